This is an optimization exercise on Yosys and OpenROAD, whose aim is small area, not a production implementation. Only simulation tests tie the RTL to the original design; equivalence was not proved. Order is by start time. A run may have started before the one above it ended, and the first run may already hold edits. Not every run is shown, and edits may drop behaviour that the tests do not exercise. Power and IR drop assume default switching activity. The flow treats the clock pin as an ideal source, which a real chip does not have.

<file path="flow/run.sh">
#!/bin/bash
# synth_recipe.tcl (not shown) runs the flow's synth.tcl, then flattens the netlist and writes it again
# the make line also repeats each setting of config.mk as NAME=value (left out here)
make -C /OpenROAD-flow-scripts/flow DESIGN_CONFIG=/design/flow/config.mk WORK_HOME=/design/flow/orfs CLKGATE_MAP_FILE= SYNTH_SCRIPT=/design/flow/synth_recipe.tcl finish
</file>
<file path="flow/config.mk">
export PLATFORM = sky130hd
export DESIGN_NAME = pm8121_codec
export DESIGN_NICKNAME = pm8121_codec
export VERILOG_FILES = /design/flow/design.v
export SDC_FILE = /design/flow/constraint.sdc
export NUM_CORES = 4
export LEC_CHECK = 0
export CAP_MARGIN = 20
export CORE_MARGIN = 2
export CORE_UTILIZATION = 40
export SLEW_MARGIN = 20
</file>
<file path="flow/constraint.sdc">
create_clock -name core_clock -period 10.0 [get_ports {clk}]
set_input_delay 2.0000 -clock core_clock [delete_from_list [all_inputs] [get_ports {clk}]]
set_output_delay 2.0000 -clock core_clock [all_outputs]
set_load 0.01 [all_outputs]
</file>
<file path="flow/design.v">
module pm8121_crc_rom (
    input  wire [7:0] idx,
    output wire [7:0] val
);
    function automatic [7:0] crc8_table(input [7:0] i);
        case (i)
      8'h00: crc8_table = 8'h00;
      8'h01: crc8_table = 8'h5E;
      8'h02: crc8_table = 8'hBC;
      8'h03: crc8_table = 8'hE2;
      8'h04: crc8_table = 8'h61;
      8'h05: crc8_table = 8'h3F;
      8'h06: crc8_table = 8'hDD;
      8'h07: crc8_table = 8'h83;
      8'h08: crc8_table = 8'hC2;
      8'h09: crc8_table = 8'h9C;
      8'h0A: crc8_table = 8'h7E;
      8'h0B: crc8_table = 8'h20;
      8'h0C: crc8_table = 8'hA3;
      8'h0D: crc8_table = 8'hFD;
      8'h0E: crc8_table = 8'h1F;
      8'h0F: crc8_table = 8'h41;
      8'h10: crc8_table = 8'h9D;
      8'h11: crc8_table = 8'hC3;
      8'h12: crc8_table = 8'h21;
      8'h13: crc8_table = 8'h7F;
      8'h14: crc8_table = 8'hFC;
      8'h15: crc8_table = 8'hA2;
      8'h16: crc8_table = 8'h40;
      8'h17: crc8_table = 8'h1E;
      8'h18: crc8_table = 8'h5F;
      8'h19: crc8_table = 8'h01;
      8'h1A: crc8_table = 8'hE3;
      8'h1B: crc8_table = 8'hBD;
      8'h1C: crc8_table = 8'h3E;
      8'h1D: crc8_table = 8'h60;
      8'h1E: crc8_table = 8'h82;
      8'h1F: crc8_table = 8'hDC;
      8'h20: crc8_table = 8'h23;
      8'h21: crc8_table = 8'h7D;
      8'h22: crc8_table = 8'h9F;
      8'h23: crc8_table = 8'hC1;
      8'h24: crc8_table = 8'h42;
      8'h25: crc8_table = 8'h1C;
      8'h26: crc8_table = 8'hFE;
      8'h27: crc8_table = 8'hA0;
      8'h28: crc8_table = 8'hE1;
      8'h29: crc8_table = 8'hBF;
      8'h2A: crc8_table = 8'h5D;
      8'h2B: crc8_table = 8'h03;
      8'h2C: crc8_table = 8'h80;
      8'h2D: crc8_table = 8'hDE;
      8'h2E: crc8_table = 8'h3C;
      8'h2F: crc8_table = 8'h62;
      8'h30: crc8_table = 8'hBE;
      8'h31: crc8_table = 8'hE0;
      8'h32: crc8_table = 8'h02;
      8'h33: crc8_table = 8'h5C;
      8'h34: crc8_table = 8'hDF;
      8'h35: crc8_table = 8'h81;
      8'h36: crc8_table = 8'h63;
      8'h37: crc8_table = 8'h3D;
      8'h38: crc8_table = 8'h7C;
      8'h39: crc8_table = 8'h22;
      8'h3A: crc8_table = 8'hC0;
      8'h3B: crc8_table = 8'h9E;
      8'h3C: crc8_table = 8'h1D;
      8'h3D: crc8_table = 8'h43;
      8'h3E: crc8_table = 8'hA1;
      8'h3F: crc8_table = 8'hFF;
      8'h40: crc8_table = 8'h46;
      8'h41: crc8_table = 8'h18;
      8'h42: crc8_table = 8'hFA;
      8'h43: crc8_table = 8'hA4;
      8'h44: crc8_table = 8'h27;
      8'h45: crc8_table = 8'h79;
      8'h46: crc8_table = 8'h9B;
      8'h47: crc8_table = 8'hC5;
      8'h48: crc8_table = 8'h84;
      8'h49: crc8_table = 8'hDA;
      8'h4A: crc8_table = 8'h38;
      8'h4B: crc8_table = 8'h66;
      8'h4C: crc8_table = 8'hE5;
      8'h4D: crc8_table = 8'hBB;
      8'h4E: crc8_table = 8'h59;
      8'h4F: crc8_table = 8'h07;
      8'h50: crc8_table = 8'hDB;
      8'h51: crc8_table = 8'h85;
      8'h52: crc8_table = 8'h67;
      8'h53: crc8_table = 8'h39;
      8'h54: crc8_table = 8'hBA;
      8'h55: crc8_table = 8'hE4;
      8'h56: crc8_table = 8'h06;
      8'h57: crc8_table = 8'h58;
      8'h58: crc8_table = 8'h19;
      8'h59: crc8_table = 8'h47;
      8'h5A: crc8_table = 8'hA5;
      8'h5B: crc8_table = 8'hFB;
      8'h5C: crc8_table = 8'h78;
      8'h5D: crc8_table = 8'h26;
      8'h5E: crc8_table = 8'hC4;
      8'h5F: crc8_table = 8'h9A;
      8'h60: crc8_table = 8'h65;
      8'h61: crc8_table = 8'h3B;
      8'h62: crc8_table = 8'hD9;
      8'h63: crc8_table = 8'h87;
      8'h64: crc8_table = 8'h04;
      8'h65: crc8_table = 8'h5A;
      8'h66: crc8_table = 8'hB8;
      8'h67: crc8_table = 8'hE6;
      8'h68: crc8_table = 8'hA7;
      8'h69: crc8_table = 8'hF9;
      8'h6A: crc8_table = 8'h1B;
      8'h6B: crc8_table = 8'h45;
      8'h6C: crc8_table = 8'hC6;
      8'h6D: crc8_table = 8'h98;
      8'h6E: crc8_table = 8'h7A;
      8'h6F: crc8_table = 8'h24;
      8'h70: crc8_table = 8'hF8;
      8'h71: crc8_table = 8'hA6;
      8'h72: crc8_table = 8'h44;
      8'h73: crc8_table = 8'h1A;
      8'h74: crc8_table = 8'h99;
      8'h75: crc8_table = 8'hC7;
      8'h76: crc8_table = 8'h25;
      8'h77: crc8_table = 8'h7B;
      8'h78: crc8_table = 8'h3A;
      8'h79: crc8_table = 8'h64;
      8'h7A: crc8_table = 8'h86;
      8'h7B: crc8_table = 8'hD8;
      8'h7C: crc8_table = 8'h5B;
      8'h7D: crc8_table = 8'h05;
      8'h7E: crc8_table = 8'hE7;
      8'h7F: crc8_table = 8'hB9;
      8'h80: crc8_table = 8'h8C;
      8'h81: crc8_table = 8'hD2;
      8'h82: crc8_table = 8'h30;
      8'h83: crc8_table = 8'h6E;
      8'h84: crc8_table = 8'hED;
      8'h85: crc8_table = 8'hB3;
      8'h86: crc8_table = 8'h51;
      8'h87: crc8_table = 8'h0F;
      8'h88: crc8_table = 8'h4E;
      8'h89: crc8_table = 8'h10;
      8'h8A: crc8_table = 8'hF2;
      8'h8B: crc8_table = 8'hAC;
      8'h8C: crc8_table = 8'h2F;
      8'h8D: crc8_table = 8'h71;
      8'h8E: crc8_table = 8'h93;
      8'h8F: crc8_table = 8'hCD;
      8'h90: crc8_table = 8'h11;
      8'h91: crc8_table = 8'h4F;
      8'h92: crc8_table = 8'hAD;
      8'h93: crc8_table = 8'hF3;
      8'h94: crc8_table = 8'h70;
      8'h95: crc8_table = 8'h2E;
      8'h96: crc8_table = 8'hCC;
      8'h97: crc8_table = 8'h92;
      8'h98: crc8_table = 8'hD3;
      8'h99: crc8_table = 8'h8D;
      8'h9A: crc8_table = 8'h6F;
      8'h9B: crc8_table = 8'h31;
      8'h9C: crc8_table = 8'hB2;
      8'h9D: crc8_table = 8'hEC;
      8'h9E: crc8_table = 8'h0E;
      8'h9F: crc8_table = 8'h50;
      8'hA0: crc8_table = 8'hAF;
      8'hA1: crc8_table = 8'hF1;
      8'hA2: crc8_table = 8'h13;
      8'hA3: crc8_table = 8'h4D;
      8'hA4: crc8_table = 8'hCE;
      8'hA5: crc8_table = 8'h90;
      8'hA6: crc8_table = 8'h72;
      8'hA7: crc8_table = 8'h2C;
      8'hA8: crc8_table = 8'h6D;
      8'hA9: crc8_table = 8'h33;
      8'hAA: crc8_table = 8'hD1;
      8'hAB: crc8_table = 8'h8F;
      8'hAC: crc8_table = 8'h0C;
      8'hAD: crc8_table = 8'h52;
      8'hAE: crc8_table = 8'hB0;
      8'hAF: crc8_table = 8'hEE;
      8'hB0: crc8_table = 8'h32;
      8'hB1: crc8_table = 8'h6C;
      8'hB2: crc8_table = 8'h8E;
      8'hB3: crc8_table = 8'hD0;
      8'hB4: crc8_table = 8'h53;
      8'hB5: crc8_table = 8'h0D;
      8'hB6: crc8_table = 8'hEF;
      8'hB7: crc8_table = 8'hB1;
      8'hB8: crc8_table = 8'hF0;
      8'hB9: crc8_table = 8'hAE;
      8'hBA: crc8_table = 8'h4C;
      8'hBB: crc8_table = 8'h12;
      8'hBC: crc8_table = 8'h91;
      8'hBD: crc8_table = 8'hCF;
      8'hBE: crc8_table = 8'h2D;
      8'hBF: crc8_table = 8'h73;
      8'hC0: crc8_table = 8'hCA;
      8'hC1: crc8_table = 8'h94;
      8'hC2: crc8_table = 8'h76;
      8'hC3: crc8_table = 8'h28;
      8'hC4: crc8_table = 8'hAB;
      8'hC5: crc8_table = 8'hF5;
      8'hC6: crc8_table = 8'h17;
      8'hC7: crc8_table = 8'h49;
      8'hC8: crc8_table = 8'h08;
      8'hC9: crc8_table = 8'h56;
      8'hCA: crc8_table = 8'hB4;
      8'hCB: crc8_table = 8'hEA;
      8'hCC: crc8_table = 8'h69;
      8'hCD: crc8_table = 8'h37;
      8'hCE: crc8_table = 8'hD5;
      8'hCF: crc8_table = 8'h8B;
      8'hD0: crc8_table = 8'h57;
      8'hD1: crc8_table = 8'h09;
      8'hD2: crc8_table = 8'hEB;
      8'hD3: crc8_table = 8'hB5;
      8'hD4: crc8_table = 8'h36;
      8'hD5: crc8_table = 8'h68;
      8'hD6: crc8_table = 8'h8A;
      8'hD7: crc8_table = 8'hD4;
      8'hD8: crc8_table = 8'h95;
      8'hD9: crc8_table = 8'hCB;
      8'hDA: crc8_table = 8'h29;
      8'hDB: crc8_table = 8'h77;
      8'hDC: crc8_table = 8'hF4;
      8'hDD: crc8_table = 8'hAA;
      8'hDE: crc8_table = 8'h48;
      8'hDF: crc8_table = 8'h16;
      8'hE0: crc8_table = 8'hE9;
      8'hE1: crc8_table = 8'hB7;
      8'hE2: crc8_table = 8'h55;
      8'hE3: crc8_table = 8'h0B;
      8'hE4: crc8_table = 8'h88;
      8'hE5: crc8_table = 8'hD6;
      8'hE6: crc8_table = 8'h34;
      8'hE7: crc8_table = 8'h6A;
      8'hE8: crc8_table = 8'h2B;
      8'hE9: crc8_table = 8'h75;
      8'hEA: crc8_table = 8'h97;
      8'hEB: crc8_table = 8'hC9;
      8'hEC: crc8_table = 8'h4A;
      8'hED: crc8_table = 8'h14;
      8'hEE: crc8_table = 8'hF6;
      8'hEF: crc8_table = 8'hA8;
      8'hF0: crc8_table = 8'h74;
      8'hF1: crc8_table = 8'h2A;
      8'hF2: crc8_table = 8'hC8;
      8'hF3: crc8_table = 8'h96;
      8'hF4: crc8_table = 8'h15;
      8'hF5: crc8_table = 8'h4B;
      8'hF6: crc8_table = 8'hA9;
      8'hF7: crc8_table = 8'hF7;
      8'hF8: crc8_table = 8'hB6;
      8'hF9: crc8_table = 8'hE8;
      8'hFA: crc8_table = 8'h0A;
      8'hFB: crc8_table = 8'h54;
      8'hFC: crc8_table = 8'hD7;
      8'hFD: crc8_table = 8'h89;
      8'hFE: crc8_table = 8'h6B;
      8'hFF: crc8_table = 8'h35;
        endcase
    endfunction
    assign val = crc8_table(idx);
endmodule
module pm8121_codec (
    input  wire        clk,
    input  wire        rst,
    input  wire        cmd_valid,
    output wire        cmd_ready,
    input  wire [15:0] cmd,
    output reg         rd_valid,
    output reg  [7:0]  rd_data,
    input  wire        rx_valid,
    output wire        rx_ready,
    input  wire [9:0]  rx_word,
    output wire        tx_valid,
    input  wire        tx_ready,
    output reg  [7:0]  tx_data,
    output wire        tx_last,
    input  wire        tx_fail
);
    localparam [7:0] OPC_NOP         = 8'h00;
    localparam [7:0] OPC_CRC_CLEAR   = 8'h01;
    localparam [7:0] OPC_CRC_UPDATE  = 8'h02;
    localparam [7:0] OPC_ENC_BEGIN   = 8'h10;
    localparam [7:0] OPC_ENC_ARG     = 8'h11;
    localparam [7:0] OPC_ENC_EMIT    = 8'h12;
    localparam [7:0] OPC_RX_BEGIN    = 8'h20;
    localparam [7:0] OPC_REG_READ    = 8'h30;
    localparam [7:0] OPC_RXBUF_READ  = 8'h31;
    localparam [7:0] OPC_ENCBUF_READ = 8'h32;
    localparam [2:0] ENC_IDLE = 3'd0, ENC_OPEN = 3'd1, ENC_SENT = 3'd2,
                     ENC_TOO_LONG = 3'd3, ENC_SEND_FAILURE = 3'd4,
                     ENC_NOT_OPEN = 3'd5;
    localparam [2:0] RX_IDLE = 3'd0, RX_START = 3'd1, RX_LENGTH = 3'd2,
                     RX_DATA = 3'd3, RX_CHECKSUM = 3'd4, RX_END = 3'd5,
                     RX_DONE = 3'd6;
    localparam [3:0] ST_NONE = 4'd0, ST_BUSY = 4'd1, ST_OK = 4'd2,
                     ST_REPLY_TOO_SHORT = 4'd3, ST_OUT_OF_BAND = 4'd4,
                     ST_NAK = 4'd5, ST_UNRECOGNIZED_CONTROL = 4'd6,
                     ST_NO_MORE_DATA = 4'd7, ST_RECEIVE_FAILURE = 4'd8;
    localparam [1:0] FLT_NONE = 2'd0, FLT_BAD_LENGTH = 2'd1,
                     FLT_CRC_MISMATCH = 2'd2, FLT_BAD_ETX = 2'd3;
    localparam [7:0] STX = 8'hA5, ETX = 8'h5A, ACK = 8'h06, NAK = 8'h15;
    localparam [1:0] KIND_BYTE = 2'd0, KIND_EOS = 2'd1, KIND_FAIL = 2'd2;
    reg  [7:0] crc_acc;
    reg        cmd_illegal;
    reg        rx_illegal;
    reg  [2:0] enc_status;
    reg  [7:0] enc_opcode;
    reg  [7:0] enc_nargs;
    reg  [7:0] encbuf [0:252];
    reg        emitting;      
    reg  [8:0] emit_pos;      
    reg  [7:0] emit_crc;      
    reg  [2:0] rx_state;
    reg  [3:0] rx_status;
    reg  [7:0] rx_sent_opcode;
    reg  [7:0] rx_len;
    reg  [7:0] rx_count;
    reg  [7:0] rx_remaining;
    reg  [7:0] rx_crc;
    reg  [7:0] rx_info;
    reg  [1:0] rx_fault;
    reg  [7:0] rx_result_len;
    reg  [7:0] rxbuf [0:254];
    wire [7:0] opc = cmd[15:8];
    wire [7:0] opd = cmd[7:0];
    wire rx_active = (rx_state >= RX_START) && (rx_state <= RX_END);
    assign cmd_ready = !rst && !emitting;
    assign rx_ready  = !rst && rx_active;
    wire cmd_fire = cmd_valid && cmd_ready;
    wire rx_fire  = rx_valid && rx_ready;
    wire [1:0] rx_kind = rx_word[9:8];
    wire [7:0] rx_byte = rx_word[7:0];
    wire [8:0] emit_last_pos = {1'b0, enc_nargs} + 9'd4;
    wire [7:0] emit_arg_idx  = emit_pos[7:0] - 8'd3;    
    assign tx_valid = emitting;
    assign tx_last  = emitting && (emit_pos == emit_last_pos);
    always @(*) begin
        if (emit_pos == 9'd0)
            tx_data = STX;
        else if (emit_pos == 9'd1)
            tx_data = enc_nargs + 8'd2;
        else if (emit_pos == 9'd2)
            tx_data = enc_opcode;
        else if (emit_pos < emit_last_pos - 9'd1)
            tx_data = encbuf[emit_arg_idx];
        else if (emit_pos == emit_last_pos - 9'd1)
            tx_data = emit_crc;
        else
            tx_data = ETX;
    end
    wire tx_fire = tx_valid && tx_ready;
    wire [7:0] host_crc_next;
    wire [7:0] emit_crc_next;
    wire [7:0] rx_crc_next;
    pm8121_crc_rom u_host_rom (.idx(crc_acc  ^ opd),     .val(host_crc_next));
    pm8121_crc_rom u_emit_rom (.idx(emit_crc ^ tx_data), .val(emit_crc_next));
    reg [7:0] reg_rdata;
    always @(*) begin
        case (opd)
            8'h00: reg_rdata = crc_acc;
            8'h01: reg_rdata = {6'd0, rx_illegal, cmd_illegal};
            8'h08: reg_rdata = {5'd0, enc_status};
            8'h09: reg_rdata = enc_opcode;
            8'h0A: reg_rdata = enc_nargs;
            8'h10: reg_rdata = {5'd0, rx_state};
            8'h11: reg_rdata = {4'd0, rx_status};
            8'h12: reg_rdata = rx_sent_opcode;
            8'h13: reg_rdata = rx_len;
            8'h14: reg_rdata = rx_count;
            8'h15: reg_rdata = rx_remaining;
            8'h16: reg_rdata = rx_crc;
            8'h17: reg_rdata = rx_info;
            8'h18: reg_rdata = {6'd0, rx_fault};
            8'h19: reg_rdata = rx_result_len;
            default: reg_rdata = 8'h00;
        endcase
    end
    wire [7:0] rxbuf_rdata  = (opd == 8'd255) ? 8'h00 : rxbuf[opd];
    wire [7:0] encbuf_rdata = (opd >= 8'd253) ? 8'h00 : encbuf[opd];
    always @(posedge clk) begin
        if (rst) begin
            crc_acc     <= 8'h00;
            cmd_illegal <= 1'b0;
            rd_valid    <= 1'b0;
            rd_data     <= 8'h00;
        end else begin
            rd_valid <= 1'b0;
            if (cmd_fire) begin
                case (opc)
                    OPC_NOP, OPC_ENC_BEGIN, OPC_ENC_ARG, OPC_ENC_EMIT,
                    OPC_RX_BEGIN: ;
                    OPC_CRC_CLEAR:  crc_acc <= 8'h00;
                    OPC_CRC_UPDATE: crc_acc <= host_crc_next;
                    OPC_REG_READ: begin
                        rd_valid <= 1'b1;
                        rd_data  <= reg_rdata;
                    end
                    OPC_RXBUF_READ: begin
                        rd_valid <= 1'b1;
                        rd_data  <= rxbuf_rdata;
                    end
                    OPC_ENCBUF_READ: begin
                        rd_valid <= 1'b1;
                        rd_data  <= encbuf_rdata;
                    end
                    default: cmd_illegal <= 1'b1;
                endcase
            end
        end
    end
    always @(posedge clk) begin
        if (rst) begin
            enc_status <= ENC_IDLE;
            enc_opcode <= 8'h00;
            enc_nargs  <= 8'd0;
            emitting   <= 1'b0;
            emit_pos   <= 9'd0;
            emit_crc   <= 8'h00;
        end else begin
            if (cmd_fire) begin
                case (opc)
                    OPC_ENC_BEGIN: begin
                        enc_opcode <= opd;
                        enc_nargs  <= 8'd0;
                        enc_status <= ENC_OPEN;
                    end
                    OPC_ENC_ARG: begin
                        if (enc_status == ENC_OPEN) begin
                            if (enc_nargs < 8'd253) begin
                                encbuf[enc_nargs] <= opd;
                                enc_nargs <= enc_nargs + 8'd1;
                            end else begin
                                enc_status <= ENC_TOO_LONG;
                            end
                        end else if (enc_status != ENC_TOO_LONG) begin
                            enc_status <= ENC_NOT_OPEN;
                        end
                    end
                    OPC_ENC_EMIT: begin
                        if (enc_status == ENC_OPEN) begin
                            emitting <= 1'b1;
                            emit_pos <= 9'd0;
                            emit_crc <= 8'h00;
                        end else if (enc_status != ENC_TOO_LONG) begin
                            enc_status <= ENC_NOT_OPEN;
                        end
                    end
                    default: ;
                endcase
            end
            if (tx_fire) begin
                emit_pos <= emit_pos + 9'd1;
                if (emit_pos != 9'd0 && emit_pos < emit_last_pos - 9'd1)
                    emit_crc <= emit_crc_next;
                if (tx_last) begin
                    emitting   <= 1'b0;
                    enc_status <= tx_fail ? ENC_SEND_FAILURE : ENC_SENT;
                end
            end
        end
    end
    reg  [2:0] s_state;
    reg  [3:0] s_status;
    reg  [7:0] s_sent;
    reg  [7:0] s_len;
    reg  [7:0] s_count;
    reg  [7:0] s_rem;
    reg  [7:0] s_crc;
    reg  [7:0] s_info;
    reg  [1:0] s_fault;
    reg  [7:0] s_rlen;
    wire rx_begin = cmd_fire && (opc == OPC_RX_BEGIN);
    wire [7:0] b_crc = rx_begin ? 8'h00 : rx_crc;
    pm8121_crc_rom u_rx_rom (.idx(b_crc ^ rx_byte), .val(rx_crc_next));
    always @(posedge clk) begin
        if (rst) begin
            rx_illegal     <= 1'b0;
            rx_state       <= RX_IDLE;
            rx_status      <= ST_NONE;
            rx_sent_opcode <= 8'h00;
            rx_len         <= 8'h00;
            rx_count       <= 8'h00;
            rx_remaining   <= 8'h00;
            rx_crc         <= 8'h00;
            rx_info        <= 8'h00;
            rx_fault       <= FLT_NONE;
            rx_result_len  <= 8'h00;
        end else begin
            s_state  = rx_state;
            s_status = rx_status;
            s_sent   = rx_sent_opcode;
            s_len    = rx_len;
            s_count  = rx_count;
            s_rem    = rx_remaining;
            s_crc    = rx_crc;
            s_info   = rx_info;
            s_fault  = rx_fault;
            s_rlen   = rx_result_len;
            if (rx_begin) begin
                s_sent   = opd;
                s_len    = 8'h00;
                s_count  = 8'h00;
                s_rem    = 8'h00;
                s_crc    = 8'h00;
                s_info   = 8'h00;
                s_fault  = FLT_NONE;
                s_rlen   = 8'h00;
                s_status = ST_BUSY;
                s_state  = RX_START;
            end
            if (rx_fire) begin
                case (rx_kind)
                    KIND_BYTE: begin
                        case (s_state)
                            RX_START: begin
                                if (rx_byte == STX)
                                    s_state = RX_LENGTH;
                            end
                            RX_LENGTH: begin
                                if (rx_byte == 8'h00) begin
                                    s_state = RX_START;
                                    s_fault = FLT_BAD_LENGTH;
                                end else begin
                                    rxbuf[0] <= rx_byte;
                                    s_count  = 8'd1;
                                    s_len    = rx_byte;
                                    s_crc    = rx_crc_next;
                                    s_rem    = rx_byte - 8'd1;
                                    s_state  = (rx_byte == 8'd1) ? RX_CHECKSUM : RX_DATA;
                                end
                            end
                            RX_DATA: begin
                                rxbuf[s_count] <= rx_byte;
                                s_count = s_count + 8'd1;
                                s_crc   = rx_crc_next;
                                s_rem   = s_rem - 8'd1;
                                if (s_rem == 8'd0)
                                    s_state = RX_CHECKSUM;
                            end
                            RX_CHECKSUM: begin
                                if (rx_byte == s_crc) begin
                                    s_state = RX_END;
                                end else begin
                                    s_state = RX_START;
                                    s_fault = FLT_CRC_MISMATCH;
                                    s_count = 8'h00;
                                    s_len   = 8'h00;
                                    s_rem   = 8'h00;
                                    s_crc   = 8'h00;
                                end
                            end
                            RX_END: begin
                                if (rx_byte != ETX) begin
                                    s_state = RX_START;
                                    s_fault = FLT_BAD_ETX;
                                    s_count = 8'h00;
                                    s_len   = 8'h00;
                                    s_rem   = 8'h00;
                                    s_crc   = 8'h00;
                                end else begin
                                    s_state = RX_DONE;
                                    if (s_count < 8'd2) begin
                                        s_status = ST_REPLY_TOO_SHORT;
                                    end else if (rxbuf[1] == ACK) begin
                                        if (s_count < 8'd3) begin
                                            s_status = ST_REPLY_TOO_SHORT;
                                        end else if (rxbuf[2] != s_sent) begin
                                            s_status = ST_OUT_OF_BAND;
                                            s_info   = rxbuf[2];
                                        end else begin
                                            s_status = ST_OK;
                                            s_rlen   = s_count - 8'd3;
                                        end
                                    end else if (rxbuf[1] == NAK) begin
                                        s_status = ST_NAK;
                                        s_rlen   = (s_count >= 8'd3) ? s_count - 8'd3 : 8'd0;
                                    end else begin
                                        s_status = ST_UNRECOGNIZED_CONTROL;
                                        s_info   = rxbuf[1];
                                    end
                                end
                            end
                            default: ;
                        endcase
                    end
                    KIND_EOS: begin
                        s_status = ST_NO_MORE_DATA;
                        s_state  = RX_DONE;
                    end
                    KIND_FAIL: begin
                        s_status = ST_RECEIVE_FAILURE;
                        s_state  = RX_DONE;
                    end
                    default: rx_illegal <= 1'b1;
                endcase
            end
            rx_state       <= s_state;
            rx_status      <= s_status;
            rx_sent_opcode <= s_sent;
            rx_len         <= s_len;
            rx_count       <= s_count;
            rx_remaining   <= s_rem;
            rx_crc         <= s_crc;
            rx_info        <= s_info;
            rx_fault       <= s_fault;
            rx_result_len  <= s_rlen;
        end
    end
endmodule
</file>
==> results of run 1 <==
[layer usage]
layer	up-vias	share of wire	routed length, µm
met2	5363	0.48	261000
li1	38300	-	-
met5	-	0.00025	137
met1	52900	0.39	211000
met4	16	0.043	23100
met3	966	0.088	47500
[through the flow]
step | total power, µW | cell area (µm²)
final | 36300 | 204000
after global routing | 37200 | 204000
after detailed placement | 21300 | 191000
after floorplan | 20500 | 183000
after CTS | 36500 | 204000
after global placement | 21300 | 190000
[cell usage after synthesis, types with 10 or more instances]
cell / n
edfxtp_1: 4064
mux4_2: 1864
nor2_1: 680
nand2_1: 379
clkbuf_1: 353
nand3_1: 145
a21oi_1: 121
dfxtp_1: 121
mux2i_1: 119
buf_1: 107
nor3_1: 78
o21ai_0: 72
buf_2: 70
a22oi_1: 67
buf_4: 67
xnor2_1: 66
xor2_1: 59
buf_6: 51
nand4_1: 43
ha_1: 36
nor4_1: 35
inv_1: 28
a31oi_1: 26
and2_1: 23
and3_1: 21
a211oi_1: 18
a2111oi_0: 15
nand2b_1: 14
or3_1: 14
nor2b_1: 13
o22ai_1: 13
mux4_1: 12
a221oi_1: 11
a22o_1: 11
a311oi_1: 11
o31ai_1: 10
[critical path, stage by stage, from the launching register on]
cell	delay, ns
dfxtp_1	0.67
inv_1	0.18
ha_4	1.01
buf_12	0.38
buf_4	0.30
mux4_2	0.53
mux4_2	0.52
o2111ai_1	0.71
nand4_1	0.46
nand3_1	0.30
a21oi_1	0.31
clkdlybuf4s50_1	0.58
[final timing paths]
check,cells past startpoint,slack (ns),to
min,2,0.49,rx_fault[0]
max reg2reg,14,3.48,emit_crc[1]
min reg2reg,2,0.49,rx_fault[0]
max,11,1.02,tx_data[4]
[area by class of cell]
type | instances | area [µm²]
Sequential cell | 4185 | 124000
Antenna cell | 20 | 50.0
Clock buffer | 559 | 11300
Multi-Input combinational cell | 4115 | 55400
Timing Repair Buffer | 308 | 3190
Tap cell | 6000 | 7510
Fill cell | 38100 | 252000
Clock inverter | 213 | 1880
Inverter | 29 | 109
[power by group through the flow]
stage | clock network, µW | logic, µW | registers (µW)
after floorplan | 0 | 908 | 19600
after global placement | 0 | 1680 | 19600
after detailed placement | 0 | 1710 | 19600
after CTS | 15500 | 1710 | 19200
after global routing | 16200 | 1770 | 19200
final | 15400 | 1700 | 19200
[logic make-up after synthesis]
kind of cell / count (synthesis) / synth area share
AOI/OAI and AO/OA: 459 / 0.0172
xor gates and xnor gates: 133 / 0.00681
adders and majority gates: 36 / 0.00247
buffers and inverters: 680 / 0.0181
DFF: 4185 / 0.682
muxes: 2003 / 0.239
and+or+nand+nor: 1484 / 0.0353
[sequential cells by signal, summed over array words and instances, names as in the netlist, 2 cells and up]
name,count
rx_status,4
crc_acc,8
rx_info,8
enc_status,3
rx_count,8
rx_result_len,8
rx_crc,8
rxbuf,2040
encbuf,2024
emit_crc,8
enc_nargs,8
rx_len,8
rx_sent_opcode,8
rx_remaining,8
emit_pos,9
rx_fault,2
rd_data,8
enc_opcode,8
rx_state,3
[layout by cell type (no fill, tap or decap), types with 110 or more instances in the layout]
cell type  instances
a21oi_1          121
buf_4            203
clkbuf_1         110
clkbuf_16        427
dfxtp_1          120
edfxtp_1        4064
mux2i_1          119
mux4_2          1864
nand2_1          358
nand3_1          138
nor2_1           588
==> run_results.csv, run 1 <==
group,metric,value,unit
outcome,status,"timing/DRC/antenna clean",
critical_path,cp.required,8.00,ns
timing,finalCritPeriodShare,0.898,
final_layout,final_nets,9125,
timing,clock_skew,0.0440,ns
synthesis,synth_cell_types,94,
floorplanning,die_w,680,µm
grt,grt_use_met2,0.370,
power,p_switching,7770,µW
power,ir_drop,0.177,mV
critical_path,critPathLaunch,"emit_pos[1]",
timing,relSlewSlack,0.162,
power,clockPowerShare,0.423,
timing,maxSlewViolCount,0,
synthesis,synth_edf_count,4064,
placed_design,portBuffers,52,
placed_design,globalplace.congestion,0.894,
critical_path,worstSetupPathType,"flip-flop to output port",
timing,finalHoldViolCount,0,
route,wl_per_cell,35.2,µm
grt,grt_pass1_vias,97300,
placed_design,dp_slack,2.06,ns
route,first_pass_iters,6,
clocking,cts_tree,"done",
clocking,cts_resized,0,
placed_design,placedCellCount,14600,
synthesis,yosysWarnings,2,
final_layout,drive_above_1_share,0.307,
synthesis,syn_inst,8980,
power,pwr-share-seq,0.530,
clocking,postCtsHoldBufs,0,
grt,top_usage_layer,"met2",
synthesis,synth_area,0.183,mm²
timing,period_minus_slack,8.98,ns
synthesis,synth_top_area_cell,"edfxtp_1",
synthesis,yosys.area.top_type_share,0.668,
power,p_int,28500,µW
grt,antenna_found_initial,34,
final_layout,final_util,0.448,
timing,rsz0062_at_grt,"false",
power,power.density,178,mW/mm²
floorplanning,floorplan.initialDensity,0.401,
route,ant_nets,0,
synthesis,synth.ff_latch_count,4185,
route,via_per_inst,6.32,
run,cap_violations,0,
timing,tightest_slew,1.26,ns
route,vias,97500,
synthesis,synth_ff_type,"edfxtp_1",
critical_path,rr_startpoint,"emit_pos[1]",
final_layout,area_delta_synth_final,11.6,%
floorplanning,pin_count,53,
clocking,path_clk_slew,0.07,ns
clocking,cts-root-buf,"clkbuf_16",
clocking,postCtsSetupRepairBufs,0,
grt,grt_util_all_layers,0.231,
floorplanning,core,0.456,mm²
critical_path,cp-start-kind,"flip-flop",
power,power.leakage,0.0613,µW
clocking,clockBufferDepth,4,
grt,grt.overflow.total,0,
power,power.share.combinational,0.047,
critical_path,cp_max_fo,41,
power,switching_share,0.214,
synthesis,async_reset_ff_frac,0,
timing,max_freq,111,MHz
clocking,cts_buffers,418,
floorplanning,die_h,680,µm
route,drc,0,
worst_hold_path,min-delay-start,"rx_fault[0]",
critical_path,arrival,6.98,ns
grt,grt_use_met3,0.0403,
grt,use_met1,0.319,
route,drt_wl_total,542000,µm
clocking,htreeDepth,5,
synthesis,synthesis.nets,9048,
timing,final-setup-viol-count,0,
timing,fin_ws,1.02,ns
worst_hold_path,min_path_type,"flip-flop to flip-flop",
clocking,insertion_delay,0.98,ns
route,drt_iter0_drc,13300,
synthesis,netlist_top_cells_area,"edfxtp_1 (67%), mux4_2 (23%), nor2_1 (1.4%)",
synthesis,synth-seq-area-share,0.682,
timing,tns,0,ns
floorplanning,die_area,0.462,mm²
final_layout,layoutNonFillerInstCount,15400,
clocking,clock_sinks,4185,
grt,grt_max_degree,182,
floorplanning,rows,248,
synthesis,synth.avg_cell_area,20.3,µm²
grt,grt_pass1_wl,763000,µm
critical_path,end_kind,"output port",
placed_design,detailed_place_hpwl,337000,µm
timing,holdWs,0.490,ns
==> run 2, diff against run 1 <==
==> flow/design.v (replaced) <==
module pm8121_crc_rom (
    input  wire [7:0] idx,
    output wire [7:0] val
);
    assign val[0] = idx[2] ^ idx[4] ^ idx[5];
    assign val[1] = idx[0] ^ idx[3] ^ idx[5] ^ idx[6];
    assign val[2] = idx[0] ^ idx[1] ^ idx[4] ^ idx[6] ^ idx[7];
    assign val[3] = idx[0] ^ idx[1] ^ idx[4] ^ idx[7];
    assign val[4] = idx[0] ^ idx[1] ^ idx[4];
    assign val[5] = idx[1] ^ idx[2] ^ idx[5];
    assign val[6] = idx[0] ^ idx[2] ^ idx[3] ^ idx[6];
    assign val[7] = idx[1] ^ idx[3] ^ idx[4] ^ idx[7];
endmodule
module pm8121_codec (
    input  wire        clk,
    input  wire        rst,
    input  wire        cmd_valid,
    output wire        cmd_ready,
    input  wire [15:0] cmd,
    output reg         rd_valid,
    output wire [7:0]  rd_data,
    input  wire        rx_valid,
    output wire        rx_ready,
    input  wire [9:0]  rx_word,
    output wire        tx_valid,
    input  wire        tx_ready,
    output wire [7:0]  tx_data,
    output wire        tx_last,
    input  wire        tx_fail
);
    localparam integer LW = 4;                
    localparam integer RL = 1 << LW;          
    localparam integer NR = 256 / RL;         
    localparam [7:0] OPC_NOP         = 8'h00;
    localparam [7:0] OPC_CRC_CLEAR   = 8'h01;
    localparam [7:0] OPC_CRC_UPDATE  = 8'h02;
    localparam [7:0] OPC_ENC_BEGIN   = 8'h10;
    localparam [7:0] OPC_ENC_ARG     = 8'h11;
    localparam [7:0] OPC_ENC_EMIT    = 8'h12;
    localparam [7:0] OPC_RX_BEGIN    = 8'h20;
    localparam [7:0] OPC_REG_READ    = 8'h30;
    localparam [7:0] OPC_RXBUF_READ  = 8'h31;
    localparam [7:0] OPC_ENCBUF_READ = 8'h32;
    localparam [2:0] ENC_IDLE = 3'd0, ENC_OPEN = 3'd1, ENC_SENT = 3'd2,
                     ENC_TOO_LONG = 3'd3, ENC_SEND_FAILURE = 3'd4,
                     ENC_NOT_OPEN = 3'd5;
    localparam [2:0] RX_IDLE = 3'd0, RX_START = 3'd1, RX_LENGTH = 3'd2,
                     RX_DATA = 3'd3, RX_CHECKSUM = 3'd4, RX_END = 3'd5,
                     RX_DONE = 3'd6;
    localparam [3:0] ST_NONE = 4'd0, ST_BUSY = 4'd1, ST_OK = 4'd2,
                     ST_REPLY_TOO_SHORT = 4'd3, ST_OUT_OF_BAND = 4'd4,
                     ST_NAK = 4'd5, ST_UNRECOGNIZED_CONTROL = 4'd6,
                     ST_NO_MORE_DATA = 4'd7, ST_RECEIVE_FAILURE = 4'd8;
    localparam [1:0] FLT_NONE = 2'd0, FLT_BAD_LENGTH = 2'd1,
                     FLT_CRC_MISMATCH = 2'd2, FLT_BAD_ETX = 2'd3;
    localparam [7:0] STX = 8'hA5, ETX = 8'h5A, ACK = 8'h06, NAK = 8'h15;
    localparam [1:0] KIND_BYTE = 2'd0, KIND_EOS = 2'd1, KIND_FAIL = 2'd2;
    localparam [2:0] TX_IDLE = 3'd0, TX_STX = 3'd1, TX_LEN = 3'd2,
                     TX_BODY = 3'd3, TX_CRC = 3'd4, TX_ETX = 3'd5;
    reg  [7:0] crc_acc;
    reg        cmd_illegal;
    reg        rx_illegal;
    reg  [2:0] enc_status;
    reg  [7:0] enc_opcode;
    reg  [7:0] enc_nargs;
    reg  [2:0] tx_ph;         
    reg        tx_vld;        
    reg  [7:0] tx_k;          
    reg  [7:0] emit_crc;      
    reg  [7:0] dbyte;         
    reg  [2:0] rx_state;
    reg  [3:0] rx_status;
    reg  [7:0] rx_sent_opcode;
    reg  [7:0] rx_len;
    reg  [7:0] rx_count;
    reg  [7:0] rx_crc;
    reg  [1:0] rx_fault;
    reg        f_ack;         
    reg        f_nak;         
    reg        f_echo;        
    reg  [LW-1:0] pos;        
    always @(posedge clk) begin
        if (rst)
            pos <= {LW{1'b0}};
        else
            pos <= pos + 1'b1;
    end
    wire [7:0] opc = cmd[15:8];
    wire [7:0] opd = cmd[7:0];
    wire [1:0] rx_kind = rx_word[9:8];
    wire [7:0] rx_byte = rx_word[7:0];
    wire emitting  = (tx_ph != TX_IDLE);
    wire rx_active = (rx_state >= RX_START) && (rx_state <= RX_END);
    assign tx_valid = tx_vld;
    assign tx_data  = dbyte;
    assign rd_data  = dbyte;
    assign tx_last  = tx_vld && (tx_ph == TX_ETX);
    wire tx_fire = tx_vld && tx_ready;
    wire [7:0] enc_ridx = emitting ? tx_k : opd;
    wire       enc_at   = (pos == enc_ridx[LW-1:0]);
    wire       info_reg = (opc == OPC_REG_READ) && (opd == 8'h17);
    wire [7:0] rx_ridx  = info_reg ? ((rx_status == ST_OUT_OF_BAND) ? 8'd2 : 8'd1) : opd;
    wire       rx_at    = (pos == rx_ridx[LW-1:0]);
    wire       rxw_at   = (pos == rx_count[LW-1:0]);
    wire       encw_at  = (pos == enc_nargs[LW-1:0]);
    wire       enc_we;
    wire       rx_we;
    wire [7:0] enc_head [0:NR-1];
    wire [7:0] rx_head  [0:NR-1];
    genvar g;
    generate
        for (g = 0; g < NR; g = g + 1) begin : g_ring
            reg [8*RL-1:0] eb;
            reg [8*RL-1:0] rb;
            wire ew = enc_we && (enc_nargs[7:LW] == g);
            wire rw = rx_we  && (rx_count[7:LW]  == g);
            always @(posedge clk) begin
                eb <= {(ew ? opd     : eb[7:0]), eb[8*RL-1:8]};
                rb <= {(rw ? rx_byte : rb[7:0]), rb[8*RL-1:8]};
            end
            assign enc_head[g] = eb[7:0];
            assign rx_head[g]  = rb[7:0];
        end
    endgenerate
    wire [7:0] enc_rdata = enc_head[enc_ridx[7:LW]];
    wire [7:0] rx_rdata  = rx_head[rx_ridx[7:LW]];
    wire arg_wr = (enc_status == ENC_OPEN) && (enc_nargs < 8'd253);
    reg cmd_wait;
    always @(*) begin
        case (opc)
            OPC_ENC_ARG:     cmd_wait = arg_wr && !encw_at;
            OPC_ENCBUF_READ: cmd_wait = (opd < 8'd253) && !enc_at;
            OPC_RXBUF_READ:  cmd_wait = (opd != 8'd0) && (opd != 8'd255) && !rx_at;
            OPC_REG_READ:    cmd_wait = info_reg && !rx_at &&
                                        ((rx_status == ST_OUT_OF_BAND) ||
                                         (rx_status == ST_UNRECOGNIZED_CONTROL));
            default:         cmd_wait = 1'b0;
        endcase
    end
    assign cmd_ready = !emitting && !cmd_wait;
    wire cmd_fire = cmd_valid && cmd_ready;
    assign enc_we = cmd_fire && (opc == OPC_ENC_ARG) && arg_wr;
    wire [7:0] crc_idx = emitting ? (emit_crc ^ dbyte) : (crc_acc ^ opd);
    wire [7:0] crc_next;
    wire [7:0] rx_crc_next;
    pm8121_crc_rom u_rom    (.idx(crc_idx),          .val(crc_next));
    pm8121_crc_rom u_rx_rom (.idx(rx_crc ^ rx_byte), .val(rx_crc_next));
    wire [7:0] rx_remaining = rx_len - rx_count;
    wire       rlen_set     = (rx_status == ST_OK) ||
                              ((rx_status == ST_NAK) && (rx_count >= 8'd3));
    wire [7:0] rx_result_len = rlen_set ? (rx_count - 8'd3) : 8'h00;
    wire       info_set     = (rx_status == ST_OUT_OF_BAND) ||
                              (rx_status == ST_UNRECOGNIZED_CONTROL);
    reg [7:0] reg_rdata;
    always @(*) begin
        case (opd)
            8'h00: reg_rdata = crc_acc;
            8'h01: reg_rdata = {6'd0, rx_illegal, cmd_illegal};
            8'h08: reg_rdata = {5'd0, enc_status};
            8'h09: reg_rdata = enc_opcode;
            8'h0A: reg_rdata = enc_nargs;
            8'h10: reg_rdata = {5'd0, rx_state};
            8'h11: reg_rdata = {4'd0, rx_status};
            8'h12: reg_rdata = rx_sent_opcode;
            8'h13: reg_rdata = rx_len;
            8'h14: reg_rdata = rx_count;
            8'h15: reg_rdata = rx_remaining;
            8'h16: reg_rdata = rx_crc;
            8'h17: reg_rdata = info_set ? rx_rdata : 8'h00;
            8'h18: reg_rdata = {6'd0, rx_fault};
            8'h19: reg_rdata = rx_result_len;
            default: reg_rdata = 8'h00;
        endcase
    end
    wire [7:0] rxbuf_rdata  = (opd == 8'd255) ? 8'h00 :
                              (opd == 8'd0)   ? rx_len : rx_rdata;
    wire [7:0] encbuf_rdata = (opd >= 8'd253) ? 8'h00 : enc_rdata;
    always @(posedge clk) begin
        if (rst) begin
            crc_acc     <= 8'h00;
            cmd_illegal <= 1'b0;
            rd_valid    <= 1'b0;
            enc_status  <= ENC_IDLE;
            enc_opcode  <= 8'h00;
            enc_nargs   <= 8'd0;
            tx_ph       <= TX_IDLE;
            tx_vld      <= 1'b0;
        end else begin
            rd_valid <= 1'b0;
            if (cmd_fire) begin
                case (opc)
                    OPC_NOP, OPC_RX_BEGIN: ;
                    OPC_CRC_CLEAR:  crc_acc <= 8'h00;
                    OPC_CRC_UPDATE: crc_acc <= crc_next;
                    OPC_ENC_BEGIN: begin
                        enc_opcode <= opd;
                        enc_nargs  <= 8'd0;
                        enc_status <= ENC_OPEN;
                    end
                    OPC_ENC_ARG: begin
                        if (enc_status == ENC_OPEN) begin
                            if (arg_wr)
                                enc_nargs <= enc_nargs + 8'd1;
                            else
                                enc_status <= ENC_TOO_LONG;
                        end else if (enc_status != ENC_TOO_LONG) begin
                            enc_status <= ENC_NOT_OPEN;
                        end
                    end
                    OPC_ENC_EMIT: begin
                        if (enc_status == ENC_OPEN) begin
                            tx_ph    <= TX_STX;
                            tx_vld   <= 1'b1;
                            dbyte    <= STX;
                            tx_k     <= 8'd0;
                            emit_crc <= 8'h00;
                        end else if (enc_status != ENC_TOO_LONG) begin
                            enc_status <= ENC_NOT_OPEN;
                        end
                    end
                    OPC_REG_READ: begin
                        rd_valid <= 1'b1;
                        dbyte    <= reg_rdata;
                    end
                    OPC_RXBUF_READ: begin
                        rd_valid <= 1'b1;
                        dbyte    <= rxbuf_rdata;
                    end
                    OPC_ENCBUF_READ: begin
                        rd_valid <= 1'b1;
                        dbyte    <= encbuf_rdata;
                    end
                    default: cmd_illegal <= 1'b1;
                endcase
            end
            if (tx_fire) begin
                case (tx_ph)
                    TX_STX: begin
                        tx_ph <= TX_LEN;
                        dbyte <= enc_nargs + 8'd2;
                    end
                    TX_LEN: begin
                        emit_crc <= crc_next;
                        tx_ph    <= TX_BODY;
                        dbyte    <= enc_opcode;
                    end
                    TX_BODY: begin
                        emit_crc <= crc_next;
                        if (tx_k == enc_nargs) begin
                            tx_ph <= TX_CRC;
                            dbyte <= crc_next;
                        end else if (enc_at) begin
                            dbyte <= enc_rdata;
                            tx_k  <= tx_k + 8'd1;
                        end else begin
                            tx_vld <= 1'b0;
                        end
                    end
                    TX_CRC: begin
                        tx_ph <= TX_ETX;
                        dbyte <= ETX;
                    end
                    default: begin
                        tx_ph      <= TX_IDLE;
                        tx_vld     <= 1'b0;
                        enc_status <= tx_fail ? ENC_SEND_FAILURE : ENC_SENT;
                    end
                endcase
            end else if (emitting && !tx_vld && enc_at) begin
                dbyte  <= enc_rdata;
                tx_k   <= tx_k + 8'd1;
                tx_vld <= 1'b1;
            end
        end
    end
    reg  [2:0] s_state;
    reg  [3:0] s_status;
    reg  [7:0] s_sent;
    reg  [7:0] s_len;
    reg  [7:0] s_count;
    reg  [7:0] s_crc;
    reg  [1:0] s_fault;
    wire rx_begin = cmd_fire && (opc == OPC_RX_BEGIN);
    assign rx_ready = rx_active && ((rx_state != RX_DATA) || rxw_at);
    wire rx_fire = rx_valid && rx_ready;
    assign rx_we = rx_fire && !rx_begin && (rx_kind == KIND_BYTE) &&
                   (rx_state == RX_DATA);
    always @(posedge clk) begin
        if (rst) begin
            rx_illegal     <= 1'b0;
            rx_state       <= RX_IDLE;
            rx_status      <= ST_NONE;
            rx_sent_opcode <= 8'h00;
            rx_len         <= 8'h00;
            rx_count       <= 8'h00;
            rx_crc         <= 8'h00;
            rx_fault       <= FLT_NONE;
        end else begin
            s_state  = rx_state;
            s_status = rx_status;
            s_sent   = rx_sent_opcode;
            s_len    = rx_len;
            s_count  = rx_count;
            s_crc    = rx_crc;
            s_fault  = rx_fault;
            if (rx_begin) begin
                s_sent   = opd;
                s_len    = 8'h00;
                s_count  = 8'h00;
                s_crc    = 8'h00;
                s_fault  = FLT_NONE;
                s_status = ST_BUSY;
                s_state  = RX_START;
            end
            if (rx_fire) begin
                case (rx_kind)
                    KIND_BYTE: begin
                        case (s_state)
                            RX_START: begin
                                if (rx_byte == STX)
                                    s_state = RX_LENGTH;
                            end
                            RX_LENGTH: begin
                                if (rx_byte == 8'h00) begin
                                    s_state = RX_START;
                                    s_fault = FLT_BAD_LENGTH;
                                end else begin
                                    s_count  = 8'd1;
                                    s_len    = rx_byte;
                                    s_crc    = rx_crc_next;
                                    s_state  = (rx_byte == 8'd1) ? RX_CHECKSUM : RX_DATA;
                                end
                            end
                            RX_DATA: begin
                                if (s_count == 8'd1) begin
                                    f_ack <= (rx_byte == ACK);
                                    f_nak <= (rx_byte == NAK);
                                end
                                if (s_count == 8'd2)
                                    f_echo <= (rx_byte == s_sent);
                                s_count = s_count + 8'd1;
                                s_crc   = rx_crc_next;
                                if (s_count == s_len)
                                    s_state = RX_CHECKSUM;
                            end
                            RX_CHECKSUM: begin
                                if (rx_byte == s_crc) begin
                                    s_state = RX_END;
                                end else begin
                                    s_state = RX_START;
                                    s_fault = FLT_CRC_MISMATCH;
                                    s_count = 8'h00;
                                    s_len   = 8'h00;
                                    s_crc   = 8'h00;
                                end
                            end
                            RX_END: begin
                                if (rx_byte != ETX) begin
                                    s_state = RX_START;
                                    s_fault = FLT_BAD_ETX;
                                    s_count = 8'h00;
                                    s_len   = 8'h00;
                                    s_crc   = 8'h00;
                                end else begin
                                    s_state = RX_DONE;
                                    if (s_count < 8'd2)
                                        s_status = ST_REPLY_TOO_SHORT;
                                    else if (f_ack) begin
                                        if (s_count < 8'd3)
                                            s_status = ST_REPLY_TOO_SHORT;
                                        else if (!f_echo)
                                            s_status = ST_OUT_OF_BAND;
                                        else
                                            s_status = ST_OK;
                                    end else if (f_nak)
                                        s_status = ST_NAK;
                                    else
                                        s_status = ST_UNRECOGNIZED_CONTROL;
                                end
                            end
                            default: ;
                        endcase
                    end
                    KIND_EOS: begin
                        s_status = ST_NO_MORE_DATA;
                        s_state  = RX_DONE;
                    end
                    KIND_FAIL: begin
                        s_status = ST_RECEIVE_FAILURE;
                        s_state  = RX_DONE;
                    end
                    default: rx_illegal <= 1'b1;
                endcase
            end
            rx_state       <= s_state;
            rx_status      <= s_status;
            rx_sent_opcode <= s_sent;
            rx_len         <= s_len;
            rx_count       <= s_count;
            rx_crc         <= s_crc;
            rx_fault       <= s_fault;
        end
    end
endmodule
==> run 2 against run 1 <==
Compared with the run above:
- maximum frequency increased by 28%
- total power fell by 14%
- count of clock-buffer cells in the layout fell by 31
- final cell count down 37%
- register-to-register slack better by 1.9 ns
- clock power decreased by 8%
- die area shrank 47%
- sequential share of layout area up 13 points
- critical path depth down 4
- setup slack better by 2.0 ns
- clock skew is 0.0089 ns higher
- first-iteration DRC count fell by 78%
- critical path type is now input port to output port
==> run_results.csv, run 2 <==
group,metric,value,unit
timing,max_freq,142,MHz
route,via_per_inst,4.35,
placed_design,portBuffers,52,
timing,tns,0,ns
floorplanning,pin_count,53,
synthesis,yosys.area.top_type_share,0.862,
synthesis,yosys-top-cells-count,"dfxtp_1 (4175), mux2_2 (258), nand2_1 (149), nor2_1 (123), o21ai_0 (106)",
synthesis,synth_compound_area_frac,0.0334,
synthesis,muxShareOfSynthArea,0.0377,
critical_path,cp_slowest_cell,"buf_2",
power,power.density,275,mW/mm²
synthesis,synthesis.nets,6004,
critical_path,arrival,5.02,ns
floorplanning,die_area,0.246,mm²
timing,maxSlewViolCount,0,
critical_path,worstPathCellList,"buf_2 > nand4_1 > o311a_1 > o31a_1 > or2_1 > nor2_1 > clkdlybuf4s50_1",
grt,grt.overflow.total,0,
synthesis,yosysMostFrequentCell,"dfxtp_1",
synthesis,synth_fa_ha_area_frac,0.00292,
timing,rsz0062_at_grt,"false",
floorplanning,die_h,496,µm
grt,grt_max_degree,56,
critical_path,path_depth,7,
final_layout,final_nets,6329,
synthesis,synth_cell_types,96,
critical_path,end_kind,"output port",
power,ir_drop,0.170,mV
clocking,cts_resized,0,
critical_path,cp.buffers_inverters,2,
power,power.leakage,0.0447,µW
final_layout,layoutNonFillerInstCount,9739,
route,drt_wl_total,184000,µm
timing,period_minus_slack,7.02,ns
clocking,htreeDepth,5,
route,first_pass_iters,5,
timing,final-setup-viol-count,0,
outcome,status,"timing/DRC/antenna clean",
synthesis,synth_top_area_cell,"dfxtp_1",
synthesis,netlist_top_cells_area,"dfxtp_1 (86%), mux2_2 (3.0%), edfxtp_1 (0.84%)",
grt,grt_pass1_vias,41600,
timing,tightest_slew,1.13,ns
critical_path,cpLargestDelayFamily,"buffers and inverters",
synthesis,synth_comb_area_leader,"multiplexers",
synthesis,synth_edf_count,27,
route,wl_per_cell,18.9,µm
grt,antenna_found_initial,12,
synthesis,yosys.area_share.simple,0.0366,
clocking,path_clk_slew,0.06,ns
critical_path,worstRegToRegCells,14,
floorplanning,floorplan.initialDensity,0.403,
synthesis,synth_xor_area_frac,0.0101,
critical_path,cp.required,8.00,ns
grt,grt_use_met2,0.234,
synthesis,async_reset_ff_frac,0,
synthesis,synth-seq-area-share,0.870,
final_layout,layout_common_cells,"dfxtp_1 (4175), clkbuf_16 (379), mux2_2 (258)",
clocking,insertion_delay,0.94,ns
final_layout,stdcell_area,0.114,mm²
grt,top_usage_layer,"met2",
floorplanning,core,0.241,mm²
grt,grt_pass1_wl,270000,µm
placed_design,detailed_place_hpwl,118000,µm
final_layout,reg_top3,"g_ring.eb (2048), g_ring.rb (2048)",
clocking,cts_tree,"done",
critical_path,rr_startpoint,"enc_nargs[4]",
synthesis,yosysWarnings,1,
final_layout,layout_commonest_cell,"dfxtp_1",
synthesis,synth.avg_cell_area,16.3,µm²
route,vias,42400,
placed_design,globalplace.congestion,0.900,
timing,finalHoldViolCount,0,
critical_path,cp-start-kind,"input port",
critical_path,endpoint,"cmd_ready",
worst_hold_path,min-delay-start,"g_ring[0].rb[36]",
clocking,clockBufferDepth,4,
critical_path,reg2reg_to,"rx_state[0]",
final_layout,area_delta_synth_final,17.2,%
power,finalPower,31200,µW
route,ant_nets,0,
synthesis,syn_inst,5950,
timing,clock_skew,0.0529,ns
run,cap_violations,0,
final_layout,drive_above_1_share,0.148,
route,drt_iter0_drc,2895,
critical_path,cp_max_fo,33,
synthesis,synth_area,0.0970,mm²
floorplanning,die_w,496,µm
grt,grt_util_all_layers,0.148,
critical_path,ff2ff_setup_slack,5.35,ns
worst_hold_path,min_path_type,"flip-flop to flip-flop",
timing,finalCritPeriodShare,0.702,
floorplanning,rows,180,
clocking,clock_sinks,4202,
placed_design,placed_area,0.101,mm²
clocking,postCtsSetupRepairBufs,0,
route,drc,0,
critical_path,worstSetupPathType,"input port to output port",
clocking,cts_buffers,373,
critical_path,critPathLaunch,"cmd[5]",
critical_path,cp_slowest_stage_delay,0.70,ns
grt,grt_use_met3,0.0283,
placed_design,placedCellCount,9085,
timing,relSlewSlack,0.228,
clocking,cts-root-buf,"clkbuf_16",
grt,use_met1,0.196,
synthesis,synth.ff_latch_count,4202,
clocking,postCtsHoldBufs,0,
synthesis,synth_ff_type,"dfxtp_1",
==> run 2: cell types whose count changed after synthesis, moves of 61 or more <==
cell	previous run	this run
clkbuf_1	353	93
nand3_1	145	54
edfxtp_1	4064	27
mux2_2	8	258
buf_1	107	25
nand2_1	379	149
mux2i_1	119	58
dfxtp_1	121	4175
nor2_1	680	123
mux4_2	1864	7
==> run 2: logic make-up after synthesis <==
family,Yosys count
DFF,4202
and+or+nand+nor,616
AOI/OAI and AO/OA,472
muxes,324
buffers and inverters,202
xor gates and xnor gates,112
adders and majority gates,22
==> run 2: layer usage <==
layer  wire length (µm)  vias to the layer above
li1                   -                    20400
met1              83900                    20500
met2              83900                     1114
met3               8610                      415
met4               7900                        0
met5                  0                        -
==> run 2: layout make-up <==
| cell class | count | area (µm²) |
|---|---|---|
| Clock inverter | 119 | 1600 |
| Tap cell | 3185 | 3990 |
| Fill cell | 20200 | 127000 |
| Sequential cell | 4202 | 84400 |
| Inverter | 36 | 135 |
| Multi-Input combinational cell | 1546 | 11700 |
| Clock buffer | 528 | 10800 |
| Antenna cell | 7 | 17.5 |
| Timing Repair Buffer | 116 | 956 |
==> run 2: how the worst min path moves through the flow <==
| stage | endpoint | slack, ns | depth (start not counted) |
|---|---|---|---|
| 6_report | g_ring[0].rb[28] | 0.28 | 0 |
| 5_1_grt | g_ring[9].eb[23] | 0.29 | 0 |
| 4_1_cts | g_ring[13].eb[110] | 0.29 | 0 |
| 3_5_place_dp | g_ring[13].rb[49] | 0.31 | 0 |
| 3_3_place_gp | g_ring[2].rb[19] | 0.31 | 0 |
| 2_1_floorplan | g_ring[0].eb[0] | 0.31 | 0 |
==> run 2: stage by stage <==
stage / utilization / worst slack (ns) / hold WS, ns
after floorplan: - / 4.27 / 0.310
after global placement: 0.420 / 2.97 / 0.309
after CTS: 0.472 / 2.94 / 0.290
after global routing: 0.472 / 2.90 / 0.293
final: 0.472 / 2.98 / 0.285
after detailed placement: 0.420 / 2.93 / 0.312
==> run 2: power breakdown <==
part           total [µW]  switching, µW  internal (µW)
registers           16800           20.4          16800
logic                 263            187           75.6
clock network       14200           5790           8410
==> run 3, diff against run 2 <==
--- a/flow/design.v
+++ b/flow/design.v
@@ -70,2 +70,3 @@
     reg  [7:0] dbyte;         
+    reg        enc_pend;      
     reg  [2:0] rx_state;
@@ -106,2 +107,3 @@
     wire       enc_we;
+    wire [7:0] enc_wdata;
     wire       rx_we;
@@ -117,3 +119,3 @@
             always @(posedge clk) begin
-                eb <= {(ew ? opd     : eb[7:0]), eb[8*RL-1:8]};
+                eb <= {(ew ? enc_wdata : eb[7:0]), eb[8*RL-1:8]};
                 rb <= {(rw ? rx_byte : rb[7:0]), rb[8*RL-1:8]};
@@ -127,2 +129,4 @@
     wire arg_wr = (enc_status == ENC_OPEN) && (enc_nargs < 8'd253);
+    wire enc_commit = enc_pend && encw_at;
+    wire arg_wr_nx  = (enc_status == ENC_OPEN) && (enc_nargs < 8'd252);
     reg cmd_wait;
@@ -130,9 +134,9 @@
         case (opc)
-            OPC_ENC_ARG:     cmd_wait = arg_wr && !encw_at;
-            OPC_ENCBUF_READ: cmd_wait = (opd < 8'd253) && !enc_at;
-            OPC_RXBUF_READ:  cmd_wait = (opd != 8'd0) && (opd != 8'd255) && !rx_at;
-            OPC_REG_READ:    cmd_wait = info_reg && !rx_at &&
+            OPC_ENC_ARG:     cmd_wait = enc_pend && !(enc_commit && arg_wr_nx);
+            OPC_ENCBUF_READ: cmd_wait = enc_pend || ((opd < 8'd253) && !enc_at);
+            OPC_RXBUF_READ:  cmd_wait = enc_pend || ((opd != 8'd0) && (opd != 8'd255) && !rx_at);
+            OPC_REG_READ:    cmd_wait = enc_pend || (info_reg && !rx_at &&
                                         ((rx_status == ST_OUT_OF_BAND) ||
-                                         (rx_status == ST_UNRECOGNIZED_CONTROL));
-            default:         cmd_wait = 1'b0;
+                                         (rx_status == ST_UNRECOGNIZED_CONTROL)));
+            default:         cmd_wait = enc_pend;
         endcase
@@ -141,3 +145,6 @@
     wire cmd_fire = cmd_valid && cmd_ready;
-    assign enc_we = cmd_fire && (opc == OPC_ENC_ARG) && arg_wr;
+    wire arg_fire = cmd_fire && (opc == OPC_ENC_ARG);
+    wire arg_now  = arg_fire && !enc_pend && arg_wr && encw_at;
+    assign enc_we    = enc_commit || arg_now;
+    assign enc_wdata = enc_pend ? dbyte : opd;
     wire [7:0] crc_idx = emitting ? (emit_crc ^ dbyte) : (crc_acc ^ opd);
@@ -187,4 +194,9 @@
             tx_vld      <= 1'b0;
+            enc_pend    <= 1'b0;
         end else begin
             rd_valid <= 1'b0;
+            if (enc_commit) begin
+                enc_pend  <= 1'b0;
+                enc_nargs <= enc_nargs + 8'd1;
+            end
             if (cmd_fire) begin
@@ -201,6 +213,13 @@
                         if (enc_status == ENC_OPEN) begin
-                            if (arg_wr)
-                                enc_nargs <= enc_nargs + 8'd1;
-                            else
+                            if (enc_pend) begin
+                                enc_pend <= 1'b1;
+                                dbyte    <= opd;
+                            end else if (!arg_wr) begin
                                 enc_status <= ENC_TOO_LONG;
+                            end else if (encw_at) begin
+                                enc_nargs <= enc_nargs + 8'd1;
+                            end else begin
+                                enc_pend <= 1'b1;
+                                dbyte    <= opd;
+                            end
                         end else if (enc_status != ENC_TOO_LONG) begin
--- a/flow/config.mk
+++ b/flow/config.mk
@@ -10,2 +10,4 @@
 export CORE_UTILIZATION = 40
+export CTS_CLUSTER_DIAMETER = 80
+export CTS_CLUSTER_SIZE = 30
 export SLEW_MARGIN = 20
==> run 3 against run 2 <==
Compared with the run above:
- still clean on timing, DRC and antenna
- sequential share of layout area is 4.9 points higher
- hold slack worse by 0.020 ns
- count of clock-buffer cells in the layout is 354 lower
- cell area is 6.2% lower
- synthesized cell count is 4.3% higher
- area after synthesis is 0.14% higher
- final cell count is 2.1% lower
- sequential cell count is 1 higher
- highest routed layer is now met5
==> run_results.csv, run 3 <==
group,metric,value,unit
timing,final-setup-viol-count,0,
placed_design,portBuffers,52,
route,drc,0,
placed_design,detailed_place_hpwl,124000,µm
final_layout,area_delta_synth_final,9.74,%
critical_path,cp.required,8.00,ns
timing,clock_skew,0.0883,ns
synthesis,synth_cell_types,88,
route,wl_per_cell,19.6,µm
critical_path,endpoint,"cmd_ready",
synthesis,synth_top_area_cell,"dfxtp_1",
synthesis,yosys-top-cells-count,"dfxtp_1 (4176), nand2_1 (222), nor2_1 (211), a21oi_1 (184), o21ai_0 (174)",
final_layout,drive_above_1_share,0.0775,
synthesis,synth-seq-area-share,0.869,
critical_path,critPathLaunch,"cmd[1]",
grt,grt_pass1_vias,40900,
critical_path,rr_startpoint,"pos[1]",
floorplanning,floorplan.initialDensity,0.403,
critical_path,worstRegToRegCells,9,
critical_path,worstSetupPathType,"input port to output port",
grt,grt_util_all_layers,0.150,
synthesis,synth_area,0.0971,mm²
synthesis,synth_edf_count,27,
route,drt_wl_total,187000,µm
clocking,cts-root-buf,"clkbuf_16",
placed_design,globalplace.congestion,0.925,
clocking,postCtsHoldBufs,0,
final_layout,final_util,0.442,
power,power.leakage,0.0410,µW
power,ir_drop,0.170,mV
route,ant_nets,0,
route,first_pass_iters,5,
placed_design,dp_slack,2.44,ns
grt,grt_max_degree,49,
synthesis,synthesis.nets,6262,
grt,grt_use_met2,0.229,
synthesis,netlist_top_cells_area,"dfxtp_1 (86%), mux2_2 (1.7%), a21oi_1 (0.95%)",
synthesis,yosysWarnings,1,
floorplanning,rows,180,
timing,fin_ws,2.54,ns
timing,finalCritPeriodShare,0.746,
synthesis,async_reset_ff_frac,0,
final_layout,layout_common_cells,"dfxtp_1 (4176), nand2_1 (222), nor2_1 (209)",
power,finalPower,25400,µW
clocking,cts_buffers,170,
clocking,clockBufferDepth,3,
floorplanning,pin_count,53,
critical_path,cp_max_fo,34,
clocking,htreeDepth,4,
floorplanning,core,0.241,mm²
timing,tightest_slew,1.14,ns
clocking,insertion_delay,0.89,ns
worst_hold_path,hold_depth,0,
grt,antenna_found_initial,7,
route,vias,42100,
final_layout,nFillCells,21200,
floorplanning,die_h,497,µm
worst_hold_path,min_path_type,"flip-flop to flip-flop",
synthesis,synth.avg_cell_area,15.6,µm²
grt,grt.overflow.total,0,
power,power.density,238,mW/mm²
critical_path,ff2ff_setup_slack,5.07,ns
clocking,cts_resized,0,
synthesis,synth_ff_type,"dfxtp_1",
timing,holdWs,0.265,ns
timing,rsz0062_at_grt,"false",
final_layout,final_nets,6365,
timing,finalHoldViolCount,0,
synthesis,yosys.area.top_type_share,0.861,
clocking,postCtsSetupRepairBufs,0,
grt,grt_pass1_wl,272000,µm
critical_path,cp-start-kind,"input port",
grt,top_usage_layer,"met2",
synthesis,synth.ff_latch_count,4203,
timing,relSlewSlack,0.241,
grt,use_met1,0.213,
critical_path,end_kind,"output port",
clocking,path_clk_slew,0.11,ns
clocking,clock_sinks,4203,
timing,tns,0,ns
floorplanning,die_area,0.247,mm²
route,drt_iter0_drc,2999,
synthesis,syn_inst,6208,
final_layout,layout_commonest_cell,"dfxtp_1",
floorplanning,die_w,497,µm
timing,period_minus_slack,7.46,ns
timing,maxSlewViolCount,0,
route,via_per_inst,4.42,
synthesis,yosysMostFrequentCell,"dfxtp_1",
clocking,cts_tree,"done",
run,cap_violations,0,
critical_path,reg2reg_to,"g_ring[11].rb[126]",
final_layout,reg_top3,"g_ring.eb (2048), g_ring.rb (2048)",
grt,grt_use_met3,0.0218,
timing,max_freq,134,MHz
critical_path,arrival,5.46,ns
outcome,status,"timing/DRC/antenna clean",
run 3: cell count changes in the layout (fill, tap and decap cells not counted), moves of 68 or more:
| cell | previous run | this run |
|---|---|---|
| nand2_1 | 149 | 222 |
| a21oi_1 | 84 | 184 |
| clkbuf_1 | 74 | 4 |
| o21ai_0 | 106 | 174 |
| mux2_2 | 258 | 146 |
| nor2_1 | 123 | 209 |
| clkbuf_8 | 75 | 0 |
| clkbuf_16 | 379 | 170 |
run 3: worst max-delay path: stages:
cell,delay [ns]
clkdlybuf4s50_1,0.66
buf_4,0.41
nor2_1,0.31
and3_1,0.46
a211oi_1,0.14
o22ai_1,0.31
nand3_1,0.13
nand2_1,0.39
clkdlybuf4s50_1,0.63
run 3: stage by stage:
| stage | cells | area (µm²) |
|---|---|---|
| after floorplan | 6208 | 97100 |
| after global placement | 9323 | 101000 |
| after detailed placement | 9323 | 101000 |
| after CTS | 9535 | 107000 |
| after global routing | 9537 | 107000 |
| final | 9539 | 107000 |
run 3: cell type report:
class	count	area (µm²)	area share
Tap cell	3185	3990	0.0374
Clock buffer	174	4270	0.0401
Multi-Input combinational cell	1775	11900	0.111
Timing Repair Buffer	116	988	0.00928
Inverter	45	169	0.00159
Clock inverter	38	855	0.00802
Sequential cell	4203	84400	0.792
Antenna cell	3	7.51	0.0000705
run 3: kinds of logic after synthesis:
| family | count (synthesis) | share of synthesized area |
|---|---|---|
| flip-flops | 4203 | 0.869 |
| AND/OR/NAND/NOR | 771 | 0.0385 |
| AO/OA/AOI/OAI | 658 | 0.0437 |
| buffers and inverters | 230 | 0.0104 |
| multiplexers | 215 | 0.0251 |
| XOR/XNOR | 109 | 0.0101 |
| adder cells (fa/ha/maj) | 22 | 0.00291 |
run 3: worst min-delay path by stage:
stage,startpoint,slack [ns],end
after floorplan,g_ring[0].eb[8],0.31,g_ring[0].eb[0]
after global placement,g_ring[3].eb[48],0.31,g_ring[3].eb[40]
after detailed placement,g_ring[0].eb[20],0.31,g_ring[0].eb[12]
after CTS,g_ring[2].rb[38],0.26,g_ring[2].rb[30]
after global routing,g_ring[9].rb[86],0.27,g_ring[9].rb[78]
final,g_ring[2].rb[38],0.26,g_ring[2].rb[30]
run 3: report_power, final:
group	switching, µW	leakage (µW)	internal [µW]	total (µW)
clock network	4950	0.00245	3240	8200
logic	272	0.00467	120	392
registers	44.3	0.0339	16800	16800
run 3: per-layer routing:
metal,up-vias,wire (µm)
li1,20400,-
met1,20600,91300
met2,815,80200
met3,324,7100
met4,2,8050
met5,-,20
==> run 4, diff against run 3 <==
==> flow/design.v (replaced) <==
module pm8121_crc_rom (
    input  wire [7:0] idx,
    output wire [7:0] val
);
    assign val[0] = idx[2] ^ idx[4] ^ idx[5];
    assign val[1] = idx[0] ^ idx[3] ^ idx[5] ^ idx[6];
    assign val[2] = idx[0] ^ idx[1] ^ idx[4] ^ idx[6] ^ idx[7];
    assign val[3] = idx[0] ^ idx[1] ^ idx[4] ^ idx[7];
    assign val[4] = idx[0] ^ idx[1] ^ idx[4];
    assign val[5] = idx[1] ^ idx[2] ^ idx[5];
    assign val[6] = idx[0] ^ idx[2] ^ idx[3] ^ idx[6];
    assign val[7] = idx[1] ^ idx[3] ^ idx[4] ^ idx[7];
endmodule
module pm8121_codec (
    input  wire        clk,
    input  wire        rst,
    input  wire        cmd_valid,
    output wire        cmd_ready,
    input  wire [15:0] cmd,
    output reg         rd_valid,
    output wire [7:0]  rd_data,
    input  wire        rx_valid,
    output wire        rx_ready,
    input  wire [9:0]  rx_word,
    output wire        tx_valid,
    input  wire        tx_ready,
    output wire [7:0]  tx_data,
    output wire        tx_last,
    input  wire        tx_fail
);
    localparam integer LW = 4;                
    localparam integer RL = 1 << LW;          
    localparam integer NR = 256 / RL;         
    localparam [7:0] OPC_NOP         = 8'h00;
    localparam [7:0] OPC_CRC_CLEAR   = 8'h01;
    localparam [7:0] OPC_CRC_UPDATE  = 8'h02;
    localparam [7:0] OPC_ENC_BEGIN   = 8'h10;
    localparam [7:0] OPC_ENC_ARG     = 8'h11;
    localparam [7:0] OPC_ENC_EMIT    = 8'h12;
    localparam [7:0] OPC_RX_BEGIN    = 8'h20;
    localparam [7:0] OPC_REG_READ    = 8'h30;
    localparam [7:0] OPC_RXBUF_READ  = 8'h31;
    localparam [7:0] OPC_ENCBUF_READ = 8'h32;
    localparam [2:0] ENC_IDLE = 3'd0, ENC_OPEN = 3'd1, ENC_SENT = 3'd2,
                     ENC_TOO_LONG = 3'd3, ENC_SEND_FAILURE = 3'd4,
                     ENC_NOT_OPEN = 3'd5;
    localparam [2:0] RX_IDLE = 3'd0, RX_START = 3'd1, RX_LENGTH = 3'd2,
                     RX_DATA = 3'd3, RX_CHECKSUM = 3'd4, RX_END = 3'd5,
                     RX_DONE = 3'd6;
    localparam [3:0] ST_NONE = 4'd0, ST_BUSY = 4'd1, ST_OK = 4'd2,
                     ST_REPLY_TOO_SHORT = 4'd3, ST_OUT_OF_BAND = 4'd4,
                     ST_NAK = 4'd5, ST_UNRECOGNIZED_CONTROL = 4'd6,
                     ST_NO_MORE_DATA = 4'd7, ST_RECEIVE_FAILURE = 4'd8;
    localparam [1:0] FLT_NONE = 2'd0, FLT_BAD_LENGTH = 2'd1,
                     FLT_CRC_MISMATCH = 2'd2, FLT_BAD_ETX = 2'd3;
    localparam [7:0] STX = 8'hA5, ETX = 8'h5A, ACK = 8'h06, NAK = 8'h15;
    localparam [1:0] KIND_BYTE = 2'd0, KIND_EOS = 2'd1, KIND_FAIL = 2'd2,
                     KIND_RSVD = 2'd3;
    localparam [2:0] TX_IDLE = 3'd0, TX_STX = 3'd1, TX_LEN = 3'd2,
                     TX_BODY = 3'd3, TX_CRC = 3'd4, TX_ETX = 3'd5;
    reg  [7:0] crc_acc;
    reg        cmd_illegal;
    reg        rx_illegal;
    reg  [2:0] enc_status;
    reg  [7:0] enc_opcode;
    reg  [7:0] enc_nargs;
    reg        enc_pend;      
    reg  [2:0] tx_ph;         
    reg        tx_vld;        
    reg  [7:0] tx_k;          
    reg  [7:0] emit_crc;      
    reg  [7:0] dbyte;         
    reg  [2:0] rx_state;
    reg  [3:0] rx_status;
    reg  [7:0] rx_sent_opcode;
    reg  [7:0] rx_len;
    reg  [7:0] rx_count;
    reg  [7:0] rx_crc;
    reg  [1:0] rx_fault;
    reg        f_ack;         
    reg        f_nak;         
    reg        f_echo;        
    reg  [LW-1:0] pos;        
    always @(posedge clk) begin
        if (rst)
            pos <= {LW{1'b0}};
        else
            pos <= pos + 1'b1;
    end
    wire [7:0] opc = cmd[15:8];
    wire [7:0] opd = cmd[7:0];
    wire [1:0] rx_kind = rx_word[9:8];
    wire [7:0] rx_byte = rx_word[7:0];
    wire emitting  = (tx_ph != TX_IDLE);
    assign tx_valid = tx_vld;
    assign tx_data  = dbyte;
    assign rd_data  = dbyte;
    assign tx_last  = tx_vld && (tx_ph == TX_ETX);
    wire tx_fire = tx_vld && tx_ready;
    wire st_start = (rx_state == RX_START);
    wire st_len   = (rx_state == RX_LENGTH);
    wire st_data  = (rx_state == RX_DATA);
    wire st_chk   = (rx_state == RX_CHECKSUM);
    wire st_end   = (rx_state == RX_END);
    wire rx_active = st_start || st_len || st_data || st_chk || st_end;
    wire [7:0] enc_ridx = emitting ? tx_k : opd;
    wire       enc_at   = (pos == enc_ridx[LW-1:0]);
    wire       info_reg = (opc == OPC_REG_READ) && (opd == 8'h17);
    wire [7:0] rx_ridx  = info_reg ? ((rx_status == ST_OUT_OF_BAND) ? 8'd2 : 8'd1) : opd;
    wire       rx_at    = (pos == rx_ridx[LW-1:0]);
    wire       rxw_at   = (pos == rx_count[LW-1:0]);
    wire       encw_at  = (pos == enc_nargs[LW-1:0]);
    wire       enc_we;
    wire [7:0] enc_wdata;
    wire       rx_we;
    wire [7:0] enc_head [0:NR-1];
    wire [7:0] rx_head  [0:NR-1];
    genvar g;
    generate
        for (g = 0; g < NR; g = g + 1) begin : g_ring
            reg [8*RL-1:0] eb;
            reg [8*RL-1:0] rb;
            wire ew = enc_we && (enc_nargs[7:LW] == g);
            wire rw = rx_we  && (rx_count[7:LW]  == g);
            always @(posedge clk) begin
                eb <= {(ew ? enc_wdata : eb[7:0]), eb[8*RL-1:8]};
                rb <= {(rw ? rx_byte   : rb[7:0]), rb[8*RL-1:8]};
            end
            assign enc_head[g] = eb[7:0];
            assign rx_head[g]  = rb[7:0];
        end
    endgenerate
    wire [7:0] enc_rdata = enc_head[enc_ridx[7:LW]];
    wire [7:0] rx_rdata  = rx_head[rx_ridx[7:LW]];
    wire enc_open  = (enc_status == ENC_OPEN);
    wire arg_wr    = enc_open && (enc_nargs < 8'd253);
    wire arg_wr_nx = enc_open && (enc_nargs < 8'd252);
    wire enc_commit = enc_pend && encw_at;
    wire info_set = (rx_status == ST_OUT_OF_BAND) ||
                    (rx_status == ST_UNRECOGNIZED_CONTROL);
    reg cmd_wait;
    always @(*) begin
        case (opc)
            OPC_ENC_ARG:     cmd_wait = enc_pend && !(enc_commit && arg_wr_nx);
            OPC_ENCBUF_READ: cmd_wait = enc_pend || ((opd < 8'd253) && !enc_at);
            OPC_RXBUF_READ:  cmd_wait = enc_pend || ((opd != 8'd0) && (opd != 8'd255) && !rx_at);
            OPC_REG_READ:    cmd_wait = enc_pend || (info_reg && info_set && !rx_at);
            default:         cmd_wait = enc_pend;
        endcase
    end
    assign cmd_ready = !emitting && !cmd_wait;
    wire cmd_fire = cmd_valid && cmd_ready;
    wire c_crc_clr = cmd_fire && (opc == OPC_CRC_CLEAR);
    wire c_crc_upd = cmd_fire && (opc == OPC_CRC_UPDATE);
    wire c_enc_beg = cmd_fire && (opc == OPC_ENC_BEGIN);
    wire c_enc_arg = cmd_fire && (opc == OPC_ENC_ARG);
    wire c_emit    = cmd_fire && (opc == OPC_ENC_EMIT);
    wire c_rx_beg  = cmd_fire && (opc == OPC_RX_BEGIN);
    wire c_reg_rd  = cmd_fire && (opc == OPC_REG_READ);
    wire c_rxb_rd  = cmd_fire && (opc == OPC_RXBUF_READ);
    wire c_encb_rd = cmd_fire && (opc == OPC_ENCBUF_READ);
    wire c_read    = c_reg_rd || c_rxb_rd || c_encb_rd;
    wire c_illegal = cmd_fire &&
                     (opc != OPC_NOP) && (opc != OPC_CRC_CLEAR) && (opc != OPC_CRC_UPDATE) &&
                     (opc != OPC_ENC_BEGIN) && (opc != OPC_ENC_ARG) && (opc != OPC_ENC_EMIT) &&
                     (opc != OPC_RX_BEGIN) && (opc != OPC_REG_READ) &&
                     (opc != OPC_RXBUF_READ) && (opc != OPC_ENCBUF_READ);
    wire arg_now  = c_enc_arg && !enc_pend && arg_wr && encw_at;    
    wire arg_hold = c_enc_arg && (enc_pend || (arg_wr && !encw_at));  
    wire arg_long = c_enc_arg && !enc_pend && enc_open && !arg_wr;
    wire arg_bad  = c_enc_arg && !enc_open && (enc_status != ENC_TOO_LONG);
    assign enc_we    = enc_commit || arg_now;
    assign enc_wdata = enc_pend ? dbyte : opd;
    wire [7:0] crc_idx = emitting ? (emit_crc ^ dbyte) : (crc_acc ^ opd);
    wire [7:0] crc_next;
    wire [7:0] rx_crc_next;
    pm8121_crc_rom u_rom    (.idx(crc_idx),          .val(crc_next));
    pm8121_crc_rom u_rx_rom (.idx(rx_crc ^ rx_byte), .val(rx_crc_next));
    wire [7:0] rx_remaining  = rx_len - rx_count;
    wire       rlen_set      = (rx_status == ST_OK) ||
                               ((rx_status == ST_NAK) && (rx_count >= 8'd3));
    wire [7:0] rx_result_len = rlen_set ? (rx_count - 8'd3) : 8'h00;
    reg [7:0] reg_rdata;
    always @(*) begin
        case (opd)
            8'h00: reg_rdata = crc_acc;
            8'h01: reg_rdata = {6'd0, rx_illegal, cmd_illegal};
            8'h08: reg_rdata = {5'd0, enc_status};
            8'h09: reg_rdata = enc_opcode;
            8'h0A: reg_rdata = enc_nargs;
            8'h10: reg_rdata = {5'd0, rx_state};
            8'h11: reg_rdata = {4'd0, rx_status};
            8'h12: reg_rdata = rx_sent_opcode;
            8'h13: reg_rdata = rx_len;
            8'h14: reg_rdata = rx_count;
            8'h15: reg_rdata = rx_remaining;
            8'h16: reg_rdata = rx_crc;
            8'h17: reg_rdata = info_set ? rx_rdata : 8'h00;
            8'h18: reg_rdata = {6'd0, rx_fault};
            8'h19: reg_rdata = rx_result_len;
            default: reg_rdata = 8'h00;
        endcase
    end
    wire [7:0] rxbuf_rdata  = (opd == 8'd255) ? 8'h00 :
                              (opd == 8'd0)   ? rx_len : rx_rdata;
    wire [7:0] encbuf_rdata = (opd >= 8'd253) ? 8'h00 : enc_rdata;
    wire [7:0] rd_result    = opc[1] ? encbuf_rdata : opc[0] ? rxbuf_rdata : reg_rdata;
    always @(posedge clk) begin
        if (rst) begin
            crc_acc     <= 8'h00;
            cmd_illegal <= 1'b0;
            rd_valid    <= 1'b0;
        end else begin
            rd_valid <= c_read;
            if (c_crc_clr)
                crc_acc <= 8'h00;
            else if (c_crc_upd)
                crc_acc <= crc_next;
            if (c_illegal)
                cmd_illegal <= 1'b1;
        end
    end
    wire tx_end = tx_fire && (tx_ph == TX_ETX);
    always @(posedge clk) begin
        if (rst) begin
            enc_status <= ENC_IDLE;
            enc_opcode <= 8'h00;
            enc_nargs  <= 8'd0;
            enc_pend   <= 1'b0;
            tx_ph      <= TX_IDLE;
            tx_vld     <= 1'b0;
        end else begin
            if (c_enc_beg) begin
                enc_opcode <= opd;
                enc_status <= ENC_OPEN;
            end else if (arg_long) begin
                enc_status <= ENC_TOO_LONG;
            end else if (arg_bad || (c_emit && !enc_open && (enc_status != ENC_TOO_LONG))) begin
                enc_status <= ENC_NOT_OPEN;
            end else if (tx_end) begin
                enc_status <= tx_fail ? ENC_SEND_FAILURE : ENC_SENT;
            end
            if (c_enc_beg)
                enc_nargs <= 8'd0;
            else if (enc_commit || arg_now)
                enc_nargs <= enc_nargs + 8'd1;
            if (arg_hold)
                enc_pend <= 1'b1;
            else if (enc_commit)
                enc_pend <= 1'b0;
            if (c_read || arg_hold)
                dbyte <= c_read ? rd_result : opd;
            if (c_emit && enc_open) begin
                tx_ph    <= TX_STX;
                tx_vld   <= 1'b1;
                dbyte    <= STX;
                tx_k     <= 8'd0;
                emit_crc <= 8'h00;
            end
            if (tx_fire) begin
                case (tx_ph)
                    TX_STX: begin
                        tx_ph <= TX_LEN;
                        dbyte <= enc_nargs + 8'd2;
                    end
                    TX_LEN: begin
                        emit_crc <= crc_next;
                        tx_ph    <= TX_BODY;
                        dbyte    <= enc_opcode;
                    end
                    TX_BODY: begin
                        emit_crc <= crc_next;
                        if (tx_k == enc_nargs) begin
                            tx_ph <= TX_CRC;
                            dbyte <= crc_next;
                        end else if (enc_at) begin
                            dbyte <= enc_rdata;
                            tx_k  <= tx_k + 8'd1;
                        end else begin
                            tx_vld <= 1'b0;
                        end
                    end
                    TX_CRC: begin
                        tx_ph <= TX_ETX;
                        dbyte <= ETX;
                    end
                    default: begin
                        tx_ph  <= TX_IDLE;
                        tx_vld <= 1'b0;
                    end
                endcase
            end else if (emitting && !tx_vld && enc_at) begin
                dbyte  <= enc_rdata;
                tx_k   <= tx_k + 8'd1;
                tx_vld <= 1'b1;
            end
        end
    end
    assign rx_ready = rx_active && !c_rx_beg && (!st_data || rxw_at);
    wire rx_fire   = rx_valid && rx_ready;
    wire byte_fire = rx_fire && (rx_kind == KIND_BYTE);
    wire b_stx  = (rx_byte == STX);
    wire b_zero = (rx_byte == 8'h00);
    wire b_one  = (rx_byte == 8'h01);
    wire b_etx  = (rx_byte == ETX);
    wire crc_ok = (rx_byte == rx_crc);
    wire [7:0] count_inc = rx_count + 8'd1;
    wire len_ok   = byte_fire && st_len && !b_zero;        
    wire grow     = len_ok || (byte_fire && st_data);      
    wire bad_len  = byte_fire && st_len && b_zero;
    wire bad_crc  = byte_fire && st_chk && !crc_ok;
    wire bad_etx  = byte_fire && st_end && !b_etx;
    wire dispatch = byte_fire && st_end && b_etx;
    wire clear    = c_rx_beg || bad_crc || bad_etx;        
    assign rx_we = byte_fire && st_data;
    reg [3:0] disp_status;
    always @(*) begin
        if (rx_count < 8'd2)
            disp_status = ST_REPLY_TOO_SHORT;
        else if (f_ack)
            disp_status = (rx_count < 8'd3) ? ST_REPLY_TOO_SHORT :
                          f_echo ? ST_OK : ST_OUT_OF_BAND;
        else if (f_nak)
            disp_status = ST_NAK;
        else
            disp_status = ST_UNRECOGNIZED_CONTROL;
    end
    always @(posedge clk) begin
        if (rst) begin
            rx_illegal     <= 1'b0;
            rx_state       <= RX_IDLE;
            rx_status      <= ST_NONE;
            rx_sent_opcode <= 8'h00;
            rx_len         <= 8'h00;
            rx_count       <= 8'h00;
            rx_crc         <= 8'h00;
            rx_fault       <= FLT_NONE;
        end else begin
            if (rx_fire && (rx_kind == KIND_RSVD))
                rx_illegal <= 1'b1;
            if (c_rx_beg)
                rx_sent_opcode <= opd;
            if (clear) begin
                rx_count <= 8'h00;
                rx_crc   <= 8'h00;
            end else if (grow) begin
                rx_count <= count_inc;
                rx_crc   <= rx_crc_next;
            end
            if (clear)
                rx_len <= 8'h00;
            else if (len_ok)
                rx_len <= rx_byte;
            if (c_rx_beg)
                rx_fault <= FLT_NONE;
            else if (bad_len)
                rx_fault <= FLT_BAD_LENGTH;
            else if (bad_crc)
                rx_fault <= FLT_CRC_MISMATCH;
            else if (bad_etx)
                rx_fault <= FLT_BAD_ETX;
            if (c_rx_beg)
                rx_status <= ST_BUSY;
            else if (dispatch)
                rx_status <= disp_status;
            else if (rx_fire && (rx_kind == KIND_EOS))
                rx_status <= ST_NO_MORE_DATA;
            else if (rx_fire && (rx_kind == KIND_FAIL))
                rx_status <= ST_RECEIVE_FAILURE;
            if (c_rx_beg || bad_len || bad_crc || bad_etx)
                rx_state <= RX_START;
            else if (dispatch || (rx_fire && ((rx_kind == KIND_EOS) || (rx_kind == KIND_FAIL))))
                rx_state <= RX_DONE;
            else if (byte_fire && st_start && b_stx)
                rx_state <= RX_LENGTH;
            else if (len_ok)
                rx_state <= b_one ? RX_CHECKSUM : RX_DATA;
            else if (byte_fire && st_data && (count_inc == rx_len))
                rx_state <= RX_CHECKSUM;
            else if (byte_fire && st_chk)
                rx_state <= RX_END;     
        end
    end
    always @(posedge clk) begin
        if (rx_we && (rx_count == 8'd1)) begin
            f_ack <= (rx_byte == ACK);
            f_nak <= (rx_byte == NAK);
        end
        if (rx_we && (rx_count == 8'd2))
            f_echo <= (rx_byte == rx_sent_opcode);
    end
endmodule
==> run 4 against run 3 <==
Compared with the run above:
- via count fell by 3.5%
- hold slack improved by 0.017 ns
- sequential share of layout area rose by 0.82 points
- non-clock buffer count rose by 7
- die area fell by 0.93%
- critical path depth did not move
- critical endpoint unchanged
- final cell count fell by 1.5%
- sequential cell count did not move
==> run_results.csv, run 4 <==
group,metric,value,unit
placed_design,detailed_place_hpwl,118000,µm
route,wl_per_cell,18.8,µm
grt,grt_max_degree,44,
synthesis,yosys.area.top_type_share,0.869,
outcome,status,"timing/DRC/antenna clean",
floorplanning,rows,180,
critical_path,cp.required,8.00,ns
clocking,htreeDepth,4,
grt,antenna_found_initial,9,
route,drc,0,
grt,grt.overflow.total,0,
synthesis,syn_inst,6049,
synthesis,synth.avg_cell_area,15.9,µm²
timing,period_minus_slack,8.16,ns
synthesis,yosys-top-cells-count,"dfxtp_1 (4176), nor2_1 (263), a21oi_1 (169), mux2_2 (152), nand2_1 (143)",
power,ir_drop,0.177,mV
synthesis,synth_cell_types,82,
clocking,path_clk_slew,0.10,ns
final_layout,drive_above_1_share,0.0754,
timing,tightest_slew,1.14,ns
timing,clock_skew,0.0587,ns
critical_path,arrival,6.16,ns
placed_design,portBuffers,52,
timing,tns,0,ns
synthesis,synthesis.nets,6102,
synthesis,synth.ff_latch_count,4203,
synthesis,synth_area,0.0962,mm²
route,drt_wl_total,177000,µm
synthesis,yosysWarnings,1,
critical_path,ff2ff_setup_slack,5.22,ns
critical_path,cp-start-kind,"input port",
grt,grt_util_all_layers,0.143,
floorplanning,pin_count,53,
worst_hold_path,min_path_type,"flip-flop to flip-flop",
critical_path,worstRegToRegCells,11,
final_layout,reg_top3,"g_ring.eb (2048), g_ring.rb (2048)",
floorplanning,core,0.240,mm²
clocking,cts_buffers,164,
critical_path,worstSetupPathType,"input port to output port",
critical_path,end_kind,"output port",
route,ant_nets,0,
final_layout,final_nets,6224,
timing,finalHoldViolCount,0,
synthesis,synth_top_area_cell,"dfxtp_1",
final_layout,nFillCells,21000,
synthesis,synth_edf_count,27,
clocking,postCtsHoldBufs,0,
synthesis,netlist_top_cells_area,"dfxtp_1 (87%), mux2_2 (1.8%), nor2_1 (1.0%)",
timing,relSlewSlack,0.222,
critical_path,endpoint,"cmd_ready",
grt,grt_pass1_wl,257000,µm
timing,final-setup-viol-count,0,
power,power.density,237,mW/mm²
clocking,cts_tree,"done",
critical_path,rr_startpoint,"tx_ph[1]",
synthesis,async_reset_ff_frac,0,
timing,max_freq,123,MHz
power,power.leakage,0.0406,µW
floorplanning,die_area,0.244,mm²
placed_design,globalplace.congestion,0.868,
synthesis,yosysMostFrequentCell,"dfxtp_1",
route,drt_iter0_drc,2642,
clocking,clockBufferDepth,3,
power,finalPower,25000,µW
clocking,postCtsSetupRepairBufs,0,
synthesis,synth_ff_type,"dfxtp_1",
timing,rsz0062_at_grt,"false",
floorplanning,die_w,494,µm
route,first_pass_iters,6,
run,cap_violations,0,
synthesis,synth-seq-area-share,0.878,
critical_path,reg2reg_to,"dbyte[7]",
critical_path,cp_max_fo,10,
final_layout,layout_commonest_cell,"dfxtp_1",
final_layout,layout_common_cells,"dfxtp_1 (4176), nor2_1 (261), a21oi_1 (168)",
clocking,cts-root-buf,"clkbuf_16",
timing,maxSlewViolCount,0,
final_layout,area_delta_synth_final,9.64,%
grt,grt_pass1_vias,39300,
clocking,insertion_delay,0.87,ns
clocking,clock_sinks,4203,
route,via_per_inst,4.33,
floorplanning,die_h,494,µm
critical_path,critPathLaunch,"cmd[11]",
timing,finalCritPeriodShare,0.816,
route,vias,40700,
clocking,cts_resized,0,
floorplanning,floorplan.initialDensity,0.401,
run 4: cell types whose count changed in the layout (fill, tap and decap cells not counted), moves of 10 or more:
cell      before  now
a21oi_1      184  168
a22o_1        24    9
xnor2_1       65   84
nor2_1       209  261
a32oi_1       23    7
a22oi_1       33   85
nand3_1       70   55
nand2_1      222  143
o21ai_0      174  116
nor4bb_1       4   14
nand2b_1      32   14
run 4: power by group:
part	switching [µW]	internal (µW)	total, µW
sequential	27.0	16800	16800
combinational	191	79.3	270
clock	4800	3150	7940
run 4: kinds of logic after synthesis:
logic type | Yosys count | synth area share
flip-flops | 4203 | 0.878
XOR/XNOR | 121 | 0.0110
AND/OR/NAND/NOR | 717 | 0.0371
multiplexers | 223 | 0.0255
buffers and inverters | 205 | 0.00842
adder cells (fa/ha/maj) | 22 | 0.00291
AO/OA/AOI/OAI | 558 | 0.0374
run 4: area by class of cell:
type / count / area (µm²) / share of cell area
antenna: 8 / 20.0 / 0.000190
tap: 3185 / 3990 / 0.0378
clock buffer: 168 / 4130 / 0.0392
multi-input combinational: 1641 / 11100 / 0.105
inverter: 38 / 143 / 0.00135
sequential: 4203 / 84400 / 0.800
clock inverter: 32 / 668 / 0.00634
timing repair buffer: 123 / 1030 / 0.00978
run 4: per-layer routing:
metal  vias up  global-route usage  wire length, µm
met1     19700               0.193            82700
met3       283              0.0216             6530
met5         -                   0               13
met2       741               0.229            80500
met4         2              0.0578             6830
li1      19900                   -                -
run 4: critical path, cell delays in order:
cell,delay [ns]
clkdlybuf4s50_1,0.42
or4_1,0.75
nor4_4,0.63
nand2_1,0.22
a311o_1,0.39
o311a_1,0.38
nor3_1,0.15
o21a_1,0.54
clkdlybuf4s50_1,0.65
run 4: how the worst min path moves through the flow:
stage / start / end / slack (ns) / cells past startpoint
floorplan: g_ring[0].eb[8] / g_ring[0].eb[0] / 0.31 / 0
global placement: g_ring[15].eb[112] / g_ring[15].eb[104] / 0.31 / 0
detailed placement: g_ring[0].eb[15] / g_ring[0].eb[7] / 0.31 / 0
CTS: g_ring[6].eb[47] / g_ring[6].eb[39] / 0.27 / 0
global route: g_ring[6].eb[31] / g_ring[6].eb[23] / 0.28 / 0
finish: g_ring[6].eb[47] / g_ring[6].eb[39] / 0.28 / 0
run 4: through the flow:
stage	cells	hold slack [ns]	utilization	setup WS (ns)	instance area, µm²
after CTS	9390	0.272	0.440	1.89	105000
final	9398	0.282	0.440	1.84	105000
after global routing	9397	0.278	0.440	1.73	105000
after detailed placement	9190	0.312	0.420	1.88	101000
after global placement	9189	0.310	0.419	1.86	101000
after floorplan	6049	0.310	-	3.77	96200
==> run 5, diff against run 4 <==
==> flow/flow/run.sh (new file) <==
#!/bin/bash
# The standard layout (standard.sh: standard synthesis, floorplan, place,
# CTS, route, finish) with one change: clock tree synthesis runs without dummy
# loads, and with clkbuf_8 in the tree above the sink clusters. The clock
# period, constraints, power grid, tap cells and port buffering are the standard flow's.
set -euo pipefail
export CTS_ARGS="-sink_clustering_enable -repair_clock_nets -dont_use_dummy_load -sink_clustering_size 30 -sink_clustering_max_diameter 80 -tree_buf sky130_fd_sc_hd__clkbuf_8"
bash standard.sh > standard.log 2>&1
==> flow/standard.sh (new file) <==
#!/bin/bash
# synth_recipe.tcl (not shown) runs the flow's synth.tcl, then flattens the netlist and writes it again
# the make line also repeats each setting of config.mk as NAME=value (left out here)
make -C /OpenROAD-flow-scripts/flow DESIGN_CONFIG=/design/flow/config.mk WORK_HOME=/design/flow/orfs CLKGATE_MAP_FILE= SYNTH_SCRIPT=/design/flow/synth_recipe.tcl "${@:-finish}"
removed: flow/run.sh
==> run 5 against run 4 <==
Compared with the run above:
- synthesized cell count is the same
- highest routed layer unchanged
- clock skew rose by 0.13 ns
- total power down 2.7%
- largest cell class unchanged
- sequential share of layout area up 0.65 points
- clock power is 8.4% lower
- cell area decreased by 0.81%
- setup slack gained 0.088 ns
- die area stayed put
- register-to-register slack got worse by 0.02 ns
- critical path depth is the same
- sequential power about the same
- still clean on timing, DRC and antenna
- largest power group unchanged
==> run_results.csv, run 5 <==
group,metric,value,unit
clocking,postCtsSetupRepairBufs,0,
final_layout,layout_commonest_cell,"dfxtp_1",
route,drt_wl_total,176000,µm
clocking,clock_sinks,4203,
synthesis,synth_ff_type,"dfxtp_1",
timing,final-setup-viol-count,0,
critical_path,crit_path_frequent_cell,"clkdlybuf4s50_1",
critical_path,end_kind,"output port",
synthesis,synth_edf_count,27,
timing,clock_skew,0.188,ns
synthesis,yosysWarnings,1,
floorplanning,floorplan.initialDensity,0.401,
route,drt_iter0_drc,2690,
timing,tns,0,ns
grt,antenna_found_initial,11,
clocking,htreeDepth,4,
critical_path,rr_startpoint,"tx_ph[1]",
critical_path,worstRegToRegCells,11,
power,power.leakage,0.0402,µW
critical_path,cp_max_fo,10,
grt,grt_max_degree,44,
final_layout,final_util,0.436,
final_layout,layoutNonFillerInstCount,9370,
grt,grt.overflow.total,0,
synthesis,syn_inst,6049,
synthesis,yosys-top-cells-count,"dfxtp_1 (4176), nor2_1 (263), a21oi_1 (169), mux2_2 (152), nand2_1 (143)",
route,drc,0,
critical_path,cp_slowest_stage_delay,0.75,ns
outcome,status,"timing/DRC/antenna clean",
floorplanning,pin_count,53,
final_layout,final_nets,6224,
placed_design,dp_slack,1.88,ns
route,ant_nets,0,
clocking,cts_tree,"done",
run,cap_violations,0,
critical_path,reg2reg_to,"dbyte[7]",
timing,maxSlewViolCount,0,
grt,grt_pass1_vias,39200,
worst_hold_path,hold_depth,0,
final_layout,nFillCells,21000,
power,power.density,233,mW/mm²
clocking,cts_buffers,164,
power,ir_drop,0.125,mV
floorplanning,core,0.240,mm²
clocking,postCtsHoldBufs,0,
critical_path,cp.required,8.00,ns
placed_design,detailed_place_hpwl,118000,µm
worst_hold_path,min_path_type,"flip-flop to flip-flop",
route,first_pass_iters,7,
critical_path,ff2ff_setup_slack,5.20,ns
route,via_per_inst,4.34,
clocking,clockBufferDepth,3,
critical_path,cp.buffers_inverters,2,
floorplanning,rows,180,
final_layout,drive_above_1_share,0.0705,
timing,tightest_slew,1.05,ns
floorplanning,die_h,494,µm
critical_path,worstPathCellList,"clkdlybuf4s50_1 > or4_1 > nor4_4 > nand2_1 > a311o_1 > o311a_1 > nor3_1 > o21a_1 > clkdlybuf4s50_1",
final_layout,area_delta_synth_final,8.75,%
synthesis,synth_cell_types,82,
synthesis,synth_area,0.0962,mm²
floorplanning,die_area,0.244,mm²
clocking,path_clk_slew,0.10,ns
critical_path,cpLargestDelayFamily,"simple AND/OR/NAND/NOR gates",
floorplanning,die_w,494,µm
route,vias,40700,
critical_path,cp-start-kind,"input port",
final_layout,reg_top3,"g_ring.eb (2048), g_ring.rb (2048)",
synthesis,synth.avg_cell_area,15.9,µm²
clocking,cts_resized,0,
final_layout,layout_common_cells,"dfxtp_1 (4176), nor2_1 (261), a21oi_1 (168)",
timing,rsz0062_at_grt,"false",
synthesis,yosys.area.top_type_share,0.869,
critical_path,arrival,6.07,ns
worst_hold_path,min-delay-start,"g_ring[6].eb[47]",
timing,finalCritPeriodShare,0.807,
placed_design,portBuffers,52,
final_layout,stdcell_area,0.105,mm²
placed_design,placed_area,0.101,mm²
grt,grt_util_all_layers,0.142,
synthesis,synthesis.nets,6102,
synthesis,netlist_top_cells_area,"dfxtp_1 (87%), mux2_2 (1.8%), nor2_1 (1.0%)",
grt,grt_pass1_wl,256000,µm
synthesis,async_reset_ff_frac,0,
placed_design,placedCellCount,9190,
timing,max_freq,124,MHz
synthesis,yosysMostFrequentCell,"dfxtp_1",
timing,relSlewSlack,0.283,
placed_design,globalplace.congestion,0.868,
route,wl_per_cell,18.8,µm
clocking,cts-root-buf,"clkbuf_16",
critical_path,worstSetupPathType,"input port to output port",
synthesis,synth_top_area_cell,"dfxtp_1",
synthesis,synth-seq-area-share,0.878,
worst_hold_path,hold_end,"g_ring[6].eb[39]",
clocking,insertion_delay,0.92,ns
synthesis,synth.ff_latch_count,4203,
timing,finalHoldViolCount,0,
timing,fin_ws,1.93,ns
critical_path,cp_slowest_cell,"or4_1",
timing,period_minus_slack,8.07,ns
## run 5: cell counts after synthesis
No cell type changed its count.
## run 5: area by class of cell
class,instances,area [µm²],share of cell area
flip-flops and latches,4203,84400,0.807
inverters,38,143,0.00136
diodes,16,40.0,0.000383
repair buffers,123,1030,0.00986
clock buffers,164,3920,0.0375
well taps,3185,3990,0.0381
multi-input cells,1641,11100,0.106
## run 5: worst max-delay path by stage
stage / cells past startpoint / from / endpoint
3_5_place_dp: 9 / cmd[11] / cmd_ready
3_3_place_gp: 9 / cmd[11] / cmd_ready
2_1_floorplan: 8 / cmd[11] / cmd_ready
4_1_cts: 9 / cmd[11] / cmd_ready
5_1_grt: 9 / cmd[11] / cmd_ready
6_report: 9 / cmd[11] / cmd_ready
## run 5: logic make-up after synthesis
logic type,count (synthesis),synth area share
flops,4203,0.878
simple gates,717,0.0371
compound gates,558,0.0374
mux,223,0.0255
buf+inv,205,0.00842
xor+xnor,121,0.0110
fa+ha+maj,22,0.00291
## run 5: routing by layer
metal	vias to the layer above	routed length [µm]	track usage
met5	-	20	0
met2	765	79700	0.229
met3	296	6540	0.0218
met1	19700	82700	0.192
li1	19900	-	-
met4	4	7280	0.0573
## run 5: per-stage QoR
stage | hold slack [ns] | total power, µW
after detailed placement | 0.312 | 17400
after global routing | 0.128 | 25200
after floorplan | 0.310 | 17300
after CTS | 0.123 | 24600
after global placement | 0.310 | 17400
final | 0.135 | 24300
## run 5: power by group
part	total [µW]	internal [µW]	switching [µW]
logic	269	79.3	190
registers	16800	16800	27.1
clock network	7270	2790	4490
total	24300	19600	4710
==> run 6, diff against run 5 <==
==> flow/flow/run.sh (replaced) <==
#!/bin/bash
# The standard layout (standard.sh) with two changes:
#  1. synthesis uses flow/my_synth.tcl: the standard flow's synthesis script with an
#     area-oriented ABC mapping of the combinational logic (same registers);
#  2. clock tree synthesis runs without dummy loads, with clkbuf_8 in the tree
#     above the sink clusters.
# The clock period, constraints, floorplan, power grid, tap cells, port
# buffers, placement, routing and finishing are the standard flow's own.
set -euo pipefail
here=$(pwd)
sed "s#SYNTH_SCRIPT=[^ ]*#SYNTH_SCRIPT=$here/flow/my_synth.tcl#" standard.sh > my_standard.sh
grep -q "SYNTH_SCRIPT=$here/flow/my_synth.tcl" my_standard.sh
bash my_standard.sh synth > synth.log 2>&1
export CTS_ARGS="-sink_clustering_enable -repair_clock_nets -dont_use_dummy_load -sink_clustering_size 30 -sink_clustering_max_diameter 80 -tree_buf sky130_fd_sc_hd__clkbuf_8"
bash standard.sh > standard.log 2>&1
==> flow/flow/my_synth.tcl (new file) <==
# The standard synthesis script (synth_recipe.tcl) with one change: ORFS's
# final ABC technology mapping of the combinational logic runs Yosys's default
# liberty-mapping script (with &nf area recovery) instead of ORFS's
# delay-oriented abc_speed.script. Flip-flops are mapped by dfflibmap before
# this step, so the registers, their names and their cells are unchanged.
proc synth {args} { yosys synth -nofsm -noshare {*}$args }
proc abc {args} {
  set keep {}
  set i 0
  while {$i < [llength $args]} {
    set a [lindex $args $i]
    if {$a in {-liberty -dont_use}} {
      lappend keep $a [lindex $args [expr {$i + 1}]]
      incr i 2
    } elseif {$a in {-script -constr -D}} {
      incr i 2
    } else {
      lappend keep $a
      incr i
    }
  }
  yosys abc {*}$keep -script "+strash;&get,-n;&fraig,-x;&put;scorr;dc2;dretime;strash;&get,-n;&dch,-f;&nf,-R,1000;&put"
}
source $::env(SCRIPTS_DIR)/synth.tcl
# left out here: clear keep_hierarchy, flatten, clean up, hide names made inside functions, write 1_2_yosys.v
==> run 6 against run 5 <==
Compared with the run above:
- sequential power about the same
- via count decreased by 4.5%
- die area decreased by 2.2%
- sequential cell count unchanged
- register-to-register slack got worse by 1.7 ns
- wire length decreased by 11%
- total power decreased by 0.31%
- clock power about the same
- critical path type unchanged
- critical endpoint is now rx_ready
- largest power group unchanged
==> run_results.csv, run 6 <==
group,metric,value,unit
outcome,status,"timing/DRC/antenna clean",
timing,maxSlewViolCount,0,
clocking,insertion_delay,0.84,ns
worst_hold_path,min_path_type,"flip-flop to flip-flop",
final_layout,layout_common_cells,"dfxtp_1 (4176), nor2_1 (282), a21oi_1 (178)",
route,drt_wl_total,158000,µm
synthesis,yosysMostFrequentCell,"dfxtp_1",
synthesis,yosysWarnings,1,
synthesis,synth_area,0.0940,mm²
final_layout,drive_above_1_share,0.0434,
power,ir_drop,0.176,mV
power,p_int,19600,µW
floorplanning,floorplan.initialDensity,0.401,
final_layout,final_util,0.440,
timing,tns,0,ns
critical_path,cp-start-kind,"input port",
timing,finalHoldViolCount,0,
final_layout,nFillCells,20500,
clocking,postCtsSetupRepairBufs,0,
clocking,cts_resized,0,
final_layout,layoutNonFillerInstCount,9176,
timing,clock_skew,0.102,ns
power,power.share.combinational,0.009,
timing,rsz0062_at_grt,"false",
route,wl_per_cell,17.2,µm
clocking,postCtsHoldBufs,0,
grt,grt_util_all_layers,0.130,
placed_design,dp_slack,0.902,ns
placed_design,portBuffers,52,
synthesis,syn_inst,5732,
floorplanning,die_h,489,µm
final_layout,multi_input_area,0.00964,mm²
critical_path,cp.required,8.00,ns
synthesis,synth.avg_cell_area,16.4,µm²
final_layout,stdcell_area,0.103,mm²
placed_design,placed_area,0.0992,mm²
worst_hold_path,hold_end,"g_ring[13].rb[2]",
power,power.leakage,0.0399,µW
critical_path,arrival,7.01,ns
route,drc,0,
route,vias,38800,
power,switching_share,0.191,
final_layout,final_nets,6075,
critical_path,cp_max_fo,12,
floorplanning,core,0.235,mm²
clocking,cts-root-buf,"clkbuf_16",
clocking,clock_sinks,4203,
final_layout,layout_commonest_cell,"dfxtp_1",
synthesis,synth_top_area_cell,"dfxtp_1",
timing,final-setup-viol-count,0,
worst_hold_path,hold_depth,0,
synthesis,synth_cell_types,58,
run,cap_violations,0,
floorplanning,die_area,0.239,mm²
timing,fin_ws,0.992,ns
synthesis,synth.ff_latch_count,4203,
placed_design,globalplace.congestion,0.860,
grt,grt_max_degree,33,
clocking,path_clk_slew,0.10,ns
synthesis,synth-seq-area-share,0.898,
placed_design,detailed_place_hpwl,104000,µm
timing,tightest_slew,1.11,ns
timing,finalCritPeriodShare,0.901,
synthesis,async_reset_ff_frac,0,
grt,antenna_found_initial,13,
critical_path,rr_startpoint,"tx_ph[2]",
floorplanning,pin_count,53,
timing,relSlewSlack,0.242,
power,power.density,235,mW/mm²
power,pwr-share-seq,0.692,
critical_path,worstRegToRegCells,17,
grt,grt.overflow.total,0,
clocking,cts_buffers,164,
final_layout,seq_area,0.0844,mm²
synthesis,synth_edf_count,27,
power,p_switching,4640,µW
synthesis,synthesis.nets,5785,
floorplanning,die_w,489,µm
route,first_pass_iters,8,
critical_path,reg2reg_to,"g_ring[8].rb[121]",
synthesis,yosys-top-cells-count,"dfxtp_1 (4176), nor2_1 (282), a21oi_1 (178), nand2_1 (169), o21ai_0 (131)",
worst_hold_path,min-delay-start,"g_ring[13].rb[10]",
placed_design,placedCellCount,9006,
synthesis,synth_ff_type,"dfxtp_1",
synthesis,netlist_top_cells_area,"dfxtp_1 (89%), mux2_1 (1.5%), nor2_1 (1.1%)",
critical_path,ff2ff_setup_slack,3.53,ns
final_layout,reg_top3,"g_ring.eb (2048), g_ring.rb (2048)",
clocking,clockBufferDepth,3,
timing,period_minus_slack,9.01,ns
critical_path,end_kind,"output port",
grt,grt_pass1_wl,231000,µm
clocking,cts_tree,"done",
critical_path,worstSetupPathType,"input port to output port",
grt,grt_pass1_vias,36600,
route,via_per_inst,4.23,
synthesis,yosys.area.top_type_share,0.889,
power,clockPowerShare,0.300,
timing,max_freq,111,MHz
floorplanning,rows,178,
route,ant_nets,0,
final_layout,area_delta_synth_final,9.67,%
clocking,htreeDepth,4,
route,drt_iter0_drc,2685,
-- run 6: worst max path at each step --
stage / start / to / cells after the start
after detailed placement: cmd[7] / rx_ready / 15
after floorplan: cmd[7] / rx_ready / 12
final: cmd[7] / rx_ready / 15
after global placement: cmd[6] / rx_ready / 12
after CTS: cmd[7] / rx_ready / 15
after global routing: cmd[7] / rx_ready / 15
-- run 6: metal layers --
layer	wire length, µm	global-route usage	vias up
met2	66900	0.196	685
met4	4840	0.0404	8
met3	6900	0.0237	263
met5	49	0	-
met1	78900	0.188	18700
li1	-	-	19200
-- run 6: cell type report --
class | instances | area share
repair buffers | 132 | 0.0109
inverters | 22 | 0.000801
diodes | 6 | 0.000146
clock buffers | 164 | 0.0380
flip-flops and latches | 4203 | 0.818
well taps | 3150 | 0.0382
multi-input cells | 1499 | 0.0935
-- run 6: cell families after synthesis --
logic type	Yosys count	synth area share
mux	168	0.0196
simple gates	666	0.0317
compound gates	530	0.0362
xor+xnor	114	0.0106
fa+ha+maj	21	0.00287
buf+inv	30	0.00152
flops	4203	0.898
-- run 6: through the flow --
| step | power [µW] | hold slack, ns |
|---|---|---|
| global route | 25100 | 0.261 |
| detailed placement | 17400 | 0.312 |
| CTS | 24500 | 0.256 |
| floorplan | 17200 | 0.310 |
| finish | 24200 | 0.256 |
| global placement | 17400 | 0.310 |
-- run 6: critical path, cell delays in order --
cell and delay, ns:
clkdlybuf4s50_1 0.56, nor4b_2 0.49, buf_4 0.25, nand3_1 0.11, nor2_1 0.18, nand2_1 0.18
a21oi_1 0.23, xnor2_1 0.13, a2111oi_0 0.08, o311ai_0 0.38, a21boi_0 0.23, nand2_1 0.40
nor3_2 0.14, a2111oi_2 0.66, clkdlybuf4s50_1 0.93
-- run 6: power by group through the flow --
stage / Combinational [µW] / Sequential, µW / Clock (µW)
2_1_floorplan: 87.5 / 17200 / 0
3_3_place_gp: 211 / 17200 / 0
3_5_place_dp: 213 / 17200 / 0
4_1_cts: 214 / 16800 / 7510
5_1_grt: 225 / 16800 / 8080
6_report: 213 / 16800 / 7270
==> run 7, diff against run 6 <==
--- a/flow/design.v
+++ b/flow/design.v
@@ -33,2 +33,3 @@
     localparam integer NR = 256 / RL;         
+    localparam integer EL = 253 - (NR - 1) * RL;   
     localparam [7:0] OPC_NOP         = 8'h00;
@@ -70,2 +71,4 @@
     reg  [7:0] tx_k;          
+    reg        tx_pfv;        
+    reg  [7:0] tx_pf;
     reg  [7:0] emit_crc;      
@@ -82,8 +85,14 @@
     reg        f_echo;        
+    reg        rx_pend;       
+    reg  [7:0] rx_pdata;
     reg  [LW-1:0] pos;        
+    reg  [LW-1:0] pos_l;      
     always @(posedge clk) begin
-        if (rst)
-            pos <= {LW{1'b0}};
-        else
-            pos <= pos + 1'b1;
+        if (rst) begin
+            pos   <= {LW{1'b0}};
+            pos_l <= {LW{1'b0}};
+        end else begin
+            pos   <= pos + 1'b1;
+            pos_l <= (pos_l == EL - 1) ? {LW{1'b0}} : pos_l + 1'b1;
+        end
     end
@@ -106,3 +115,3 @@
     wire [7:0] enc_ridx = emitting ? tx_k : opd;
-    wire       enc_at   = (pos == enc_ridx[LW-1:0]);
+    wire       enc_at   = ((&enc_ridx[7:LW]) ? pos_l : pos) == enc_ridx[LW-1:0];
     wire       info_reg = (opc == OPC_REG_READ) && (opd == 8'h17);
@@ -110,4 +119,8 @@
     wire       rx_at    = (pos == rx_ridx[LW-1:0]);
-    wire       rxw_at   = (pos == rx_count[LW-1:0]);
-    wire       encw_at  = (pos == enc_nargs[LW-1:0]);
+    wire       rxw_at    = (pos == rx_count[LW-1:0]);
+    wire [LW-1:0] pos_nx = pos + 1'b1;
+    wire       rx_commit = rx_pend && (pos_nx == rx_count[LW-1:0]);
+    wire [7:0] count_dec = rx_count - 8'd1;
+    wire [7:LW] rx_wring = rx_pend ? count_dec[7:LW] : rx_count[7:LW];
+    wire       encw_at  = ((&enc_nargs[7:LW]) ? pos_l : pos) == enc_nargs[LW-1:0];
     wire       enc_we;
@@ -115,2 +128,3 @@
     wire       rx_we;
+    wire [7:0] rx_wdata;
     wire [7:0] enc_head [0:NR-1];
@@ -120,9 +134,10 @@
         for (g = 0; g < NR; g = g + 1) begin : g_ring
-            reg [8*RL-1:0] eb;
+            localparam integer ELEN = (g == NR - 1) ? EL : RL;
+            reg [8*ELEN-1:0] eb;
             reg [8*RL-1:0] rb;
             wire ew = enc_we && (enc_nargs[7:LW] == g);
-            wire rw = rx_we  && (rx_count[7:LW]  == g);
+            wire rw = rx_we  && (rx_wring == g);
             always @(posedge clk) begin
-                eb <= {(ew ? enc_wdata : eb[7:0]), eb[8*RL-1:8]};
-                rb <= {(rw ? rx_byte   : rb[7:0]), rb[8*RL-1:8]};
+                eb <= {(ew ? enc_wdata : eb[7:0]), eb[8*ELEN-1:8]};
+                rb <= {(rw ? rx_wdata  : rb[7:0]), rb[8*RL-1:8]};
             end
@@ -140,2 +155,3 @@
                     (rx_status == ST_UNRECOGNIZED_CONTROL);
+    wire rx_hit = rx_pend && (opd == count_dec);    
     reg cmd_wait;
@@ -145,3 +161,5 @@
             OPC_ENCBUF_READ: cmd_wait = enc_pend || ((opd < 8'd253) && !enc_at);
-            OPC_RXBUF_READ:  cmd_wait = enc_pend || ((opd != 8'd0) && (opd != 8'd255) && !rx_at);
+            OPC_RXBUF_READ:  cmd_wait = enc_pend || rx_hit ||
+                                        ((opd != 8'd0) && (opd != 8'd255) && !rx_at);
+            OPC_RX_BEGIN:    cmd_wait = enc_pend || rx_pend;
             OPC_REG_READ:    cmd_wait = enc_pend || (info_reg && info_set && !rx_at);
@@ -177,3 +195,4 @@
     pm8121_crc_rom u_rom    (.idx(crc_idx),          .val(crc_next));
-    pm8121_crc_rom u_rx_rom (.idx(rx_crc ^ rx_byte), .val(rx_crc_next));
+    wire [7:0] rx_crc_idx = rx_crc ^ rx_byte;
+    pm8121_crc_rom u_rx_rom (.idx(rx_crc_idx), .val(rx_crc_next));
     wire [7:0] rx_remaining  = rx_len - rx_count;
@@ -223,2 +242,7 @@
     wire tx_end = tx_fire && (tx_ph == TX_ETX);
+    wire tx_more  = (tx_k != enc_nargs);
+    wire tx_room  = !tx_pfv || (tx_fire && (tx_ph == TX_BODY));
+    wire tx_fetch = emitting && (tx_ph <= TX_BODY) && tx_more && enc_at && tx_room;
+    wire tx_d_take = tx_fire ? ((tx_ph == TX_BODY) && !tx_pfv) : !tx_vld;
+    wire tx_pf_take = tx_fetch && !tx_d_take;
     always @(posedge clk) begin
@@ -257,2 +281,3 @@
                 tx_k     <= 8'd0;
+                tx_pfv   <= 1'b0;
                 emit_crc <= 8'h00;
@@ -272,8 +297,9 @@
                         emit_crc <= crc_next;
-                        if (tx_k == enc_nargs) begin
+                        if (tx_pfv) begin
+                            dbyte  <= tx_pf;
+                        end else if (!tx_more) begin
                             tx_ph <= TX_CRC;
                             dbyte <= crc_next;
-                        end else if (enc_at) begin
+                        end else if (tx_fetch) begin
                             dbyte <= enc_rdata;
-                            tx_k  <= tx_k + 8'd1;
                         end else begin
@@ -291,10 +317,17 @@
                 endcase
-            end else if (emitting && !tx_vld && enc_at) begin
+            end else if (emitting && !tx_vld && tx_fetch) begin
                 dbyte  <= enc_rdata;
-                tx_k   <= tx_k + 8'd1;
                 tx_vld <= 1'b1;
             end
+            if (tx_fetch)
+                tx_k <= tx_k + 8'd1;
+            if (tx_pf_take)
+                tx_pf <= enc_rdata;
+            if (tx_pf_take)
+                tx_pfv <= 1'b1;
+            else if (tx_fire && (tx_ph == TX_BODY))
+                tx_pfv <= 1'b0;
         end
     end
-    assign rx_ready = rx_active && !c_rx_beg && (!st_data || rxw_at);
+    assign rx_ready = rx_active && !c_rx_beg && (!rx_pend || rx_commit);
     wire rx_fire   = rx_valid && rx_ready;
@@ -305,3 +338,3 @@
     wire b_etx  = (rx_byte == ETX);
-    wire crc_ok = (rx_byte == rx_crc);
+    wire crc_ok = (rx_crc_idx == 8'h00);
     wire [7:0] count_inc = rx_count + 8'd1;
@@ -314,3 +347,5 @@
     wire clear    = c_rx_beg || bad_crc || bad_etx;        
-    assign rx_we = byte_fire && st_data;
+    wire data_fire = byte_fire && st_data;
+    assign rx_we    = rx_commit || (data_fire && !rx_pend && rxw_at);
+    assign rx_wdata = rx_pend ? rx_pdata : rx_byte;
     reg [3:0] disp_status;
@@ -337,3 +372,8 @@
             rx_fault       <= FLT_NONE;
+            rx_pend        <= 1'b0;
         end else begin
+            if (data_fire && (rx_pend || !rxw_at))
+                rx_pend <= 1'b1;
+            else if (rx_commit)
+                rx_pend <= 1'b0;
             if (rx_fire && (rx_kind == KIND_RSVD))
@@ -377,3 +417,3 @@
                 rx_state <= b_one ? RX_CHECKSUM : RX_DATA;
-            else if (byte_fire && st_data && (count_inc == rx_len))
+            else if (byte_fire && st_data && (rx_remaining == 8'd1))
                 rx_state <= RX_CHECKSUM;
@@ -384,3 +424,5 @@
     always @(posedge clk) begin
-        if (rx_we && (rx_count == 8'd1)) begin
+        if (data_fire && (rx_pend || !rxw_at))
+            rx_pdata <= rx_byte;
+        if (data_fire && (rx_count == 8'd1)) begin
             f_ack <= (rx_byte == ACK);
@@ -388,3 +430,3 @@
         end
-        if (rx_we && (rx_count == 8'd2))
+        if (data_fire && (rx_count == 8'd2))
             f_echo <= (rx_byte == rx_sent_opcode);
==> flow/flow/run.sh (replaced) <==
#!/bin/bash
# The standard layout (standard.sh) with three changes:
#  1. synthesis uses flow/my_synth.tcl: the standard flow's synthesis script with an
#     area-oriented ABC mapping of the combinational logic (same registers);
#  2. clock tree synthesis runs without dummy loads, with clkbuf_8 in the tree
#     above the sink clusters;
#  3. the buffer placed on every input and output port is buf_1.
# The clock period, constraints, floorplan, power grid, tap cells,
# placement, routing and finishing are the standard flow's own.
set -euo pipefail
here=$(pwd)
sed "s#SYNTH_SCRIPT=[^ ]*#SYNTH_SCRIPT=$here/flow/my_synth.tcl#" standard.sh > my_standard.sh
grep -q "SYNTH_SCRIPT=$here/flow/my_synth.tcl" my_standard.sh
bash my_standard.sh synth > synth.log 2>&1
export CTS_ARGS="-sink_clustering_enable -repair_clock_nets -dont_use_dummy_load -sink_clustering_size 30 -sink_clustering_max_diameter 80 -tree_buf sky130_fd_sc_hd__clkbuf_8"
export BUFFER_PORTS_ARGS="-buffer_cell sky130_fd_sc_hd__buf_1"
bash standard.sh > standard.log 2>&1
==> run 7 against run 6 <==
Compared with the run above:
- clock skew increased by 0.067 ns
- critical path depth shrank 1
- register-to-register slack worse by 1.0 ns
- wire length grew 3.1%
- utilization shrank 0.11 points
- maximum frequency rose by 7.1%
- clock power hardly changed
- via count increased by 3.3%
- sequential power is essentially flat
- still clean on timing, DRC and antenna
==> run_results.csv, run 7 <==
group,metric,value,unit
route,vias,40100,
placed_design,portBuffers,52,
synthesis,synth_top_area_cell,"dfxtp_1",
synthesis,yosysMostFrequentCell,"dfxtp_1",
floorplanning,core,0.235,mm²
synthesis,synth_cell_types,57,
final_layout,stdcell_area,0.103,mm²
power,ir_drop,0.183,mV
placed_design,detailed_place_hpwl,107000,µm
run,cap_violations,0,
placed_design,globalplace.congestion,0.880,
grt,grt_max_degree,31,
synthesis,synth_edf_count,44,
timing,clock_skew,0.169,ns
critical_path,arrival,6.41,ns
worst_hold_path,min_path_type,"flip-flop to flip-flop",
power,power.leakage,0.0394,µW
synthesis,syn_inst,5905,
route,wl_per_cell,17.4,µm
critical_path,cp.buffers_inverters,3,
final_layout,largest_reg_flops,2048,
route,first_pass_iters,10,
worst_hold_path,min-delay-start,"g_ring[11].rb[65]",
timing,finalCritPeriodShare,0.841,
critical_path,cpLargestDelayFamily,"simple AND/OR/NAND/NOR gates",
floorplanning,rows,178,
synthesis,netlist_top_cells_area,"dfxtp_1 (88%), nor2_1 (1.5%), a21oi_1 (1.4%)",
clocking,postCtsSetupRepairBufs,0,
power,power.density,236,mW/mm²
placed_design,dp_slack,1.40,ns
synthesis,synth-seq-area-share,0.898,
final_layout,final_util,0.439,
clocking,htreeDepth,4,
route,drt_iter0_drc,2951,
timing,maxSlewViolCount,0,
route,via_per_inst,4.29,
synthesis,synth.avg_cell_area,15.9,µm²
clocking,clockBufferDepth,3,
grt,grt_pass1_wl,240000,µm
critical_path,worstRegToRegCells,22,
clocking,cts_tree,"done",
timing,max_freq,119,MHz
synthesis,async_reset_ff_frac,0,
grt,grt.overflow.total,0,
clocking,cts-root-buf,"clkbuf_16",
route,ant_nets,0,
timing,tightest_slew,1.21,ns
grt,antenna_found_initial,4,
critical_path,cp.required,8.00,ns
placed_design,placed_area,0.0990,mm²
grt,grt_pass1_vias,38300,
critical_path,end_kind,"output port",
final_layout,final_nets,6249,
final_layout,reg_top3,"g_ring.rb (2048), g_ring.eb (2024)",
floorplanning,floorplan.initialDensity,0.401,
clocking,cts_buffers,163,
clocking,insertion_delay,0.90,ns
synthesis,synth_ff_type,"dfxtp_1",
synthesis,synth.ff_latch_count,4201,
critical_path,reg2reg_to,"rx_count[7]",
critical_path,cp-start-kind,"input port",
final_layout,drive_above_1_share,0.0446,
synthesis,yosysWarnings,1,
synthesis,synthesis.nets,5961,
clocking,postCtsHoldBufs,0,
grt,grt_util_all_layers,0.134,
critical_path,worstSetupPathType,"input port to output port",
clocking,clock_sinks,4201,
floorplanning,pin_count,53,
worst_hold_path,hold_end,"g_ring[11].rb[57]",
clocking,path_clk_slew,0.10,ns
floorplanning,die_w,489,µm
final_layout,layout_commonest_cell,"dfxtp_1",
timing,relSlewSlack,0.191,
timing,period_minus_slack,8.41,ns
critical_path,worstPathCellList,"buf_1 > mux2i_1 > or2_0 > nor2_1 > mux2i_1 > xor2_1 > nor4_1 > nor3b_1 > nor4_1 > nand2_1 > nor3_2 > buf_4 > a2111oi_0 > buf_1",
critical_path,ff2ff_setup_slack,2.49,ns
floorplanning,die_h,489,µm
route,drc,0,
critical_path,cp_slowest_cell,"nor4_1",
route,drt_wl_total,163000,µm
timing,final-setup-viol-count,0,
timing,tns,0,ns
final_layout,largest_register,"g_ring.rb",
synthesis,yosys.area.top_type_share,0.884,
timing,rsz0062_at_grt,"false",
final_layout,nFillCells,20800,
synthesis,synth_area,0.0942,mm²
synthesis,yosys-top-cells-count,"dfxtp_1 (4157), nor2_1 (371), a21oi_1 (265), nand2_1 (226), o21ai_0 (145)",
final_layout,area_delta_synth_final,9.34,%
critical_path,cp_slowest_stage_delay,0.61,ns
timing,fin_ws,1.59,ns
worst_hold_path,hold_depth,0,
final_layout,layout_common_cells,"dfxtp_1 (4157), nor2_1 (365), a21oi_1 (265)",
critical_path,rr_startpoint,"tx_ph[1]",
outcome,status,"timing/DRC/antenna clean",
timing,finalHoldViolCount,0,
clocking,cts_resized,0,
critical_path,cp_max_fo,14,
floorplanning,die_area,0.239,mm²
==> run 7: routing by layer <==
metal	up-vias	wire length, µm	global-route usage
met5	-	0	0
met4	0	4620	0.0437
met3	272	6590	0.0215
met2	739	69600	0.204
met1	19400	81900	0.194
li1	19800	-	-
==> run 7: through the flow <==
| stage | hold slack (ns) | power (µW) | instances |
|---|---|---|---|
| after global routing | 0.204 | 25100 | 9345 |
| after floorplan | 0.310 | 17200 | 5905 |
| after CTS | 0.195 | 24500 | 9340 |
| after detailed placement | 0.312 | 17400 | 9177 |
| final | 0.213 | 24300 | 9348 |
| after global placement | 0.309 | 17400 | 9177 |
==> run 7: area by class of cell <==
type                       count  area [µm²]  area share
tap                         3150        3940      0.0383
clock buffer                 163        3900      0.0379
inverter                      34         128     0.00124
antenna                        7        17.5    0.000170
timing repair buffer         131         790     0.00767
multi-input combinational   1662        9660      0.0938
sequential                  4201       84500       0.821
==> run 7: worst max-delay path by stage <==
stage / startpoint / endpoint / slack [ns] / cells after the start
floorplan: cmd[4] / rx_count[7] / 0.89 / 22
global placement: cmd[7] / rx_count[7] / 1.70 / 22
detailed placement: cmd[6] / rx_count[7] / 1.40 / 22
CTS: cmd[6] / rx_ready / 1.57 / 14
global route: cmd[6] / rx_ready / 1.24 / 14
finish: cmd[7] / rx_ready / 1.59 / 14
==> run 7: cells by family after synthesis <==
kind of cell    share of synthesized area
mux                               0.00521
flops                               0.898
buf+inv                           0.00199
simple gates                       0.0380
fa+ha+maj                         0.00327
xor+xnor                           0.0114
compound gates                     0.0424
==> run 7: where the power goes <==
| part | switching, µW | internal (µW) |
|---|---|---|
| clock network | 4500 | 2770 |
| registers | 20.0 | 16800 |
| logic | 152 | 55.9 |
| total | 4670 | 19600 |
==> run 8, diff against run 7 <==
--- a/flow/design.v
+++ b/flow/design.v
@@ -71,4 +71,2 @@
     reg  [7:0] tx_k;          
-    reg        tx_pfv;        
-    reg  [7:0] tx_pf;
     reg  [7:0] emit_crc;      
@@ -85,4 +83,2 @@
     reg        f_echo;        
-    reg        rx_pend;       
-    reg  [7:0] rx_pdata;
     reg  [LW-1:0] pos;        
@@ -119,7 +115,3 @@
     wire       rx_at    = (pos == rx_ridx[LW-1:0]);
-    wire       rxw_at    = (pos == rx_count[LW-1:0]);
-    wire [LW-1:0] pos_nx = pos + 1'b1;
-    wire       rx_commit = rx_pend && (pos_nx == rx_count[LW-1:0]);
-    wire [7:0] count_dec = rx_count - 8'd1;
-    wire [7:LW] rx_wring = rx_pend ? count_dec[7:LW] : rx_count[7:LW];
+    wire       rxw_at   = (pos == rx_count[LW-1:0]);
     wire       encw_at  = ((&enc_nargs[7:LW]) ? pos_l : pos) == enc_nargs[LW-1:0];
@@ -128,3 +120,2 @@
     wire       rx_we;
-    wire [7:0] rx_wdata;
     wire [7:0] enc_head [0:NR-1];
@@ -138,6 +129,6 @@
             wire ew = enc_we && (enc_nargs[7:LW] == g);
-            wire rw = rx_we  && (rx_wring == g);
+            wire rw = rx_we  && (rx_count[7:LW]  == g);
             always @(posedge clk) begin
                 eb <= {(ew ? enc_wdata : eb[7:0]), eb[8*ELEN-1:8]};
-                rb <= {(rw ? rx_wdata  : rb[7:0]), rb[8*RL-1:8]};
+                rb <= {(rw ? rx_byte   : rb[7:0]), rb[8*RL-1:8]};
             end
@@ -155,3 +146,2 @@
                     (rx_status == ST_UNRECOGNIZED_CONTROL);
-    wire rx_hit = rx_pend && (opd == count_dec);    
     reg cmd_wait;
@@ -161,5 +151,3 @@
             OPC_ENCBUF_READ: cmd_wait = enc_pend || ((opd < 8'd253) && !enc_at);
-            OPC_RXBUF_READ:  cmd_wait = enc_pend || rx_hit ||
-                                        ((opd != 8'd0) && (opd != 8'd255) && !rx_at);
-            OPC_RX_BEGIN:    cmd_wait = enc_pend || rx_pend;
+            OPC_RXBUF_READ:  cmd_wait = enc_pend || ((opd != 8'd0) && (opd != 8'd255) && !rx_at);
             OPC_REG_READ:    cmd_wait = enc_pend || (info_reg && info_set && !rx_at);
@@ -242,7 +230,2 @@
     wire tx_end = tx_fire && (tx_ph == TX_ETX);
-    wire tx_more  = (tx_k != enc_nargs);
-    wire tx_room  = !tx_pfv || (tx_fire && (tx_ph == TX_BODY));
-    wire tx_fetch = emitting && (tx_ph <= TX_BODY) && tx_more && enc_at && tx_room;
-    wire tx_d_take = tx_fire ? ((tx_ph == TX_BODY) && !tx_pfv) : !tx_vld;
-    wire tx_pf_take = tx_fetch && !tx_d_take;
     always @(posedge clk) begin
@@ -281,3 +264,2 @@
                 tx_k     <= 8'd0;
-                tx_pfv   <= 1'b0;
                 emit_crc <= 8'h00;
@@ -297,9 +279,8 @@
                         emit_crc <= crc_next;
-                        if (tx_pfv) begin
-                            dbyte  <= tx_pf;
-                        end else if (!tx_more) begin
+                        if (tx_k == enc_nargs) begin
                             tx_ph <= TX_CRC;
                             dbyte <= crc_next;
-                        end else if (tx_fetch) begin
+                        end else if (enc_at) begin
                             dbyte <= enc_rdata;
+                            tx_k  <= tx_k + 8'd1;
                         end else begin
@@ -317,17 +298,10 @@
                 endcase
-            end else if (emitting && !tx_vld && tx_fetch) begin
+            end else if (emitting && !tx_vld && enc_at) begin
                 dbyte  <= enc_rdata;
+                tx_k   <= tx_k + 8'd1;
                 tx_vld <= 1'b1;
             end
-            if (tx_fetch)
-                tx_k <= tx_k + 8'd1;
-            if (tx_pf_take)
-                tx_pf <= enc_rdata;
-            if (tx_pf_take)
-                tx_pfv <= 1'b1;
-            else if (tx_fire && (tx_ph == TX_BODY))
-                tx_pfv <= 1'b0;
         end
     end
-    assign rx_ready = rx_active && !c_rx_beg && (!rx_pend || rx_commit);
+    assign rx_ready = rx_active && !c_rx_beg && (!st_data || rxw_at);
     wire rx_fire   = rx_valid && rx_ready;
@@ -347,5 +321,3 @@
     wire clear    = c_rx_beg || bad_crc || bad_etx;        
-    wire data_fire = byte_fire && st_data;
-    assign rx_we    = rx_commit || (data_fire && !rx_pend && rxw_at);
-    assign rx_wdata = rx_pend ? rx_pdata : rx_byte;
+    assign rx_we = byte_fire && st_data;
     reg [3:0] disp_status;
@@ -372,8 +344,3 @@
             rx_fault       <= FLT_NONE;
-            rx_pend        <= 1'b0;
         end else begin
-            if (data_fire && (rx_pend || !rxw_at))
-                rx_pend <= 1'b1;
-            else if (rx_commit)
-                rx_pend <= 1'b0;
             if (rx_fire && (rx_kind == KIND_RSVD))
@@ -424,5 +391,3 @@
     always @(posedge clk) begin
-        if (data_fire && (rx_pend || !rxw_at))
-            rx_pdata <= rx_byte;
-        if (data_fire && (rx_count == 8'd1)) begin
+        if (rx_we && (rx_count == 8'd1)) begin
             f_ack <= (rx_byte == ACK);
@@ -430,3 +395,3 @@
         end
-        if (data_fire && (rx_count == 8'd2))
+        if (rx_we && (rx_count == 8'd2))
             f_echo <= (rx_byte == rx_sent_opcode);
==> run 8 against run 7 <==
Compared with the run above:
- still clean
- area after synthesis shrank 0.65%
- sequential share of layout area about the same
- critical path depth up 2
- setup slack better by 0.16 ns
- critical endpoint unchanged
- highest routed layer is now met5
==> run_results.csv, run 8 <==
group,metric,value,unit
clocking,htreeDepth,4,
clocking,cts_resized,0,
final_layout,layout_common_cells,"dfxtp_1 (4156), nor2_1 (253), nand2_1 (201)",
timing,maxSlewViolCount,0,
clocking,clockBufferDepth,3,
outcome,status,"timing/DRC/antenna clean",
synthesis,synth.avg_cell_area,16.4,µm²
final_layout,drive_above_1_share,0.0444,
floorplanning,core,0.233,mm²
critical_path,worstSetupPathType,"input port to output port",
floorplanning,pin_count,53,
critical_path,arrival,6.25,ns
timing,final-setup-viol-count,0,
floorplanning,die_area,0.238,mm²
grt,antenna_found_initial,24,
clocking,cts_tree,"done",
grt,grt_max_degree,31,
clocking,clock_sinks,4183,
timing,max_freq,121,MHz
floorplanning,die_h,488,µm
synthesis,yosys.area.top_type_share,0.889,
timing,tightest_slew,1.12,ns
synthesis,synth_top_area_cell,"dfxtp_1",
synthesis,yosys-top-cells-count,"dfxtp_1 (4156), nor2_1 (254), nand2_1 (201), a21oi_1 (160), o21ai_0 (143)",
synthesis,synth_area,0.0936,mm²
clocking,path_clk_slew,0.10,ns
critical_path,cp.required,8.00,ns
placed_design,globalplace.congestion,0.896,
clocking,postCtsSetupRepairBufs,0,
run,cap_violations,0,
timing,rsz0062_at_grt,"false",
final_layout,largest_register,"g_ring.rb",
route,drt_wl_total,168000,µm
final_layout,largest_reg_flops,2048,
route,via_per_inst,4.32,
synthesis,synth_edf_count,27,
floorplanning,floorplan.initialDensity,0.402,
final_layout,area_delta_synth_final,9.32,%
timing,clock_skew,0.121,ns
synthesis,synthesis.nets,5764,
timing,period_minus_slack,8.25,ns
final_layout,reg_top3,"g_ring.rb (2048), g_ring.eb (2024)",
timing,relSlewSlack,0.244,
clocking,insertion_delay,0.89,ns
worst_hold_path,min_path_type,"flip-flop to flip-flop",
placed_design,detailed_place_hpwl,113000,µm
clocking,cts-root-buf,"clkbuf_16",
final_layout,seq_area,0.0840,mm²
power,finalPower,24200,µW
route,first_pass_iters,9,
critical_path,cp_max_fo,7,
power,power.density,236,mW/mm²
final_layout,final_nets,6064,
grt,grt_util_all_layers,0.139,
synthesis,synth.ff_latch_count,4183,
synthesis,async_reset_ff_frac,0,
route,ant_nets,0,
route,drc,0,
floorplanning,rows,177,
grt,grt_pass1_vias,36900,
power,power.leakage,0.0397,µW
critical_path,cp-start-kind,"input port",
power,ir_drop,0.134,mV
synthesis,syn_inst,5709,
final_layout,layout_commonest_cell,"dfxtp_1",
synthesis,synth-seq-area-share,0.898,
timing,finalHoldViolCount,0,
timing,finalCritPeriodShare,0.825,
placed_design,portBuffers,52,
synthesis,synth_ff_type,"dfxtp_1",
grt,grt_pass1_wl,242000,µm
grt,grt.overflow.total,0,
synthesis,synth_cell_types,53,
clocking,postCtsHoldBufs,0,
synthesis,yosysWarnings,1,
floorplanning,die_w,488,µm
timing,tns,0,ns
final_layout,nFillCells,20400,
clocking,cts_buffers,164,
route,wl_per_cell,18.5,µm
critical_path,end_kind,"output port",
final_layout,multi_input_area,0.00952,mm²
route,drt_iter0_drc,3038,
route,vias,39100,
synthesis,netlist_top_cells_area,"dfxtp_1 (89%), mux2_1 (1.5%), nor2_1 (1.0%)",
synthesis,yosysMostFrequentCell,"dfxtp_1",
## run 8: cell types whose count changed in the layout (fill, tap and decap cells not counted), sizes merged, moves of 6 or more
cell | previous run | this run
mux2 | 0 | 128
buf | 130 | 142
nor2 | 371 | 254
nor3 | 66 | 47
mux2i | 49 | 31
edfxtp | 44 | 27
a222oi | 52 | 46
a21oi | 265 | 160
clkinv | 34 | 26
diode | 7 | 13
nand2 | 226 | 201
xor2 | 57 | 45
## run 8: layer usage
| layer | global-route usage | vias to the layer above | share of wire | wire length, µm |
|---|---|---|---|---|
| met5 | 0 | - | 0.00016 | 27 |
| met4 | 0.0523 | 4 | 0.035 | 5910 |
| met3 | 0.0281 | 325 | 0.054 | 8990 |
| met2 | 0.198 | 793 | 0.41 | 68000 |
| met1 | 0.207 | 18900 | 0.51 | 84900 |
| li1 | - | 19100 | - | - |
## run 8: critical path: stages
cell and delay [ns]:
buf_1 0.48, mux2i_1 0.30, or2_0 0.35, nor2_1 0.47, buf_4 0.29, mux2i_1 0.25, xnor2_1 0.16, nand4_1 0.27
a41oi_1 0.27, o21ai_0 0.10, o21ai_0 0.10, and2_0 0.18, nand2_1 0.17, nor2_1 0.41, nor2_1 0.18, buf_1 0.24
## run 8: stage by stage
stage,instance area (µm²),hold WS [ns],utilization,worst slack [ns],std cells
6_report,102000,0.209,0.440,1.75,9063
5_1_grt,102000,0.201,0.440,1.53,9054
4_1_cts,102000,0.199,0.440,1.74,9050
3_5_place_dp,98300,0.312,0.423,1.44,8886
3_3_place_gp,98300,0.309,0.423,1.58,8885
2_1_floorplan,93600,0.310,-,1.88,5709
## run 8: where the power goes
group | leakage (µW) | switching, µW | internal, µW | total [µW]
clock | 0.00194 | 4460 | 2780 | 7250
sequential | 0.0337 | 23.8 | 16700 | 16700
combinational | 0.00401 | 159 | 58.8 | 218
total | 0.0397 | 4650 | 19500 | 24200
## run 8: final timing paths
path / cells past startpoint / slack (ns) / start / to
worst max-delay path: 16 / 1.75 / cmd[4] / rx_ready
worst min-delay path: 0 / 0.21 / g_ring[12].rb[14] / g_ring[12].rb[6]
worst max register to register: 22 / 2.33 / tx_ph[2] / g_ring[12].rb[121]
worst min register to register: 0 / 0.21 / g_ring[12].rb[14] / g_ring[12].rb[6]
## run 8: cell type report
cell class                      count  area share
Clock buffer                      164      0.0384
Inverter                           26    0.000954
Multi-Input combinational cell   1492      0.0931
Antenna cell                       13    0.000318
Tap cell                         3043      0.0372
Timing Repair Buffer              142     0.00871
Sequential cell                  4183       0.821
## run 8: cell families (layout without fill, tap and decap cells)
group,after synthesis,after routing,share of synthesized area
simple gates,686,686,0.0330
mux,159,159,0.0187
fa+ha+maj,23,23,0.00316
flops,4183,4183,0.898
buf+inv,34,332,0.00168
compound gates,513,513,0.0351
xor+xnor,111,111,0.0104
other cells,0,13,0
==> run 9, diff against run 8 <==
--- a/flow/flow/run.sh
+++ b/flow/flow/run.sh
@@ -14,3 +14,3 @@
 bash my_standard.sh synth > synth.log 2>&1
-export CTS_ARGS="-sink_clustering_enable -repair_clock_nets -dont_use_dummy_load -sink_clustering_size 30 -sink_clustering_max_diameter 80 -tree_buf sky130_fd_sc_hd__clkbuf_8"
+export CTS_ARGS="-sink_clustering_enable -repair_clock_nets -dont_use_dummy_load -sink_clustering_size 33 -sink_clustering_max_diameter 80 -tree_buf sky130_fd_sc_hd__clkbuf_8"
 export BUFFER_PORTS_ARGS="-buffer_cell sky130_fd_sc_hd__buf_1"
==> run 9 against run 8 <==
Compared with the run above:
- utilization shrank 0.11 points
- maximum frequency shrank 0.41%
- register-to-register slack lost 0.09 ns
- clock power shrank 2.9%
- sequential share of layout area grew 0.20 points
- clock skew grew 0.034 ns
- via count shrank 0.16%
- critical path type unchanged
- cell area shrank 0.24%
- area after synthesis is the same
- sequential cell count is the same
- non-clock buffer count is the same
- synthesized cell count is the same
==> run_results.csv, run 9 <==
group,metric,value,unit
critical_path,worstSetupPathType,"input port to output port",
floorplanning,floorplan.initialDensity,0.402,
timing,final-setup-viol-count,0,
critical_path,end_kind,"output port",
placed_design,detailed_place_hpwl,113000,µm
grt,grt_pass1_vias,36700,
final_layout,largest_reg_flops,2048,
synthesis,yosysWarnings,1,
synthesis,synth_area,0.0936,mm²
worst_hold_path,min_path_type,"flip-flop to flip-flop",
grt,antenna_found_initial,27,
placed_design,globalplace.congestion,0.896,
synthesis,synthesis.nets,5764,
synthesis,synth_compound_area_frac,0.0351,
critical_path,arrival,6.29,ns
final_layout,area_delta_synth_final,9.05,%
timing,finalHoldViolCount,0,
final_layout,largest_register,"g_ring.rb",
synthesis,synth_xor_area_frac,0.0104,
timing,clock_skew,0.156,ns
critical_path,crit_path_frequent_cell,"nor2_1",
run,cap_violations,0,
outcome,status,"timing/DRC/antenna clean",
synthesis,yosys.area.top_type_share,0.889,
floorplanning,die_area,0.238,mm²
floorplanning,die_h,488,µm
power,power.density,235,mW/mm²
floorplanning,rows,177,
timing,tns,0,ns
timing,rsz0062_at_grt,"false",
clocking,clock_sinks,4183,
timing,maxSlewViolCount,0,
synthesis,synth_top_area_cell,"dfxtp_1",
route,wl_per_cell,18.5,µm
synthesis,synth_comb_area_leader,"compound AO/OA/AOI/OAI gates",
synthesis,muxShareOfSynthArea,0.0187,
route,via_per_inst,4.32,
power,ir_drop,0.119,mV
synthesis,yosysMostFrequentCell,"dfxtp_1",
critical_path,worstPathCellList,"buf_1 > mux2i_1 > or2_0 > nor2_1 > buf_4 > mux2i_1 > xnor2_1 > nand4_1 > a41oi_1 > o21ai_0 > o21ai_0 > and2_0 > nand2_1 > nor2_1 > nor2_1 > buf_1",
synthesis,synth_fa_ha_area_frac,0.00316,
grt,grt_pass1_wl,240000,µm
route,vias,39100,
grt,grt_util_all_layers,0.138,
final_layout,layout_common_cells,"dfxtp_1 (4156), nor2_1 (253), nand2_1 (201)",
floorplanning,core,0.233,mm²
final_layout,reg_top3,"g_ring.rb (2048), g_ring.eb (2024)",
timing,max_freq,121,MHz
route,ant_nets,0,
synthesis,yosys.area_share.simple,0.0330,
grt,grt.overflow.total,0,
floorplanning,die_w,488,µm
route,drc,0,
placed_design,placedCellCount,8886,
final_layout,drive_above_1_share,0.0429,
clocking,clockBufferDepth,3,
clocking,cts-root-buf,"clkbuf_16",
synthesis,async_reset_ff_frac,0,
power,power.leakage,0.0396,µW
clocking,path_clk_slew,0.11,ns
floorplanning,pin_count,53,
clocking,postCtsHoldBufs,0,
final_layout,layoutNonFillerInstCount,9054,
synthesis,synth-seq-area-share,0.898,
synthesis,netlist_top_cells_area,"dfxtp_1 (89%), mux2_1 (1.5%), nor2_1 (1.0%)",
synthesis,synth_cell_types,53,
critical_path,cp_max_fo,7,
clocking,insertion_delay,0.86,ns
placed_design,portBuffers,52,
timing,finalCritPeriodShare,0.829,
timing,tightest_slew,1.11,ns
clocking,htreeDepth,4,
synthesis,synth.ff_latch_count,4183,
synthesis,synth_ff_type,"dfxtp_1",
synthesis,synth_edf_count,27,
clocking,postCtsSetupRepairBufs,0,
timing,period_minus_slack,8.29,ns
synthesis,yosys-top-cells-count,"dfxtp_1 (4156), nor2_1 (254), nand2_1 (201), a21oi_1 (160), o21ai_0 (143)",
synthesis,syn_inst,5709,
clocking,cts_resized,0,
timing,relSlewSlack,0.245,
route,drt_wl_total,167000,µm
synthesis,synth.avg_cell_area,16.4,µm²
critical_path,cp_slowest_stage_delay,0.48,ns
critical_path,cp.required,8.00,ns
grt,grt_max_degree,34,
clocking,cts_tree,"done",
critical_path,cp-start-kind,"input port",
final_layout,final_nets,6054,
critical_path,cp_slowest_cell,"buf_1",
clocking,cts_buffers,154,
route,first_pass_iters,7,
route,drt_iter0_drc,3149,
final_layout,layout_commonest_cell,"dfxtp_1",
==> run 9: changes by cell type in the layout (fill, tap and decap cells not counted) <==
cell | previous run | this run
clkbuf_16 | 148 | 138
diode_2 | 13 | 14
==> run 9: where the power goes <==
group | total (µW) | switching (µW) | leakage, µW | internal, µW
clock | 7040 | 4420 | 0.00182 | 2620
combinational | 218 | 159 | 0.00401 | 58.8
sequential | 16700 | 23.3 | 0.0337 | 16700
==> run 9: per-stage QoR <==
stage	hold WS (ns)	instance area [µm²]	total power (µW)	util	setup slack [ns]
after floorplan	0.310	93600	17200	-	1.88
final	0.169	102000	24000	0.439	1.71
after global routing	0.154	102000	24800	0.439	1.54
after detailed placement	0.312	98300	17300	0.423	1.44
after global placement	0.309	98300	17300	0.423	1.58
after CTS	0.154	102000	24200	0.439	1.74
==> run 9: worst paths after layout <==
check                                  startpoint  slack (ns)                  to  depth (start not counted)
worst max-delay path                       cmd[4]        1.71            rx_ready                         16
worst min-delay path            g_ring[12].rb[14]        0.17    g_ring[12].rb[6]                          0
worst max register to register           tx_ph[2]        2.24  g_ring[12].rb[126]                         22
worst min register to register  g_ring[12].rb[14]        0.17    g_ring[12].rb[6]                          0
==> run 9: cells by family (layout without fill, tap and decap cells) <==
group | after synthesis | after routing
AO/OA/AOI/OAI | 513 | 513
XOR/XNOR | 111 | 111
adder cells (fa/ha/maj) | 23 | 23
buffers and inverters | 34 | 322
flip-flops | 4183 | 4183
multiplexers | 159 | 159
other | 0 | 14
AND/OR/NAND/NOR | 686 | 686
==> run 9: area by class of cell <==
cell class / count / area, µm²
sequential: 4183 / 84000
fill: 20400 / 130000
inverter: 26 / 97.6
timing repair buffer: 142 / 891
multi-input combinational: 1492 / 9520
antenna: 14 / 35.0
tap: 3043 / 3810
clock buffer: 154 / 3670
==> run 9: layer usage <==
layer  global-route usage  vias up  wire, µm
met1                0.207    18800     84500
met5                    0        -        27
li1                     -    19100         -
met2                0.198      875     67700
met3               0.0258      311      8920
met4               0.0509        4      6040
==> run 9: critical path, delay by kind of cell <==
family | cells | cell delay [ns]
AO/OA/AOI/OAI | 3 | 0.47
buffers and inverters | 3 | 1.01
AND/OR/NAND/NOR | 7 | 2.07
XOR/XNOR | 1 | 0.16
multiplexers | 2 | 0.55
==> run 10, diff against run 9 <==
==> flow/design.v: back to that of run 7 <==
==> run 10 against run 9 <==
Compared with the run above:
- die area up 0.65%
- global-route usage down 0.52 points
- critical endpoint unchanged
- hold slack better by 0.069 ns
- largest cell class unchanged
- critical path type unchanged
- area after synthesis up 0.66%
- non-clock buffer count down 11
- final cell count up 3.1%
- critical path depth down 2
- highest routed layer is now met4
- clock skew down 0.033 ns
- still clean
- synthesized cell count up 3.4%
- setup slack worse by 0.16 ns
- sequential power about the same
==> run_results.csv, run 10 <==
group,metric,value,unit
timing,finalCritPeriodShare,0.845,
timing,final-setup-viol-count,0,
power,power.leakage,0.0393,µW
final_layout,area_delta_synth_final,8.98,%
synthesis,synth_cell_types,57,
clocking,insertion_delay,0.84,ns
placed_design,globalplace.congestion,0.880,
final_layout,stdcell_area,0.103,mm²
timing,tightest_slew,1.21,ns
final_layout,drive_above_1_share,0.0426,
timing,tns,0,ns
clocking,postCtsHoldBufs,0,
power,power.density,234,mW/mm²
worst_hold_path,min_path_type,"flip-flop to flip-flop",
final_layout,largest_register,"g_ring.rb",
critical_path,cp-start-kind,"input port",
critical_path,cp.required,8.00,ns
synthesis,async_reset_ff_frac,0,
clocking,cts_resized,0,
timing,clock_skew,0.123,ns
route,via_per_inst,4.29,
timing,max_freq,118,MHz
clocking,path_clk_slew,0.11,ns
placed_design,detailed_place_hpwl,107000,µm
critical_path,cp_max_fo,14,
timing,relSlewSlack,0.186,
clocking,clock_sinks,4201,
synthesis,synth.avg_cell_area,15.9,µm²
synthesis,synth-seq-area-share,0.898,
critical_path,worstSetupPathType,"input port to output port",
placed_design,placed_area,0.0990,mm²
synthesis,synth_area,0.0942,mm²
clocking,htreeDepth,4,
grt,grt_max_degree,34,
synthesis,synth.ff_latch_count,4201,
run,cap_violations,0,
synthesis,synthesis.nets,5961,
critical_path,arrival,6.45,ns
synthesis,yosys-top-cells-count,"dfxtp_1 (4157), nor2_1 (371), a21oi_1 (265), nand2_1 (226), o21ai_0 (145)",
power,finalPower,24000,µW
floorplanning,pin_count,53,
final_layout,final_nets,6236,
final_layout,reg_top3,"g_ring.rb (2048), g_ring.eb (2024)",
floorplanning,die_area,0.239,mm²
synthesis,yosys.area.top_type_share,0.884,
floorplanning,die_w,489,µm
grt,grt.overflow.total,0,
outcome,status,"timing/DRC/antenna clean",
clocking,clockBufferDepth,3,
power,ir_drop,0.156,mV
clocking,cts-root-buf,"clkbuf_16",
timing,finalHoldViolCount,0,
grt,grt_pass1_vias,38100,
clocking,cts_buffers,150,
timing,period_minus_slack,8.45,ns
floorplanning,floorplan.initialDensity,0.401,
synthesis,yosysMostFrequentCell,"dfxtp_1",
route,wl_per_cell,17.3,µm
synthesis,synth_edf_count,44,
synthesis,netlist_top_cells_area,"dfxtp_1 (88%), nor2_1 (1.5%), a21oi_1 (1.4%)",
route,drt_wl_total,162000,µm
route,ant_nets,0,
synthesis,yosysWarnings,1,
route,drc,0,
timing,maxSlewViolCount,0,
final_layout,layout_common_cells,"dfxtp_1 (4157), nor2_1 (365), a21oi_1 (265)",
final_layout,final_util,0.437,
grt,grt_pass1_wl,239000,µm
final_layout,largest_reg_flops,2048,
synthesis,synth_ff_type,"dfxtp_1",
route,drt_iter0_drc,3217,
timing,rsz0062_at_grt,"false",
floorplanning,rows,178,
route,vias,40100,
route,first_pass_iters,9,
floorplanning,core,0.235,mm²
critical_path,end_kind,"output port",
floorplanning,die_h,489,µm
synthesis,synth_top_area_cell,"dfxtp_1",
final_layout,layout_commonest_cell,"dfxtp_1",
synthesis,syn_inst,5905,
grt,grt_util_all_layers,0.133,
clocking,postCtsSetupRepairBufs,0,
grt,antenna_found_initial,3,
clocking,cts_tree,"done",
placed_design,portBuffers,52,
run 10: kinds of logic (layout without fill, tap and decap cells):
group / Yosys count / in the layout / share of synthesized area
compound gates: 639 / 639 / 0.0424
xor+xnor: 123 / 123 / 0.0114
fa+ha+maj: 24 / 24 / 0.00327
buf+inv: 42 / 315 / 0.00199
flops: 4201 / 4201 / 0.898
mux: 49 / 49 / 0.00521
other cells: 0 / 3 / 0
simple gates: 827 / 827 / 0.0380
run 10: cell type report:
| cell class | instances | area, µm² |
|---|---|---|
| Antenna cell | 3 | 7.51 |
| Clock buffer | 150 | 3570 |
| Fill cell | 20800 | 132000 |
| Inverter | 34 | 128 |
| Multi-Input combinational cell | 1662 | 9660 |
| Sequential cell | 4201 | 84500 |
| Tap cell | 3150 | 3940 |
| Timing Repair Buffer | 131 | 790 |
run 10: final timing paths:
| path | from | endpoint | slack, ns | cells past startpoint |
|---|---|---|---|---|
| setup / recovery | cmd[6] | rx_ready | 1.55 | 14 |
| hold / removal | g_ring[11].rb[72] | g_ring[11].rb[64] | 0.24 | 0 |
| setup reg to reg | tx_ph[1] | rx_count[7] | 2.48 | 22 |
| hold reg to reg | g_ring[11].rb[72] | g_ring[11].rb[64] | 0.24 | 0 |
run 10: power breakdown:
part	total, µW	internal (µW)	switching [µW]
registers	16800	16800	20.1
clock network	6990	2560	4430
logic	208	55.8	152
run 10: critical path: stages:
cell and delay (ns):
buf_1 0.58, mux2i_1 0.30, or2_0 0.38, nor2_1 0.54, mux2i_1 0.30, xor2_1 0.09, nor4_1 0.61, nor3b_1 0.10
nor4_1 0.32, nand2_1 0.34, nor3_2 0.20, buf_4 0.29, a2111oi_0 0.17, buf_1 0.20
run 10: metrics by stage:
| stage | std cells | hold WS [ns] | worst slack (ns) |
|---|---|---|---|
| 6_report | 9331 | 0.239 | 1.55 |
| 5_1_grt | 9329 | 0.226 | 1.24 |
| 4_1_cts | 9327 | 0.221 | 1.57 |
| 3_5_place_dp | 9177 | 0.312 | 1.40 |
| 3_3_place_gp | 9177 | 0.309 | 1.70 |
| 2_1_floorplan | 5905 | 0.310 | 0.893 |
run 10: routing by layer:
| layer | track usage | wire length (µm) |
|---|---|---|
| met1 | 0.194 | 81700 |
| met2 | 0.202 | 68800 |
| met3 | 0.0212 | 6570 |
| met4 | 0.0427 | 4760 |
| met5 | 0 | 0 |

[port drivers added, routing unchanged]
Ports are ideal in the flow. The routed layouts listed here were re-timed in OpenROAD.
Step 1 (the two cells are an assumption about what drives the block):
set clk [get_ports {clk}]
set_driving_cell -lib_cell sky130_fd_sc_hd__clkbuf_16 $clk
set_driving_cell -lib_cell sky130_fd_sc_hd__buf_2 [delete_from_list [all_inputs] $clk]
Step 2 adds t to the input delays and takes it off the output delays; t is the mean of the earliest and latest rising clock arrival at the registers after step 1. Input paths then give back, and output paths get back, about the clock's delay inside the block.
Three values: ideal, step 1, step 2; two values: the first two.
| run | t (ns) | slack for setup (ns) | worst setup path after step 2 | latest minus earliest clock arrival (ns) | worst slew at a driven data input, ns |
|---|---|---|---|---|---|
| run 1 | 1.070 | 1.015 / 0.910 / 1.979 | register to output | 0.057 / 0.057 | 0.16 |
| run 2 | 1.001 | 2.979 / 2.955 / 2.955 | input to output | 0.068 / 0.068 | 0.10 |
| run 3 | 0.941 | 2.545 / 2.517 / 2.517 | input to output | 0.094 / 0.093 | 0.06 |
| run 4 | 0.929 | 1.839 / 1.816 / 1.816 | input to output | 0.069 / 0.069 | 0.15 |
| run 5 | 0.917 | 1.927 / 1.904 / 1.904 | input to output | 0.194 / 0.194 | 0.15 |
| run 6 | 0.878 | 0.992 / 0.918 / 0.915 | input to register | 0.134 / 0.134 | 0.20 |
| run 7 | 0.914 | 1.587 / 1.561 / 1.280 | input to register | 0.170 / 0.170 | 0.04 |
| run 8 | 0.894 | 1.746 / 1.627 / 1.272 | input to register | 0.169 / 0.168 | 0.17 |
| run 9 | 0.884 | 1.712 / 1.598 / 1.125 | input to register | 0.190 / 0.190 | 0.15 |
| run 10 | 0.862 | 1.551 / 1.520 / 1.231 | input to register | 0.125 / 0.125 | 0.04 |
After both steps setup and hold are still met in every run listed. For run 9, which loses most, drivers alone change the setup slack by -0.114 ns; drivers and shift together by -0.587 ns.
